What follows belongs to an exercise in optimizing a design on an open flow for small area; a production flow would make more cautious choices.
RTL that was checked went through simulation tests only; none was proved equivalent to the original.
Order is by start time. A run may have started before the one above it ended, and the first run may already hold edits.
The series may have gaps, and a smaller design here may also do less where the tests do not look.
For runs 1, 4 and 5, only the layout was checked, not whether the RTL still works.

===== config.mk =====
export PLATFORM = sky130hd
export DESIGN_NAME = ltt
export DESIGN_NICKNAME = ltt
export VERILOG_FILES = /design/flow/design.v
export SDC_FILE = /design/flow/constraint.sdc
export NUM_CORES = 4
export LEC_CHECK = 0
export CAP_MARGIN = 20
export CORE_MARGIN = 2
export CORE_UTILIZATION = 40
export SLEW_MARGIN = 20

===== constraint.sdc =====
create_clock -name core_clock -period 10.0 [get_ports {clk}]
set_input_delay 2.0000 -clock core_clock [delete_from_list [all_inputs] [get_ports {clk}]]
set_output_delay 2.0000 -clock core_clock [all_outputs]
set_load 0.01 [all_outputs]

===== design.v =====
module ltt_timer (
    input  wire        clk,
    input  wire        rst,
    input  wire        do_cfg,       
    input  wire        do_wait,      
    input  wire        do_dis,       
    input  wire        do_cb,        
    input  wire [15:0] a,
    input  wire [15:0] b,
    input  wire [2:0]  ps,
    input  wire        m,
    input  wire [7:0]  n,
    output wire        irq,
    output wire        ticks_zero,
    output wire        wait_done     
);
    reg [15:0] count;
    reg [15:0] compare;
    reg [2:0]  psel;
    reg        mode;
    reg        run;
    reg        ie;
    reg        if_flag;
    reg [9:0]  pdiv;
    reg        cb;
    reg [7:0]  ticks;
    reg        waiting;
    reg [7:0]  wtarget;
    reg [9:0] pdiv_max;
    always @(*) begin
        case (psel)
            3'd1:    pdiv_max = 10'd0;
            3'd2:    pdiv_max = 10'd7;
            3'd3:    pdiv_max = 10'd63;
            3'd4:    pdiv_max = 10'd255;
            default: pdiv_max = 10'd1023;
        endcase
    end
    wire       cnt_ev    = run && (pdiv == pdiv_max);
    wire       at_top    = mode ? (count == compare) : (count == 16'hFFFF);
    wire       fire      = cnt_ev && at_top;
    wire       handler   = if_flag && ie;
    wire       tick_inc  = handler && cb;
    wire [7:0] ticks_inc = ticks + 8'd1;
    wire       complete  = tick_inc && waiting && (ticks_inc == wtarget);
    assign irq        = if_flag && ie;
    assign ticks_zero = (ticks == 8'd0);
    assign wait_done  = complete;
    always @(posedge clk) begin
        if (rst) begin
            count   <= 16'd0;
            compare <= 16'd0;
            psel    <= 3'd0;
            mode    <= 1'b0;
            run     <= 1'b0;
            ie      <= 1'b0;
            if_flag <= 1'b0;
            pdiv    <= 10'd0;
            cb      <= 1'b0;
            ticks   <= 8'd0;
            waiting <= 1'b0;
            wtarget <= 8'd0;
        end else begin
            if (run) begin
                if (pdiv == pdiv_max) begin
                    pdiv  <= 10'd0;
                    count <= at_top ? 16'd0 : count + 16'd1;
                end else begin
                    pdiv <= pdiv + 10'd1;
                end
            end
            if (handler) begin
                if_flag <= 1'b0;
                if (cb)
                    ticks <= complete ? 8'd0 : ticks_inc;
            end
            if (fire)
                if_flag <= 1'b1;
            if (complete) begin
                run     <= 1'b0;
                ie      <= 1'b0;
                if_flag <= 1'b0;
                waiting <= 1'b0;
            end
            if (do_cfg || do_wait) begin
                count   <= a;
                compare <= b;
                psel    <= ps;
                mode    <= m;
                pdiv    <= 10'd0;
                if_flag <= 1'b0;
                ie      <= 1'b1;
                run     <= 1'b1;
            end
            if (do_wait) begin
                if (n == 8'd0) begin
                    ticks   <= 8'd0;
                    run     <= 1'b0;
                    ie      <= 1'b0;
                    if_flag <= 1'b0;
                end else begin
                    wtarget <= n;
                    waiting <= 1'b1;
                end
            end
            if (do_dis) begin
                run     <= 1'b0;
                ie      <= 1'b0;
                if_flag <= 1'b0;
            end
            if (do_cb)
                cb <= 1'b1;
        end
    end
endmodule
module ltt_uart_tx #(
    parameter CLKS_PER_BIT = 104
) (
    input  wire       clk,
    input  wire       rst,
    input  wire       load,
    input  wire [7:0] data,
    output wire       ready,
    output wire       txd
);
    reg       busy;
    reg [9:0] baud;
    reg [3:0] bitn;
    reg [8:0] sh;
    reg       txd_r;
    assign ready = !busy;
    assign txd   = txd_r;
    always @(posedge clk) begin
        if (rst) begin
            busy  <= 1'b0;
            baud  <= 10'd0;
            bitn  <= 4'd0;
            sh    <= 9'h1FF;
            txd_r <= 1'b1;
        end else if (load && !busy) begin
            sh    <= {1'b1, data};
            txd_r <= 1'b0;
            baud  <= 10'd0;
            bitn  <= 4'd0;
            busy  <= 1'b1;
        end else if (busy) begin
            if (baud == CLKS_PER_BIT - 1) begin
                baud <= 10'd0;
                if (bitn == 4'd9) begin
                    busy <= 1'b0;
                end else begin
                    txd_r <= sh[0];
                    sh    <= {1'b1, sh[8:1]};
                    bitn  <= bitn + 4'd1;
                end
            end else begin
                baud <= baud + 10'd1;
            end
        end
    end
endmodule
module ltt_uart_rx #(
    parameter CLKS_PER_BIT = 104
) (
    input  wire       clk,
    input  wire       rst,
    input  wire       rxd,
    output reg        valid,
    output reg  [7:0] data
);
    localparam HALF = CLKS_PER_BIT / 2;
    reg       s1, s2;
    reg       active;
    reg [9:0] baud;
    reg [3:0] bitn;
    reg [7:0] sh;
    always @(posedge clk) begin
        if (rst) begin
            s1     <= 1'b1;
            s2     <= 1'b1;
            active <= 1'b0;
            baud   <= 10'd0;
            bitn   <= 4'd0;
            sh     <= 8'd0;
            valid  <= 1'b0;
            data   <= 8'd0;
        end else begin
            s1    <= rxd;
            s2    <= s1;
            valid <= 1'b0;
            if (!active) begin
                if (!s2) begin
                    active <= 1'b1;
                    baud   <= 10'd0;
                    bitn   <= 4'd0;
                end
            end else if (baud == ((bitn == 4'd0) ? HALF - 1 : CLKS_PER_BIT - 1)) begin
                baud <= 10'd0;
                if (bitn == 4'd0) begin
                    if (s2)
                        active <= 1'b0;          
                    else
                        bitn <= 4'd1;
                end else if (bitn <= 4'd8) begin
                    sh   <= {s2, sh[7:1]};
                    bitn <= bitn + 4'd1;
                end else begin
                    active <= 1'b0;
                    if (s2) begin                
                        valid <= 1'b1;
                        data  <= sh;
                    end
                end
            end else begin
                baud <= baud + 10'd1;
            end
        end
    end
endmodule
module ltt_rx_fifo #(
    parameter DEPTH = 8,
    parameter AW    = 3
) (
    input  wire       clk,
    input  wire       rst,
    input  wire       push,
    input  wire [7:0] wdata,
    input  wire       pop,
    output wire [7:0] rdata,
    output wire       empty
);
    reg [7:0]  mem [0:DEPTH-1];
    reg [AW-1:0] wptr;
    reg [AW-1:0] rptr;
    reg [AW:0]   cnt;
    wire full   = (cnt == DEPTH);
    wire do_pop = pop && !empty;
    wire do_push = push && !full;
    assign empty = (cnt == 0);
    assign rdata = mem[rptr];
    always @(posedge clk) begin
        if (do_push)
            mem[wptr] <= wdata;
    end
    always @(posedge clk) begin
        if (rst) begin
            wptr <= {AW{1'b0}};
            rptr <= {AW{1'b0}};
            cnt  <= {(AW+1){1'b0}};
        end else begin
            if (do_push)
                wptr <= wptr + 1'b1;
            if (do_pop)
                rptr <= rptr + 1'b1;
            case ({do_push, do_pop})
                2'b10:   cnt <= cnt + 1'b1;
                2'b01:   cnt <= cnt - 1'b1;
                default: cnt <= cnt;
            endcase
        end
    end
endmodule
module ltt #(
    parameter CLKS_PER_BIT = 104
) (
    input  wire        clk,
    input  wire        rst,
    input  wire        op_valid,
    input  wire [47:0] op_word,
    output reg         op_done,
    output reg         op_err,
    output reg  [7:0]  op_res,
    output wire        irq,
    output wire        txd,
    input  wire        rxd
);
    localparam S_IDLE  = 3'd0;
    localparam S_WAIT  = 3'd1;
    localparam S_SENDB = 3'd2;
    localparam S_RECVB = 3'd3;
    localparam S_SENDT = 3'd4;
    localparam S_RECVT = 3'd5;
    localparam PW_MAX = 4'd9;
    wire [3:0]  opsel = op_word[47:44];
    wire [15:0] f_a   = op_word[43:28];
    wire [15:0] f_b   = op_word[27:12];
    wire [2:0]  f_ps  = op_word[11:9];
    wire        f_m   = op_word[8];
    wire [7:0]  f_n   = op_word[7:0];
    wire ps_ok  = (f_ps >= 3'd1) && (f_ps <= 3'd5);
    wire accept = op_valid && !op_done;
    reg [2:0] state;
    reg [7:0] tx_byte;    
    reg       bufsel;     
    reg [3:0] idx;        
    reg [7:0] pbuf [0:8];
    reg [7:0] xbuf [0:8];
    reg [3:0] plen;
    reg [3:0] xlen;
    wire [3:0] len    = bufsel ? xlen : plen;
    wire [7:0] buf_rd = bufsel ? xbuf[idx] : pbuf[idx];
    wire ticks_zero;
    wire wait_done;
    reg  t_cfg, t_wait, t_dis, t_cb;
    ltt_timer u_timer (
        .clk        (clk),
        .rst        (rst),
        .do_cfg     (t_cfg),
        .do_wait    (t_wait),
        .do_dis     (t_dis),
        .do_cb      (t_cb),
        .a          (f_a),
        .b          (f_b),
        .ps         (f_ps),
        .m          (f_m),
        .n          (f_n),
        .irq        (irq),
        .ticks_zero (ticks_zero),
        .wait_done  (wait_done)
    );
    reg        tx_load;
    reg  [7:0] tx_data;
    wire       tx_ready;
    ltt_uart_tx #(.CLKS_PER_BIT(CLKS_PER_BIT)) u_tx (
        .clk   (clk),
        .rst   (rst),
        .load  (tx_load),
        .data  (tx_data),
        .ready (tx_ready),
        .txd   (txd)
    );
    wire       rx_valid;
    wire [7:0] rx_data;
    ltt_uart_rx #(.CLKS_PER_BIT(CLKS_PER_BIT)) u_rx (
        .clk   (clk),
        .rst   (rst),
        .rxd   (rxd),
        .valid (rx_valid),
        .data  (rx_data)
    );
    reg        q_pop;
    wire [7:0] q_data;
    wire       q_empty;
    ltt_rx_fifo u_rxq (
        .clk   (clk),
        .rst   (rst),
        .push  (rx_valid),
        .wdata (rx_data),
        .pop   (q_pop),
        .rdata (q_data),
        .empty (q_empty)
    );
    always @(*) begin
        t_cfg   = 1'b0;
        t_wait  = 1'b0;
        t_dis   = 1'b0;
        t_cb    = 1'b0;
        tx_load = 1'b0;
        tx_data = 8'd0;
        q_pop   = 1'b0;
        case (state)
            S_IDLE: if (accept) begin
                case (opsel)
                    4'h1: t_cfg  = ps_ok;
                    4'h2: t_cb   = (f_n == 8'h01);
                    4'h3: t_dis  = 1'b1;
                    4'h4: t_wait = ps_ok && ticks_zero;
                    default: ;
                endcase
            end
            S_SENDB: begin
                tx_load = tx_ready;
                tx_data = tx_byte;
            end
            S_SENDT: begin
                tx_load = tx_ready;
                tx_data = (idx == len) ? 8'h00 : buf_rd;
            end
            S_RECVB, S_RECVT: q_pop = !q_empty;
            default: ;
        endcase
    end
    always @(posedge clk) begin
        if (rst) begin
            state   <= S_IDLE;
            op_done <= 1'b0;
            op_err  <= 1'b0;
            op_res  <= 8'd0;
            tx_byte <= 8'd0;
            bufsel  <= 1'b0;
            idx     <= 4'd0;
            plen    <= 4'd0;
            xlen    <= 4'd0;
        end else begin
            op_done <= 1'b0;
            op_err  <= 1'b0;
            case (state)
                S_IDLE: if (accept) begin
                    case (opsel)
                        4'h1: begin
                            op_done <= 1'b1;
                            op_err  <= !ps_ok;
                        end
                        4'h2: begin
                            op_done <= 1'b1;
                            op_err  <= (f_n > 8'h01);
                        end
                        4'h3: op_done <= 1'b1;
                        4'h4: begin
                            if (!ps_ok || !ticks_zero) begin
                                op_done <= 1'b1;
                                op_err  <= 1'b1;
                            end else if (f_n == 8'd0) begin
                                op_done <= 1'b1;
                            end else begin
                                state <= S_WAIT;
                            end
                        end
                        4'h8: begin
                            tx_byte <= f_n;
                            state   <= S_SENDB;
                        end
                        4'h9: state <= S_RECVB;
                        4'hA: begin
                            bufsel <= f_n[0];
                            idx    <= 4'd0;
                            state  <= S_SENDT;
                        end
                        4'hB: begin
                            bufsel <= f_n[0];
                            if (f_n[0])
                                xlen <= 4'd0;
                            else
                                plen <= 4'd0;
                            state  <= S_RECVT;
                        end
                        default: begin
                            op_done <= 1'b1;
                            op_err  <= 1'b1;
                        end
                    endcase
                end
                S_WAIT: if (wait_done) begin
                    op_done <= 1'b1;
                    state   <= S_IDLE;
                end
                S_SENDB: if (tx_ready) begin
                    op_done <= 1'b1;
                    state   <= S_IDLE;
                end
                S_SENDT: if (tx_ready) begin
                    if (idx == len) begin
                        op_done <= 1'b1;
                        state   <= S_IDLE;
                    end else begin
                        idx <= idx + 4'd1;
                    end
                end
                S_RECVB: if (!q_empty) begin
                    op_res  <= q_data;
                    op_done <= 1'b1;
                    state   <= S_IDLE;
                end
                S_RECVT: if (!q_empty) begin
                    if (q_data == 8'h00) begin
                        op_done <= 1'b1;
                        state   <= S_IDLE;
                    end else if (len == PW_MAX) begin
                        op_done <= 1'b1;        
                        op_err  <= 1'b1;
                        state   <= S_IDLE;
                    end else if (bufsel) begin
                        xlen <= xlen + 4'd1;
                    end else begin
                        plen <= plen + 4'd1;
                    end
                end
                default: state <= S_IDLE;
            endcase
        end
    end
    always @(posedge clk) begin
        if (state == S_RECVT && !q_empty && q_data != 8'h00 && len != PW_MAX) begin
            if (bufsel)
                xbuf[xlen] <= q_data;
            else
                pbuf[plen] <= q_data;
        end
    end
endmodule

===== run.sh =====
#!/bin/bash
# synth_recipe.tcl (not shown) runs the flow's synth.tcl, then flattens the netlist and writes it again
# the make line also repeats each setting of config.mk as NAME=value (left out here)
make -C /OpenROAD-flow-scripts/flow DESIGN_CONFIG=/design/flow/config.mk WORK_HOME=/design/flow/orfs CLKGATE_MAP_FILE= SYNTH_SCRIPT=/design/flow/synth_recipe.tcl finish

==> impl_metrics.toml, run 1 <==
[clocking]
cts_sinks = 384
post_cts_buffers = 0
ctsHoldBuffers = 0
root_buffer = "clkbuf_16"
cts_tree = "done"
h-tree-depth = 2
clk_latency_ps = 550
cts_buffers = 42
clk_path_buf_depth = 3
clkTransAtPathRegs_ps = 60
cts_resized = 0

[worst_setup_path]
cpLargestDelayFamily = "simple AND/OR/NAND/NOR gates"
crit_start = "op_word[7]"
path_class = "input pin to flop"
setup.worst_path.start_class = "input pin"
cp.depth = 8
critPathMaxStageDelay_ps = 550
crit_chain = "clkdlybuf4s50_1 -> or4_1 -> nor4_1 -> nor2b_1 -> o211ai_1 -> o221a_2 -> o221ai_1 -> and3_1"
worstPathArrival_ps = 4710
crit_buf_inv = 1
crit_slowest_cell = "nor4_1"
r2r_cells = 7
cp_max_fo = 4
crit_required_ps = 10480
end_kind = "flop"

[logic_synthesis]
ys.flop_type = "edfxtp_1"
yosys_warnings = 5
synthArstFlopShare = 0
synth_nets = 1471
synth-edff-count = 208
yosys.area.top_type = "edfxtp_1"
ys_seq_elements = 384
synth_cells = 1394
synth_top_area_frac = 0.367
yosys-top-cells-area = "edfxtp_1 37%, dfxtp_1 21%, mux4_2 5.7%"
ys_seq_area_frac = 0.574
synth_area_per_cell_sq_um = 12.2
synth.distinct_cells = 86
synthesis.area_sq_um = 17000

[hold_path]
hold_depth = 1
hp-class = "flop to flop"
min-delay-start = "u_rx.s1"

[finish]
drive_above_1_share = 0.113
diodes = 0
areaGrowthSynthToFinish_pct = 13.9
nets = 1521

[global_routing]
antenna_found_initial = 0
first_global_vias = 10400
grt_pass1_wl_um = 57300
track_usage = 0.163
grt_overflow = 0
grt_max_degree = 76

[sta]
period_minus_slack_ps = 4230
rsz0062_at_grt = "no"
fmax_mhz = 236
finalCritPeriodShare = 0.423
final.setup_skew_ps = 20.2
setup_tns_ps = 0
drv_slew = 0
relSlewSlack = 0.306
timing.final.hold_violations = 0
tightest_slew_ps = 1040
final-setup-viol-count = 0

[floorplan]
start_util = 0.406
die_x_um = 210
io_pins = 64
std_cell_rows = 75
die_area_sq_um = 44200
die_h_um = 210
core_sq_um = 41900

[detailed_routing]
wire_per_inst_um = 17.7
wirelength_um = 35700
drc = 0
vias = 10800
first_pass_iters = 5
detail_route.iter0.violations = 603
viasPerCell = 5.37
final_antenna_net_count = 0

[place]
gp_congestion = 0.794
hpwl_um = 23600
portBuffers = 63

[run]
cap_violations = 0

[status]
outcome = "timing/DRC/antenna clean"
[placed cells by master, fill, tap and decap left out, types with 8 or more instances in the layout]
cell type,n
edfxtp_1,208
dfxtp_1,175
nand2_1,134
nor2_1,132
a21oi_1,88
clkdlybuf4s50_1,62
mux2i_1,52
mux4_2,43
clkbuf_16,43
inv_1,39
xor2_1,39
nand3_1,38
o21ai_0,27
ha_1,24
mux2_2,23
nor3_1,20
nand2b_1,19
xnor2_1,18
and3_1,17
clkbuf_1,17
mux4_1,13
and2_1,13
a31oi_1,12
nand4_1,11
or4_1,11
buf_4,10
a221oi_1,9
nor2b_1,8
or2_2,8
or3_1,8
a211oi_1,8
[logic make-up (layout without fill, tap and decap cells)]
kind of cell | after synthesis | in the layout | share of synthesized area
and+or+nand+nor | 472 | 472 | 0.141
buffers and inverters | 105 | 187 | 0.0278
AOI/OAI and AO/OA | 218 | 218 | 0.0847
xor gates and xnor gates | 57 | 57 | 0.0293
DFF | 384 | 384 | 0.574
adders and majority gates | 25 | 25 | 0.0188
muxes | 133 | 133 | 0.125
[Yosys cell counts, types with 17 or more instances]
| cell type | number |
|---|---|
| a21oi_1 | 88 |
| and3_1 | 17 |
| clkbuf_1 | 41 |
| dfxtp_1 | 176 |
| edfxtp_1 | 208 |
| ha_1 | 24 |
| inv_1 | 39 |
| mux2_2 | 23 |
| mux2i_1 | 52 |
| mux4_2 | 43 |
| nand2_1 | 134 |
| nand2b_1 | 19 |
| nand3_1 | 38 |
| nor2_1 | 132 |
| nor3_1 | 22 |
| o21ai_0 | 27 |
| xnor2_1 | 18 |
| xor2_1 | 39 |
[final timing paths]
path                 to  slack, ps
max             op_done       5770
min             u_rx.s2        410
max reg2reg  pbuf[4][4]       5910
min reg2reg     u_rx.s2        410
[per-stage QoR]
stage	cells	util	hold slack (ps)	area (sq um)	worst slack [ps]
5_1_grt	2015	0.462	420	19400	5640
2_1_floorplan	1394	-	389	17000	6210
3_3_place_gp	1939	0.431	396	18100	5370
6_report	2015	0.462	407	19400	5770
3_5_place_dp	1939	0.431	395	18100	5320
4_1_cts	2015	0.462	408	19400	5820
[final cells by class]
cell class | instances | area, sq um
clock buffer | 62 | 1170
clock inverter | 14 | 144
fill | 3742 | 22600
inverter | 39 | 146
multi-input combinational | 905 | 6780
sequential | 384 | 9770
tap | 539 | 674
timing repair buffer | 72 | 696
[per-layer routing]
metal,GRT usage,part of all wire,up-vias
met1,0.227,0.47,5289
li1,-,-,5295
met2,0.261,0.47,191
met5,0,0,-
met4,0.0462,0.022,0
met3,0.0294,0.039,53
[flip-flops by register name, summed over array words and instances, names as in the netlist, 10 cells and up, named ones only]
signal,cells
pbuf,72
u_rx.baud,10
u_rxq.mem,64
u_timer.compare,16
u_timer.count,16
u_timer.pdiv,10
u_tx.baud,10
xbuf,72
[worst register-to-register path, stage by stage (launching register included)]
cell	delay, ps
dfxtp_1	970
mux4_1	430
mux2_2	440
and4bb_2	350
and2_4	190
nor3_4	290
nand4_1	230
nor2_1	830
Power of run 1 is not shown: the default activity estimate is doubtful for this run.
==> run 2: changes to the inputs <==
==> design.v (replaced) <==
module ltt_timer (
    input  wire        clk,
    input  wire        rst,
    input  wire        do_cfg,       
    input  wire        do_stop,      
    input  wire        do_clr,       
    input  wire        do_cb,        
    input  wire        waiting,      
    input  wire [15:0] a,
    input  wire [15:0] b,
    input  wire [2:0]  ps,
    input  wire        m,
    input  wire [7:0]  n,
    output wire        irq,
    output wire        ticks_zero,
    output wire        wait_done
);
    reg [15:0] count;
    reg [15:0] compare;
    reg [2:0]  psel;
    reg        run;
    reg        if_flag;
    reg [9:0]  pdiv;
    reg        cb;
    reg [7:0]  ticks;
    wire ge2 = psel[2] | psel[1];
    wire ge3 = psel[2] | (psel[1] & psel[0]);
    wire ge4 = psel[2];
    wire ge5 = psel[2] & psel[0];
    wire cnt_ev = run & (~ge2 | (&pdiv[2:0] & (~ge3 | (&pdiv[5:3] &
                  (~ge4 | (&pdiv[7:6] & (~ge5 | &pdiv[9:8])))))));
    wire at_top = (count == compare);
    wire fire   = cnt_ev & at_top;
    wire [7:0] ticks_inc = ticks + 8'd1;
    wire       tick_inc  = if_flag & cb;
    wire       complete  = tick_inc & waiting & (ticks_inc == n);
    assign irq        = if_flag;
    assign ticks_zero = (ticks == 8'd0);
    assign wait_done  = complete;
    always @(posedge clk) begin
        pdiv <= do_cfg ? 10'd0 : pdiv + 10'd1;
        if (do_cfg) begin
            count   <= a;
            compare <= m ? b : 16'hFFFF;
            psel    <= ps;
        end else if (cnt_ev) begin
            count <= at_top ? 16'd0 : count + 16'd1;
        end
    end
    always @(posedge clk) begin
        if (rst) begin
            run     <= 1'b0;
            if_flag <= 1'b0;
            cb      <= 1'b0;
            ticks   <= 8'd0;
        end else begin
            if_flag <= fire & ~(do_cfg | do_stop | complete);
            if (do_cfg)
                run <= 1'b1;
            else if (do_stop | complete)
                run <= 1'b0;
            if (do_clr | complete)
                ticks <= 8'd0;
            else if (tick_inc)
                ticks <= ticks_inc;
            if (do_cb)
                cb <= 1'b1;
        end
    end
endmodule
module ltt_uart_tx (
    input  wire       clk,
    input  wire       rst,
    input  wire       load,      
    input  wire       wr,        
    input  wire [7:0] data,
    output wire       ready,
    output wire       txd
);
    reg [9:0] sh;
    reg [6:0] baud;
    reg       txd_r;
    wire busy = |sh;
    wire tick = busy & baud[6] & baud[5] & baud[2] & baud[1] & baud[0];    
    assign ready = ~busy;
    assign txd   = txd_r;
    always @(posedge clk) begin
        baud <= (load | tick) ? 7'd0 : baud + 7'd1;
        if (rst) begin
            sh    <= 10'd0;
            txd_r <= 1'b1;
        end else begin
            if (load) begin
                sh[9:8] <= 2'b11;
                txd_r   <= 1'b0;
            end else if (tick) begin
                sh[9:8] <= {1'b0, sh[9]};
                txd_r   <= sh[0];
            end
            if (wr)
                sh[7:0] <= data;
            else if (tick)
                sh[7:0] <= sh[8:1];
        end
    end
endmodule
module ltt_uart_rx (
    input  wire       clk,
    input  wire       rst,
    input  wire       rxd,
    output wire       valid,
    output wire [7:0] data
);
    reg       s1, s2;
    reg       active;
    reg [6:0] baud;
    reg [8:0] sh;
    wire tick  = baud[6] & baud[5] & baud[2] & baud[1] & baud[0];    
    wire start = (sh == 9'd0);
    assign valid = ~active & sh[0];
    assign data  = sh[8:1];
    always @(posedge clk) begin
        if (rst) begin
            s1     <= 1'b1;
            s2     <= 1'b1;
            active <= 1'b0;
        end else begin
            s1 <= rxd;
            s2 <= s1;
            if (!active)
                active <= ~s2;
            else if (tick & (start ? s2 : sh[0]))
                active <= 1'b0;
        end
    end
    always @(posedge clk) begin
        if (!active)
            baud <= 7'd52;
        else
            baud <= tick ? 7'd0 : baud + 7'd1;
        if (rst | !active)
            sh <= 9'd0;
        else if (tick) begin
            if (start)
                sh <= {~s2, 8'd0};
            else if (!sh[0])
                sh <= {s2, sh[8:1]};
            else if (!s2)
                sh <= 9'd0;
        end
    end
endmodule
module ltt_rx_fifo (
    input  wire       clk,
    input  wire       rst,
    input  wire       push,
    input  wire [7:0] wdata,
    input  wire       pop,
    input  wire       pop_late,
    output wire [7:0] rdata,
    output wire       empty
);
    reg [7:0] mem [0:7];
    reg [3:0] wptr;
    reg [3:0] rptr;
    wire full    = (wptr == {~rptr[3], rptr[2:0]});
    wire do_push = push & (~full | pop_late);
    assign empty = (wptr == rptr);
    assign rdata = mem[rptr[2:0]];
    always @(posedge clk) begin
        if (do_push)
            mem[wptr[2:0]] <= wdata;
    end
    always @(posedge clk) begin
        if (rst) begin
            wptr <= 4'd0;
            rptr <= 4'd0;
        end else begin
            if (do_push)
                wptr <= wptr + 4'd1;
            if (pop | pop_late)
                rptr <= rptr + 4'd1;
        end
    end
endmodule
module ltt (
    input  wire        clk,
    input  wire        rst,
    input  wire        op_valid,
    input  wire [47:0] op_word,
    output reg         op_done,
    output reg         op_err,
    output wire [7:0]  op_res,
    output wire        irq,
    output wire        txd,
    input  wire        rxd
);
    wire [3:0]  opsel = op_word[47:44];
    wire [15:0] f_a   = op_word[43:28];
    wire [15:0] f_b   = op_word[27:12];
    wire [2:0]  f_ps  = op_word[11:9];
    wire        f_m   = op_word[8];
    wire [7:0]  f_n   = op_word[7:0];
    wire        bsel  = f_n[0];
    wire ps_ok  = (f_ps != 3'd0) & ~(f_ps[2] & f_ps[1]);
    reg  busy;
    wire accept = op_valid & ~op_done & ~busy;
    wire is4 = ~opsel[3];
    wire is8 = opsel[3] & ~opsel[1] & ~opsel[0];
    wire is9 = opsel[3] & ~opsel[1] &  opsel[0];
    wire isA = opsel[3] &  opsel[1] & ~opsel[0];
    wire isB = opsel[3] &  opsel[1] &  opsel[0];
    wire ticks_zero, wait_done;
    wire op1 = (opsel == 4'h1);
    wire op2 = (opsel == 4'h2);
    wire op3 = (opsel == 4'h3);
    wire op4 = (opsel == 4'h4);
    wire n_zero   = (f_n == 8'd0);
    wire wait_ok  = op4 & ps_ok & ticks_zero;
    wire t_cfg    = accept & ((op1 & ps_ok) | (wait_ok & ~n_zero));
    wire t_clr    = accept & wait_ok & n_zero;
    wire t_stop   = (accept & op3) | t_clr;
    wire t_cb     = accept & op2 & (f_n == 8'h01);
    ltt_timer u_timer (
        .clk        (clk),
        .rst        (rst),
        .do_cfg     (t_cfg),
        .do_stop    (t_stop),
        .do_clr     (t_clr),
        .do_cb      (t_cb),
        .waiting    (busy & is4),
        .a          (f_a),
        .b          (f_b),
        .ps         (f_ps),
        .m          (f_m),
        .n          (f_n),
        .irq        (irq),
        .ticks_zero (ticks_zero),
        .wait_done  (wait_done)
    );
    wire       rx_valid;
    wire [7:0] rx_data;
    ltt_uart_rx u_rx (
        .clk   (clk),
        .rst   (rst),
        .rxd   (rxd),
        .valid (rx_valid),
        .data  (rx_data)
    );
    reg        pop_late;    
    wire [7:0] q_data;
    wire       q_empty;
    wire       q_pop = busy & isB & ~q_empty;
    ltt_rx_fifo u_rxq (
        .clk      (clk),
        .rst      (rst),
        .push     (rx_valid),
        .wdata    (rx_data),
        .pop      (q_pop),
        .pop_late (pop_late),
        .rdata    (q_data),
        .empty    (q_empty)
    );
    assign op_res = q_data;
    reg [7:0] pbuf [0:8];
    reg [7:0] xbuf [0:8];
    reg [3:0] plen;
    reg [3:0] xlen;
    reg [3:0] idx;     
    reg       pre;     
    reg       cp;      
    wire [3:0] len   = bsel ? xlen : plen;
    wire [7:0] head  = bsel ? xbuf[0] : pbuf[0];
    wire       len9  = (len == 4'd9);
    wire       q_zero = (q_data == 8'd0);
    wire tx_ready;
    wire tx_load  = busy & (is8 | isA) & tx_ready;
    wire st_last  = ~pre & (idx == len);              
    wire st_fetch = busy & isA & ~pre & ((tx_load & ~st_last) | cp);
    wire st_pre   = busy & isA & pre & (idx != 4'd9);
    wire tx_wr    = (tx_load & ~(isA & pre)) | st_fetch;
    wire [7:0] tx_data = is8 ? f_n : (st_fetch ? head : 8'h00);
    ltt_uart_tx u_tx (
        .clk   (clk),
        .rst   (rst),
        .load  (tx_load),
        .wr    (tx_wr),
        .data  (tx_data),
        .ready (tx_ready),
        .txd   (txd)
    );
    wire rt_store = q_pop & ~q_zero & ~len9;
    wire shift    = st_fetch | st_pre | rt_store;
    wire [7:0] pin = isB ? q_data : pbuf[0];
    wire [7:0] xin = isB ? q_data : xbuf[0];
    integer i;
    always @(posedge clk) begin
        if (shift & ~bsel) begin
            for (i = 0; i < 8; i = i + 1)
                pbuf[i] <= pbuf[i+1];
            pbuf[8] <= pin;
        end
        if (shift & bsel) begin
            for (i = 0; i < 8; i = i + 1)
                xbuf[i] <= xbuf[i+1];
            xbuf[8] <= xin;
        end
    end
    always @(posedge clk) begin
        if (accept) begin
            idx <= len;
            pre <= (len != 4'd0);
        end else if (busy & isA & pre & (idx == 4'd9)) begin
            idx <= 4'd0;
            pre <= 1'b0;
        end else if (shift) begin
            idx <= idx + 4'd1;
        end
    end
    wire done_busy = is4 ? wait_done :
                     is8 ? tx_ready :
                     is9 ? ~q_empty :
                     isA ? (tx_ready & st_last) :
                           (~q_empty & (q_zero | len9));
    wire op_busy   = opsel[3] & ~opsel[2];       
    wire go_busy   = op_busy | (wait_ok & ~n_zero);
    wire err_idle  = op1 ? ~ps_ok :
                     op2 ? (f_n[7:1] != 7'd0) :
                     op3 ? 1'b0 :
                     op4 ? ~(ps_ok & ticks_zero) : 1'b1;
    always @(posedge clk) begin
        op_err <= busy ? (opsel[1] & opsel[0] & ~q_zero) : err_idle;
        if (rst) begin
            busy     <= 1'b0;
            op_done  <= 1'b0;
            pop_late <= 1'b0;
            cp       <= 1'b0;
            plen     <= 4'd0;
            xlen     <= 4'd0;
        end else begin
            op_done  <= busy ? done_busy : (accept & ~go_busy);
            busy     <= busy ? ~done_busy : (accept & go_busy);
            pop_late <= busy & is9 & ~q_empty;
            if (tx_load & isA & pre)
                cp <= 1'b1;
            else if (st_fetch)
                cp <= 1'b0;
            if (accept & op_busy & opsel[0] & opsel[1]) begin
                if (bsel) xlen <= 4'd0;
                else      plen <= 4'd0;
            end else if (rt_store) begin
                if (bsel) xlen <= xlen + 4'd1;
                else      plen <= plen + 4'd1;
            end
        end
    end
endmodule
==> run 2 against run 1 <==
Utilization is 1.5 points higher; first-iteration DRC count is 20% lower; final cell count is 26% lower; setup slack worse by 1000 ps; clock skew is 10 ps higher; via count is 31% lower; highest routed layer unchanged.
==> impl_metrics.toml, run 2 <==
[status]
outcome = "timing/DRC/antenna clean"

[clocking]
h-tree-depth = 2
clkTransAtPathRegs_ps = 60
cts_resized = 0
cts_buffers = 36
post_cts_buffers = 0
cts_sinks = 330
clk_latency_ps = 520
root_buffer = "clkbuf_16"
cts_tree = "done"
clk_path_buf_depth = 3
ctsHoldBuffers = 0

[logic_synthesis]
synth.distinct_cells = 63
synthAdderAreaFrac = 0.0123
yosys_warnings = 7
yosys.area_share.xor_xnor = 0.0523
synth_cells = 940
synthArstFlopShare = 0
synth_top_area_frac = 0.562
synth.most_common_cell = "edfxtp_1"
synth_comb_area_leader = "simple AND/OR/NAND/NOR gates"
synth_compound_area_frac = 0.0686
synthesis.area_sq_um = 13200
ys_seq_area_frac = 0.686
ys.flop_type = "edfxtp_1"
synth_common_cells = "248 x edfxtp_1, 83 x nor2_1, 82 x dfxtp_1"
synth_nets = 1005
synthSimpleGateAreaFrac = 0.110
synth-edff-count = 248
synth_mux_area_frac = 0.0516
synth_area_per_cell_sq_um = 14.1
yosys.area.top_type = "edfxtp_1"
yosys-top-cells-area = "edfxtp_1 56%, dfxtp_1 12%, xnor2_1 3.4%"
ys_seq_elements = 330

[finish]
nets = 1082
final_cell_mix = "248 x edfxtp_1, 82 x nor2_1, 82 x dfxtp_1"
final_common_cell = "edfxtp_1"
fill_cells = 2911
multiInputGateArea_sq_um = 3920
final_cell_count_no_fill = 1486
regArea_sq_um = 9090
drive_above_1_share = 0.0833
areaGrowthSynthToFinish_pct = 17.3
diodes = 0

[sta]
rsz0062_at_grt = "no"
final.setup_skew_ps = 30.1
fmax_mhz = 190
period_minus_slack_ps = 5280
drv_slew = 0
finalCritPeriodShare = 0.528
final-setup-viol-count = 0
relSlewSlack = 0.409
setup_tns_ps = 0
timing.final.hold_violations = 0
tightest_slew_ps = 885
worst_slack_ps = 4720

[worst_setup_path]
cpLargestDelayFamily = "buffers and inverters"
crit_chain = "clkdlybuf4s50_1 -> buf_4 -> mux2i_1 -> xnor2_1 -> nor4_1 -> nor2_1 -> o21ai_1 -> and3b_2 -> nor2b_4 -> buf_4"
crit_required_ps = 10140
cp_common_cell = "buf_4"
cp_max_fo = 72
crit_slowest_cell = "o21ai_1"
end_kind = "flop"
crit_buf_inv = 3
path_class = "input pin to flop"
worstPathArrival_ps = 5410
critPathMaxStageDelay_ps = 550
setup.worst_path.start_class = "input pin"

[run]
cap_violations = 0

[floorplan]
die_area_sq_um = 34600
start_util = 0.407
core_sq_um = 32500
die_h_um = 186
std_cell_rows = 66
io_pins = 64
die_x_um = 186

[hold_path]
hp-class = "flop to flop"

[global_routing]
track_usage = 0.148
grt_max_degree = 73
first_global_vias = 7317
antenna_found_initial = 0
grt_pass1_wl_um = 39700
grt_overflow = 0

[detailed_routing]
final_antenna_net_count = 0
vias = 7514
wire_per_inst_um = 16.7
viasPerCell = 5.06
detail_route.iter0.violations = 484
wirelength_um = 24800
first_pass_iters = 5
drc = 0

[place]
dp_slack_ps = 4270
hpwl_um = 16700
gp_congestion = 0.832
dp_cells = 1421
portBuffers = 63
==> run 2: changes by cell type after synthesis, moves of 20 or more <==
| cell | previous run | this run |
|---|---|---|
| dfxtp_1 | 176 | 82 |
| a21oi_1 | 88 | 13 |
| nand2_1 | 134 | 60 |
| nor2_1 | 132 | 83 |
| mux4_2 | 43 | 0 |
| edfxtp_1 | 208 | 248 |
| xnor2_1 | 18 | 52 |
| mux2i_1 | 52 | 24 |
| mux2_2 | 23 | 2 |
| inv_1 | 39 | 19 |
==> run 2: path summary, 6_finish.rpt <==
check,start,endpoint,slack [ps],depth (start not counted)
max,op_word[0],xbuf[4][1],4720,10
min,pbuf[3][7],pbuf[2][7],410,0
max reg2reg,flop,xbuf[4][1],5960,7
min reg2reg,pbuf[3][7],pbuf[2][7],410,0
==> run 2: cell families after synthesis <==
logic type | Yosys count
AO/OA/AOI/OAI | 129
buffers and inverters | 54
XOR/XNOR | 79
multiplexers | 42
AND/OR/NAND/NOR | 293
adder cells (fa/ha/maj) | 13
flip-flops | 330
==> run 2: through the flow <==
| step | cell area [sq um] | hold slack, ps | util |
|---|---|---|---|
| global route | 15500 | 422 | 0.478 |
| detailed placement | 14300 | 399 | 0.441 |
| floorplan | 13200 | 389 | - |
| CTS | 15500 | 411 | 0.478 |
| global placement | 14300 | 400 | 0.441 |
| finish | 15500 | 410 | 0.478 |
==> run 2: cell type report <==
cell class	count	share of cell area
flip-flops and latches	330	0.585
clock buffers	49	0.0665
inverters	19	0.00459
well taps	442	0.0356
repair buffers	74	0.0457
multi-input cells	556	0.252
clock inverters	16	0.0104
==> run 2: layer usage <==
metal / track usage / part of all wire / wire [um]
met3: 0.0252 / 0.035 / 860
met4: 0.0378 / 0.019 / 476
met2: 0.244 / 0.48 / 12000
met1: 0.202 / 0.46 / 11500
met5: 0 / 0 / 0
Power of run 2 is not shown: the default activity estimate is doubtful for this run.
==> run 3: changes to the inputs <==
--- a/config.mk
+++ b/config.mk
@@ -9,3 +9,4 @@
 export CORE_MARGIN = 2
 export CORE_UTILIZATION = 40
+export CTS_BUF_LIST = sky130_fd_sc_hd__clkbuf_4
 export SLEW_MARGIN = 20
==> run 3 against run 2 <==
Still clean; utilization fell by 0.13 points; critical path depth is 6 lower; global-route usage grew 0.39 points; clock skew grew 19 ps; via count up 3.7%; final cell count up 6.1%; sequential cell count unchanged; critical endpoint is now op_res[2]; largest cell class unchanged.
==> impl_metrics.toml, run 3 <==
[worst_setup_path]
r2r-end = "xbuf[0][2]"
path_class = "flop to primary output"
r2r_cells = 7
end_kind = "primary output"
worstPathArrival_ps = 3280
crit_required_ps = 8000
reg2reg_setup_slack_ps = 5930
setup.worst_path.start_class = "flop"
cp_max_fo = 16

[clocking]
cts_sinks = 330
post_cts_buffers = 0
clk_latency_ps = 730
cts_buffers = 84
h-tree-depth = 3
clk_path_buf_depth = 3
clkTransAtPathRegs_ps = 70
cts_resized = 0
ctsHoldBuffers = 0
cts_tree = "done"
root_buffer = "clkbuf_4"

[global_routing]
antenna_found_initial = 2
first_global_vias = 7675
grt_overflow = 0
grt_pass1_wl_um = 40200
track_usage = 0.151
grt_max_degree = 73

[logic_synthesis]
yosys.area.top_type = "edfxtp_1"
synthAdderAreaFrac = 0.0123
ys_seq_area_frac = 0.686
yosys_warnings = 7
synthSimpleGateAreaFrac = 0.110
synth_area_per_cell_sq_um = 14.1
synth.most_common_cell = "edfxtp_1"
synth_cells = 940
synth.distinct_cells = 63
synth-edff-count = 248
synth_compound_area_frac = 0.0686
synth_top_area_frac = 0.562
synthArstFlopShare = 0
ys_seq_elements = 330
synth_comb_area_leader = "simple AND/OR/NAND/NOR gates"
yosys-top-cells-area = "edfxtp_1 56%, dfxtp_1 12%, xnor2_1 3.4%"
synth_common_cells = "248 x edfxtp_1, 83 x nor2_1, 82 x dfxtp_1"
synth_nets = 1005
yosys.area_share.xor_xnor = 0.0523
synthesis.area_sq_um = 13200
synth_mux_area_frac = 0.0516
ys.flop_type = "edfxtp_1"

[sta]
tightest_slew_ps = 881
relSlewSlack = 0.412
setup_tns_ps = 0
final-setup-viol-count = 0
fmax_mhz = 189
final.setup_skew_ps = 49.1
period_minus_slack_ps = 5280
finalCritPeriodShare = 0.528
rsz0062_at_grt = "no"
drv_slew = 0
timing.final.hold_violations = 0

[detailed_routing]
detail_route.iter0.violations = 446
vias = 7795
first_pass_iters = 5
wirelength_um = 25300
final_antenna_net_count = 0
viasPerCell = 4.95
drc = 0
wire_per_inst_um = 16.1

[finish]
nets = 1130
utilization = 0.476
final_cell_count_no_fill = 1576
final_common_cell = "edfxtp_1"
final_cell_mix = "248 x edfxtp_1, 133 x clkbuf_4, 82 x nor2_1, 82 x dfxtp_1, 63 x clkdlybuf4s50_1"
fill_cells = 2986
areaGrowthSynthToFinish_pct = 17.0
drive_above_1_share = 0.153

[status]
outcome = "timing/DRC/antenna clean"

[floorplan]
start_util = 0.407
die_area_sq_um = 34600
std_cell_rows = 66
die_h_um = 186
die_x_um = 186
io_pins = 64
core_sq_um = 32500

[place]
portBuffers = 63
dp_cells = 1421
hpwl_um = 16700
gp_congestion = 0.832

[hold_path]
min_to = "pbuf[1][4]"
hold_depth = 0
min-delay-start = "pbuf[2][4]"
hp-class = "flop to flop"

[run]
cap_violations = 0
==> run 3: metal layers <==
metal / wire length [um] / track usage
met3: 976 / 0.0385
met1: 11700 / 0.197
met4: 427 / 0.0617
met5: 0 / 0
met2: 12200 / 0.242
==> run 3: worst max-delay path, cell delays in order (launching register included) <==
cell	delay (ps)
dfxtp_1	890
mux4_1	670
mux2i_1	430
inv_1	80
clkdlybuf4s50_1	490
==> run 3: final cells by class <==
type                       instances  area (sq um)  share of cell area
sequential                       330          9090               0.587
inverter                          19          71.3             0.00460
clock inverter                    20           149             0.00961
antenna                            2          5.00            0.000323
multi-input combinational        556          3920               0.253
tap                              442           553              0.0357
timing repair buffer              74           711              0.0459
clock buffer                     133           998              0.0644
==> run 3: cells by family (layout without fill, tap and decap cells) <==
family	after synthesis	in the layout
AOI/OAI and AO/OA	129	129
xor gates and xnor gates	79	79
adders and majority gates	13	13
buffers and inverters	54	246
DFF	330	330
muxes	42	42
other	0	2
and+or+nand+nor	293	293
==> run 3: how the worst max path moves through the flow <==
stage                      from          to  slack (ps)  cells after the start
detailed placement   op_word[0]  xbuf[1][4]        4270                     10
finish                     flop   op_res[2]        4720                      4
global placement    op_word[45]  xbuf[1][1]        4380                      7
floorplan            op_word[0]  xbuf[0][0]        2870                      8
global route               flop   op_res[2]        4510                      4
CTS                        flop   op_res[2]        4610                      4
==> run 3: per-stage QoR <==
step	hold slack, ps	area (sq um)	setup WS (ps)
final	394	15500	4720
after global routing	414	15500	4510
after CTS	400	15500	4610
after detailed placement	399	14300	4270
after global placement	400	14300	4380
after floorplan	389	13200	2870
Power of run 3 is not shown: the default activity estimate is doubtful for this run.
==> run 4: changes to the inputs <==
--- a/design.v
+++ b/design.v
@@ -82,9 +82,9 @@
     reg       txd_r;
     wire busy = |sh;
-    wire tick = busy & baud[6] & baud[5] & baud[2] & baud[1] & baud[0];    
+    wire tick = busy & (baud == 7'd92);
     assign ready = ~busy;
     assign txd   = txd_r;
     always @(posedge clk) begin
-        baud <= (load | tick) ? 7'd0 : baud + 7'd1;
+        baud <= (load | tick) ? 7'd1 : {baud[5:0], baud[6] ^ baud[5]};
         if (rst) begin
             sh    <= 10'd0;
@@ -116,5 +116,5 @@
     reg [6:0] baud;
     reg [8:0] sh;
-    wire tick  = baud[6] & baud[5] & baud[2] & baud[1] & baud[0];    
+    wire tick  = (baud == 7'd92);
     wire start = (sh == 9'd0);
     assign valid = ~active & sh[0];
@@ -136,7 +136,7 @@
     always @(posedge clk) begin
         if (!active)
-            baud <= 7'd52;
+            baud <= 7'd104;
         else
-            baud <= tick ? 7'd0 : baud + 7'd1;
+            baud <= tick ? 7'd1 : {baud[5:0], baud[6] ^ baud[5]};
         if (rst | !active)
             sh <= 9'd0;
@@ -292,6 +292,5 @@
     wire rt_store = q_pop & ~q_zero & ~len9;
     wire shift    = st_fetch | st_pre | rt_store;
-    wire [7:0] pin = isB ? q_data : pbuf[0];
-    wire [7:0] xin = isB ? q_data : xbuf[0];
+    wire [7:0] bin = isB ? q_data : head;    
     integer i;
     always @(posedge clk) begin
@@ -299,10 +298,10 @@
             for (i = 0; i < 8; i = i + 1)
                 pbuf[i] <= pbuf[i+1];
-            pbuf[8] <= pin;
+            pbuf[8] <= bin;
         end
         if (shift & bsel) begin
             for (i = 0; i < 8; i = i + 1)
                 xbuf[i] <= xbuf[i+1];
-            xbuf[8] <= xin;
+            xbuf[8] <= bin;
         end
     end
==> flow/run.sh (new file) <==
#!/bin/bash
set -euo pipefail
export BUFFER_PORTS_ARGS="-buffer_cell sky130_fd_sc_hd__buf_1"
export CTS_ARGS="-sink_clustering_enable -repair_clock_nets -dont_use_dummy_load -sink_clustering_size 16 -sink_clustering_max_diameter 50 -buf_list sky130_fd_sc_hd__clkbuf_8"
bash standard.sh > standard_flow.log 2>&1
==> standard.sh (new file) <==
#!/bin/bash
# synth_recipe.tcl (not shown) runs the flow's synth.tcl, then flattens the netlist and writes it again
# the make line also repeats each setting of config.mk as NAME=value (left out here)
make -C /OpenROAD-flow-scripts/flow DESIGN_CONFIG=/design/flow/config.mk WORK_HOME=/design/flow/orfs CLKGATE_MAP_FILE= SYNTH_SCRIPT=/design/flow/synth_recipe.tcl "${@:-finish}"
--- a/config.mk
+++ b/config.mk
@@ -9,4 +9,3 @@
 export CORE_MARGIN = 2
 export CORE_UTILIZATION = 40
-export CTS_BUF_LIST = sky130_fd_sc_hd__clkbuf_4
 export SLEW_MARGIN = 20
removed: run.sh
==> run 4 against run 3 <==
Sequential cell count stayed put; register-to-register slack worse by 170 ps; design area is 6.4% lower; critical path type unchanged; setup slack better by 510 ps; clock skew is 22 ps higher; highest routed layer unchanged; synthesized area is 0.37% higher; critical endpoint is now op_res[5]; utilization is 3.2 points lower; first-iteration DRC count is 30% higher; critical path depth is 1 lower; worst hold slack worse by 24 ps; synthesized cell count is 0.85% higher; still clean; die area is 0.36% higher.
==> impl_metrics.toml, run 4 <==
[finish]
drive_above_1_share = 0.0834
final_common_cell = "edfxtp_1"
final_cell_count_no_fill = 1461
areaGrowthSynthToFinish_pct = 9.11
diodes = 0
stdcell_area_sq_um = 14500
nets = 1084
final_cell_mix = "248 x edfxtp_1, 83 x nor2_1, 82 x dfxtp_1"

[logic_synthesis]
synthArstFlopShare = 0
synth_cells = 948
yosys-top-cells-area = "edfxtp_1 56%, dfxtp_1 12%, xnor2_1 3.0%"
synth_common_cells = "248 x edfxtp_1, 83 x nor2_1, 82 x dfxtp_1"
synth.most_common_cell = "edfxtp_1"
ys.flop_type = "edfxtp_1"
yosys.area.top_type = "edfxtp_1"
synth_top_area_frac = 0.560
synth_nets = 1011
synth-edff-count = 248
yosys_warnings = 7
synth.distinct_cells = 72
ys_seq_area_frac = 0.684
ys_seq_elements = 330
synthesis.area_sq_um = 13300
synth_area_per_cell_sq_um = 14.0

[detailed_routing]
wirelength_um = 25400
detail_route.iter0.violations = 582
viasPerCell = 5.23
final_antenna_net_count = 0
first_pass_iters = 7
drc = 0
vias = 7634
wire_per_inst_um = 17.4

[global_routing]
grt_overflow = 0
track_usage = 0.153
grt_max_degree = 73
grt_pass1_wl_um = 41100
antenna_found_initial = 0
first_global_vias = 7600

[floorplan]
std_cell_rows = 66
start_util = 0.407
core_sq_um = 32600
die_area_sq_um = 34700
die_h_um = 186
io_pins = 64
die_x_um = 186

[clocking]
ctsHoldBuffers = 0
h-tree-depth = 2
cts_buffers = 35
cts_sinks = 330
cts_tree = "done"
clkTransAtPathRegs_ps = 100
clk_path_buf_depth = 3
clk_latency_ps = 560
post_cts_buffers = 0
root_buffer = "clkbuf_8"
cts_resized = 0

[place]
hpwl_um = 16900
portBuffers = 63
dp_cells = 1426
dpl_cell_area_sq_um = 14000
gp_congestion = 0.814

[sta]
rsz0062_at_grt = "no"
relSlewSlack = 0.331
fmax_mhz = 210
final.setup_skew_ps = 71.5
tightest_slew_ps = 1000
setup_tns_ps = 0
period_minus_slack_ps = 4770
timing.final.hold_violations = 0
finalCritPeriodShare = 0.477
final-setup-viol-count = 0
drv_slew = 0

[hold_path]
hp-class = "flop to flop"

[worst_setup_path]
end_kind = "primary output"
setup.worst_path.start_class = "flop"
path_class = "flop to primary output"
crit_required_ps = 8000
worstPathArrival_ps = 2770
cp_max_fo = 20

[status]
outcome = "timing/DRC/antenna clean"

[run]
cap_violations = 0
==> run 4: cell types whose count changed in the layout (fill, tap and decap cells not counted), sizes merged, moves of 8 or more <==
cell / delta
o211a: -9
clkbuf: -98
clkdlybuf4s50: -63
a21oi: +8
a31oi: +10
mux2: +19
nand3: -8
mux2i: -10
a21o: -13
buf: +62
clkinv: -14
==> run 4: path summary, 6_finish.rpt <==
| check | cells after the start | startpoint | slack [ps] | end |
|---|---|---|---|---|
| min | 0 | pbuf[2][0] | 370 | pbuf[1][0] |
| min reg2reg | 0 | pbuf[2][0] | 370 | pbuf[1][0] |
| max | 3 | flop | 5230 | op_res[5] |
| max reg2reg | 7 | flop | 5760 | pbuf[6][2] |
==> run 4: routing by layer <==
layer	wire length, um	up-vias	share of wire	GRT usage
met2	11600	196	0.46	0.244
met5	0	-	0	0
met3	1410	43	0.055	0.0275
met1	11800	3721	0.46	0.211
met4	551	0	0.022	0.0517
li1	-	3674	-	-
==> run 4: worst max-delay path: stages, from the launching register on <==
cell and delay [ps]:
dfxtp_1 990, mux2_2 440, mux4_1 620, buf_1 180
==> run 4: through the flow <==
stage	setup slack [ps]	hold slack (ps)	utilization
after global routing	5080	374	0.445
after detailed placement	4740	393	0.430
after global placement	4770	395	0.430
final	5230	370	0.445
after CTS	5150	366	0.445
after floorplan	2380	389	-
==> run 4: cell families (layout without fill, tap and decap cells) <==
family / count (synthesis) / count (layout) / share of synthesized area
DFF: 330 / 330 / 0.684
and+or+nand+nor: 300 / 300 / 0.116
AOI/OAI and AO/OA: 127 / 127 / 0.0657
xor gates and xnor gates: 71 / 71 / 0.0468
buffers and inverters: 60 / 131 / 0.0217
muxes: 49 / 49 / 0.0557
adders and majority gates: 11 / 11 / 0.0104
==> run 4: layout make-up <==
cell class / count / area [sq um]
Tap cell: 442 / 553
Inverter: 23 / 86.3
Multi-Input combinational cell: 558 / 3980
Clock buffer: 35 / 482
Timing Repair Buffer: 73 / 312
Sequential cell: 330 / 9090
Fill cell: 2942 / 18100
Power of run 4 is not shown: the default activity estimate is doubtful for this run.
==> run 5: changes to the inputs <==
==> flow/run.sh (replaced) <==
#!/bin/bash
set -euo pipefail
export BUFFER_PORTS_ARGS="-buffer_cell sky130_fd_sc_hd__buf_1"
export CTS_ARGS="-sink_clustering_enable -repair_clock_nets -dont_use_dummy_load -sink_clustering_size 20 -sink_clustering_max_diameter 60 -buf_list \"sky130_fd_sc_hd__clkbuf_8 sky130_fd_sc_hd__clkbuf_16\""
bash standard.sh > standard_flow.log 2>&1
==> run 5 against run 4 <==
Sequential cell count did not move; worst hold slack improved by 30 ps; design area rose by 1.3%; synthesized area did not move; count of clock-buffer cells in the layout fell by 8; register-to-register slack improved by 30 ps; via count fell by 0.81%; wire length fell by 0.61%; critical path type unchanged; largest cell class unchanged.
==> impl_metrics.toml, run 5 <==
[sta]
rsz0062_at_grt = "no"
tightest_slew_ps = 1000
final.setup_skew_ps = 51.3
setup_tns_ps = 0
period_minus_slack_ps = 4750
relSlewSlack = 0.330
final-setup-viol-count = 0
timing.final.hold_violations = 0
drv_slew = 0
finalCritPeriodShare = 0.475
fmax_mhz = 211

[logic_synthesis]
synthSimpleGateAreaFrac = 0.116
synth_area_per_cell_sq_um = 14.0
synth_top_area_frac = 0.560
synthArstFlopShare = 0
ys_seq_area_frac = 0.684
yosys.area.top_type = "edfxtp_1"
synth-edff-count = 248
synth_mux_area_frac = 0.0557
yosys-top-cells-area = "edfxtp_1 56%, dfxtp_1 12%, xnor2_1 3.0%"
synth.most_common_cell = "edfxtp_1"
yosys_warnings = 7
synth_nets = 1011
synth_comb_area_leader = "simple AND/OR/NAND/NOR gates"
ys.flop_type = "edfxtp_1"
synth.distinct_cells = 72
synth_compound_area_frac = 0.0657
synthesis.area_sq_um = 13300
synth_common_cells = "248 x edfxtp_1, 83 x nor2_1, 82 x dfxtp_1"
yosys.area_share.xor_xnor = 0.0468
ys_seq_elements = 330
synth_cells = 948
synthAdderAreaFrac = 0.0104

[worst_setup_path]
crit_slowest_cell = "dfxtp_1"
cpLargestDelayFamily = "multiplexers"
critPathMaxStageDelay_ps = 980
reg2reg_setup_slack_ps = 5790
end_kind = "primary output"
crit_chain = "mux2_2 -> mux4_1 -> buf_1"
worstPathArrival_ps = 2750
crit_required_ps = 8000
cp_max_fo = 20
crit_buf_inv = 1
setup.worst_path.start_class = "flop"
r2r-end = "pbuf[6][0]"
r2r_cells = 7
path_class = "flop to primary output"

[hold_path]
hp-class = "flop to flop"
min-delay-start = "xbuf[7][0]"
min_to = "xbuf[6][0]"
hold_depth = 0

[place]
gp_congestion = 0.814
hpwl_um = 16900
portBuffers = 63

[clocking]
clk_latency_ps = 550
clkTransAtPathRegs_ps = 70
clk_path_buf_depth = 3
root_buffer = "clkbuf_16"
post_cts_buffers = 0
cts_tree = "done"
cts_resized = 0
h-tree-depth = 1
ctsHoldBuffers = 0
cts_buffers = 27
cts_sinks = 330

[finish]
final_common_cell = "edfxtp_1"
fill_cells = 2922
areaGrowthSynthToFinish_pct = 10.6
diodes = 0
drive_above_1_share = 0.0762
final_cell_mix = "248 x edfxtp_1, 83 x nor2_1, 82 x dfxtp_1"
nets = 1076

[detailed_routing]
viasPerCell = 5.21
first_pass_iters = 5
final_antenna_net_count = 0
drc = 0
detail_route.iter0.violations = 589
wire_per_inst_um = 17.4
wirelength_um = 25300
vias = 7572

[floorplan]
die_area_sq_um = 34700
die_x_um = 186
die_h_um = 186
std_cell_rows = 66
start_util = 0.407
io_pins = 64
core_sq_um = 32600

[global_routing]
grt_max_degree = 73
track_usage = 0.150
first_global_vias = 7490
grt_overflow = 0
antenna_found_initial = 0
grt_pass1_wl_um = 40700

[run]
cap_violations = 0

[status]
outcome = "timing/DRC/antenna clean"
## run 5: layout make-up
class	count	area [sq um]	area share
inverter	23	86.3	0.00587
timing repair buffer	73	312	0.0212
tap	442	553	0.0376
sequential	330	9090	0.618
multi-input combinational	558	3980	0.271
clock buffer	27	676	0.0460
## run 5: kinds of logic after synthesis
kind of cell    count (synthesis)
mux                            49
buf+inv                        60
flops                         330
xor+xnor                       71
compound gates                127
simple gates                  300
fa+ha+maj                      11
## run 5: how the worst max path moves through the flow
| stage | depth (start not counted) | startpoint | slack (ps) | endpoint |
|---|---|---|---|---|
| after floorplan | 7 | op_word[0] | 2380 | pbuf[0][0] |
| after global placement | 8 | op_word[0] | 4770 | u_timer.count[7] |
| after detailed placement | 8 | op_word[0] | 4740 | u_timer.count[0] |
| after CTS | 3 | flop | 5200 | op_res[5] |
| after global routing | 8 | op_word[0] | 5070 | u_timer.count[6] |
| final | 3 | flop | 5250 | op_res[6] |
## run 5: routing by layer
layer	wire length [um]	GRT usage	vias up	share of wire
met5	0	0	-	0
met3	1130	0.0236	35	0.045
met4	558	0.0406	0	0.022
li1	-	-	3664	-
met2	11700	0.245	158	0.46
met1	11900	0.208	3715	0.47
## run 5: per-stage QoR
stage / area, sq um / setup WS (ps) / instances / hold slack (ps) / utilization
floorplan: 13300 / 2380 / 948 / 389 / -
global placement: 14000 / 4770 / 1426 / 395 / 0.430
detailed placement: 14000 / 4740 / 1426 / 393 / 0.430
CTS: 14700 / 5200 / 1453 / 398 / 0.451
global route: 14700 / 5070 / 1453 / 405 / 0.451
finish: 14700 / 5250 / 1453 / 400 / 0.451
Power of run 5 is not shown: the default activity estimate is doubtful for this run.
==> run 6: changes to the inputs <==
--- a/design.v
+++ b/design.v
@@ -109,15 +109,14 @@
     input  wire       rst,
     input  wire       rxd,
-    output wire       valid,
+    output reg        valid,
     output wire [7:0] data
 );
     reg       s1, s2;
     reg       active;
+    reg       stph;      
     reg [6:0] baud;
     reg [8:0] sh;
-    wire tick  = (baud == 7'd92);
-    wire start = (sh == 9'd0);
-    assign valid = ~active & sh[0];
-    assign data  = sh[8:1];
+    wire tick = (baud == 7'd92);
+    assign data = sh[8:1];
     always @(posedge clk) begin
         if (rst) begin
@@ -125,10 +124,12 @@
             s2     <= 1'b1;
             active <= 1'b0;
+            valid  <= 1'b0;
         end else begin
-            s1 <= rxd;
-            s2 <= s1;
+            s1    <= rxd;
+            s2    <= s1;
+            valid <= active & tick & ~stph & sh[0] & s2;
             if (!active)
                 active <= ~s2;
-            else if (tick & (start ? s2 : sh[0]))
+            else if (tick & (stph ? s2 : sh[0]))
                 active <= 1'b0;
         end
@@ -139,13 +140,13 @@
         else
             baud <= tick ? 7'd1 : {baud[5:0], baud[6] ^ baud[5]};
-        if (rst | !active)
-            sh <= 9'd0;
-        else if (tick) begin
-            if (start)
-                sh <= {~s2, 8'd0};
+        if (!active)
+            stph <= 1'b1;
+        else if (tick)
+            stph <= 1'b0;
+        if (active & tick) begin
+            if (stph)
+                sh <= 9'h100;
             else if (!sh[0])
                 sh <= {s2, sh[8:1]};
-            else if (!s2)
-                sh <= 9'd0;
         end
     end
@@ -159,26 +160,37 @@
     input  wire       pop_late,
     output wire [7:0] rdata,
-    output wire       empty
+    output wire       empty,
+    output wire [3:0] hnext,      
+    output wire [7:0] rin
 );
-    reg [7:0] mem [0:7];
-    reg [3:0] wptr;
-    reg [3:0] rptr;
-    wire full    = (wptr == {~rptr[3], rptr[2:0]});
-    wire do_push = push & (~full | pop_late);
-    assign empty = (wptr == rptr);
-    assign rdata = mem[rptr[2:0]];
+    reg [7:0] ring [0:8];
+    reg [3:0] hc;       
+    reg [3:0] tc;       
+    reg       pend;     
+    wire [3:0] hc_dec = (hc == 4'd0) ? 4'd8 : hc - 4'd1;
+    wire [3:0] tc_dec = (tc == 4'd0) ? 4'd8 : tc - 4'd1;
+    wire       full    = (tc == hc_dec);
+    wire       do_push = push & (~full | pop_late);
+    wire       do_pop  = pop | pop_late;
+    wire       wr_now  = pend & (tc == 4'd1);
+    assign empty = (tc == hc);
+    assign hnext = hc_dec;
+    assign rin   = wr_now ? wdata : ring[0];
+    assign rdata = (pend & (tc_dec == hc)) ? wdata : ring[hc];
+    integer i;
     always @(posedge clk) begin
-        if (do_push)
-            mem[wptr[2:0]] <= wdata;
+        for (i = 0; i < 8; i = i + 1)
+            ring[i] <= ring[i+1];
+        ring[8] <= rin;
     end
     always @(posedge clk) begin
         if (rst) begin
-            wptr <= 4'd0;
-            rptr <= 4'd0;
+            hc   <= 4'd0;
+            tc   <= 4'd0;
+            pend <= 1'b0;
         end else begin
-            if (do_push)
-                wptr <= wptr + 4'd1;
-            if (pop | pop_late)
-                rptr <= rptr + 4'd1;
+            hc   <= do_pop ? hc : hc_dec;
+            tc   <= do_push ? tc : tc_dec;
+            pend <= do_push | (pend & ~wr_now);
         end
     end
@@ -251,4 +263,6 @@
     wire [7:0] q_data;
     wire       q_empty;
+    wire [3:0] q_hnext;
+    wire [7:0] q_rin;
     wire       q_pop = busy & isB & ~q_empty;
     ltt_rx_fifo u_rxq (
@@ -260,25 +274,48 @@
         .pop_late (pop_late),
         .rdata    (q_data),
-        .empty    (q_empty)
+        .empty    (q_empty),
+        .hnext    (q_hnext),
+        .rin      (q_rin)
     );
     assign op_res = q_data;
     reg [7:0] pbuf [0:8];
     reg [7:0] xbuf [0:8];
-    reg [3:0] plen;
-    reg [3:0] xlen;
-    reg [3:0] idx;     
-    reg       pre;     
-    reg       cp;      
-    wire [3:0] len   = bsel ? xlen : plen;
-    wire [7:0] head  = bsel ? xbuf[0] : pbuf[0];
-    wire       len9  = (len == 4'd9);
+    reg [3:0] plen, xlen;    
+    reg [3:0] pcc,  xcc;     
+    reg [3:0] pnc,  xnc;     
+    wire p_copy = (pcc != plen) & (pnc == 4'd0);
+    wire x_copy = (xcc != xlen) & (xnc == 4'd0);
+    wire [7:0] p_in = p_copy ? q_rin : pbuf[0];
+    wire [7:0] x_in = x_copy ? q_rin : xbuf[0];
+    wire [3:0] pnc_dec = (pnc == 4'd0) ? 4'd8 : pnc - 4'd1;
+    wire [3:0] xnc_dec = (xnc == 4'd0) ? 4'd8 : xnc - 4'd1;
+    integer i;
+    always @(posedge clk) begin
+        for (i = 0; i < 8; i = i + 1) begin
+            pbuf[i] <= pbuf[i+1];
+            xbuf[i] <= xbuf[i+1];
+        end
+        pbuf[8] <= p_in;
+        xbuf[8] <= x_in;
+    end
+    wire [3:0] len    = bsel ? xlen : plen;
+    wire       len9   = (len == 4'd9);
     wire       q_zero = (q_data == 8'd0);
+    wire       rt_acc = accept & (opsel == 4'hB);
+    wire       rt_store = q_pop & ~q_zero & ~len9;
+    reg  [3:0] idx;    
+    reg  [3:0] rc;     
+    reg        cp;     
+    wire [3:0] nc_sel = bsel ? xnc : pnc;
+    wire [3:0] cc_sel = bsel ? xcc : pcc;
+    wire [4:0] org    = {1'b0, nc_sel} - {1'b0, cc_sel};
+    wire [3:0] org9   = org[4] ? org[3:0] + 4'd9 : org[3:0];
+    wire [3:0] rc_dec = (rc == 4'd0) ? 4'd8 : rc - 4'd1;
+    wire       st_last = (idx == len);
+    wire       st_cap  = busy & isA & cp & (rc == 4'd1);
     wire tx_ready;
-    wire tx_load  = busy & (is8 | isA) & tx_ready;
-    wire st_last  = ~pre & (idx == len);              
-    wire st_fetch = busy & isA & ~pre & ((tx_load & ~st_last) | cp);
-    wire st_pre   = busy & isA & pre & (idx != 4'd9);
-    wire tx_wr    = (tx_load & ~(isA & pre)) | st_fetch;
-    wire [7:0] tx_data = is8 ? f_n : (st_fetch ? head : 8'h00);
+    wire tx_load = busy & (is8 | isA) & tx_ready;
+    wire tx_wr   = (tx_load & (is8 | st_last)) | st_cap;
+    wire [7:0] tx_data = is8 ? f_n : (st_cap ? (bsel ? x_in : p_in) : 8'h00);
     ltt_uart_tx u_tx (
         .clk   (clk),
@@ -290,30 +327,9 @@
         .txd   (txd)
     );
-    wire rt_store = q_pop & ~q_zero & ~len9;
-    wire shift    = st_fetch | st_pre | rt_store;
-    wire [7:0] bin = isB ? q_data : head;    
-    integer i;
     always @(posedge clk) begin
-        if (shift & ~bsel) begin
-            for (i = 0; i < 8; i = i + 1)
-                pbuf[i] <= pbuf[i+1];
-            pbuf[8] <= bin;
-        end
-        if (shift & bsel) begin
-            for (i = 0; i < 8; i = i + 1)
-                xbuf[i] <= xbuf[i+1];
-            xbuf[8] <= bin;
-        end
-    end
-    always @(posedge clk) begin
-        if (accept) begin
-            idx <= len;
-            pre <= (len != 4'd0);
-        end else if (busy & isA & pre & (idx == 4'd9)) begin
-            idx <= 4'd0;
-            pre <= 1'b0;
-        end else if (shift) begin
-            idx <= idx + 4'd1;
-        end
+        rc  <= accept ? org9 : (st_cap ? rc : rc_dec);
+        idx <= accept ? 4'd0 : idx + {3'd0, st_cap};
+        pnc <= (rt_acc & ~bsel) ? q_hnext : (p_copy ? pnc : pnc_dec);
+        xnc <= (rt_acc &  bsel) ? q_hnext : (x_copy ? xnc : xnc_dec);
     end
     wire done_busy = is4 ? wait_done :
@@ -337,18 +353,27 @@
             plen     <= 4'd0;
             xlen     <= 4'd0;
+            pcc      <= 4'd0;
+            xcc      <= 4'd0;
         end else begin
             op_done  <= busy ? done_busy : (accept & ~go_busy);
             busy     <= busy ? ~done_busy : (accept & go_busy);
             pop_late <= busy & is9 & ~q_empty;
-            if (tx_load & isA & pre)
+            if (tx_load & isA & ~st_last)
                 cp <= 1'b1;
-            else if (st_fetch)
+            else if (st_cap)
                 cp <= 1'b0;
-            if (accept & op_busy & opsel[0] & opsel[1]) begin
-                if (bsel) xlen <= 4'd0;
-                else      plen <= 4'd0;
-            end else if (rt_store) begin
-                if (bsel) xlen <= xlen + 4'd1;
-                else      plen <= plen + 4'd1;
+            if (rt_acc & ~bsel) begin
+                plen <= 4'd0;
+                pcc  <= 4'd0;
+            end else begin
+                plen <= plen + {3'd0, rt_store & ~bsel};
+                pcc  <= pcc + {3'd0, p_copy};
+            end
+            if (rt_acc & bsel) begin
+                xlen <= 4'd0;
+                xcc  <= 4'd0;
+            end else begin
+                xlen <= xlen + {3'd0, rt_store & bsel};
+                xcc  <= xcc + {3'd0, x_copy};
             end
         end
==> flow/run.sh (replaced) <==
#!/bin/bash
set -euo pipefail
export BUFFER_PORTS_ARGS="-buffer_cell sky130_fd_sc_hd__buf_1"
export CTS_ARGS="-sink_clustering_enable -repair_clock_nets -dont_use_dummy_load -sink_clustering_size 16 -sink_clustering_max_diameter 50 -buf_list sky130_fd_sc_hd__clkbuf_8"
bash standard.sh > standard_flow.log 2>&1
--- a/config.mk
+++ b/config.mk
@@ -6,4 +6,5 @@
 export NUM_CORES = 4
 export LEC_CHECK = 0
+export ABC_AREA = 1
 export CAP_MARGIN = 20
 export CORE_MARGIN = 2
==> run 6 against run 5 <==
Setup slack improved by 170 ps; synthesized cell count rose by 52%; via count rose by 21%; largest cell class unchanged; global-route usage rose by 1.1 points; clock skew rose by 43 ps; wire length increased by 6.1%; sequential share of layout area is 7.2 points lower; critical endpoint is now op_res[2]; die area is 2.4% lower; register-to-register slack better by 1100 ps; sequential cell count grew 27; final cell count increased by 32%; first-iteration DRC count shrank 6.1%.
==> impl_metrics.toml, run 6 <==
[floorplan]
die_h_um = 184
std_cell_rows = 65
io_pins = 64
die_x_um = 184
start_util = 0.409
die_area_sq_um = 33900
core_sq_um = 31700

[global_routing]
grt_pass1_wl_um = 43500
grt_max_degree = 47
met2_usage = 0.257
track_usage = 0.160
antenna_found_initial = 1
first_global_vias = 8756
grt_overflow = 0
met1_usage = 0.217
met3_usage = 0.0287
globalRoute.busiestLayer = "met2"

[place]
dpl_cell_area_sq_um = 13600
portBuffers = 63
gp_congestion = 0.858
dp_slack_ps = 5330
hpwl_um = 19700

[run]
cap_violations = 0

[worst_setup_path]
worstPathArrival_ps = 2580
crit_required_ps = 8000
cp_common_cell = "nand2_1"
crit_start = "u_rxq.hc[0]"
timing.rr.start = "u_rxq.hc[0]"
crit_buf_inv = 3
path_class = "flop to primary output"
cpLargestDelayFamily = "simple AND/OR/NAND/NOR gates"
critPathMaxStageDelay_ps = 580
crit_slowest_cell = "nor2_2"
crit_chain = "inv_1 -> nor2_2 -> nand3_1 -> nand2_1 -> nor2_1 -> nand2_1 -> nor2_1 -> nand2_1 -> nand2_1 -> inv_1 -> buf_1"
cp_max_fo = 16
end_kind = "primary output"
setup.worst_path.start_class = "flop"

[clocking]
root_buffer = "clkbuf_8"
clkTransAtPathRegs_ps = 90
cts_buffers = 37
clk_latency_ps = 570
h-tree-depth = 2
cts_resized = 0
cts_sinks = 357
ctsHoldBuffers = 0
clk_path_buf_depth = 3
post_cts_buffers = 0
cts_tree = "done"

[logic_synthesis]
synth_common_cells = "301 x dfxtp_1, 297 x nand2_1, 164 x inv_1"
synthArstFlopShare = 0
synth_nets = 1511
synth.most_common_cell = "dfxtp_1"
synth_cells = 1438
ys.flop_type = "dfxtp_1"
yosys_warnings = 8
yosys.area.top_type = "dfxtp_1"
synth_top_area_frac = 0.465
synthesis.area_sq_um = 13000
synth.distinct_cells = 47
synth_area_per_cell_sq_um = 9.01
ys_seq_elements = 357
ys_seq_area_frac = 0.595
synth-edff-count = 56
yosys-top-cells-area = "dfxtp_1 46%, edfxtp_1 13%, nand2_1 8.6%"

[detailed_routing]
vias = 9161
viasPerCell = 4.79
wirelength_um = 26800
drc = 0
final_antenna_net_count = 0
wire_per_inst_um = 14.0
detail_route.iter0.violations = 553
first_pass_iters = 5

[finish]
final_common_cell = "dfxtp_1"
final_cell_mix = "301 x dfxtp_1, 297 x nand2_1, 164 x inv_1"
diodes = 0
nets = 1587
drive_above_1_share = 0.0463
regArea_sq_um = 7710
stdcell_area_sq_um = 14100
utilization = 0.445
multiInputGateArea_sq_um = 4480
areaGrowthSynthToFinish_pct = 8.77
fill_cells = 3151

[sta]
drv_slew = 0
tightest_slew_ps = 968
final-setup-viol-count = 0
period_minus_slack_ps = 4580
setup_tns_ps = 0
final.setup_skew_ps = 93.9
rsz0062_at_grt = "no"
timing.final.hold_violations = 0
relSlewSlack = 0.355
finalCritPeriodShare = 0.458
worst_slack_ps = 5420
fmax_mhz = 219

[status]
outcome = "timing/DRC/antenna clean"

[hold_path]
min-delay-start = "xbuf[8][2]"
hp-class = "flop to flop"
==> run 6: worst paths after layout <==
check,end,slack [ps],cells after the start
setup / recovery,op_res[2],5420,11
hold / removal,xbuf[7][2],280,0
setup reg to reg,plen[2],6860,18
hold reg to reg,xbuf[7][2],280,0
==> run 6: metal layers <==
| layer | up-vias | share of wire |
|---|---|---|
| li1 | 4761 | - |
| met1 | 4185 | 0.48 |
| met2 | 160 | 0.45 |
| met3 | 53 | 0.045 |
| met4 | 2 | 0.029 |
| met5 | - | 0.00045 |
==> run 6: logic make-up (layout without fill, tap and decap cells) <==
kind of cell	after synthesis	in the layout	synth area share
AND/OR/NAND/NOR	624	624	0.208
flip-flops	357	357	0.595
buffers and inverters	199	273	0.0596
AO/OA/AOI/OAI	168	168	0.0695
XOR/XNOR	64	64	0.0432
adder cells (fa/ha/maj)	21	21	0.0208
multiplexers	5	5	0.00386
==> run 6: layout make-up <==
class,count,share of cell area
multi-input combinational,882,0.318
clock buffer,37,0.0361
timing repair buffer,66,0.0184
tap,402,0.0357
sequential,357,0.547
inverter,170,0.0453
==> run 6: per-stage QoR <==
| stage | std cells | hold slack, ps |
|---|---|---|
| floorplan | 1438 | 310 |
| global placement | 1877 | 310 |
| detailed placement | 1877 | 312 |
| CTS | 1914 | 271 |
| global route | 1914 | 279 |
| finish | 1914 | 281 |
==> run 6: worst register-to-register path, cell delays in order (launching register included) <==
cell     delay [ps]
dfxtp_1         530
inv_1           150
nor2_2          580
nand3_1         160
nand2_1         110
nor2_1           60
nand2_1          70
nor2_1           50
nand2_1          60
nand2_1          80
nand2_1          90
nor2_1           50
nand2_1         230
nand3_1         180
nor2_1          130
ha_1            180
ha_1            160
xnor2_1         110
nor2_1           60
Power of run 6 is not shown: the default activity estimate is doubtful for this run.
==> run 7: changes to the inputs <==
==> flow/run.sh (replaced) <==
#!/bin/bash
set -euo pipefail
export BUFFER_PORTS_ARGS="-buffer_cell sky130_fd_sc_hd__buf_1"
export CTS_ARGS="-sink_clustering_enable -repair_clock_nets -dont_use_dummy_load -sink_clustering_size 10 -sink_clustering_max_diameter 40 -buf_list sky130_fd_sc_hd__clkbuf_4"
bash standard.sh > standard_flow.log 2>&1
==> run 7 against run 6 <==
Still clean on timing, DRC and antenna; design area shrank 0.86%; global-route usage grew 0.085 points; utilization shrank 0.38 points; register-to-register slack gained 20 ps; fmax shrank 2.6%; final cell count grew 0.84%; sequential cell count is the same; first-iteration DRC count shrank 1.3%; critical path depth is the same; non-clock buffer count is the same; synthesized cell count is the same.
==> impl_metrics.toml, run 7 <==
[status]
outcome = "timing/DRC/antenna clean"

[sta]
fmax_mhz = 213
worst_slack_ps = 5300
drv_slew = 0
final-setup-viol-count = 0
tightest_slew_ps = 975
rsz0062_at_grt = "no"
relSlewSlack = 0.350
setup_tns_ps = 0
finalCritPeriodShare = 0.470
period_minus_slack_ps = 4700
final.setup_skew_ps = 64.4
timing.final.hold_violations = 0

[clocking]
post_cts_buffers = 0
root_buffer = "clkbuf_4"
cts_sinks = 357
ctsHoldBuffers = 0
cts_buffers = 51
h-tree-depth = 2
cts_tree = "done"
cts_resized = 0
clkTransAtPathRegs_ps = 90
clk_latency_ps = 700
clk_path_buf_depth = 3

[logic_synthesis]
yosys.area.top_type = "dfxtp_1"
synthesis.area_sq_um = 13000
synth.distinct_cells = 47
ys_seq_elements = 357
synth.most_common_cell = "dfxtp_1"
synthArstFlopShare = 0
yosys_warnings = 8
ys_seq_area_frac = 0.595
synth_area_per_cell_sq_um = 9.01
synth_top_area_frac = 0.465
synth_nets = 1511
ys.flop_type = "dfxtp_1"
synth_cells = 1438
synth_common_cells = "301 x dfxtp_1, 297 x nand2_1, 164 x inv_1"
yosys-top-cells-area = "dfxtp_1 46%, edfxtp_1 13%, nand2_1 8.6%"
synth-edff-count = 56

[floorplan]
start_util = 0.409
core_sq_um = 31700
die_h_um = 184
die_x_um = 184
io_pins = 64
die_area_sq_um = 33900
std_cell_rows = 65

[global_routing]
grt_overflow = 0
antenna_found_initial = 2
grt_pass1_wl_um = 43800
first_global_vias = 8903
grt_max_degree = 47
track_usage = 0.161

[worst_setup_path]
worstPathArrival_ps = 2700
crit_start = "u_rxq.hc[0]"
end_kind = "primary output"
r2r_cells = 18
crit_required_ps = 8000
r2r-end = "xlen[2]"
setup.worst_path.start_class = "flop"
timing.rr.start = "u_rxq.hc[0]"
reg2reg_setup_slack_ps = 6880
cp_max_fo = 16
endpoint = "op_res[7]"
path_class = "flop to primary output"

[finish]
final_common_cell = "dfxtp_1"
nets = 1601
areaGrowthSynthToFinish_pct = 7.84
drive_above_1_share = 0.0550
final_cell_mix = "301 x dfxtp_1, 297 x nand2_1, 164 x inv_1"
fill_cells = 3171
stdcell_area_sq_um = 14000

[detailed_routing]
final_antenna_net_count = 0
viasPerCell = 4.80
wire_per_inst_um = 13.9
drc = 0
first_pass_iters = 5
vias = 9272
wirelength_um = 26900
detail_route.iter0.violations = 546

[place]
portBuffers = 63
dpl_cell_area_sq_um = 13600
dp_slack_ps = 5330
hpwl_um = 19700
gp_congestion = 0.858

[run]
cap_violations = 0

[hold_path]
hold_depth = 0
hp-class = "flop to flop"
==> run 7: cell counts after synthesis <==
Identical to the previous run, type by type.
==> run 7: kinds of logic after synthesis <==
kind of cell             synth area share
AND/OR/NAND/NOR                     0.208
adder cells (fa/ha/maj)            0.0208
AO/OA/AOI/OAI                      0.0695
flip-flops                          0.595
XOR/XNOR                           0.0432
multiplexers                      0.00386
buffers and inverters              0.0596
==> run 7: through the flow <==
stage               utilization  cells  hold slack [ps]
finish                    0.441   1930              286
CTS                       0.441   1928              287
global route              0.441   1930              280
floorplan                     -   1438              310
detailed placement        0.428   1877              312
global placement          0.428   1877              310
==> run 7: area by class of cell <==
cell class / instances / area, sq um / area share
Tap cell: 402 / 503 / 0.0360
Sequential cell: 357 / 7710 / 0.551
Clock buffer: 51 / 383 / 0.0274
Inverter: 170 / 638 / 0.0456
Multi-Input combinational cell: 882 / 4480 / 0.321
Timing Repair Buffer: 66 / 259 / 0.0185
Antenna cell: 2 / 5.00 / 0.000358
==> run 7: worst min-delay path by stage <==
stage / startpoint / end / slack [ps]
5_1_grt: xbuf[8][2] / xbuf[7][2] / 280
2_1_floorplan: pbuf[1][0] / pbuf[0][0] / 310
4_1_cts: xbuf[8][2] / xbuf[7][2] / 290
6_report: xbuf[6][6] / xbuf[5][6] / 290
3_5_place_dp: pbuf[1][4] / pbuf[0][4] / 310
3_3_place_gp: xbuf[8][4] / xbuf[7][4] / 310
==> run 7: routing by layer <==
layer  vias up  wire, um  global-route usage
li1       4799         -                   -
met3        61      1240              0.0313
met4         2       753              0.0576
met2       197     12100               0.259
met5         -        12                   0
met1      4213     12800               0.216
==> run 7: worst max-delay path, cell delays in order (launching register included) <==
cell and delay (ps):
dfxtp_1 530, inv_1 150, nor2_2 570, nand3_1 150, nand2_1 110, nor2_1 60, nand2_1 70, nor2_1 40
nand2_1 60, nand2_1 80, inv_1 60, buf_1 160
Power of run 7 is not shown: the default activity estimate is doubtful for this run.
==> run 8: changes to the inputs <==
--- a/config.mk
+++ b/config.mk
@@ -6,5 +6,4 @@
 export NUM_CORES = 4
 export LEC_CHECK = 0
-export ABC_AREA = 1
 export CAP_MARGIN = 20
 export CORE_MARGIN = 2
==> run 8 against run 7 <==
Count of clock-buffer cells in the layout unchanged; utilization decreased by 0.52 points; critical endpoint is now op_res[2]; critical path type unchanged; register-to-register slack lost 200 ps; global-route usage is 0.11 points lower; worst hold slack improved by 24 ps; highest routed layer is now met4; synthesized cell count down 19%; synthesized area rose by 1.8%; sequential share of layout area fell by 0.74 points; design area grew 1.4%.
==> impl_metrics.toml, run 8 <==
[logic_synthesis]
synth_compound_area_frac = 0.0881
synth_area_per_cell_sq_um = 11.4
synth-edff-count = 56
synthAdderAreaFrac = 0.0205
synth_mux_area_frac = 0.0610
yosys_warnings = 8
synth_top_area_frac = 0.457
synth.distinct_cells = 82
ys.flop_type = "dfxtp_1"
synth.most_common_cell = "dfxtp_1"
ys_seq_area_frac = 0.584
yosys.area_share.xor_xnor = 0.0663
synth_cells = 1160
synth_common_cells = "301 x dfxtp_1, 80 x nand2_1, 79 x nor2_1"
synthArstFlopShare = 0
synth_nets = 1233
yosys-top-cells-area = "dfxtp_1 46%, edfxtp_1 13%, mux2_2 3.7%"
ys_seq_elements = 357
synthesis.area_sq_um = 13200
synthSimpleGateAreaFrac = 0.152
yosys.area.top_type = "dfxtp_1"
synth_comb_area_leader = "simple AND/OR/NAND/NOR gates"

[sta]
fmax_mhz = 193
relSlewSlack = 0.424
drv_slew = 0
rsz0062_at_grt = "no"
timing.final.hold_violations = 0
finalCritPeriodShare = 0.518
setup_tns_ps = 0
final.setup_skew_ps = 72.6
period_minus_slack_ps = 5180
final-setup-viol-count = 0
tightest_slew_ps = 865

[worst_setup_path]
crit_required_ps = 8000
path_class = "flop to primary output"
setup.worst_path.start_class = "flop"
r2r_cells = 11
critPathMaxStageDelay_ps = 680
worstPathArrival_ps = 3180
crit_slowest_cell = "dfxtp_1"
crit_chain = "and3_1 -> a2111oi_0 -> a211oi_1 -> and2_1 -> mux2_2 -> buf_1"
cp_max_fo = 15
end_kind = "primary output"

[global_routing]
grt_overflow = 0
antenna_found_initial = 1
grt_pass1_wl_um = 43200
grt_max_degree = 59
track_usage = 0.160
first_global_vias = 8117

[place]
hpwl_um = 18800
portBuffers = 63
gp_congestion = 0.812

[floorplan]
start_util = 0.406
die_h_um = 186
std_cell_rows = 66
die_x_um = 186
core_sq_um = 32500
io_pins = 64
die_area_sq_um = 34500

[clocking]
clk_path_buf_depth = 3
post_cts_buffers = 0
h-tree-depth = 2
cts_tree = "done"
cts_buffers = 51
ctsHoldBuffers = 0
root_buffer = "clkbuf_4"
clkTransAtPathRegs_ps = 90
clk_latency_ps = 710
cts_resized = 0
cts_sinks = 357

[detailed_routing]
final_antenna_net_count = 0
vias = 8381
drc = 0
first_pass_iters = 5
wire_per_inst_um = 16.1
wirelength_um = 27100
viasPerCell = 5.00
detail_route.iter0.violations = 469

[status]
outcome = "timing/DRC/antenna clean"

[hold_path]
hp-class = "flop to flop"
hold_depth = 0

[finish]
final_cell_mix = "301 x dfxtp_1, 80 x nand2_1, 79 x nor2_1"
nets = 1308
drive_above_1_share = 0.110
fill_cells = 3148
areaGrowthSynthToFinish_pct = 7.37
final_common_cell = "dfxtp_1"

[run]
cap_violations = 0
[run 8: cell count changes after synthesis, sizes merged, moves of 23 or more]
cell    before  now
nand2      300   80
inv        167   29
nor2       157   79
nand3      100   30
o21ai       97   34
mux2         0   45
nand2b       0   30
a21oi       48   23
mux2i        5   29
a211oi       3   26
[run 8: critical path, delay by kind of cell, from the launching register on]
kind | cells | cell delay (ps)
AOI/OAI and AO/OA | 2 | 400
buffers and inverters | 1 | 140
DFF | 1 | 680
muxes | 1 | 430
and+or+nand+nor | 2 | 860
[run 8: per-layer routing]
metal / global-route usage / part of all wire / vias to the layer above / wire length (um)
met5: 0 / 0 / - / 0
met4: 0.0617 / 0.027 / 0 / 719
met3: 0.0301 / 0.047 / 59 / 1280
met2: 0.253 / 0.45 / 166 / 12100
met1: 0.217 / 0.48 / 3947 / 12900
li1: - / - / 4209 / -
[run 8: layout make-up]
cell class,instances,area [sq um],share of cell area
inverter,30,113,0.00795
timing repair buffer,70,290,0.0205
sequential,357,7710,0.544
antenna,1,2.50,0.000177
clock buffer,51,383,0.0270
multi-input combinational,725,5120,0.361
tap,442,553,0.0390
[run 8: cell families (layout without fill, tap and decap cells)]
group | Yosys count | in the layout
AND/OR/NAND/NOR | 372 | 372
flip-flops | 357 | 357
AO/OA/AOI/OAI | 159 | 159
XOR/XNOR | 99 | 99
buffers and inverters | 78 | 151
multiplexers | 74 | 74
adder cells (fa/ha/maj) | 21 | 21
other | 0 | 1
[run 8: path summary, 6_finish.rpt]
kind                             startpoint    endpoint  slack (ps)
worst min register to register   xbuf[5][0]  xbuf[4][0]         310
worst min-delay path             xbuf[5][0]  xbuf[4][0]         310
worst max register to register  u_rxq.hc[0]     xlen[1]        6680
worst max-delay path            u_rxq.tc[0]   op_res[2]        4820
[run 8: stage by stage]
step / cells / cell area (sq um) / util / setup WS (ps) / hold WS (ps)
2_1_floorplan: 1160 / 13200 / - / 5090 / 310
3_3_place_gp: 1624 / 13800 / 0.424 / 5050 / 310
3_5_place_dp: 1624 / 13800 / 0.424 / 5000 / 312
4_1_cts: 1675 / 14200 / 0.435 / 4750 / 305
5_1_grt: 1676 / 14200 / 0.435 / 4540 / 309
6_report: 1676 / 14200 / 0.435 / 4820 / 310
Power of run 8 is not shown: the default activity estimate is doubtful for this run.
==> run 9: changes to the inputs <==
--- a/config.mk
+++ b/config.mk
@@ -6,4 +6,5 @@
 export NUM_CORES = 4
 export LEC_CHECK = 0
+export ABC_CLOCK_PERIOD_IN_PS = 10000
 export CAP_MARGIN = 20
 export CORE_MARGIN = 2
==> run 9 against run 8 <==
Critical endpoint unchanged; via count unchanged; worst hold slack did not move; wire length unchanged; critical path type unchanged; synthesized area did not move; still clean; final cell count unchanged.
==> impl_metrics.toml, run 9 <==
[status]
outcome = "timing/DRC/antenna clean"

[worst_setup_path]
crit_buf_inv = 1
cpLargestDelayFamily = "simple AND/OR/NAND/NOR gates"
end_kind = "primary output"
crit_chain = "and3_1 -> a2111oi_0 -> a211oi_1 -> and2_1 -> mux2_2 -> buf_1"
r2r-end = "xlen[1]"
path_class = "flop to primary output"
crit_slowest_cell = "dfxtp_1"
r2r_cells = 11
critPathMaxStageDelay_ps = 680
reg2reg_setup_slack_ps = 6680
timing.rr.start = "u_rxq.hc[0]"
crit_required_ps = 8000
cp_max_fo = 15
setup.worst_path.start_class = "flop"
worstPathArrival_ps = 3180

[place]
hpwl_um = 18800
gp_congestion = 0.812
dpl_cell_area_sq_um = 13800
portBuffers = 63

[detailed_routing]
first_pass_iters = 5
drc = 0
dr_wl_met3_um = 1280
wl_met1_um = 12900
wl_met2_um = 12100
wirelength_um = 27100
final_antenna_net_count = 0
viasPerCell = 5.00
top_layer_used = "met4"
wire_per_inst_um = 16.1
detail_route.iter0.violations = 469
vias = 8381

[global_routing]
track_usage = 0.160
first_global_vias = 8117
grt_max_degree = 59
antenna_found_initial = 1
grt_overflow = 0
grt_pass1_wl_um = 43200

[logic_synthesis]
ys_seq_area_frac = 0.584
synthAdderAreaFrac = 0.0205
synth-edff-count = 56
synthArstFlopShare = 0
yosys-top-cells-area = "dfxtp_1 46%, edfxtp_1 13%, mux2_2 3.7%"
ys.flop_type = "dfxtp_1"
synth_nets = 1233
synth_common_cells = "301 x dfxtp_1, 80 x nand2_1, 79 x nor2_1"
synth_cells = 1160
ys_seq_elements = 357
synth_mux_area_frac = 0.0610
synth_top_area_frac = 0.457
synth_compound_area_frac = 0.0881
synth.distinct_cells = 82
synthesis.area_sq_um = 13200
synthSimpleGateAreaFrac = 0.152
yosys.area_share.xor_xnor = 0.0663
yosys_warnings = 8
synth.most_common_cell = "dfxtp_1"
synth_area_per_cell_sq_um = 11.4
yosys.area.top_type = "dfxtp_1"
synth_comb_area_leader = "simple AND/OR/NAND/NOR gates"

[sta]
tightest_slew_ps = 865
finalCritPeriodShare = 0.518
setup_tns_ps = 0
fmax_mhz = 193
rsz0062_at_grt = "no"
drv_slew = 0
final-setup-viol-count = 0
final.setup_skew_ps = 72.6
period_minus_slack_ps = 5180
timing.final.hold_violations = 0
relSlewSlack = 0.424

[clocking]
clkTransAtPathRegs_ps = 90
h-tree-depth = 2
cts_resized = 0
root_buffer = "clkbuf_4"
cts_tree = "done"
ctsHoldBuffers = 0
post_cts_buffers = 0
clk_path_buf_depth = 3
cts_sinks = 357
clk_latency_ps = 710
cts_buffers = 51

[floorplan]
start_util = 0.406
die_x_um = 186
die_area_sq_um = 34500
io_pins = 64
die_h_um = 186
core_sq_um = 32500
std_cell_rows = 66

[hold_path]
min_to = "xbuf[4][0]"
min-delay-start = "xbuf[5][0]"
hold_depth = 0
hp-class = "flop to flop"

[finish]
final_cell_mix = "301 x dfxtp_1, 80 x nand2_1, 79 x nor2_1"
areaGrowthSynthToFinish_pct = 7.37
nets = 1308
final_common_cell = "dfxtp_1"
stdcell_area_sq_um = 14200
drive_above_1_share = 0.110

[run]
cap_violations = 0
[run 9: stage by stage]
stage	std cells	setup WS [ps]	utilization	hold WS, ps
floorplan	1160	5090	-	310
global route	1676	4540	0.435	309
CTS	1675	4750	0.435	305
finish	1676	4820	0.435	310
global placement	1624	5050	0.424	310
detailed placement	1624	5000	0.424	312
[run 9: worst max-delay path by stage]
stage / from / endpoint / slack [ps] / cells past startpoint
4_1_cts: u_rxq.hc[3] / op_res[2] / 4750 / 7
6_report: u_rxq.tc[0] / op_res[2] / 4820 / 6
3_3_place_gp: op_word[0] / u_timer.count[14] / 5050 / 7
5_1_grt: u_rxq.hc[3] / op_res[2] / 4540 / 7
2_1_floorplan: op_word[0] / rc[3] / 5090 / 10
3_5_place_dp: op_word[0] / u_timer.count[14] / 5000 / 7
[run 9: final cells by class]
| class | instances | area (sq um) |
|---|---|---|
| repair buffers | 70 | 290 |
| diodes | 1 | 2.50 |
| inverters | 30 | 113 |
| clock buffers | 51 | 383 |
| flip-flops and latches | 357 | 7710 |
| multi-input cells | 725 | 5120 |
| fillers | 3148 | 18400 |
| well taps | 442 | 553 |
[run 9: cell families (layout without fill, tap and decap cells)]
family	after synthesis	after routing
other cells	0	1
compound gates	159	159
xor+xnor	99	99
flops	357	357
mux	74	74
simple gates	372	372
fa+ha+maj	21	21
buf+inv	78	151
[run 9: per-layer routing]
layer | up-vias | GRT usage
met4 | 0 | 0.0617
met5 | - | 0
met2 | 166 | 0.253
li1 | 4209 | -
met1 | 3947 | 0.217
met3 | 59 | 0.0301
Power of run 9 is not shown: the default activity estimate is doubtful for this run.
==> run 10: changes to the inputs <==
==> flow/run.sh (replaced) <==
#!/bin/bash
set -euo pipefail
export BUFFER_PORTS_ARGS="-buffer_cell sky130_fd_sc_hd__buf_1"
export CTS_ARGS="-sink_clustering_enable -repair_clock_nets -dont_use_dummy_load -sink_clustering_size 10 -sink_clustering_max_diameter 40 -buf_list sky130_fd_sc_hd__clkbuf_4"

bash standard.sh synth > standard_synth.log 2>&1

RES=orfs/results/$FLOW_PLATFORM/ltt/base
PLAT=$FLOW_HOME/platforms/$FLOW_PLATFORM
cp $RES/1_2_yosys.v standard_1_2_yosys.v
export RESYN_NETLIST=$RES/1_2_yosys.v
export RESYN_LIB=$PLAT/lib/sky130_fd_sc_hd__tt_025C_1v80.lib
export RESYN_DONT_USE="$(make -s -C $FLOW_HOME DESIGN_CONFIG=$PWD/config.mk print-DONT_USE_CELLS 2>/dev/null | sed -n 's/^DONT_USE_CELLS: //p')"
echo "dont_use: $RESYN_DONT_USE" > resyn_dont_use.log
[[ -n "$RESYN_DONT_USE" ]]
yosys -c flow/resyn.tcl > resyn.log 2>&1
rm -f $RES/1_synth.odb $RES/1_synth.sdc

bash standard.sh > standard_layout.log 2>&1
==> flow/resyn.tcl (new file) <==
# Re-map the combinational logic of the standard synthesis netlist for area,
# keeping every register instance (name, cell type and connections) as it is.
# Reads and writes $::env(RESYN_NETLIST).
yosys -import
set lib $::env(RESYN_LIB)
set net $::env(RESYN_NETLIST)
set dont_use {}
foreach c $::env(RESYN_DONT_USE) { lappend dont_use -dont_use $c }

read_liberty -ignore_miss_func $lib
# registers stay black boxes, so flatten leaves their instances untouched
setattr -mod -set blackbox 1 sky130_fd_sc_hd__dfxtp_1 sky130_fd_sc_hd__edfxtp_1
read_verilog $net
hierarchy -top $::env(FLOW_TOP)
flatten
opt -full
abc -liberty $lib {*}$dont_use
splitnets
opt_clean -purge
hilomap -singleton -hicell sky130_fd_sc_hd__conb_1 HI -locell sky130_fd_sc_hd__conb_1 LO
insbuf -buf sky130_fd_sc_hd__buf_4 A X
check
tee -o resyn_stat.txt stat -liberty $lib
write_verilog -noattr -nohex -nodec $net
--- a/config.mk
+++ b/config.mk
@@ -6,5 +6,4 @@
 export NUM_CORES = 4
 export LEC_CHECK = 0
-export ABC_CLOCK_PERIOD_IN_PS = 10000
 export CAP_MARGIN = 20
 export CORE_MARGIN = 2
==> run 10 against run 9 <==
Clock skew grew 58 ps; first-iteration DRC count grew 8.1%; wire length shrank 4.0%; critical endpoint is now op_res[6].
==> impl_metrics.toml, run 10 <==
[clocking]
cts_resized = 0
clk_latency_ps = 700
clk_path_buf_depth = 3
clkTransAtPathRegs_ps = 90
post_cts_buffers = 0
root_buffer = "clkbuf_4"
cts_tree = "done"
ctsHoldBuffers = 0
cts_buffers = 47
cts_sinks = 357
h-tree-depth = 2

[finish]
final_common_cell = "dfxtp_1"
nets = 1257
drive_above_1_share = 0.0482
areaGrowthSynthToFinish_pct = 9.52
final_cell_mix = "301 x dfxtp_1, 90 x nor2_1, 85 x nand2_1"

[sta]
tightest_slew_ps = 945
rsz0062_at_grt = "no"
period_minus_slack_ps = 5450
timing.final.hold_violations = 0
drv_slew = 0
final-setup-viol-count = 0
final.setup_skew_ps = 131
setup_tns_ps = 0
fmax_mhz = 183
relSlewSlack = 0.369
finalCritPeriodShare = 0.545

[detailed_routing]
drc = 0
vias = 8357
wire_per_inst_um = 16.3
detail_route.iter0.violations = 507
first_pass_iters = 6
viasPerCell = 5.24
wirelength_um = 26000
final_antenna_net_count = 0

[logic_synthesis]
synthesis.area_sq_um = 12200
synth_nets = 1139
yosys_warnings = 8
synth_area_per_cell_sq_um = 11.2
synth_cells = 1087

[floorplan]
die_area_sq_um = 31900
die_h_um = 179
io_pins = 64
core_sq_um = 29800
std_cell_rows = 63
start_util = 0.409
die_x_um = 179

[worst_setup_path]
path_class = "flop to primary output"
reg2reg_setup_slack_ps = 5650
end_kind = "primary output"
setup.worst_path.start_class = "flop"
worstPathArrival_ps = 3450
cp_max_fo = 18
crit_required_ps = 8000

[global_routing]
antenna_found_initial = 1
grt_overflow = 0
grt_pass1_wl_um = 41500
grt_max_degree = 50
first_global_vias = 7997
track_usage = 0.165

[place]
portBuffers = 63
gp_congestion = 0.834
hpwl_um = 18300

[status]
outcome = "timing/DRC/antenna clean"

[hold_path]
hp-class = "flop to flop"

[run]
cap_violations = 0
==> run 10: path summary, 6_finish.rpt <==
path,start,end,cells after the start
setup / recovery,u_rxq.hc[1],op_res[6],5
hold / removal,u_rxq.ring[8][0],u_rxq.ring[7][0],0
setup reg to reg,u_rxq.hc[1],plen[3],10
hold reg to reg,u_rxq.ring[8][0],u_rxq.ring[7][0],0
==> run 10: per-stage QoR <==
| stage | setup slack [ps] | instance area [sq um] | hold slack (ps) | utilization | std cells |
|---|---|---|---|---|---|
| after CTS | 4310 | 13300 | 285 | 0.447 | 1593 |
| after global placement | 4970 | 13000 | 310 | 0.435 | 1546 |
| after global routing | 4310 | 13300 | 282 | 0.448 | 1594 |
| after detailed placement | 4910 | 13000 | 312 | 0.435 | 1546 |
| after floorplan | 4400 | 12200 | 310 | - | 1087 |
| final | 4550 | 13300 | 276 | 0.448 | 1594 |
==> run 10: critical path: stages, from the launching register on <==
cell	delay, ps
dfxtp_1	800
clkinv_1	450
a32o_1	320
or4_1	670
mux2_1	420
buf_1	130
==> run 10: final cells by class <==
class	instances	area [sq um]
diodes	1	2.50
clock buffers	47	353
fillers	2843	16500
inverters	24	90.1
multi-input cells	706	4420
flip-flops and latches	357	7710
well taps	390	488
repair buffers	69	282
==> run 10: metal layers <==
layer  global-route usage  vias up  share of wire
met5                    0        -              0
met4               0.0589        0          0.020
met3               0.0290       55          0.041
met2                0.252      175           0.44
met1                0.235     3974           0.50
li1                     -     4153              -
Power of run 10 is not shown: the default activity estimate is doubtful for this run.
==> run 11: changes to the inputs <==
--- a/flow/resyn.tcl
+++ b/flow/resyn.tcl
@@ -1,5 +1,6 @@
 # Re-map the combinational logic of the standard synthesis netlist for area,
 # keeping every register instance (name, cell type and connections) as it is.
-# Reads and writes $::env(RESYN_NETLIST).
+# Several ABC scripts are tried; the netlist with the smallest cell area is
+# kept. Reads and writes $::env(RESYN_NETLIST).
 yosys -import
 set lib $::env(RESYN_LIB)
@@ -15,5 +16,33 @@
 flatten
 opt -full
-abc -liberty $lib {*}$dont_use
+design -save base
+
+set scripts [list \
+  "strash; &get -n; &fraig -x; &put; scorr; dc2; dretime; strash; &get -n; &dch -f; &nf; &put" \
+  "strash; dc2; dch -f; amap -F 10 -A 10; topo" \
+  "strash; dc2; dch -f; amap -F 20 -A 20; topo" \
+  "strash; dc2; dc2; dch -f; amap; topo" ]
+set best -1
+set best_area 0
+set i 0
+foreach s $scripts {
+  design -load base
+  set f [open resyn_script_$i.abc w]
+  puts $f $s
+  close $f
+  abc -liberty $lib {*}$dont_use -script resyn_script_$i.abc
+  opt_clean -purge
+  set a [tee -q -s result.string stat -liberty $lib]
+  regexp {Chip area for module '[^']*': ([0-9.]+)} $a -> area
+  puts "RESYN script $i area $area"
+  if { $best < 0 || $area < $best_area } {
+    set best $i
+    set best_area $area
+    design -save best
+  }
+  incr i
+}
+puts "RESYN chosen script $best area $best_area"
+design -load best
 splitnets
 opt_clean -purge
--- a/config.mk
+++ b/config.mk
@@ -6,4 +6,5 @@
 export NUM_CORES = 4
 export LEC_CHECK = 0
+export ABC_AREA = 1
 export CAP_MARGIN = 20
 export CORE_MARGIN = 2
==> run 11 against run 10 <==
Still clean on timing, DRC and antenna; sequential cell count unchanged; via count increased by 1.8%; setup slack got worse by 170 ps; count of clock-buffer cells in the layout grew 5; critical path depth increased by 3.
==> impl_metrics.toml, run 11 <==
[status]
outcome = "timing/DRC/antenna clean"

[worst_setup_path]
cp_max_fo = 9
worstPathArrival_ps = 3620
setup.worst_path.start_class = "flop"
path_class = "flop to primary output"
crit_slowest_cell = "nor2_1"
crit_buf_inv = 2
cpLargestDelayFamily = "simple AND/OR/NAND/NOR gates"
cp_common_cell = "nor2_1"
crit_chain = "nor2_1 -> clkinv_1 -> nor2_1 -> a222oi_1 -> nand2_1 -> a21oi_1 -> a32oi_1 -> buf_1"
end_kind = "primary output"
critPathMaxStageDelay_ps = 740
crit_required_ps = 8000

[floorplan]
io_pins = 64
die_x_um = 175
std_cell_rows = 62
core_sq_um = 28800
die_area_sq_um = 30700
die_h_um = 175
start_util = 0.408

[place]
hpwl_um = 18000
portBuffers = 63
dp_cells = 1597
gp_congestion = 0.864
dpl_cell_area_sq_um = 12500

[sta]
drv_slew = 0
period_minus_slack_ps = 5620
timing.final.hold_violations = 0
tightest_slew_ps = 1130
finalCritPeriodShare = 0.562
setup_tns_ps = 0
relSlewSlack = 0.235
fmax_mhz = 178
final-setup-viol-count = 0
final.setup_skew_ps = 76.3
rsz0062_at_grt = "no"

[logic_synthesis]
synth_nets = 1192
synth_area_per_cell_sq_um = 10.3
synth_cells = 1140
synthesis.area_sq_um = 11700
yosys_warnings = 8

[global_routing]
antenna_found_initial = 2
grt_pass1_wl_um = 41100
grt_max_degree = 44
grt_overflow = 0
first_global_vias = 8096
track_usage = 0.167

[clocking]
post_cts_buffers = 0
clk_latency_ps = 690
h-tree-depth = 2
root_buffer = "clkbuf_4"
ctsHoldBuffers = 0
cts_tree = "done"
clkTransAtPathRegs_ps = 100
clk_path_buf_depth = 3
cts_sinks = 357
cts_buffers = 52
cts_resized = 0

[detailed_routing]
drc = 0
viasPerCell = 5.16
vias = 8509
first_pass_iters = 6
final_antenna_net_count = 0
wire_per_inst_um = 15.6
detail_route.iter0.violations = 673
wirelength_um = 25800

[finish]
final_cell_mix = "301 x dfxtp_1, 150 x nor2_1, 133 x clkinv_1"
areaGrowthSynthToFinish_pct = 10.2
final_cell_count_no_fill = 1650
final_common_cell = "dfxtp_1"
nets = 1319
stdcell_area_sq_um = 12900
drive_above_1_share = 0.0498

[hold_path]
hp-class = "flop to flop"

[run]
cap_violations = 0
run 11: through the flow:
step	hold WS (ps)	util	worst slack [ps]
finish	294	0.449	4380
global route	282	0.449	4180
CTS	289	0.449	4360
detailed placement	312	0.436	4050
global placement	310	0.436	4320
floorplan	310	-	3960
run 11: worst paths after layout:
kind,startpoint,end,slack (ps),cells past startpoint
max,u_rxq.hc[3],op_res[4],4380,8
min,pbuf[3][6],pbuf[2][6],290,0
max reg2reg,u_rxq.hc[3],plen[3],5320,18
min reg2reg,pbuf[3][6],pbuf[2][6],290,0
run 11: layout make-up:
class / instances / area, sq um
antenna: 1 / 2.50
inverter: 133 / 499
timing repair buffer: 73 / 312
fill: 2798 / 15800
sequential: 357 / 7710
clock buffer: 52 / 390
tap: 384 / 480
multi-input combinational: 650 / 3540
run 11: layer usage:
metal | track usage | wire (um)
met1 | 0.231 | 12200
met2 | 0.258 | 11200
met3 | 0.0364 | 1740
met4 | 0.0622 | 680
met5 | 0 | 0
run 11: worst reg2reg max path: stages, from the launching register on:
cell and delay, ps:
dfxtp_1 380, nor2_1 630, clkinv_1 290, nor2_1 740
a222oi_1 200, nand2_1 120, a21oi_1 60, a32oi_1 340
nor4_1 100, nand2_1 240, o41ai_1 180, or3_1 390
nor2_1 180, nand2_1 100, nor2_1 140, clkinv_1 100
nor2_1 170, o21ai_0 100, a21oi_1 110
Power of run 11 is not shown: the default activity estimate is doubtful for this run.
==> run 12: changes to the inputs <==
--- a/flow/run.sh
+++ b/flow/run.sh
@@ -2,5 +2,5 @@
 set -euo pipefail
 export BUFFER_PORTS_ARGS="-buffer_cell sky130_fd_sc_hd__buf_1"
-export CTS_ARGS="-sink_clustering_enable -repair_clock_nets -dont_use_dummy_load -sink_clustering_size 10 -sink_clustering_max_diameter 40 -buf_list sky130_fd_sc_hd__clkbuf_4"
+export CTS_ARGS="-sink_clustering_enable -repair_clock_nets -dont_use_dummy_load -sink_clustering_size 12 -sink_clustering_max_diameter 40 -buf_list sky130_fd_sc_hd__clkbuf_4"
 
 bash standard.sh synth > standard_synth.log 2>&1
--- a/config.mk
+++ b/config.mk
@@ -9,4 +9,5 @@
 export CAP_MARGIN = 20
 export CORE_MARGIN = 2
-export CORE_UTILIZATION = 40
+export CORE_UTILIZATION = 65
+export PLACE_DENSITY = 0.8
 export SLEW_MARGIN = 20
==> run 12 against run 11 <==
Critical path depth did not move; fmax up 4.4%; sequential share of layout area increased by 1.4 points.
==> impl_metrics.toml, run 12 <==
[worst_setup_path]
crit_required_ps = 8000
path_class = "flop to primary output"
worstPathArrival_ps = 3380
cp_max_fo = 9
end_kind = "primary output"
setup.worst_path.start_class = "flop"

[floorplan]
die_area_sq_um = 19200
die_x_um = 138
core_sq_um = 17800
start_util = 0.658
io_pins = 64
std_cell_rows = 49
die_h_um = 138

[sta]
period_minus_slack_ps = 5380
drv_slew = 0
fmax_mhz = 186
setup_tns_ps = 0
final.setup_skew_ps = 127
relSlewSlack = 0.310
timing.final.hold_violations = 0
finalCritPeriodShare = 0.538
rsz0062_at_grt = "no"
final-setup-viol-count = 0
tightest_slew_ps = 1030

[clocking]
cts_buffers = 41
clk_latency_ps = 680
h-tree-depth = 2
cts_tree = "done"
clk_path_buf_depth = 3
root_buffer = "clkbuf_4"
cts_resized = 0
post_cts_buffers = 0
cts_sinks = 357
ctsHoldBuffers = 0
clkTransAtPathRegs_ps = 120

[logic_synthesis]
synth_area_per_cell_sq_um = 10.3
yosys_warnings = 8
synthesis.area_sq_um = 11700
synth_nets = 1192
synth_cells = 1140

[place]
dp_cells = 1440
dpl_cell_area_sq_um = 12300
hpwl_um = 17500
portBuffers = 63
gp_congestion = 0.976

[finish]
nets = 1306
final_cell_mix = "301 x dfxtp_1, 150 x nor2_1, 133 x clkinv_1"
drive_above_1_share = 0.0399
utilization = 0.709
final_common_cell = "dfxtp_1"
fill_cells = 1333
stdcell_area_sq_um = 12600
final_cell_count_no_fill = 1482
areaGrowthSynthToFinish_pct = 7.68

[detailed_routing]
final_antenna_net_count = 0
vias = 8664
wirelength_um = 24600
drc = 0
detail_route.iter0.violations = 752
viasPerCell = 5.85
wire_per_inst_um = 16.6
first_pass_iters = 6

[status]
outcome = "timing/DRC/antenna clean"

[global_routing]
grt_overflow = 0
track_usage = 0.257
grt_pass1_wl_um = 40200
grt_max_degree = 44
first_global_vias = 8234
antenna_found_initial = 1

[run]
cap_violations = 0

[hold_path]
hp-class = "flop to flop"
run 12: cell count changes in the layout (fill, tap and decap cells not counted), sizes merged:
cell | previous run | this run
clkbuf | 52 | 41
buf | 73 | 71
run 12: cell type report:
type	count	area [sq um]	area share
Multi-Input combinational cell	650	3540	0.280
Tap cell	229	287	0.0227
Antenna cell	1	2.50	0.000198
Sequential cell	357	7710	0.610
Timing Repair Buffer	71	297	0.0235
Inverter	133	499	0.0395
Clock buffer	41	308	0.0243
run 12: final timing paths:
kind,cells after the start,start,slack (ps),end
max reg2reg,20,u_rxq.tc[3],5440,xlen[3]
min reg2reg,0,u_rxq.ring[8][1],300,u_rxq.ring[7][1]
min,0,u_rxq.ring[8][1],300,u_rxq.ring[7][1]
max,8,u_rxq.hc[2],4620,op_res[1]
run 12: worst max-delay path: stages (launching register included):
cell and delay (ps):
dfxtp_1 350, nor2_1 640, clkinv_1 280, nor2_1 570
a222oi_1 190, clkinv_1 90, a221oi_1 40, a32oi_1 350
buf_1 200
run 12: through the flow:
| step | worst slack (ps) | hold slack, ps |
|---|---|---|
| 4_1_cts | 4610 | 304 |
| 3_3_place_gp | 4510 | 310 |
| 5_1_grt | 4130 | 288 |
| 2_1_floorplan | 3960 | 310 |
| 3_5_place_dp | 4330 | 312 |
| 6_report | 4620 | 301 |
run 12: routing by layer:
layer | vias to the layer above | track usage | part of all wire | routed length [um]
met5 | - | 0 | 0 | 0
met1 | 3991 | 0.364 | 0.46 | 11200
met2 | 311 | 0.393 | 0.45 | 11000
met3 | 74 | 0.0443 | 0.061 | 1500
met4 | 0 | 0.114 | 0.037 | 908
li1 | 4288 | - | - | -
Power of run 12 is not shown: the default activity estimate is doubtful for this run.
==> run 13: changes to the inputs <==
--- a/design.v
+++ b/design.v
@@ -316,6 +316,6 @@
     wire tx_ready;
     wire tx_load = busy & (is8 | isA) & tx_ready;
-    wire tx_wr   = (tx_load & (is8 | st_last)) | st_cap;
-    wire [7:0] tx_data = is8 ? f_n : (st_cap ? (bsel ? x_in : p_in) : 8'h00);
+    wire tx_wr   = (tx_load & is8) | st_cap;
+    wire [7:0] tx_data = is8 ? f_n : (bsel ? x_in : p_in);
     ltt_uart_tx u_tx (
         .clk   (clk),
--- a/flow/run.sh
+++ b/flow/run.sh
@@ -2,5 +2,5 @@
 set -euo pipefail
 export BUFFER_PORTS_ARGS="-buffer_cell sky130_fd_sc_hd__buf_1"
-export CTS_ARGS="-sink_clustering_enable -repair_clock_nets -dont_use_dummy_load -sink_clustering_size 12 -sink_clustering_max_diameter 40 -buf_list sky130_fd_sc_hd__clkbuf_4"
+export CTS_ARGS="-sink_clustering_enable -repair_clock_nets -dont_use_dummy_load -sink_clustering_size 10 -sink_clustering_max_diameter 40 -buf_list sky130_fd_sc_hd__clkbuf_4"
 
 bash standard.sh synth > standard_synth.log 2>&1
--- a/config.mk
+++ b/config.mk
@@ -9,5 +9,4 @@
 export CAP_MARGIN = 20
 export CORE_MARGIN = 2
-export CORE_UTILIZATION = 65
-export PLACE_DENSITY = 0.8
+export CORE_UTILIZATION = 40
 export SLEW_MARGIN = 20
==> run 13 against run 12 <==
Sequential cell count stayed put; via count is 0.82% lower; largest cell class unchanged; global-route usage is 8.8 points lower; utilization is 26 points lower; design area is 1.9% higher.
==> impl_metrics.toml, run 13 <==
[detailed_routing]
viasPerCell = 5.23
wire_per_inst_um = 15.6
first_pass_iters = 5
vias = 8593
drc = 0
wirelength_um = 25700
detail_route.iter0.violations = 699
final_antenna_net_count = 0

[floorplan]
io_pins = 64
start_util = 0.407
die_h_um = 175
die_x_um = 175
core_sq_um = 28800
die_area_sq_um = 30600
std_cell_rows = 62

[hold_path]
min-delay-start = "u_rxq.ring[3][1]"
hp-class = "flop to flop"

[logic_synthesis]
synth_cells = 1134
yosys_warnings = 8
synth_nets = 1186
synth_area_per_cell_sq_um = 10.3
synthesis.area_sq_um = 11700

[sta]
rsz0062_at_grt = "no"
relSlewSlack = 0.372
finalCritPeriodShare = 0.564
period_minus_slack_ps = 5640
timing.final.hold_violations = 0
final-setup-viol-count = 0
fmax_mhz = 177
final.setup_skew_ps = 112
drv_slew = 0
tightest_slew_ps = 933
setup_tns_ps = 0

[clocking]
clk_path_buf_depth = 3
clkTransAtPathRegs_ps = 100
ctsHoldBuffers = 0
cts_buffers = 52
cts_tree = "done"
cts_resized = 0
post_cts_buffers = 0
cts_sinks = 357
root_buffer = "clkbuf_4"
clk_latency_ps = 700
h-tree-depth = 2

[finish]
regArea_sq_um = 7710
drive_above_1_share = 0.0485
fill_cells = 2778
multiInputGateArea_sq_um = 3480
nets = 1312
areaGrowthSynthToFinish_pct = 10.1
final_common_cell = "dfxtp_1"
final_cell_mix = "301 x dfxtp_1, 146 x nor2_1, 138 x clkinv_1"

[worst_setup_path]
end_kind = "primary output"
timing.rr.start = "u_rxq.hc[0]"
setup.worst_path.start_class = "flop"
cp_max_fo = 10
crit_required_ps = 8000
crit_start = "u_rxq.hc[0]"
path_class = "flop to primary output"
worstPathArrival_ps = 3640

[global_routing]
grt_overflow = 0
antenna_found_initial = 1
first_global_vias = 8136
track_usage = 0.169
grt_pass1_wl_um = 41600
grt_max_degree = 43

[place]
gp_congestion = 0.808
portBuffers = 63
hpwl_um = 18000

[status]
outcome = "timing/DRC/antenna clean"

[run]
cap_violations = 0
==> run 13: worst paths after layout <==
check,endpoint,slack (ps),cells after the start
hold reg to reg,u_rxq.ring[2][1],290,0
hold / removal,u_rxq.ring[2][1],290,0
setup reg to reg,xlen[3],5490,20
setup / recovery,op_res[6],4360,12
==> run 13: cell type report <==
cell class / instances / area share
Antenna cell: 1 / 0.000194
Clock buffer: 52 / 0.0303
Inverter: 138 / 0.0402
Multi-Input combinational cell: 639 / 0.270
Sequential cell: 357 / 0.598
Tap cell: 384 / 0.0373
Timing Repair Buffer: 72 / 0.0236
==> run 13: per-layer routing <==
metal	global-route usage	vias to the layer above	share of wire
li1	-	4328	-
met1	0.233	3994	0.47
met2	0.265	218	0.45
met3	0.0348	53	0.055
met4	0.0556	0	0.026
met5	0	-	0
==> run 13: worst max-delay path, cell delays in order (launching register included) <==
cell and delay, ps:
dfxtp_1 420, clkinv_1 220, nand2_1 180, nor2_1 70
clkinv_1 80, nor2_1 170, a21oi_1 700, clkinv_1 340
o21ai_0 250, a221oi_1 60, o21ai_0 130, o22a_1 200
buf_1 160
==> run 13: stage by stage <==
stage	util	instances	cell area, sq um	hold slack, ps	worst slack (ps)
2_1_floorplan	-	1134	11700	310	5290
3_3_place_gp	0.434	1590	12500	310	4820
3_5_place_dp	0.434	1590	12500	312	4690
4_1_cts	0.448	1642	12900	283	4380
5_1_grt	0.448	1643	12900	280	4040
6_report	0.448	1643	12900	295	4360
Power of run 13 is not shown: the default activity estimate is doubtful for this run.
==> run 14: changes to the inputs <==
--- a/flow/run.sh
+++ b/flow/run.sh
@@ -2,5 +2,5 @@
 set -euo pipefail
 export BUFFER_PORTS_ARGS="-buffer_cell sky130_fd_sc_hd__buf_1"
-export CTS_ARGS="-sink_clustering_enable -repair_clock_nets -dont_use_dummy_load -sink_clustering_size 10 -sink_clustering_max_diameter 40 -buf_list sky130_fd_sc_hd__clkbuf_4"
+export CTS_ARGS="-sink_clustering_enable -repair_clock_nets -dont_use_dummy_load -sink_clustering_size 10 -sink_clustering_max_diameter 30 -buf_list sky130_fd_sc_hd__clkbuf_4"
 
 bash standard.sh synth > standard_synth.log 2>&1
--- a/config.mk
+++ b/config.mk
@@ -7,6 +7,7 @@
 export LEC_CHECK = 0
 export ABC_AREA = 1
-export CAP_MARGIN = 20
+export CAP_MARGIN = 5
 export CORE_MARGIN = 2
-export CORE_UTILIZATION = 40
-export SLEW_MARGIN = 20
+export CORE_UTILIZATION = 65
+export PLACE_DENSITY = 0.8
+export SLEW_MARGIN = 5
==> run 14 against run 13 <==
Register-to-register slack got worse by 80 ps; synthesized area did not move; worst hold slack got worse by 14 ps; utilization rose by 26 points.
==> impl_metrics.toml, run 14 <==
[logic_synthesis]
synthesis.area_sq_um = 11700
yosys_warnings = 8
synth_area_per_cell_sq_um = 10.3
synth_cells = 1134
synth_nets = 1186

[run]
cap_violations = 0

[worst_setup_path]
r2r_cells = 20
cp_max_fo = 10
crit_required_ps = 8000
timing.rr.start = "u_rxq.hc[1]"
worstPathArrival_ps = 3590
setup.worst_path.start_class = "flop"
path_class = "flop to primary output"
crit_start = "u_rxq.hc[0]"
end_kind = "primary output"

[clocking]
cts_sinks = 357
post_cts_buffers = 0
clkTransAtPathRegs_ps = 100
cts_resized = 0
root_buffer = "clkbuf_4"
clk_latency_ps = 680
h-tree-depth = 2
cts_buffers = 52
ctsHoldBuffers = 0
cts_tree = "done"
clk_path_buf_depth = 3

[floorplan]
std_cell_rows = 49
core_sq_um = 17800
die_area_sq_um = 19100
start_util = 0.656
die_x_um = 138
die_h_um = 138
io_pins = 64

[sta]
drv_slew = 0
final.setup_skew_ps = 101
final-setup-viol-count = 0
tightest_slew_ps = 912
finalCritPeriodShare = 0.559
period_minus_slack_ps = 5590
timing.final.hold_violations = 0
fmax_mhz = 179
rsz0062_at_grt = "no"
setup_tns_ps = 0
relSlewSlack = 0.387

[finish]
final_cell_count_no_fill = 1487
final_common_cell = "dfxtp_1"
final_cell_mix = "301 x dfxtp_1, 146 x nor2_1, 138 x clkinv_1"
drive_above_1_share = 0.0477
nets = 1311
utilization = 0.711
areaGrowthSynthToFinish_pct = 8.34

[place]
gp_congestion = 0.874
portBuffers = 63
dp_cells = 1434
hpwl_um = 18200

[hold_path]
hold_depth = 0
hp-class = "flop to flop"
min-delay-start = "u_rxq.ring[4][0]"

[detailed_routing]
viasPerCell = 5.93
drc = 0
wirelength_um = 25400
wire_per_inst_um = 17.1
vias = 8814
first_pass_iters = 12
detail_route.iter0.violations = 808
final_antenna_net_count = 0

[global_routing]
antenna_found_initial = 1
met1_usage = 0.359
met2_usage = 0.431
grt_overflow = 0
track_usage = 0.266
met3_usage = 0.0551
grt_pass1_wl_um = 41600
grt_max_degree = 43
first_global_vias = 8569
globalRoute.busiestLayer = "met2"

[status]
outcome = "timing/DRC/antenna clean"
[run 14: layout make-up]
class,count,area [sq um]
Multi-Input combinational cell,639,3480
Timing Repair Buffer,71,297
Antenna cell,1,2.50
Tap cell,229,287
Clock buffer,52,390
Inverter,138,518
Sequential cell,357,7710
Fill cell,1338,5160
[run 14: final timing paths]
kind                                          to  slack (ps)
worst min-delay path            u_rxq.ring[3][0]         280
worst max-delay path                   op_res[6]        4410
worst min register to register  u_rxq.ring[3][0]         280
worst max register to register           xlen[3]        5410
[run 14: routing by layer]
metal	vias up	wire, um
li1	4317	-
met4	0	644
met1	4099	11100
met2	342	11900
met5	-	0
met3	56	1760
[run 14: per-stage QoR]
step / worst slack (ps) / cell area, sq um / hold slack (ps)
3_3_place_gp: 5190 / 12300 / 310
4_1_cts: 4410 / 12700 / 284
5_1_grt: 4040 / 12700 / 303
6_report: 4410 / 12700 / 281
3_5_place_dp: 5100 / 12300 / 312
2_1_floorplan: 5290 / 11700 / 310
[run 14: worst max-delay path, cell delays in order (launching register included)]
cell	delay [ps]
dfxtp_1	350
clkinv_1	140
nand2_1	130
nor2_1	150
clkinv_1	120
nor2_1	630
a21oi_1	360
clkinv_1	190
o21ai_0	100
a221oi_1	260
o21ai_0	180
o22a_1	250
buf_1	130
Power of run 14 is not shown: the default activity estimate is doubtful for this run.
==> run 15: changes to the inputs <==
--- a/design.v
+++ b/design.v
@@ -304,14 +304,11 @@
     wire       rt_acc = accept & (opsel == 4'hB);
     wire       rt_store = q_pop & ~q_zero & ~len9;
-    reg  [3:0] idx;    
-    reg  [3:0] rc;     
+    reg  [3:0] rem;    
     reg        cp;     
-    wire [3:0] nc_sel = bsel ? xnc : pnc;
-    wire [3:0] cc_sel = bsel ? xcc : pcc;
-    wire [4:0] org    = {1'b0, nc_sel} - {1'b0, cc_sel};
-    wire [3:0] org9   = org[4] ? org[3:0] + 4'd9 : org[3:0];
-    wire [3:0] rc_dec = (rc == 4'd0) ? 4'd8 : rc - 4'd1;
-    wire       st_last = (idx == len);
-    wire       st_cap  = busy & isA & cp & (rc == 4'd1);
+    wire [3:0] nc_sel  = bsel ? xnc : pnc;
+    wire       cc_done = bsel ? (xcc == xlen) : (pcc == plen);
+    wire [3:0] rem9    = (rem == 4'd9) ? 4'd0 : rem;
+    wire       st_last = (rem == 4'd0);
+    wire       st_cap  = busy & isA & cp & cc_done & (nc_sel == rem9);
     wire tx_ready;
     wire tx_load = busy & (is8 | isA) & tx_ready;
@@ -328,6 +325,5 @@
     );
     always @(posedge clk) begin
-        rc  <= accept ? org9 : (st_cap ? rc : rc_dec);
-        idx <= accept ? 4'd0 : idx + {3'd0, st_cap};
+        rem <= accept ? len : rem - {3'd0, st_cap};
         pnc <= (rt_acc & ~bsel) ? q_hnext : (p_copy ? pnc : pnc_dec);
         xnc <= (rt_acc &  bsel) ? q_hnext : (x_copy ? xnc : xnc_dec);
--- a/flow/run.sh
+++ b/flow/run.sh
@@ -2,5 +2,5 @@
 set -euo pipefail
 export BUFFER_PORTS_ARGS="-buffer_cell sky130_fd_sc_hd__buf_1"
-export CTS_ARGS="-sink_clustering_enable -repair_clock_nets -dont_use_dummy_load -sink_clustering_size 10 -sink_clustering_max_diameter 30 -buf_list sky130_fd_sc_hd__clkbuf_4"
+export CTS_ARGS="-sink_clustering_enable -repair_clock_nets -dont_use_dummy_load -sink_clustering_size 10 -sink_clustering_max_diameter 40 -buf_list sky130_fd_sc_hd__clkbuf_4"
 
 bash standard.sh synth > standard_synth.log 2>&1
--- a/config.mk
+++ b/config.mk
@@ -7,7 +7,6 @@
 export LEC_CHECK = 0
 export ABC_AREA = 1
-export CAP_MARGIN = 5
+export CAP_MARGIN = 20
 export CORE_MARGIN = 2
-export CORE_UTILIZATION = 65
-export PLACE_DENSITY = 0.8
-export SLEW_MARGIN = 5
+export CORE_UTILIZATION = 40
+export SLEW_MARGIN = 20
==> run 15 against run 14 <==
Critical path depth fell by 3; highest routed layer unchanged; fmax decreased by 4.1%; global-route usage decreased by 10 points; critical path type unchanged; synthesized cell count fell by 4.0%.
==> impl_metrics.toml, run 15 <==
[status]
outcome = "timing/DRC/antenna clean"

[clocking]
root_buffer = "clkbuf_4"
clk_latency_ps = 680
clkTransAtPathRegs_ps = 100
cts_tree = "done"
clk_path_buf_depth = 3
cts_buffers = 48
cts_resized = 0
ctsHoldBuffers = 0
cts_sinks = 353
post_cts_buffers = 0
h-tree-depth = 2

[logic_synthesis]
synth_cells = 1089
synth_area_per_cell_sq_um = 10.5
yosys_warnings = 8
synth_nets = 1141
synthesis.area_sq_um = 11400

[sta]
final-setup-viol-count = 0
setup_tns_ps = 0
tightest_slew_ps = 872
finalCritPeriodShare = 0.583
final.setup_skew_ps = 72.4
relSlewSlack = 0.417
drv_slew = 0
fmax_mhz = 171
rsz0062_at_grt = "no"
timing.final.hold_violations = 0
period_minus_slack_ps = 5830
worst_slack_ps = 4170

[detailed_routing]
drc = 0
wl_met2_um = 10900
wirelength_um = 24900
final_antenna_net_count = 0
detail_route.iter0.violations = 497
top_layer_used = "met4"
wl_met1_um = 11800
wire_per_inst_um = 15.7
dr_wl_met3_um = 1390
vias = 8200
first_pass_iters = 5
viasPerCell = 5.16

[worst_setup_path]
crit_buf_inv = 2
cp_common_cell = "o21ai_0"
critPathMaxStageDelay_ps = 720
cp_max_fo = 13
path_class = "flop to primary output"
crit_start = "u_rxq.hc[3]"
crit_chain = "nor2_1 -> a21oi_1 -> o21ai_0 -> a221oi_1 -> o21ai_0 -> a2111oi_1 -> clkinv_1 -> a41oi_1 -> buf_1"
end_kind = "primary output"
crit_required_ps = 8000
timing.rr.start = "u_rxq.hc[3]"
worstPathArrival_ps = 3830
cpLargestDelayFamily = "compound AO/OA/AOI/OAI gates"
setup.worst_path.start_class = "flop"
crit_slowest_cell = "a2111oi_1"

[global_routing]
grt_max_degree = 43
track_usage = 0.166
grt_overflow = 0
antenna_found_initial = 2
first_global_vias = 7832
grt_pass1_wl_um = 40300

[run]
cap_violations = 0

[place]
gp_congestion = 0.888
hpwl_um = 17700
portBuffers = 63
dp_slack_ps = 4480

[floorplan]
std_cell_rows = 61
core_sq_um = 27900
die_x_um = 173
start_util = 0.408
die_h_um = 173
io_pins = 64
die_area_sq_um = 29900

[hold_path]
hp-class = "flop to flop"
min-delay-start = "pbuf[1][3]"

[finish]
final_common_cell = "dfxtp_1"
drive_above_1_share = 0.0464
nets = 1262
final_cell_mix = "301 x dfxtp_1, 138 x nor2_1, 128 x clkinv_1"
areaGrowthSynthToFinish_pct = 9.96
[run 15: path summary, 6_finish.rpt]
| check | cells after the start | slack (ps) | to |
|---|---|---|---|
| max reg2reg | 19 | 5360 | plen[3] |
| max | 9 | 4170 | op_res[5] |
| min reg2reg | 0 | 280 | pbuf[0][3] |
| min | 0 | 280 | pbuf[0][3] |
[run 15: cell type report]
cell class | count | area (sq um)
flip-flops and latches | 353 | 7590
fillers | 2718 | 15400
multi-input cells | 608 | 3340
diodes | 2 | 5.00
inverters | 128 | 480
well taps | 378 | 473
repair buffers | 71 | 297
clock buffers | 48 | 360
[run 15: layer usage]
layer,vias up,GRT usage
li1,4153,-
met1,3769,0.230
met2,206,0.254
met3,72,0.0363
met4,0,0.0614
met5,-,0
[run 15: per-stage QoR]
stage / instance area [sq um] / std cells / hold slack [ps] / utilization
3_5_place_dp: 12200 / 1538 / 312 / 0.436
2_1_floorplan: 11400 / 1089 / 310 / -
3_3_place_gp: 12200 / 1538 / 310 / 0.436
4_1_cts: 12500 / 1586 / 280 / 0.449
6_report: 12500 / 1588 / 277 / 0.449
5_1_grt: 12500 / 1587 / 285 / 0.449
Power of run 15 is not shown: the default activity estimate is doubtful for this run.
==> run 16: changes to the inputs <==
--- a/flow/run.sh
+++ b/flow/run.sh
@@ -2,5 +2,5 @@
 set -euo pipefail
 export BUFFER_PORTS_ARGS="-buffer_cell sky130_fd_sc_hd__buf_1"
-export CTS_ARGS="-sink_clustering_enable -repair_clock_nets -dont_use_dummy_load -sink_clustering_size 10 -sink_clustering_max_diameter 40 -buf_list sky130_fd_sc_hd__clkbuf_4"
+export CTS_ARGS="-sink_clustering_enable -repair_clock_nets -dont_use_dummy_load -sink_clustering_size 14 -sink_clustering_max_diameter 40 -buf_list \"sky130_fd_sc_hd__clkbuf_4 sky130_fd_sc_hd__clkbuf_8\""
 
 bash standard.sh synth > standard_synth.log 2>&1
==> run 16 against run 15 <==
Still clean; synthesized cell count did not move; clock skew shrank 17 ps; first-iteration DRC count is 12% higher; count of clock-buffer cells in the layout fell by 6; global-route usage is essentially flat; setup slack better by 110 ps; critical endpoint unchanged; utilization increased by 0.77 points; worst hold slack better by 15 ps; design area grew 1.7%.
==> impl_metrics.toml, run 16 <==
[detailed_routing]
wirelength_um = 24900
first_pass_iters = 7
viasPerCell = 5.17
final_antenna_net_count = 0
wire_per_inst_um = 15.7
detail_route.iter0.violations = 559
drc = 0
vias = 8172

[sta]
finalCritPeriodShare = 0.572
final.setup_skew_ps = 54.9
fmax_mhz = 175
drv_slew = 0
setup_tns_ps = 0
relSlewSlack = 0.411
period_minus_slack_ps = 5720
timing.final.hold_violations = 0
rsz0062_at_grt = "no"
final-setup-viol-count = 0
tightest_slew_ps = 875

[status]
outcome = "timing/DRC/antenna clean"

[global_routing]
grt_pass1_wl_um = 40200
track_usage = 0.166
grt_max_degree = 43
first_global_vias = 7810
antenna_found_initial = 1
grt_overflow = 0

[place]
portBuffers = 63
gp_congestion = 0.888
hpwl_um = 17700

[finish]
final_cell_mix = "301 x dfxtp_1, 138 x nor2_1, 128 x clkinv_1"
drive_above_1_share = 0.0416
nets = 1256
areaGrowthSynthToFinish_pct = 11.8
final_common_cell = "dfxtp_1"

[clocking]
h-tree-depth = 2
ctsHoldBuffers = 0
cts_sinks = 353
cts_tree = "done"
root_buffer = "clkbuf_8"
clk_path_buf_depth = 3
clk_latency_ps = 550
clkTransAtPathRegs_ps = 80
cts_buffers = 42
post_cts_buffers = 0
cts_resized = 0

[worst_setup_path]
crit_required_ps = 8000
crit_slowest_cell = "a2111oi_1"
end_kind = "primary output"
cp_max_fo = 13
setup.worst_path.start_class = "flop"
cpLargestDelayFamily = "compound AO/OA/AOI/OAI gates"
crit_buf_inv = 2
crit_chain = "nor2_1 -> a21oi_1 -> o21ai_0 -> a221oi_1 -> o21ai_0 -> a2111oi_1 -> clkinv_1 -> a41oi_1 -> buf_1"
critPathMaxStageDelay_ps = 720
worstPathArrival_ps = 3720
cp_common_cell = "o21ai_0"
path_class = "flop to primary output"

[floorplan]
io_pins = 64
core_sq_um = 27900
die_h_um = 173
die_x_um = 173
std_cell_rows = 61
die_area_sq_um = 29900
start_util = 0.408

[logic_synthesis]
synthesis.area_sq_um = 11400
synth_cells = 1089
synth_nets = 1141
synth_area_per_cell_sq_um = 10.5
yosys_warnings = 8

[run]
cap_violations = 0

[hold_path]
hp-class = "flop to flop"
[run 16: metal layers]
| metal | track usage | routed length [um] |
|---|---|---|
| met5 | 0 | 0 |
| met4 | 0.0625 | 714 |
| met3 | 0.0332 | 1340 |
| met2 | 0.257 | 11000 |
| met1 | 0.229 | 11800 |
[run 16: path summary, 6_finish.rpt]
path,from,endpoint,slack [ps],cells past startpoint
max,u_rxq.hc[3],op_res[5],4280,9
min,pbuf[1][0],pbuf[0][0],290,0
min reg2reg,pbuf[1][0],pbuf[0][0],290,0
max reg2reg,u_rxq.hc[3],plen[3],5410,19
[run 16: cell type report]
type | instances | area (sq um)
diodes | 1 | 2.50
well taps | 378 | 473
clock buffers | 42 | 578
inverters | 128 | 480
repair buffers | 71 | 297
multi-input cells | 608 | 3340
fillers | 2696 | 15200
flip-flops and latches | 353 | 7590
[run 16: metrics by stage]
step / util / instance area (sq um) / cells / setup slack (ps) / hold slack [ps]
CTS: 0.457 / 12800 / 1580 / 4230 / 289
floorplan: - / 11400 / 1089 / 5230 / 310
finish: 0.457 / 12800 / 1581 / 4280 / 292
global placement: 0.436 / 12200 / 1538 / 4600 / 310
detailed placement: 0.436 / 12200 / 1538 / 4480 / 312
global route: 0.457 / 12800 / 1580 / 3950 / 298
Power of run 16 is not shown: the default activity estimate is doubtful for this run.
==> run 17: changes to the inputs <==
--- a/design.v
+++ b/design.v
@@ -5,4 +5,5 @@
     input  wire        do_stop,      
     input  wire        do_clr,       
+    input  wire        do_wst,       
     input  wire        do_cb,        
     input  wire        waiting,      
@@ -19,4 +20,5 @@
     reg [15:0] compare;
     reg [2:0]  psel;
+    reg        mode;
     reg        run;
     reg        if_flag;
@@ -30,9 +32,9 @@
     wire cnt_ev = run & (~ge2 | (&pdiv[2:0] & (~ge3 | (&pdiv[5:3] &
                   (~ge4 | (&pdiv[7:6] & (~ge5 | &pdiv[9:8])))))));
-    wire at_top = (count == compare);
+    wire at_top = mode ? (count == compare) : &count;
     wire fire   = cnt_ev & at_top;
-    wire [7:0] ticks_inc = ticks + 8'd1;
     wire       tick_inc  = if_flag & cb;
-    wire       complete  = tick_inc & waiting & (ticks_inc == n);
+    wire [7:0] ticks_inc = (do_wst ? ~n : ticks) + {7'd0, tick_inc};
+    wire       complete  = tick_inc & waiting & (ticks == 8'hFE);
     assign irq        = if_flag;
     assign ticks_zero = (ticks == 8'd0);
@@ -42,5 +44,6 @@
         if (do_cfg) begin
             count   <= a;
-            compare <= m ? b : 16'hFFFF;
+            compare <= b;
+            mode    <= m;
             psel    <= ps;
         end else if (cnt_ev) begin
@@ -62,5 +65,5 @@
             if (do_clr | complete)
                 ticks <= 8'd0;
-            else if (tick_inc)
+            else if (tick_inc | do_wst)
                 ticks <= ticks_inc;
             if (do_cb)
@@ -109,4 +112,5 @@
     input  wire       rst,
     input  wire       rxd,
+    output wire       ready,
     output reg        valid,
     output wire [7:0] data
@@ -118,5 +122,6 @@
     reg [8:0] sh;
     wire tick = (baud == 7'd92);
-    assign data = sh[8:1];
+    assign data  = sh[8:1];
+    assign ready = active & tick & ~stph & ~sh[0] & sh[1];
     always @(posedge clk) begin
         if (rst) begin
@@ -155,4 +160,5 @@
     input  wire       clk,
     input  wire       rst,
+    input  wire       prep,
     input  wire       push,
     input  wire [7:0] wdata,
@@ -173,9 +179,9 @@
     wire       do_push = push & (~full | pop_late);
     wire       do_pop  = pop | pop_late;
-    wire       wr_now  = pend & (tc == 4'd1);
+    wire       wr_now  = pend & (tc == 4'd0);
     assign empty = (tc == hc);
     assign hnext = hc_dec;
     assign rin   = wr_now ? wdata : ring[0];
-    assign rdata = (pend & (tc_dec == hc)) ? wdata : ring[hc];
+    assign rdata = ring[hc];
     integer i;
     always @(posedge clk) begin
@@ -192,5 +198,5 @@
             hc   <= do_pop ? hc : hc_dec;
             tc   <= do_push ? tc : tc_dec;
-            pend <= do_push | (pend & ~wr_now);
+            pend <= prep | (pend & ~wr_now);
         end
     end
@@ -232,4 +238,5 @@
     wire t_cfg    = accept & ((op1 & ps_ok) | (wait_ok & ~n_zero));
     wire t_clr    = accept & wait_ok & n_zero;
+    wire t_wst    = accept & wait_ok & ~n_zero;
     wire t_stop   = (accept & op3) | t_clr;
     wire t_cb     = accept & op2 & (f_n == 8'h01);
@@ -240,4 +247,5 @@
         .do_stop    (t_stop),
         .do_clr     (t_clr),
+        .do_wst     (t_wst),
         .do_cb      (t_cb),
         .waiting    (busy & is4),
@@ -251,4 +259,5 @@
         .wait_done  (wait_done)
     );
+    wire       rx_ready;
     wire       rx_valid;
     wire [7:0] rx_data;
@@ -257,4 +266,5 @@
         .rst   (rst),
         .rxd   (rxd),
+        .ready (rx_ready),
         .valid (rx_valid),
         .data  (rx_data)
@@ -269,4 +279,5 @@
         .clk      (clk),
         .rst      (rst),
+        .prep     (rx_ready),
         .push     (rx_valid),
         .wdata    (rx_data),
--- a/flow/run.sh
+++ b/flow/run.sh
@@ -2,5 +2,5 @@
 set -euo pipefail
 export BUFFER_PORTS_ARGS="-buffer_cell sky130_fd_sc_hd__buf_1"
-export CTS_ARGS="-sink_clustering_enable -repair_clock_nets -dont_use_dummy_load -sink_clustering_size 14 -sink_clustering_max_diameter 40 -buf_list \"sky130_fd_sc_hd__clkbuf_4 sky130_fd_sc_hd__clkbuf_8\""
+export CTS_ARGS="-sink_clustering_enable -repair_clock_nets -dont_use_dummy_load -sink_clustering_size 10 -sink_clustering_max_diameter 40 -buf_list sky130_fd_sc_hd__clkbuf_4"
 
 bash standard.sh synth > standard_synth.log 2>&1
--- a/flow/resyn.tcl
+++ b/flow/resyn.tcl
@@ -22,5 +22,7 @@
   "strash; dc2; dch -f; amap -F 10 -A 10; topo" \
   "strash; dc2; dch -f; amap -F 20 -A 20; topo" \
-  "strash; dc2; dc2; dch -f; amap; topo" ]
+  "strash; dc2; dc2; dch -f; amap; topo" \
+  "strash; ifraig; dc2; dch -f; amap -F 10 -A 10; topo" \
+  "strash; dc2; drw -z; drf -z; dc2; dch -f; amap -F 10 -A 10; topo" ]
 set best -1
 set best_area 0
==> run 17 against run 16 <==
Synthesized area fell by 1.4%; via count fell by 3.6%; sequential share of layout area up 2.2 points; fmax is 7.5% higher; non-clock buffer count fell by 3; design area down 3.2%; sequential cell count increased by 1; global-route usage down 0.33 points; utilization decreased by 1.1 points; setup slack better by 400 ps; first-iteration DRC count down 0.72%; clock skew is 26 ps higher.
==> impl_metrics.toml, run 17 <==
[place]
gp_congestion = 0.881
dp_cells = 1511
hpwl_um = 17100
portBuffers = 63

[global_routing]
first_global_vias = 7364
grt_pass1_wl_um = 37600
grt_overflow = 0
grt_max_degree = 28
track_usage = 0.162
antenna_found_initial = 1

[finish]
multiInputGateArea_sq_um = 3170
nets = 1232
final_cell_mix = "301 x dfxtp_1, 126 x clkinv_1, 121 x nor2_1"
drive_above_1_share = 0.0450
final_cell_count_no_fill = 1557
fill_cells = 2638
areaGrowthSynthToFinish_pct = 9.85
regArea_sq_um = 7620
final_common_cell = "dfxtp_1"

[sta]
timing.final.hold_violations = 0
tightest_slew_ps = 999
relSlewSlack = 0.329
whs_ps = 281
setup_tns_ps = 0
final.setup_skew_ps = 81.1
fmax_mhz = 188
drv_slew = 0
finalCritPeriodShare = 0.532
period_minus_slack_ps = 5320
rsz0062_at_grt = "no"
final-setup-viol-count = 0

[logic_synthesis]
yosys_warnings = 8
synthesis.area_sq_um = 11200
synth_area_per_cell_sq_um = 10.6
synth_nets = 1117
synth_cells = 1065

[detailed_routing]
wire_per_inst_um = 15.3
drc = 0
final_antenna_net_count = 0
first_pass_iters = 5
viasPerCell = 5.06
vias = 7876
detail_route.iter0.violations = 555
wirelength_um = 23900

[clocking]
cts_tree = "done"
cts_sinks = 354
cts_resized = 0
h-tree-depth = 2
clk_path_buf_depth = 3
clk_latency_ps = 690
ctsHoldBuffers = 0
root_buffer = "clkbuf_4"
post_cts_buffers = 0
cts_buffers = 45
clkTransAtPathRegs_ps = 90

[floorplan]
start_util = 0.406
core_sq_um = 27700
die_x_um = 172
die_area_sq_um = 29500
die_h_um = 172
io_pins = 64
std_cell_rows = 61

[worst_setup_path]
setup.worst_path.start_class = "flop"
cp_max_fo = 9
path_class = "flop to primary output"
worstPathArrival_ps = 3320
critPathMaxStageDelay_ps = 620
end_kind = "primary output"
crit_chain = "clkinv_1 -> nor2_1 -> clkinv_1 -> nor2_1 -> a222oi_1 -> o2111ai_1 -> buf_1"
crit_slowest_cell = "nor2_1"
crit_required_ps = 8000

[hold_path]
hp-class = "flop to flop"

[status]
outcome = "timing/DRC/antenna clean"

[run]
cap_violations = 0
[run 17: cell count changes in the layout (fill, tap and decap cells not counted), moves of 9 or more]
cell      delta
a21oi_1      -9
clkbuf_8    -42
clkbuf_4    +45
nor2_1      -17
or2_0       -13
nand2_1     +13
[run 17: per-stage QoR]
step                cell area [sq um]  setup WS, ps  utilization
floorplan                       11200          4490            -
global placement                12000          4600        0.433
detailed placement              12000          4450        0.433
CTS                             12300          4690        0.445
global route                    12400          4460        0.446
finish                          12400          4680        0.446
[run 17: cell type report]
cell class | count | area share
inverters | 126 | 0.0383
flip-flops and latches | 354 | 0.617
repair buffers | 68 | 0.0222
multi-input cells | 585 | 0.257
diodes | 1 | 0.000203
clock buffers | 45 | 0.0274
well taps | 378 | 0.0383
[run 17: final timing paths]
check                            startpoint  depth (start not counted)  slack (ps)         end
worst max-delay path            u_rxq.hc[1]                          7        4680   op_res[5]
worst min register to register   pbuf[1][7]                          0         280  pbuf[0][7]
worst max register to register  u_rxq.hc[1]                         15        5690     xlen[3]
worst min-delay path             pbuf[1][7]                          0         280  pbuf[0][7]
[run 17: per-layer routing]
metal  vias up  wire length [um]  track usage  part of all wire
li1       4028                 -            -                 -
met2       201             10600        0.255              0.44
met5         -                 0            0                 0
met3        51              1380       0.0352             0.058
met4         0               700       0.0645             0.029
met1      3596             11200        0.218              0.47
[run 17: critical path, delay by kind of cell (launching register included)]
family                 cells  cell delay [ps]
AND/OR/NAND/NOR            2             1220
flip-flops                 1              450
AO/OA/AOI/OAI              2              440
buffers and inverters      3              550
Power of run 17 is not shown: the default activity estimate is doubtful for this run.
==> run 18: changes to the inputs <==
--- a/flow/run.sh
+++ b/flow/run.sh
@@ -2,5 +2,5 @@
 set -euo pipefail
 export BUFFER_PORTS_ARGS="-buffer_cell sky130_fd_sc_hd__buf_1"
-export CTS_ARGS="-sink_clustering_enable -repair_clock_nets -dont_use_dummy_load -sink_clustering_size 10 -sink_clustering_max_diameter 40 -buf_list sky130_fd_sc_hd__clkbuf_4"
+export CTS_ARGS="-sink_clustering_enable -repair_clock_nets -dont_use_dummy_load -sink_clustering_size 10 -sink_clustering_max_diameter 70 -buf_list sky130_fd_sc_hd__clkbuf_4"
 
 bash standard.sh synth > standard_synth.log 2>&1
==> run 18 against run 17 <==
Register-to-register slack about the same; wire length down 0.54%; final cell count down 0.19%; sequential share of layout area up 0.14 points; die area unchanged; clock skew down 4.8 ps; via count down 0.14%; synthesized area unchanged; utilization down 0.099 points; largest cell class unchanged.
==> impl_metrics.toml, run 18 <==
[status]
outcome = "timing/DRC/antenna clean"

[global_routing]
track_usage = 0.162
first_global_vias = 7320
grt_overflow = 0
grt_max_degree = 28
antenna_found_initial = 1
grt_pass1_wl_um = 37400

[finish]
drive_above_1_share = 0.0417
final_common_cell = "dfxtp_1"
final_cell_mix = "301 x dfxtp_1, 126 x clkinv_1, 121 x nor2_1"
areaGrowthSynthToFinish_pct = 9.60
nets = 1228

[logic_synthesis]
synth_area_per_cell_sq_um = 10.6
synth_cells = 1065
yosys_warnings = 8
synthesis.area_sq_um = 11200
synth_nets = 1117

[clocking]
clkTransAtPathRegs_ps = 110
clk_latency_ps = 690
cts_buffers = 41
h-tree-depth = 2
cts_tree = "done"
clk_path_buf_depth = 3
cts_sinks = 354
post_cts_buffers = 0
ctsHoldBuffers = 0
cts_resized = 0
root_buffer = "clkbuf_4"

[run]
cap_violations = 0

[worst_setup_path]
crit_buf_inv = 3
path_class = "flop to primary output"
critPathMaxStageDelay_ps = 620
cp_max_fo = 9
crit_required_ps = 8000
end_kind = "primary output"
worstPathArrival_ps = 3270
crit_slowest_cell = "nor2_1"
cpLargestDelayFamily = "simple AND/OR/NAND/NOR gates"
setup.worst_path.start_class = "flop"
crit_chain = "clkinv_1 -> nor2_1 -> clkinv_1 -> nor2_1 -> a22oi_1 -> o2111ai_1 -> buf_1"

[place]
hpwl_um = 17100
portBuffers = 63
gp_congestion = 0.881

[sta]
final-setup-viol-count = 0
period_minus_slack_ps = 5270
relSlewSlack = 0.328
rsz0062_at_grt = "no"
setup_tns_ps = 0
timing.final.hold_violations = 0
drv_slew = 0
tightest_slew_ps = 1000
fmax_mhz = 190
final.setup_skew_ps = 76.3
finalCritPeriodShare = 0.527

[detailed_routing]
first_pass_iters = 6
wire_per_inst_um = 15.3
final_antenna_net_count = 0
drc = 0
viasPerCell = 5.06
detail_route.iter0.violations = 515
vias = 7865
wirelength_um = 23800

[hold_path]
hp-class = "flop to flop"

[floorplan]
die_x_um = 172
core_sq_um = 27700
die_area_sq_um = 29500
io_pins = 64
std_cell_rows = 61
die_h_um = 172
start_util = 0.406
## run 18: path summary, 6_finish.rpt
check | start | endpoint | slack [ps] | cells past startpoint
hold reg to reg | xbuf[2][7] | xbuf[1][7] | 270 | 0
setup reg to reg | u_rxq.hc[1] | xlen[3] | 5700 | 15
hold / removal | xbuf[2][7] | xbuf[1][7] | 270 | 0
setup / recovery | u_rxq.hc[1] | op_res[3] | 4730 | 7
## run 18: cell type report
cell class                      instances  area (sq um)
Fill cell                            2649         15400
Clock buffer                           41           308
Inverter                              126           473
Multi-Input combinational cell        585          3170
Sequential cell                       354          7620
Antenna cell                            2          5.00
Timing Repair Buffer                   68           274
Tap cell                              378           473
## run 18: per-stage QoR
stage                     hold slack [ps]  setup slack [ps]  cell area, sq um   util  std cells
after global placement                310              4600             12000  0.433       1511
after CTS                             245              4700             12300  0.444       1552
final                                 269              4730             12300  0.445       1554
after global routing                  250              4470             12300  0.445       1554
after floorplan                       310              4490             11200      -       1065
after detailed placement              312              4450             12000  0.433       1511
## run 18: worst register-to-register path, cell delays in order (launching register included)
cell	delay, ps
dfxtp_1	460
clkinv_1	150
nor2_1	620
clkinv_1	200
nor2_1	580
a22oi_1	200
o2111ai_1	230
nor4_1	120
nand2_1	190
o41ai_1	130
or3_1	360
nor2_1	200
nand2_1	140
nor2_1	190
nand2_1	100
a221oi_1	310
## run 18: layer usage
metal	track usage	routed length, um
met2	0.254	10600
met1	0.218	11100
met5	0	0
met4	0.0678	806
met3	0.0320	1280
Power of run 18 is not shown: the default activity estimate is doubtful for this run.
==> run 19: changes to the inputs <==
--- a/design.v
+++ b/design.v
@@ -112,7 +112,7 @@
     input  wire       rst,
     input  wire       rxd,
-    output wire       ready,
-    output reg        valid,
-    output wire [7:0] data
+    output wire       bit_ev,
+    output wire       bit_val,
+    output reg        valid
 );
     reg       s1, s2;
@@ -120,8 +120,9 @@
     reg       stph;      
     reg [6:0] baud;
-    reg [8:0] sh;
-    wire tick = (baud == 7'd92);
-    assign data  = sh[8:1];
-    assign ready = active & tick & ~stph & ~sh[0] & sh[1];
+    reg [3:0] bitn;      
+    wire tick  = (baud == 7'd92);
+    wire dtick = active & tick & ~stph;
+    assign bit_ev  = dtick & ~bitn[3];
+    assign bit_val = s2;
     always @(posedge clk) begin
         if (rst) begin
@@ -133,8 +134,8 @@
             s1    <= rxd;
             s2    <= s1;
-            valid <= active & tick & ~stph & sh[0] & s2;
+            valid <= dtick & bitn[3] & s2;
             if (!active)
                 active <= ~s2;
-            else if (tick & (stph ? s2 : sh[0]))
+            else if (tick & (stph ? s2 : bitn[3]))
                 active <= 1'b0;
         end
@@ -149,10 +150,8 @@
         else if (tick)
             stph <= 1'b0;
-        if (active & tick) begin
-            if (stph)
-                sh <= 9'h100;
-            else if (!sh[0])
-                sh <= {s2, sh[8:1]};
-        end
+        if (active & tick & stph)
+            bitn <= 4'd0;
+        else if (bit_ev)
+            bitn <= bitn + 4'd1;
     end
 endmodule
@@ -160,7 +159,7 @@
     input  wire       clk,
     input  wire       rst,
-    input  wire       prep,
+    input  wire       bit_ev,
+    input  wire       bit_val,
     input  wire       push,
-    input  wire [7:0] wdata,
     input  wire       pop,
     input  wire       pop_late,
@@ -174,4 +173,5 @@
     reg [3:0] tc;       
     reg       pend;     
+    reg       sb;       
     wire [3:0] hc_dec = (hc == 4'd0) ? 4'd8 : hc - 4'd1;
     wire [3:0] tc_dec = (tc == 4'd0) ? 4'd8 : tc - 4'd1;
@@ -182,5 +182,5 @@
     assign empty = (tc == hc);
     assign hnext = hc_dec;
-    assign rin   = wr_now ? wdata : ring[0];
+    assign rin   = wr_now ? {sb, ring[0][7:1]} : ring[0];
     assign rdata = ring[hc];
     integer i;
@@ -198,7 +198,10 @@
             hc   <= do_pop ? hc : hc_dec;
             tc   <= do_push ? tc : tc_dec;
-            pend <= prep | (pend & ~wr_now);
+            pend <= bit_ev | (pend & ~wr_now);
         end
     end
+    always @(posedge clk)
+        if (bit_ev)
+            sb <= bit_val;
 endmodule
 module ltt (
@@ -259,14 +262,14 @@
         .wait_done  (wait_done)
     );
-    wire       rx_ready;
+    wire       rx_bit_ev;
+    wire       rx_bit_val;
     wire       rx_valid;
-    wire [7:0] rx_data;
     ltt_uart_rx u_rx (
-        .clk   (clk),
-        .rst   (rst),
-        .rxd   (rxd),
-        .ready (rx_ready),
-        .valid (rx_valid),
-        .data  (rx_data)
+        .clk     (clk),
+        .rst     (rst),
+        .rxd     (rxd),
+        .bit_ev  (rx_bit_ev),
+        .bit_val (rx_bit_val),
+        .valid   (rx_valid)
     );
     reg        pop_late;    
@@ -279,7 +282,7 @@
         .clk      (clk),
         .rst      (rst),
-        .prep     (rx_ready),
+        .bit_ev   (rx_bit_ev),
+        .bit_val  (rx_bit_val),
         .push     (rx_valid),
-        .wdata    (rx_data),
         .pop      (q_pop),
         .pop_late (pop_late),
--- a/flow/run.sh
+++ b/flow/run.sh
@@ -2,5 +2,5 @@
 set -euo pipefail
 export BUFFER_PORTS_ARGS="-buffer_cell sky130_fd_sc_hd__buf_1"
-export CTS_ARGS="-sink_clustering_enable -repair_clock_nets -dont_use_dummy_load -sink_clustering_size 10 -sink_clustering_max_diameter 70 -buf_list sky130_fd_sc_hd__clkbuf_4"
+export CTS_ARGS="-sink_clustering_enable -repair_clock_nets -dont_use_dummy_load -sink_clustering_size 10 -sink_clustering_max_diameter 55 -buf_list sky130_fd_sc_hd__clkbuf_4"
 
 bash standard.sh synth > standard_synth.log 2>&1
==> run 19 against run 18 <==
Still clean; die area decreased by 2.2%; final cell count down 5.5%; critical path depth fell by 1.
==> impl_metrics.toml, run 19 <==
[status]
outcome = "timing/DRC/antenna clean"

[floorplan]
io_pins = 64
core_sq_um = 27000
die_x_um = 170
die_area_sq_um = 28800
die_h_um = 170
std_cell_rows = 60
start_util = 0.408

[sta]
finalCritPeriodShare = 0.486
drv_slew = 0
tightest_slew_ps = 1120
rsz0062_at_grt = "no"
fmax_mhz = 206
whs_ps = 307
worst_slack_ps = 5140
setup_tns_ps = 0
relSlewSlack = 0.250
timing.final.hold_violations = 0
final.setup_skew_ps = 78.3
final-setup-viol-count = 0
period_minus_slack_ps = 4860

[finish]
nets = 1181
areaGrowthSynthToFinish_pct = 9.41
fill_cells = 2539
utilization = 0.446
regArea_sq_um = 7460
drive_above_1_share = 0.0435
multiInputGateArea_sq_um = 3050
final_common_cell = "dfxtp_1"
final_cell_mix = "305 x dfxtp_1, 127 x clkinv_1, 116 x nor2_1"

[detailed_routing]
viasPerCell = 5.26
vias = 7726
final_antenna_net_count = 0
first_pass_iters = 7
wire_per_inst_um = 16.0
detail_route.iter0.violations = 636
wirelength_um = 23500
drc = 0

[clocking]
h-tree-depth = 2
ctsHoldBuffers = 0
clk_latency_ps = 670
cts_sinks = 350
cts_resized = 0
post_cts_buffers = 0
root_buffer = "clkbuf_4"
cts_buffers = 41
cts_tree = "done"
clkTransAtPathRegs_ps = 110
clk_path_buf_depth = 3

[global_routing]
grt_pass1_wl_um = 37600
first_global_vias = 7169
antenna_found_initial = 1
grt_overflow = 0
grt_max_degree = 50
track_usage = 0.166

[worst_setup_path]
crit_buf_inv = 2
path_class = "flop to primary output"
crit_chain = "nor2_1 -> clkinv_1 -> nor3_1 -> a22oi_1 -> o2111ai_1 -> buf_1"
cpLargestDelayFamily = "simple AND/OR/NAND/NOR gates"
crit_required_ps = 8000
critPathMaxStageDelay_ps = 920
end_kind = "primary output"
crit_slowest_cell = "nor3_1"
cp_max_fo = 7
worstPathArrival_ps = 2860
setup.worst_path.start_class = "flop"

[place]
dp_slack_ps = 4660
gp_congestion = 0.908
portBuffers = 63
hpwl_um = 16800

[logic_synthesis]
yosys_warnings = 8
synth_nets = 1067
synth_cells = 1015
synth_area_per_cell_sq_um = 10.8
synthesis.area_sq_um = 11000

[hold_path]
hp-class = "flop to flop"

[run]
cap_violations = 0
[run 19: per-layer routing]
layer	part of all wire	GRT usage	vias up
li1	-	-	3892
met1	0.48	0.229	3593
met2	0.44	0.261	192
met3	0.057	0.0347	49
met4	0.025	0.0505	0
met5	0	0	-
[run 19: worst register-to-register path: cells and delay by family, from the launching register on]
| kind | cells | cell delay [ps] |
|---|---|---|
| flip-flops | 1 | 370 |
| AO/OA/AOI/OAI | 5 | 820 |
| AND/OR/NAND/NOR | 9 | 2320 |
| buffers and inverters | 1 | 160 |
[run 19: worst paths after layout]
path	startpoint	end	slack [ps]	cells after the start
worst min-delay path	xbuf[6][0]	xbuf[5][0]	310	0
worst max register to register	u_rxq.hc[2]	plen[3]	6250	15
worst min register to register	xbuf[6][0]	xbuf[5][0]	310	0
worst max-delay path	u_rxq.hc[2]	op_res[2]	5140	6
[run 19: cell type report]
cell class,count,area share
Tap cell,341,0.0355
Clock buffer,41,0.0256
Multi-Input combinational cell,538,0.254
Timing Repair Buffer,71,0.0247
Antenna cell,1,0.000208
Inverter,127,0.0397
Sequential cell,350,0.620
[run 19: stage by stage]
step / cells / instance area, sq um
4_1_cts: 1468 / 12000
6_report: 1469 / 12000
3_3_place_gp: 1427 / 11700
2_1_floorplan: 1015 / 11000
5_1_grt: 1469 / 12000
3_5_place_dp: 1427 / 11700
Power of run 19 is not shown: the default activity estimate is doubtful for this run.
==> run 20: changes to the inputs <==
--- a/design.v
+++ b/design.v
@@ -117,41 +117,33 @@
 );
     reg       s1, s2;
-    reg       active;
-    reg       stph;      
     reg [6:0] baud;
-    reg [3:0] bitn;      
-    wire tick  = (baud == 7'd92);
-    wire dtick = active & tick & ~stph;
-    assign bit_ev  = dtick & ~bitn[3];
+    reg [3:0] st;
+    wire tick    = (baud == 7'd92);
+    wire idle    = (st == 4'd14);
+    wire st_tick = tick & st[3] & st[0];       
+    wire sp_tick = tick & st[3] & ~st[1];      
+    assign bit_ev  = tick & ~st[3];
     assign bit_val = s2;
     always @(posedge clk) begin
         if (rst) begin
-            s1     <= 1'b1;
-            s2     <= 1'b1;
-            active <= 1'b0;
-            valid  <= 1'b0;
+            s1    <= 1'b1;
+            s2    <= 1'b1;
+            valid <= 1'b0;
+            st    <= 4'd14;
         end else begin
             s1    <= rxd;
             s2    <= s1;
-            valid <= dtick & bitn[3] & s2;
-            if (!active)
-                active <= ~s2;
-            else if (tick & (stph ? s2 : bitn[3]))
-                active <= 1'b0;
+            valid <= sp_tick & s2;
+            if ((st_tick & s2) | sp_tick)
+                st <= 4'd14;
+            else if ((idle & ~s2) | st_tick | bit_ev)
+                st <= st + 4'd1;
         end
     end
     always @(posedge clk) begin
-        if (!active)
+        if (idle)
             baud <= 7'd104;
         else
             baud <= tick ? 7'd1 : {baud[5:0], baud[6] ^ baud[5]};
-        if (!active)
-            stph <= 1'b1;
-        else if (tick)
-            stph <= 1'b0;
-        if (active & tick & stph)
-            bitn <= 4'd0;
-        else if (bit_ev)
-            bitn <= bitn + 4'd1;
     end
 endmodule
==> run 20 against run 19 <==
Count of clock-buffer cells in the layout is 1 higher; global-route usage is 0.13 points lower; synthesized cell count hardly changed; critical path type unchanged; critical endpoint is now op_res[7].
==> impl_metrics.toml, run 20 <==
[sta]
timing.final.hold_violations = 0
relSlewSlack = 0.358
finalCritPeriodShare = 0.540
final.setup_skew_ps = 72.6
setup_tns_ps = 0
final-setup-viol-count = 0
fmax_mhz = 185
period_minus_slack_ps = 5400
tightest_slew_ps = 955
drv_slew = 0
rsz0062_at_grt = "no"

[clocking]
clk_path_buf_depth = 3
cts_resized = 0
ctsHoldBuffers = 0
h-tree-depth = 2
clkTransAtPathRegs_ps = 100
cts_sinks = 348
clk_latency_ps = 670
post_cts_buffers = 0
root_buffer = "clkbuf_4"
cts_buffers = 42
cts_tree = "done"

[floorplan]
std_cell_rows = 60
start_util = 0.407
die_h_um = 169
io_pins = 64
die_area_sq_um = 28700
core_sq_um = 26900
die_x_um = 169

[status]
outcome = "timing/DRC/antenna clean"

[finish]
drive_above_1_share = 0.0494
multiInputGateArea_sq_um = 3110
areaGrowthSynthToFinish_pct = 9.87
final_common_cell = "dfxtp_1"
final_cell_mix = "303 x dfxtp_1, 114 x nor2_1, 111 x clkinv_1"
fill_cells = 2602
nets = 1188
regArea_sq_um = 7420

[detailed_routing]
wl_met1_um = 11800
viasPerCell = 5.26
drc = 0
final_antenna_net_count = 0
first_pass_iters = 5
wl_met2_um = 9700
dr_wl_met3_um = 1220
detail_route.iter0.violations = 602
wire_per_inst_um = 15.8
top_layer_used = "met4"
vias = 7763
wirelength_um = 23400

[global_routing]
antenna_found_initial = 1
grt_overflow = 0
track_usage = 0.164
grt_pass1_wl_um = 37700
first_global_vias = 7283
grt_max_degree = 29

[worst_setup_path]
cp_max_fo = 11
crit_slowest_cell = "nor2_1"
path_class = "flop to primary output"
crit_required_ps = 8000
crit_chain = "nor2_1 -> clkinv_1 -> nor2_1 -> clkinv_1 -> nor2_1 -> clkinv_1 -> o21ai_2 -> o2111ai_1 -> buf_1"
setup.worst_path.start_class = "flop"
worstPathArrival_ps = 3400
critPathMaxStageDelay_ps = 680
end_kind = "primary output"

[place]
hpwl_um = 16400
gp_congestion = 0.834
portBuffers = 63

[hold_path]
hp-class = "flop to flop"

[logic_synthesis]
synth_cells = 1016
yosys_warnings = 8
synthesis.area_sq_um = 10900
synth_area_per_cell_sq_um = 10.8
synth_nets = 1068

[run]
cap_violations = 0
## run 20: changes by cell type in the layout (fill, tap and decap cells not counted), sizes merged, moves of 7 or more
cell	before	now
a211oi	19	2
o21ai	68	87
o22ai	43	33
nor3	15	22
nand2	82	95
clkinv	127	111
## run 20: area by class of cell
cell class                 count  share of cell area
sequential                   348               0.617
clock buffer                  42              0.0262
antenna                        1            0.000208
inverter                     111              0.0347
tap                          341              0.0355
multi-input combinational    557               0.259
timing repair buffer          76              0.0276
## run 20: metal layers
metal / vias up / track usage
met5: - / 0
met4: 0 / 0.0650
met3: 50 / 0.0347
met2: 217 / 0.239
met1: 3593 / 0.239
li1: 3903 / -
## run 20: path summary, 6_finish.rpt
check	start	to	slack [ps]	cells after the start
setup / recovery	u_rxq.hc[1]	op_res[7]	4600	9
hold / removal	pbuf[2][0]	pbuf[1][0]	280	0
setup reg to reg	u_rxq.hc[1]	plen[3]	5670	16
hold reg to reg	pbuf[2][0]	pbuf[1][0]	280	0
## run 20: metrics by stage
| stage | hold WS [ps] | std cells | setup slack (ps) | util | instance area (sq um) |
|---|---|---|---|---|---|
| after global placement | 310 | 1432 | 4490 | 0.435 | 11700 |
| after CTS | 273 | 1475 | 4360 | 0.447 | 12000 |
| after detailed placement | 312 | 1433 | 4430 | 0.435 | 11700 |
| after floorplan | 310 | 1016 | 5110 | - | 10900 |
| after global routing | 284 | 1476 | 4400 | 0.447 | 12000 |
| final | 278 | 1476 | 4600 | 0.447 | 12000 |
## run 20: worst max-delay path, delay by kind of cell (launching register included)
kind | cells | cell delay [ps]
compound gates | 2 | 650
simple gates | 3 | 1030
buf+inv | 4 | 720
flops | 1 | 370
Power of run 20 is not shown: the default activity estimate is doubtful for this run.
==> run 21: changes to the inputs <==
--- a/flow/resyn.tcl
+++ b/flow/resyn.tcl
@@ -2,5 +2,6 @@
 # keeping every register instance (name, cell type and connections) as it is.
 # Several ABC scripts are tried; the netlist with the smallest cell area is
-# kept. Reads and writes $::env(RESYN_NETLIST).
+# kept (a result far smaller than ABC's default script is refused).
+# Reads and writes $::env(RESYN_NETLIST).
 yosys -import
 set lib $::env(RESYN_LIB)
@@ -24,5 +25,8 @@
   "strash; dc2; dc2; dch -f; amap; topo" \
   "strash; ifraig; dc2; dch -f; amap -F 10 -A 10; topo" \
-  "strash; dc2; drw -z; drf -z; dc2; dch -f; amap -F 10 -A 10; topo" ]
+  "strash; dc2; drw -z; drf -z; dc2; dch -f; amap -F 10 -A 10; topo" \
+  "strash; dc2; dch -f; if -a -K 4; mfs2; strash; dc2; dch -f; amap -F 10 -A 10; topo" \
+  "strash; dc2; dch -f; if -a -K 3; mfs2; strash; dc2; dch -f; amap -F 10 -A 10; topo" \
+  "strash; ifraig; dc2; dch -f; if -a -K 4; mfs2; strash; dc2; dch -f; amap -F 10 -A 10; topo" ]
 set best -1
 set best_area 0
@@ -38,5 +42,9 @@
   regexp {Chip area for module '[^']*': ([0-9.]+)} $a -> area
   puts "RESYN script $i area $area"
-  if { $best < 0 || $area < $best_area } {
+  # script 0 is ABC's default; a result far below it means logic was lost
+  if { $i == 0 } { set ref_area $area }
+  if { $area < 0.9 * $ref_area } {
+    puts "RESYN script $i rejected"
+  } elseif { $best < 0 || $area < $best_area } {
     set best $i
     set best_area $area
==> run 21 against run 20 <==
Design area down 0.72%; largest cell class unchanged; synthesized cell count up 0.20%; critical path type is now input pin to flop; critical endpoint is now u_tx.sh[5]; sequential cell count unchanged; critical path depth up 2; clock skew down 35 ps; still clean.
==> impl_metrics.toml, run 21 <==
[worst_setup_path]
crit_start = "op_word[0]"
r2r-end = "u_timer.count[3]"
setup.worst_path.start_class = "input pin"
timing.rr.start = "u_timer.count[0]"
crit_slowest_cell = "or4_1"
critPathMaxStageDelay_ps = 620
r2r_cells = 19
cp.depth = 11
reg2reg_setup_slack_ps = 6220
endpoint = "u_tx.sh[5]"
path_class = "input pin to flop"
cpLargestDelayFamily = "simple AND/OR/NAND/NOR gates"
worstPathArrival_ps = 5550
end_kind = "flop"
crit_chain = "buf_1 -> clkinv_1 -> o22ai_1 -> a21oi_1 -> or4b_1 -> or4_1 -> nand2_1 -> nor2_1 -> clkinv_1 -> nor2_1 -> a2111oi_0"
crit_required_ps = 10540
crit_buf_inv = 3
cp_max_fo = 16

[hold_path]
hp-class = "flop to flop"

[run]
cap_violations = 0

[place]
gp_congestion = 0.886
portBuffers = 63
dpl_cell_area_sq_um = 11600
hpwl_um = 16000
dp_cells = 1431

[status]
outcome = "timing/DRC/antenna clean"

[sta]
final-setup-viol-count = 0
drv_slew = 0
relSlewSlack = 0.292
finalCritPeriodShare = 0.502
setup_tns_ps = 0
tightest_slew_ps = 1050
fmax_mhz = 199
period_minus_slack_ps = 5020
final.setup_skew_ps = 37.2
timing.final.hold_violations = 0
rsz0062_at_grt = "no"

[finish]
final_common_cell = "dfxtp_1"
areaGrowthSynthToFinish_pct = 9.71
stdcell_area_sq_um = 11900
nets = 1186
multiInputGateArea_sq_um = 3050
final_cell_mix = "303 x dfxtp_1, 120 x nor2_1, 111 x clkinv_1"
drive_above_1_share = 0.0459
fill_cells = 2583
regArea_sq_um = 7420
final_cell_count_no_fill = 1475

[floorplan]
die_x_um = 169
io_pins = 64
start_util = 0.406
std_cell_rows = 60
die_h_um = 169
core_sq_um = 26800
die_area_sq_um = 28500

[clocking]
post_cts_buffers = 0
ctsHoldBuffers = 0
cts_resized = 0
h-tree-depth = 2
root_buffer = "clkbuf_4"
cts_tree = "done"
clk_path_buf_depth = 3
clk_latency_ps = 650
cts_sinks = 348
cts_buffers = 42
clkTransAtPathRegs_ps = 110

[detailed_routing]
first_pass_iters = 6
wirelength_um = 22800
detail_route.iter0.violations = 675
final_antenna_net_count = 0
drc = 0
wire_per_inst_um = 15.5
vias = 7605
viasPerCell = 5.16

[global_routing]
track_usage = 0.161
grt_overflow = 0
grt_max_degree = 48
first_global_vias = 7163
antenna_found_initial = 4
grt_pass1_wl_um = 36600

[logic_synthesis]
yosys_warnings = 8
synth_cells = 1018
synth_area_per_cell_sq_um = 10.7
synth_nets = 1070
synthesis.area_sq_um = 10900
run 21: worst min-delay path by stage:
| stage | to | start | slack, ps | cells after the start |
|---|---|---|---|---|
| finish | pbuf[1][7] | pbuf[2][7] | 300 | 0 |
| global route | pbuf[1][7] | pbuf[2][7] | 310 | 0 |
| CTS | pbuf[1][7] | pbuf[2][7] | 280 | 0 |
| detailed placement | pbuf[2][6] | pbuf[3][6] | 310 | 0 |
| global placement | xbuf[7][3] | xbuf[8][3] | 310 | 0 |
| floorplan | pbuf[0][0] | pbuf[1][0] | 310 | 0 |
run 21: final cells by class:
type	count	area share
Antenna cell	2	0.000420
Clock buffer	42	0.0264
Inverter	111	0.0349
Multi-Input combinational cell	559	0.255
Sequential cell	348	0.622
Tap cell	341	0.0358
Timing Repair Buffer	72	0.0255
run 21: routing by layer:
layer / vias up / part of all wire / global-route usage
met5: - / 0.0015 / 0
met4: 4 / 0.030 / 0.0660
met3: 58 / 0.065 / 0.0376
met2: 226 / 0.44 / 0.253
met1: 3442 / 0.46 / 0.214
li1: 3875 / - / -
run 21: metrics by stage:
| step | utilization | setup slack (ps) | hold WS [ps] |
|---|---|---|---|
| floorplan | - | 5480 | 310 |
| global placement | 0.433 | 4680 | 310 |
| detailed placement | 0.433 | 4360 | 312 |
| CTS | 0.445 | 4920 | 284 |
| global route | 0.445 | 4520 | 307 |
| finish | 0.445 | 4980 | 304 |
Power of run 21 is not shown: the default activity estimate is doubtful for this run.
==> run 22: changes to the inputs <==
--- a/flow/run.sh
+++ b/flow/run.sh
@@ -2,5 +2,5 @@
 set -euo pipefail
 export BUFFER_PORTS_ARGS="-buffer_cell sky130_fd_sc_hd__buf_1"
-export CTS_ARGS="-sink_clustering_enable -repair_clock_nets -dont_use_dummy_load -sink_clustering_size 10 -sink_clustering_max_diameter 55 -buf_list sky130_fd_sc_hd__clkbuf_4"
+export CTS_ARGS="-sink_clustering_enable -repair_clock_nets -dont_use_dummy_load -sink_clustering_size 11 -sink_clustering_max_diameter 60 -buf_list sky130_fd_sc_hd__clkbuf_4"
 
 bash standard.sh synth > standard_synth.log 2>&1
==> run 22 against run 21 <==
Via count fell by 0.34%; register-to-register slack improved by 20 ps; critical endpoint is now u_tx.sh[7]; wire length rose by 0.52%; clock skew rose by 47 ps; critical path type unchanged; still clean on timing, DRC and antenna; design area fell by 0.23%; synthesized area did not move.
==> impl_metrics.toml, run 22 <==
[worst_setup_path]
r2r_cells = 18
setup.worst_path.start_class = "input pin"
path_class = "input pin to flop"
cp_max_fo = 16
crit_required_ps = 10470
worstPathArrival_ps = 5540
end_kind = "flop"

[logic_synthesis]
synth_area_per_cell_sq_um = 10.7
synthesis.area_sq_um = 10900
synth_nets = 1070
synth_cells = 1018
yosys_warnings = 8

[finish]
utilization = 0.444
nets = 1182
stdcell_area_sq_um = 11900
drive_above_1_share = 0.0426
areaGrowthSynthToFinish_pct = 9.46
final_common_cell = "dfxtp_1"
final_cell_mix = "303 x dfxtp_1, 120 x nor2_1, 111 x clkinv_1"

[floorplan]
std_cell_rows = 60
die_area_sq_um = 28500
die_h_um = 169
start_util = 0.406
core_sq_um = 26800
die_x_um = 169
io_pins = 64

[sta]
drv_slew = 0
finalCritPeriodShare = 0.507
period_minus_slack_ps = 5070
timing.final.hold_violations = 0
final.setup_skew_ps = 84.2
final-setup-viol-count = 0
tightest_slew_ps = 1050
fmax_mhz = 197
setup_tns_ps = 0
rsz0062_at_grt = "no"
relSlewSlack = 0.298

[clocking]
clkTransAtPathRegs_ps = 100
cts_tree = "done"
post_cts_buffers = 0
clk_latency_ps = 670
h-tree-depth = 2
clk_path_buf_depth = 3
cts_sinks = 348
ctsHoldBuffers = 0
cts_buffers = 38
cts_resized = 0
root_buffer = "clkbuf_4"

[place]
hpwl_um = 16000
dpl_cell_area_sq_um = 11600
gp_congestion = 0.886
portBuffers = 63

[global_routing]
grt_max_degree = 48
grt_overflow = 0
antenna_found_initial = 4
grt_pass1_wl_um = 36800
first_global_vias = 7132
track_usage = 0.162

[detailed_routing]
first_pass_iters = 5
drc = 0
final_antenna_net_count = 0
detail_route.iter0.violations = 600
wire_per_inst_um = 15.6
vias = 7579
top_layer_used = "met5"
viasPerCell = 5.15
wl_met1_um = 10700
wl_met2_um = 10200
dr_wl_met3_um = 1350
wirelength_um = 22900

[hold_path]
hold_depth = 0
hp-class = "flop to flop"

[status]
outcome = "timing/DRC/antenna clean"

[run]
cap_violations = 0
## run 22: changes by cell type in the layout (fill, tap and decap cells not counted), sizes merged
cell,delta
clkbuf,-4
diode,+1
## run 22: layout make-up
cell class,instances,area [sq um]
tap,341,427
multi-input combinational,559,3050
clock buffer,38,285
antenna,3,7.51
fill,2565,14900
sequential,348,7420
inverter,111,417
timing repair buffer,72,304
## run 22: metrics by stage
stage                     hold slack, ps  std cells  worst slack, ps
after CTS                            296       1469             4910
after detailed placement             312       1431             4360
after global routing                 311       1471             4470
after global placement               310       1430             4680
final                                299       1472             4930
after floorplan                      310       1018             5480
## run 22: final timing paths
path                    start          to  slack (ps)
hold reg to reg    xbuf[5][2]  xbuf[4][2]         300
hold / removal     xbuf[5][2]  xbuf[4][2]         300
setup / recovery   op_word[0]  u_tx.sh[7]        4930
setup reg to reg  u_rxq.hc[1]     xlen[3]        6240
## run 22: worst max-delay path, stage by stage
cell and delay [ps]:
buf_1 520, clkinv_1 470, o22ai_1 320, a21oi_1 110, or4b_1 520, or4_1 620, nand2_1 320, nor2_1 110
clkinv_1 150, nor2_1 50, a2111oi_0 350
## run 22: routing by layer
metal | global-route usage | vias to the layer above
li1 | - | 3865
met1 | 0.218 | 3448
met2 | 0.255 | 202
met3 | 0.0353 | 60
met4 | 0.0596 | 4
met5 | 0 | -
Power of run 22 is not shown: the default activity estimate is doubtful for this run.

[separate check: timing with driven ports]
Ports are ideal in the flow. The routed layouts listed here were re-timed in OpenROAD. Step 1 assumes that a clkbuf_16 drives the clock port and a buf_2 every other input. Step 2, shift: input delay + t, output delay - t, t = (earliest + latest rising clock arrival at the registers) / 2. This alone moves slack from input paths to output paths. Slacks: ideal / step 1 / step 2; pairs: ideal / step 1.
run | t, ns | setup WS [ns] | hold slack, ns | worst setup path after step 2
run 1 | 0.591 | 5.771 / 5.802 / 5.211 | 0.407 / 0.407 / 0.407 | input to register
run 2 | 0.554 | 4.723 / 4.752 / 4.198 | 0.410 / 0.410 / 0.410 | input to register
run 3 | 0.750 | 4.718 / 4.670 / 4.170 | 0.394 / 0.394 / 0.394 | input to register
run 4 | 0.571 | 5.229 / 5.182 / 4.760 | 0.370 / 0.370 / 0.370 | input to register
run 5 | 0.575 | 5.251 / 5.201 / 4.761 | 0.400 / 0.400 / 0.400 | input to register
run 6 | 0.571 | 5.424 / 5.380 / 5.283 | 0.281 / 0.281 / 0.281 | input to register
run 7 | 0.712 | 5.302 / 5.255 / 5.314 | 0.286 / 0.286 / 0.286 | input to register
run 8 | 0.714 | 4.817 / 4.776 / 5.006 | 0.310 / 0.310 / 0.310 | input to register
run 9 | 0.714 | 4.817 / 4.776 / 5.006 | 0.310 / 0.310 / 0.310 | input to register
run 10 | 0.677 | 4.548 / 4.503 / 4.924 | 0.276 / 0.276 / 0.276 | input to register
run 11 | 0.708 | 4.379 / 4.328 / 4.022 | 0.294 / 0.294 / 0.294 | input to register
run 12 | 0.662 | 4.617 / 4.575 / 4.226 | 0.301 / 0.301 / 0.301 | input to register
run 13 | 0.690 | 4.361 / 4.316 / 4.642 | 0.295 / 0.295 / 0.295 | input to register
run 14 | 0.667 | 4.405 / 4.366 / 5.015 | 0.281 / 0.281 / 0.281 | input to register
run 15 | 0.680 | 4.166 / 4.126 / 4.429 | 0.277 / 0.277 / 0.277 | input to register
run 16 | 0.567 | 4.275 / 4.231 / 4.453 | 0.292 / 0.292 / 0.292 | input to register
run 17 | 0.689 | 4.676 / 4.637 / 4.304 | 0.281 / 0.281 / 0.281 | input to register
run 18 | 0.688 | 4.727 / 4.686 / 4.312 | 0.269 / 0.269 / 0.269 | input to register
run 19 | 0.677 | 5.139 / 5.096 / 4.524 | 0.307 / 0.307 / 0.307 | input to register
run 20 | 0.674 | 4.596 / 4.555 / 4.361 | 0.278 / 0.278 / 0.278 | input to register
run 21 | 0.675 | 4.985 / 4.992 / 4.329 | 0.304 / 0.304 / 0.304 | input to register
run 22 | 0.667 | 4.928 / 4.947 / 4.279 | 0.299 / 0.299 / 0.299 | input to register
After both steps every run listed still meets setup and hold. The setup slack of run 21, which loses most, moves by +0.007 ns with the drivers and by -0.656 ns with both steps.
